This design comes from an exercise in tuning for small area, a short achievable clock period and few clock cycles per item on the open sky130 flow, not from production work.
At most, simulation tests tie the RTL to the original design; equivalence was not proved.
Order is by start time. A run may have started before the one above it ended, and the first run may already hold edits.
The series may have gaps, and a smaller design here may also do less where the tests do not look.
For runs 1 to 3, 5 to 7 and 9, only the layout was checked, not whether the RTL still works.

### flow/run.sh
#!/bin/bash
# synth_recipe.tcl (not shown) runs the flow's synth.tcl, then flattens the netlist and writes it again
# the make line also repeats each setting of config.mk as NAME=value (left out here)
make -C /OpenROAD-flow-scripts/flow DESIGN_CONFIG=/design/flow/config.mk WORK_HOME=/design/flow/orfs CLKGATE_MAP_FILE= SYNTH_SCRIPT=/design/flow/synth_recipe.tcl finish
### flow/config.mk
export PLATFORM = sky130hd
export DESIGN_NAME = snow3g_f9hash
export DESIGN_NICKNAME = snow3g_f9hash
export VERILOG_FILES = /design/flow/design.v
export SDC_FILE = /design/flow/constraint.sdc
export NUM_CORES = 4
export LEC_CHECK = 0
export CAP_MARGIN = 20
export CORE_MARGIN = 2
export CORE_UTILIZATION = 40
export PLACE_DENSITY = 0.6
export SLEW_MARGIN = 20
### flow/constraint.sdc
create_clock -name core_clock -period 5.0 [get_ports {clk}]
set_input_delay 1.0000 -clock core_clock [delete_from_list [all_inputs] [get_ports {clk}]]
set_output_delay 1.0000 -clock core_clock [all_outputs]
set_load 0.01 [all_outputs]
### flow/design.v
module snow3g_f9hash (
    input  wire        clk,
    input  wire        rst,           
    input  wire        start_valid,
    output wire        start_ready,
    input  wire [63:0] p,
    input  wire [63:0] q,
    input  wire [31:0] z5,
    input  wire [15:0] len,           
    input  wire        blk_valid,
    output wire        blk_ready,
    input  wire [63:0] blk,
    output wire        res_valid,
    input  wire        res_ready,
    output wire [63:0] eval,
    output wire [31:0] maci
);
    localparam [2:0] ST_IDLE = 3'd0;    
    localparam [2:0] ST_BLK  = 3'd1;    
    localparam [2:0] ST_FIN1 = 3'd2;    
    localparam [2:0] ST_FIN2 = 3'd3;    
    localparam [2:0] ST_FIN  = 3'd4;    
    function [63:0] gf_sq(input [63:0] a);
        reg [127:0] t;
        integer i;
        begin
            t = 128'd0;
            for (i = 0; i < 64; i = i + 1)
                t[2 * i] = a[i];
            for (i = 126; i >= 64; i = i - 1)
                if (t[i])
                    t[i - 64 +: 5] = t[i - 64 +: 5] ^ 5'h1B;
            gf_sq = t[63:0];
        end
    endfunction
    reg [2:0]   state;
    reg [63:0]  x;              
    reg [63:0]  k_r;            
    reg [278:0] mid;            
    reg [63:0]  p_r, q_r;
    reg [31:0]  z5_r;
    reg [15:0]  len_r;
    reg [10:0]  blocks_left;    
    reg         need;           
    reg         slot;           
    reg         fresh1, fresh2; 
    reg         ev;             
    reg         rv;             
    reg [63:0]  eval_r;
    reg [31:0]  maci_r;
    wire [278:0] mid_n;
    wire [63:0]  prod;
    gf64mul_s1 u_s1 (.a(x), .b(k_r), .m(mid_n));
    gf64mul_s2 u_s2 (.m(mid), .r(prod));
    wire [63:0] prod_c = (fresh1 | fresh2) ? 64'd0 : prod;
    wire [63:0] p_sq   = gf_sq(p_r);
    wire [10:0] n_blocks = {1'b0, len[15:6]} + {10'd0, |len[5:0]};
    wire        last_blk = (blocks_left == 11'd1);
    wire [5:0]  tail     = len_r[5:0];
    wire [63:0] tailmask = (tail == 6'd0) ? {64{1'b1}} : ~({64{1'b1}} >> tail);
    wire [63:0] blk_m    = last_blk ? (blk & tailmask) : blk;
    wire go = (state == ST_FIN) && !rv;
    assign start_ready = (state == ST_IDLE) || go;
    assign blk_ready   = (state == ST_BLK) && (slot == need);
    assign res_valid   = rv;
    assign eval        = eval_r;
    assign maci        = maci_r;
    wire take_start = start_valid && start_ready;
    wire take_blk   = blk_valid && blk_ready;
    always @(posedge clk) begin
        mid <= mid_n;
        slot   <= ~slot;
        fresh1 <= 1'b0;
        fresh2 <= fresh1;
        if (rst) begin
            state <= ST_IDLE;
            rv    <= 1'b0;
            ev    <= 1'b0;
        end else begin
            if (rv && res_ready)
                rv <= 1'b0;
            ev <= go;
            if (ev) begin
                eval_r <= prod;
                maci_r <= prod[63:32] ^ maci_r;
                rv     <= 1'b1;
            end
            case (state)
                ST_BLK: begin
                    if (take_blk) begin
                        x           <= prod_c ^ blk_m;
                        k_r         <= last_blk ? p_r : p_sq;
                        need        <= ~need;
                        blocks_left <= blocks_left - 11'd1;
                        if (last_blk)
                            state <= ST_FIN1;
                    end else begin
                        x   <= prod_c;
                        k_r <= 64'd1;
                    end
                end
                ST_FIN1: begin
                    x     <= prod_c ^ {48'd0, len_r};
                    k_r   <= 64'd1;
                    state <= ST_FIN2;
                end
                ST_FIN2: begin
                    x     <= prod_c ^ x;
                    k_r   <= q_r;
                    state <= ST_FIN;
                end
                ST_FIN: begin
                    if (!rv) begin
                        maci_r <= z5_r;
                        state  <= ST_IDLE;
                    end
                end
                default: ;
            endcase
            if (take_start) begin
                p_r         <= p;
                q_r         <= q;
                z5_r        <= z5;
                len_r       <= len;
                blocks_left <= n_blocks;
                need        <= 1'b0;
                slot        <= 1'b0;
                fresh1      <= 1'b1;
                state       <= (n_blocks == 11'd0) ? ST_FIN1 : ST_BLK;
            end
        end
    end
endmodule
module gf64mul_s1 (input wire [63:0] a, input wire [63:0] b, output wire [278:0] m);
    wire [14:0] t1;
    assign t1[0] = (a[0] & b[0]);
    assign t1[1] = (a[0] & b[1]) ^ (a[1] & b[0]);
    assign t1[2] = (a[0] & b[2]) ^ (a[1] & b[1]) ^ (a[2] & b[0]);
    assign t1[3] = (a[0] & b[3]) ^ (a[1] & b[2]) ^ (a[2] & b[1]) ^ (a[3] & b[0]);
    assign t1[4] = (a[0] & b[4]) ^ (a[1] & b[3]) ^ (a[2] & b[2]) ^ (a[3] & b[1]) ^ (a[4] & b[0]);
    assign t1[5] = (a[0] & b[5]) ^ (a[1] & b[4]) ^ (a[2] & b[3]) ^ (a[3] & b[2]) ^ (a[4] & b[1]) ^ (a[5] & b[0]);
    assign t1[6] = (a[0] & b[6]) ^ (a[1] & b[5]) ^ (a[2] & b[4]) ^ (a[3] & b[3]) ^ (a[4] & b[2]) ^ (a[5] & b[1]) ^ (a[6] & b[0]);
    assign t1[7] = (a[0] & b[7]) ^ (a[1] & b[6]) ^ (a[2] & b[5]) ^ (a[3] & b[4]) ^ (a[4] & b[3]) ^ (a[5] & b[2]) ^ (a[6] & b[1]) ^ (a[7] & b[0]);
    assign t1[8] = (a[1] & b[7]) ^ (a[2] & b[6]) ^ (a[3] & b[5]) ^ (a[4] & b[4]) ^ (a[5] & b[3]) ^ (a[6] & b[2]) ^ (a[7] & b[1]);
    assign t1[9] = (a[2] & b[7]) ^ (a[3] & b[6]) ^ (a[4] & b[5]) ^ (a[5] & b[4]) ^ (a[6] & b[3]) ^ (a[7] & b[2]);
    assign t1[10] = (a[3] & b[7]) ^ (a[4] & b[6]) ^ (a[5] & b[5]) ^ (a[6] & b[4]) ^ (a[7] & b[3]);
    assign t1[11] = (a[4] & b[7]) ^ (a[5] & b[6]) ^ (a[6] & b[5]) ^ (a[7] & b[4]);
    assign t1[12] = (a[5] & b[7]) ^ (a[6] & b[6]) ^ (a[7] & b[5]);
    assign t1[13] = (a[6] & b[7]) ^ (a[7] & b[6]);
    assign t1[14] = (a[7] & b[7]);
    wire [14:0] t2;
    assign t2[0] = (a[8] & b[8]);
    assign t2[1] = (a[8] & b[9]) ^ (a[9] & b[8]);
    assign t2[2] = (a[8] & b[10]) ^ (a[9] & b[9]) ^ (a[10] & b[8]);
    assign t2[3] = (a[8] & b[11]) ^ (a[9] & b[10]) ^ (a[10] & b[9]) ^ (a[11] & b[8]);
    assign t2[4] = (a[8] & b[12]) ^ (a[9] & b[11]) ^ (a[10] & b[10]) ^ (a[11] & b[9]) ^ (a[12] & b[8]);
    assign t2[5] = (a[8] & b[13]) ^ (a[9] & b[12]) ^ (a[10] & b[11]) ^ (a[11] & b[10]) ^ (a[12] & b[9]) ^ (a[13] & b[8]);
    assign t2[6] = (a[8] & b[14]) ^ (a[9] & b[13]) ^ (a[10] & b[12]) ^ (a[11] & b[11]) ^ (a[12] & b[10]) ^ (a[13] & b[9]) ^ (a[14] & b[8]);
    assign t2[7] = (a[8] & b[15]) ^ (a[9] & b[14]) ^ (a[10] & b[13]) ^ (a[11] & b[12]) ^ (a[12] & b[11]) ^ (a[13] & b[10]) ^ (a[14] & b[9]) ^ (a[15] & b[8]);
    assign t2[8] = (a[9] & b[15]) ^ (a[10] & b[14]) ^ (a[11] & b[13]) ^ (a[12] & b[12]) ^ (a[13] & b[11]) ^ (a[14] & b[10]) ^ (a[15] & b[9]);
    assign t2[9] = (a[10] & b[15]) ^ (a[11] & b[14]) ^ (a[12] & b[13]) ^ (a[13] & b[12]) ^ (a[14] & b[11]) ^ (a[15] & b[10]);
    assign t2[10] = (a[11] & b[15]) ^ (a[12] & b[14]) ^ (a[13] & b[13]) ^ (a[14] & b[12]) ^ (a[15] & b[11]);
    assign t2[11] = (a[12] & b[15]) ^ (a[13] & b[14]) ^ (a[14] & b[13]) ^ (a[15] & b[12]);
    assign t2[12] = (a[13] & b[15]) ^ (a[14] & b[14]) ^ (a[15] & b[13]);
    assign t2[13] = (a[14] & b[15]) ^ (a[15] & b[14]);
    assign t2[14] = (a[15] & b[15]);
    wire [7:0] t3;
    assign t3[0] = (a[0] ^ a[8]);
    assign t3[1] = (a[1] ^ a[9]);
    assign t3[2] = (a[2] ^ a[10]);
    assign t3[3] = (a[3] ^ a[11]);
    assign t3[4] = (a[4] ^ a[12]);
    assign t3[5] = (a[5] ^ a[13]);
    assign t3[6] = (a[6] ^ a[14]);
    assign t3[7] = (a[7] ^ a[15]);
    wire [7:0] t4;
    assign t4[0] = (b[0] ^ b[8]);
    assign t4[1] = (b[1] ^ b[9]);
    assign t4[2] = (b[2] ^ b[10]);
    assign t4[3] = (b[3] ^ b[11]);
    assign t4[4] = (b[4] ^ b[12]);
    assign t4[5] = (b[5] ^ b[13]);
    assign t4[6] = (b[6] ^ b[14]);
    assign t4[7] = (b[7] ^ b[15]);
    wire [14:0] t5;
    assign t5[0] = (t3[0] & t4[0]);
    assign t5[1] = (t3[0] & t4[1]) ^ (t3[1] & t4[0]);
    assign t5[2] = (t3[0] & t4[2]) ^ (t3[1] & t4[1]) ^ (t3[2] & t4[0]);
    assign t5[3] = (t3[0] & t4[3]) ^ (t3[1] & t4[2]) ^ (t3[2] & t4[1]) ^ (t3[3] & t4[0]);
    assign t5[4] = (t3[0] & t4[4]) ^ (t3[1] & t4[3]) ^ (t3[2] & t4[2]) ^ (t3[3] & t4[1]) ^ (t3[4] & t4[0]);
    assign t5[5] = (t3[0] & t4[5]) ^ (t3[1] & t4[4]) ^ (t3[2] & t4[3]) ^ (t3[3] & t4[2]) ^ (t3[4] & t4[1]) ^ (t3[5] & t4[0]);
    assign t5[6] = (t3[0] & t4[6]) ^ (t3[1] & t4[5]) ^ (t3[2] & t4[4]) ^ (t3[3] & t4[3]) ^ (t3[4] & t4[2]) ^ (t3[5] & t4[1]) ^ (t3[6] & t4[0]);
    assign t5[7] = (t3[0] & t4[7]) ^ (t3[1] & t4[6]) ^ (t3[2] & t4[5]) ^ (t3[3] & t4[4]) ^ (t3[4] & t4[3]) ^ (t3[5] & t4[2]) ^ (t3[6] & t4[1]) ^ (t3[7] & t4[0]);
    assign t5[8] = (t3[1] & t4[7]) ^ (t3[2] & t4[6]) ^ (t3[3] & t4[5]) ^ (t3[4] & t4[4]) ^ (t3[5] & t4[3]) ^ (t3[6] & t4[2]) ^ (t3[7] & t4[1]);
    assign t5[9] = (t3[2] & t4[7]) ^ (t3[3] & t4[6]) ^ (t3[4] & t4[5]) ^ (t3[5] & t4[4]) ^ (t3[6] & t4[3]) ^ (t3[7] & t4[2]);
    assign t5[10] = (t3[3] & t4[7]) ^ (t3[4] & t4[6]) ^ (t3[5] & t4[5]) ^ (t3[6] & t4[4]) ^ (t3[7] & t4[3]);
    assign t5[11] = (t3[4] & t4[7]) ^ (t3[5] & t4[6]) ^ (t3[6] & t4[5]) ^ (t3[7] & t4[4]);
    assign t5[12] = (t3[5] & t4[7]) ^ (t3[6] & t4[6]) ^ (t3[7] & t4[5]);
    assign t5[13] = (t3[6] & t4[7]) ^ (t3[7] & t4[6]);
    assign t5[14] = (t3[7] & t4[7]);
    wire [7:0] t6;
    assign t6[0] = (t1[8] ^ t2[0]);
    assign t6[1] = (t1[9] ^ t2[1]);
    assign t6[2] = (t1[10] ^ t2[2]);
    assign t6[3] = (t1[11] ^ t2[3]);
    assign t6[4] = (t1[12] ^ t2[4]);
    assign t6[5] = (t1[13] ^ t2[5]);
    assign t6[6] = (t1[14] ^ t2[6]);
    assign t6[7] = t2[7];
    wire [30:0] t7;
    assign t7[0] = t1[0];
    assign t7[1] = t1[1];
    assign t7[2] = t1[2];
    assign t7[3] = t1[3];
    assign t7[4] = t1[4];
    assign t7[5] = t1[5];
    assign t7[6] = t1[6];
    assign t7[7] = t1[7];
    assign t7[8] = t6[0] ^ t1[0] ^ t5[0];
    assign t7[9] = t6[1] ^ t1[1] ^ t5[1];
    assign t7[10] = t6[2] ^ t1[2] ^ t5[2];
    assign t7[11] = t6[3] ^ t1[3] ^ t5[3];
    assign t7[12] = t6[4] ^ t1[4] ^ t5[4];
    assign t7[13] = t6[5] ^ t1[5] ^ t5[5];
    assign t7[14] = t6[6] ^ t1[6] ^ t5[6];
    assign t7[15] = t6[7] ^ t1[7] ^ t5[7];
    assign t7[16] = t6[0] ^ t2[8] ^ t5[8];
    assign t7[17] = t6[1] ^ t2[9] ^ t5[9];
    assign t7[18] = t6[2] ^ t2[10] ^ t5[10];
    assign t7[19] = t6[3] ^ t2[11] ^ t5[11];
    assign t7[20] = t6[4] ^ t2[12] ^ t5[12];
    assign t7[21] = t6[5] ^ t2[13] ^ t5[13];
    assign t7[22] = t6[6] ^ t2[14] ^ t5[14];
    assign t7[23] = t6[7];
    assign t7[24] = t2[8];
    assign t7[25] = t2[9];
    assign t7[26] = t2[10];
    assign t7[27] = t2[11];
    assign t7[28] = t2[12];
    assign t7[29] = t2[13];
    assign t7[30] = t2[14];
    wire [14:0] t8;
    assign t8[0] = (a[16] & b[16]);
    assign t8[1] = (a[16] & b[17]) ^ (a[17] & b[16]);
    assign t8[2] = (a[16] & b[18]) ^ (a[17] & b[17]) ^ (a[18] & b[16]);
    assign t8[3] = (a[16] & b[19]) ^ (a[17] & b[18]) ^ (a[18] & b[17]) ^ (a[19] & b[16]);
    assign t8[4] = (a[16] & b[20]) ^ (a[17] & b[19]) ^ (a[18] & b[18]) ^ (a[19] & b[17]) ^ (a[20] & b[16]);
    assign t8[5] = (a[16] & b[21]) ^ (a[17] & b[20]) ^ (a[18] & b[19]) ^ (a[19] & b[18]) ^ (a[20] & b[17]) ^ (a[21] & b[16]);
    assign t8[6] = (a[16] & b[22]) ^ (a[17] & b[21]) ^ (a[18] & b[20]) ^ (a[19] & b[19]) ^ (a[20] & b[18]) ^ (a[21] & b[17]) ^ (a[22] & b[16]);
    assign t8[7] = (a[16] & b[23]) ^ (a[17] & b[22]) ^ (a[18] & b[21]) ^ (a[19] & b[20]) ^ (a[20] & b[19]) ^ (a[21] & b[18]) ^ (a[22] & b[17]) ^ (a[23] & b[16]);
    assign t8[8] = (a[17] & b[23]) ^ (a[18] & b[22]) ^ (a[19] & b[21]) ^ (a[20] & b[20]) ^ (a[21] & b[19]) ^ (a[22] & b[18]) ^ (a[23] & b[17]);
    assign t8[9] = (a[18] & b[23]) ^ (a[19] & b[22]) ^ (a[20] & b[21]) ^ (a[21] & b[20]) ^ (a[22] & b[19]) ^ (a[23] & b[18]);
    assign t8[10] = (a[19] & b[23]) ^ (a[20] & b[22]) ^ (a[21] & b[21]) ^ (a[22] & b[20]) ^ (a[23] & b[19]);
    assign t8[11] = (a[20] & b[23]) ^ (a[21] & b[22]) ^ (a[22] & b[21]) ^ (a[23] & b[20]);
    assign t8[12] = (a[21] & b[23]) ^ (a[22] & b[22]) ^ (a[23] & b[21]);
    assign t8[13] = (a[22] & b[23]) ^ (a[23] & b[22]);
    assign t8[14] = (a[23] & b[23]);
    wire [14:0] t9;
    assign t9[0] = (a[24] & b[24]);
    assign t9[1] = (a[24] & b[25]) ^ (a[25] & b[24]);
    assign t9[2] = (a[24] & b[26]) ^ (a[25] & b[25]) ^ (a[26] & b[24]);
    assign t9[3] = (a[24] & b[27]) ^ (a[25] & b[26]) ^ (a[26] & b[25]) ^ (a[27] & b[24]);
    assign t9[4] = (a[24] & b[28]) ^ (a[25] & b[27]) ^ (a[26] & b[26]) ^ (a[27] & b[25]) ^ (a[28] & b[24]);
    assign t9[5] = (a[24] & b[29]) ^ (a[25] & b[28]) ^ (a[26] & b[27]) ^ (a[27] & b[26]) ^ (a[28] & b[25]) ^ (a[29] & b[24]);
    assign t9[6] = (a[24] & b[30]) ^ (a[25] & b[29]) ^ (a[26] & b[28]) ^ (a[27] & b[27]) ^ (a[28] & b[26]) ^ (a[29] & b[25]) ^ (a[30] & b[24]);
    assign t9[7] = (a[24] & b[31]) ^ (a[25] & b[30]) ^ (a[26] & b[29]) ^ (a[27] & b[28]) ^ (a[28] & b[27]) ^ (a[29] & b[26]) ^ (a[30] & b[25]) ^ (a[31] & b[24]);
    assign t9[8] = (a[25] & b[31]) ^ (a[26] & b[30]) ^ (a[27] & b[29]) ^ (a[28] & b[28]) ^ (a[29] & b[27]) ^ (a[30] & b[26]) ^ (a[31] & b[25]);
    assign t9[9] = (a[26] & b[31]) ^ (a[27] & b[30]) ^ (a[28] & b[29]) ^ (a[29] & b[28]) ^ (a[30] & b[27]) ^ (a[31] & b[26]);
    assign t9[10] = (a[27] & b[31]) ^ (a[28] & b[30]) ^ (a[29] & b[29]) ^ (a[30] & b[28]) ^ (a[31] & b[27]);
    assign t9[11] = (a[28] & b[31]) ^ (a[29] & b[30]) ^ (a[30] & b[29]) ^ (a[31] & b[28]);
    assign t9[12] = (a[29] & b[31]) ^ (a[30] & b[30]) ^ (a[31] & b[29]);
    assign t9[13] = (a[30] & b[31]) ^ (a[31] & b[30]);
    assign t9[14] = (a[31] & b[31]);
    wire [7:0] t10;
    assign t10[0] = (a[16] ^ a[24]);
    assign t10[1] = (a[17] ^ a[25]);
    assign t10[2] = (a[18] ^ a[26]);
    assign t10[3] = (a[19] ^ a[27]);
    assign t10[4] = (a[20] ^ a[28]);
    assign t10[5] = (a[21] ^ a[29]);
    assign t10[6] = (a[22] ^ a[30]);
    assign t10[7] = (a[23] ^ a[31]);
    wire [7:0] t11;
    assign t11[0] = (b[16] ^ b[24]);
    assign t11[1] = (b[17] ^ b[25]);
    assign t11[2] = (b[18] ^ b[26]);
    assign t11[3] = (b[19] ^ b[27]);
    assign t11[4] = (b[20] ^ b[28]);
    assign t11[5] = (b[21] ^ b[29]);
    assign t11[6] = (b[22] ^ b[30]);
    assign t11[7] = (b[23] ^ b[31]);
    wire [14:0] t12;
    assign t12[0] = (t10[0] & t11[0]);
    assign t12[1] = (t10[0] & t11[1]) ^ (t10[1] & t11[0]);
    assign t12[2] = (t10[0] & t11[2]) ^ (t10[1] & t11[1]) ^ (t10[2] & t11[0]);
    assign t12[3] = (t10[0] & t11[3]) ^ (t10[1] & t11[2]) ^ (t10[2] & t11[1]) ^ (t10[3] & t11[0]);
    assign t12[4] = (t10[0] & t11[4]) ^ (t10[1] & t11[3]) ^ (t10[2] & t11[2]) ^ (t10[3] & t11[1]) ^ (t10[4] & t11[0]);
    assign t12[5] = (t10[0] & t11[5]) ^ (t10[1] & t11[4]) ^ (t10[2] & t11[3]) ^ (t10[3] & t11[2]) ^ (t10[4] & t11[1]) ^ (t10[5] & t11[0]);
    assign t12[6] = (t10[0] & t11[6]) ^ (t10[1] & t11[5]) ^ (t10[2] & t11[4]) ^ (t10[3] & t11[3]) ^ (t10[4] & t11[2]) ^ (t10[5] & t11[1]) ^ (t10[6] & t11[0]);
    assign t12[7] = (t10[0] & t11[7]) ^ (t10[1] & t11[6]) ^ (t10[2] & t11[5]) ^ (t10[3] & t11[4]) ^ (t10[4] & t11[3]) ^ (t10[5] & t11[2]) ^ (t10[6] & t11[1]) ^ (t10[7] & t11[0]);
    assign t12[8] = (t10[1] & t11[7]) ^ (t10[2] & t11[6]) ^ (t10[3] & t11[5]) ^ (t10[4] & t11[4]) ^ (t10[5] & t11[3]) ^ (t10[6] & t11[2]) ^ (t10[7] & t11[1]);
    assign t12[9] = (t10[2] & t11[7]) ^ (t10[3] & t11[6]) ^ (t10[4] & t11[5]) ^ (t10[5] & t11[4]) ^ (t10[6] & t11[3]) ^ (t10[7] & t11[2]);
    assign t12[10] = (t10[3] & t11[7]) ^ (t10[4] & t11[6]) ^ (t10[5] & t11[5]) ^ (t10[6] & t11[4]) ^ (t10[7] & t11[3]);
    assign t12[11] = (t10[4] & t11[7]) ^ (t10[5] & t11[6]) ^ (t10[6] & t11[5]) ^ (t10[7] & t11[4]);
    assign t12[12] = (t10[5] & t11[7]) ^ (t10[6] & t11[6]) ^ (t10[7] & t11[5]);
    assign t12[13] = (t10[6] & t11[7]) ^ (t10[7] & t11[6]);
    assign t12[14] = (t10[7] & t11[7]);
    wire [7:0] t13;
    assign t13[0] = (t8[8] ^ t9[0]);
    assign t13[1] = (t8[9] ^ t9[1]);
    assign t13[2] = (t8[10] ^ t9[2]);
    assign t13[3] = (t8[11] ^ t9[3]);
    assign t13[4] = (t8[12] ^ t9[4]);
    assign t13[5] = (t8[13] ^ t9[5]);
    assign t13[6] = (t8[14] ^ t9[6]);
    assign t13[7] = t9[7];
    wire [30:0] t14;
    assign t14[0] = t8[0];
    assign t14[1] = t8[1];
    assign t14[2] = t8[2];
    assign t14[3] = t8[3];
    assign t14[4] = t8[4];
    assign t14[5] = t8[5];
    assign t14[6] = t8[6];
    assign t14[7] = t8[7];
    assign t14[8] = t13[0] ^ t8[0] ^ t12[0];
    assign t14[9] = t13[1] ^ t8[1] ^ t12[1];
    assign t14[10] = t13[2] ^ t8[2] ^ t12[2];
    assign t14[11] = t13[3] ^ t8[3] ^ t12[3];
    assign t14[12] = t13[4] ^ t8[4] ^ t12[4];
    assign t14[13] = t13[5] ^ t8[5] ^ t12[5];
    assign t14[14] = t13[6] ^ t8[6] ^ t12[6];
    assign t14[15] = t13[7] ^ t8[7] ^ t12[7];
    assign t14[16] = t13[0] ^ t9[8] ^ t12[8];
    assign t14[17] = t13[1] ^ t9[9] ^ t12[9];
    assign t14[18] = t13[2] ^ t9[10] ^ t12[10];
    assign t14[19] = t13[3] ^ t9[11] ^ t12[11];
    assign t14[20] = t13[4] ^ t9[12] ^ t12[12];
    assign t14[21] = t13[5] ^ t9[13] ^ t12[13];
    assign t14[22] = t13[6] ^ t9[14] ^ t12[14];
    assign t14[23] = t13[7];
    assign t14[24] = t9[8];
    assign t14[25] = t9[9];
    assign t14[26] = t9[10];
    assign t14[27] = t9[11];
    assign t14[28] = t9[12];
    assign t14[29] = t9[13];
    assign t14[30] = t9[14];
    wire [15:0] t15;
    assign t15[0] = (a[0] ^ a[16]);
    assign t15[1] = (a[1] ^ a[17]);
    assign t15[2] = (a[2] ^ a[18]);
    assign t15[3] = (a[3] ^ a[19]);
    assign t15[4] = (a[4] ^ a[20]);
    assign t15[5] = (a[5] ^ a[21]);
    assign t15[6] = (a[6] ^ a[22]);
    assign t15[7] = (a[7] ^ a[23]);
    assign t15[8] = (a[8] ^ a[24]);
    assign t15[9] = (a[9] ^ a[25]);
    assign t15[10] = (a[10] ^ a[26]);
    assign t15[11] = (a[11] ^ a[27]);
    assign t15[12] = (a[12] ^ a[28]);
    assign t15[13] = (a[13] ^ a[29]);
    assign t15[14] = (a[14] ^ a[30]);
    assign t15[15] = (a[15] ^ a[31]);
    wire [15:0] t16;
    assign t16[0] = (b[0] ^ b[16]);
    assign t16[1] = (b[1] ^ b[17]);
    assign t16[2] = (b[2] ^ b[18]);
    assign t16[3] = (b[3] ^ b[19]);
    assign t16[4] = (b[4] ^ b[20]);
    assign t16[5] = (b[5] ^ b[21]);
    assign t16[6] = (b[6] ^ b[22]);
    assign t16[7] = (b[7] ^ b[23]);
    assign t16[8] = (b[8] ^ b[24]);
    assign t16[9] = (b[9] ^ b[25]);
    assign t16[10] = (b[10] ^ b[26]);
    assign t16[11] = (b[11] ^ b[27]);
    assign t16[12] = (b[12] ^ b[28]);
    assign t16[13] = (b[13] ^ b[29]);
    assign t16[14] = (b[14] ^ b[30]);
    assign t16[15] = (b[15] ^ b[31]);
    wire [14:0] t17;
    assign t17[0] = (t15[0] & t16[0]);
    assign t17[1] = (t15[0] & t16[1]) ^ (t15[1] & t16[0]);
    assign t17[2] = (t15[0] & t16[2]) ^ (t15[1] & t16[1]) ^ (t15[2] & t16[0]);
    assign t17[3] = (t15[0] & t16[3]) ^ (t15[1] & t16[2]) ^ (t15[2] & t16[1]) ^ (t15[3] & t16[0]);
    assign t17[4] = (t15[0] & t16[4]) ^ (t15[1] & t16[3]) ^ (t15[2] & t16[2]) ^ (t15[3] & t16[1]) ^ (t15[4] & t16[0]);
    assign t17[5] = (t15[0] & t16[5]) ^ (t15[1] & t16[4]) ^ (t15[2] & t16[3]) ^ (t15[3] & t16[2]) ^ (t15[4] & t16[1]) ^ (t15[5] & t16[0]);
    assign t17[6] = (t15[0] & t16[6]) ^ (t15[1] & t16[5]) ^ (t15[2] & t16[4]) ^ (t15[3] & t16[3]) ^ (t15[4] & t16[2]) ^ (t15[5] & t16[1]) ^ (t15[6] & t16[0]);
    assign t17[7] = (t15[0] & t16[7]) ^ (t15[1] & t16[6]) ^ (t15[2] & t16[5]) ^ (t15[3] & t16[4]) ^ (t15[4] & t16[3]) ^ (t15[5] & t16[2]) ^ (t15[6] & t16[1]) ^ (t15[7] & t16[0]);
    assign t17[8] = (t15[1] & t16[7]) ^ (t15[2] & t16[6]) ^ (t15[3] & t16[5]) ^ (t15[4] & t16[4]) ^ (t15[5] & t16[3]) ^ (t15[6] & t16[2]) ^ (t15[7] & t16[1]);
    assign t17[9] = (t15[2] & t16[7]) ^ (t15[3] & t16[6]) ^ (t15[4] & t16[5]) ^ (t15[5] & t16[4]) ^ (t15[6] & t16[3]) ^ (t15[7] & t16[2]);
    assign t17[10] = (t15[3] & t16[7]) ^ (t15[4] & t16[6]) ^ (t15[5] & t16[5]) ^ (t15[6] & t16[4]) ^ (t15[7] & t16[3]);
    assign t17[11] = (t15[4] & t16[7]) ^ (t15[5] & t16[6]) ^ (t15[6] & t16[5]) ^ (t15[7] & t16[4]);
    assign t17[12] = (t15[5] & t16[7]) ^ (t15[6] & t16[6]) ^ (t15[7] & t16[5]);
    assign t17[13] = (t15[6] & t16[7]) ^ (t15[7] & t16[6]);
    assign t17[14] = (t15[7] & t16[7]);
    wire [14:0] t18;
    assign t18[0] = (t15[8] & t16[8]);
    assign t18[1] = (t15[8] & t16[9]) ^ (t15[9] & t16[8]);
    assign t18[2] = (t15[8] & t16[10]) ^ (t15[9] & t16[9]) ^ (t15[10] & t16[8]);
    assign t18[3] = (t15[8] & t16[11]) ^ (t15[9] & t16[10]) ^ (t15[10] & t16[9]) ^ (t15[11] & t16[8]);
    assign t18[4] = (t15[8] & t16[12]) ^ (t15[9] & t16[11]) ^ (t15[10] & t16[10]) ^ (t15[11] & t16[9]) ^ (t15[12] & t16[8]);
    assign t18[5] = (t15[8] & t16[13]) ^ (t15[9] & t16[12]) ^ (t15[10] & t16[11]) ^ (t15[11] & t16[10]) ^ (t15[12] & t16[9]) ^ (t15[13] & t16[8]);
    assign t18[6] = (t15[8] & t16[14]) ^ (t15[9] & t16[13]) ^ (t15[10] & t16[12]) ^ (t15[11] & t16[11]) ^ (t15[12] & t16[10]) ^ (t15[13] & t16[9]) ^ (t15[14] & t16[8]);
    assign t18[7] = (t15[8] & t16[15]) ^ (t15[9] & t16[14]) ^ (t15[10] & t16[13]) ^ (t15[11] & t16[12]) ^ (t15[12] & t16[11]) ^ (t15[13] & t16[10]) ^ (t15[14] & t16[9]) ^ (t15[15] & t16[8]);
    assign t18[8] = (t15[9] & t16[15]) ^ (t15[10] & t16[14]) ^ (t15[11] & t16[13]) ^ (t15[12] & t16[12]) ^ (t15[13] & t16[11]) ^ (t15[14] & t16[10]) ^ (t15[15] & t16[9]);
    assign t18[9] = (t15[10] & t16[15]) ^ (t15[11] & t16[14]) ^ (t15[12] & t16[13]) ^ (t15[13] & t16[12]) ^ (t15[14] & t16[11]) ^ (t15[15] & t16[10]);
    assign t18[10] = (t15[11] & t16[15]) ^ (t15[12] & t16[14]) ^ (t15[13] & t16[13]) ^ (t15[14] & t16[12]) ^ (t15[15] & t16[11]);
    assign t18[11] = (t15[12] & t16[15]) ^ (t15[13] & t16[14]) ^ (t15[14] & t16[13]) ^ (t15[15] & t16[12]);
    assign t18[12] = (t15[13] & t16[15]) ^ (t15[14] & t16[14]) ^ (t15[15] & t16[13]);
    assign t18[13] = (t15[14] & t16[15]) ^ (t15[15] & t16[14]);
    assign t18[14] = (t15[15] & t16[15]);
    wire [7:0] t19;
    assign t19[0] = (t15[0] ^ t15[8]);
    assign t19[1] = (t15[1] ^ t15[9]);
    assign t19[2] = (t15[2] ^ t15[10]);
    assign t19[3] = (t15[3] ^ t15[11]);
    assign t19[4] = (t15[4] ^ t15[12]);
    assign t19[5] = (t15[5] ^ t15[13]);
    assign t19[6] = (t15[6] ^ t15[14]);
    assign t19[7] = (t15[7] ^ t15[15]);
    wire [7:0] t20;
    assign t20[0] = (t16[0] ^ t16[8]);
    assign t20[1] = (t16[1] ^ t16[9]);
    assign t20[2] = (t16[2] ^ t16[10]);
    assign t20[3] = (t16[3] ^ t16[11]);
    assign t20[4] = (t16[4] ^ t16[12]);
    assign t20[5] = (t16[5] ^ t16[13]);
    assign t20[6] = (t16[6] ^ t16[14]);
    assign t20[7] = (t16[7] ^ t16[15]);
    wire [14:0] t21;
    assign t21[0] = (t19[0] & t20[0]);
    assign t21[1] = (t19[0] & t20[1]) ^ (t19[1] & t20[0]);
    assign t21[2] = (t19[0] & t20[2]) ^ (t19[1] & t20[1]) ^ (t19[2] & t20[0]);
    assign t21[3] = (t19[0] & t20[3]) ^ (t19[1] & t20[2]) ^ (t19[2] & t20[1]) ^ (t19[3] & t20[0]);
    assign t21[4] = (t19[0] & t20[4]) ^ (t19[1] & t20[3]) ^ (t19[2] & t20[2]) ^ (t19[3] & t20[1]) ^ (t19[4] & t20[0]);
    assign t21[5] = (t19[0] & t20[5]) ^ (t19[1] & t20[4]) ^ (t19[2] & t20[3]) ^ (t19[3] & t20[2]) ^ (t19[4] & t20[1]) ^ (t19[5] & t20[0]);
    assign t21[6] = (t19[0] & t20[6]) ^ (t19[1] & t20[5]) ^ (t19[2] & t20[4]) ^ (t19[3] & t20[3]) ^ (t19[4] & t20[2]) ^ (t19[5] & t20[1]) ^ (t19[6] & t20[0]);
    assign t21[7] = (t19[0] & t20[7]) ^ (t19[1] & t20[6]) ^ (t19[2] & t20[5]) ^ (t19[3] & t20[4]) ^ (t19[4] & t20[3]) ^ (t19[5] & t20[2]) ^ (t19[6] & t20[1]) ^ (t19[7] & t20[0]);
    assign t21[8] = (t19[1] & t20[7]) ^ (t19[2] & t20[6]) ^ (t19[3] & t20[5]) ^ (t19[4] & t20[4]) ^ (t19[5] & t20[3]) ^ (t19[6] & t20[2]) ^ (t19[7] & t20[1]);
    assign t21[9] = (t19[2] & t20[7]) ^ (t19[3] & t20[6]) ^ (t19[4] & t20[5]) ^ (t19[5] & t20[4]) ^ (t19[6] & t20[3]) ^ (t19[7] & t20[2]);
    assign t21[10] = (t19[3] & t20[7]) ^ (t19[4] & t20[6]) ^ (t19[5] & t20[5]) ^ (t19[6] & t20[4]) ^ (t19[7] & t20[3]);
    assign t21[11] = (t19[4] & t20[7]) ^ (t19[5] & t20[6]) ^ (t19[6] & t20[5]) ^ (t19[7] & t20[4]);
    assign t21[12] = (t19[5] & t20[7]) ^ (t19[6] & t20[6]) ^ (t19[7] & t20[5]);
    assign t21[13] = (t19[6] & t20[7]) ^ (t19[7] & t20[6]);
    assign t21[14] = (t19[7] & t20[7]);
    wire [7:0] t22;
    assign t22[0] = (t17[8] ^ t18[0]);
    assign t22[1] = (t17[9] ^ t18[1]);
    assign t22[2] = (t17[10] ^ t18[2]);
    assign t22[3] = (t17[11] ^ t18[3]);
    assign t22[4] = (t17[12] ^ t18[4]);
    assign t22[5] = (t17[13] ^ t18[5]);
    assign t22[6] = (t17[14] ^ t18[6]);
    assign t22[7] = t18[7];
    wire [30:0] t23;
    assign t23[0] = t17[0];
    assign t23[1] = t17[1];
    assign t23[2] = t17[2];
    assign t23[3] = t17[3];
    assign t23[4] = t17[4];
    assign t23[5] = t17[5];
    assign t23[6] = t17[6];
    assign t23[7] = t17[7];
    assign t23[8] = t22[0] ^ t17[0] ^ t21[0];
    assign t23[9] = t22[1] ^ t17[1] ^ t21[1];
    assign t23[10] = t22[2] ^ t17[2] ^ t21[2];
    assign t23[11] = t22[3] ^ t17[3] ^ t21[3];
    assign t23[12] = t22[4] ^ t17[4] ^ t21[4];
    assign t23[13] = t22[5] ^ t17[5] ^ t21[5];
    assign t23[14] = t22[6] ^ t17[6] ^ t21[6];
    assign t23[15] = t22[7] ^ t17[7] ^ t21[7];
    assign t23[16] = t22[0] ^ t18[8] ^ t21[8];
    assign t23[17] = t22[1] ^ t18[9] ^ t21[9];
    assign t23[18] = t22[2] ^ t18[10] ^ t21[10];
    assign t23[19] = t22[3] ^ t18[11] ^ t21[11];
    assign t23[20] = t22[4] ^ t18[12] ^ t21[12];
    assign t23[21] = t22[5] ^ t18[13] ^ t21[13];
    assign t23[22] = t22[6] ^ t18[14] ^ t21[14];
    assign t23[23] = t22[7];
    assign t23[24] = t18[8];
    assign t23[25] = t18[9];
    assign t23[26] = t18[10];
    assign t23[27] = t18[11];
    assign t23[28] = t18[12];
    assign t23[29] = t18[13];
    assign t23[30] = t18[14];
    wire [14:0] t24;
    assign t24[0] = (a[32] & b[32]);
    assign t24[1] = (a[32] & b[33]) ^ (a[33] & b[32]);
    assign t24[2] = (a[32] & b[34]) ^ (a[33] & b[33]) ^ (a[34] & b[32]);
    assign t24[3] = (a[32] & b[35]) ^ (a[33] & b[34]) ^ (a[34] & b[33]) ^ (a[35] & b[32]);
    assign t24[4] = (a[32] & b[36]) ^ (a[33] & b[35]) ^ (a[34] & b[34]) ^ (a[35] & b[33]) ^ (a[36] & b[32]);
    assign t24[5] = (a[32] & b[37]) ^ (a[33] & b[36]) ^ (a[34] & b[35]) ^ (a[35] & b[34]) ^ (a[36] & b[33]) ^ (a[37] & b[32]);
    assign t24[6] = (a[32] & b[38]) ^ (a[33] & b[37]) ^ (a[34] & b[36]) ^ (a[35] & b[35]) ^ (a[36] & b[34]) ^ (a[37] & b[33]) ^ (a[38] & b[32]);
    assign t24[7] = (a[32] & b[39]) ^ (a[33] & b[38]) ^ (a[34] & b[37]) ^ (a[35] & b[36]) ^ (a[36] & b[35]) ^ (a[37] & b[34]) ^ (a[38] & b[33]) ^ (a[39] & b[32]);
    assign t24[8] = (a[33] & b[39]) ^ (a[34] & b[38]) ^ (a[35] & b[37]) ^ (a[36] & b[36]) ^ (a[37] & b[35]) ^ (a[38] & b[34]) ^ (a[39] & b[33]);
    assign t24[9] = (a[34] & b[39]) ^ (a[35] & b[38]) ^ (a[36] & b[37]) ^ (a[37] & b[36]) ^ (a[38] & b[35]) ^ (a[39] & b[34]);
    assign t24[10] = (a[35] & b[39]) ^ (a[36] & b[38]) ^ (a[37] & b[37]) ^ (a[38] & b[36]) ^ (a[39] & b[35]);
    assign t24[11] = (a[36] & b[39]) ^ (a[37] & b[38]) ^ (a[38] & b[37]) ^ (a[39] & b[36]);
    assign t24[12] = (a[37] & b[39]) ^ (a[38] & b[38]) ^ (a[39] & b[37]);
    assign t24[13] = (a[38] & b[39]) ^ (a[39] & b[38]);
    assign t24[14] = (a[39] & b[39]);
    wire [14:0] t25;
    assign t25[0] = (a[40] & b[40]);
    assign t25[1] = (a[40] & b[41]) ^ (a[41] & b[40]);
    assign t25[2] = (a[40] & b[42]) ^ (a[41] & b[41]) ^ (a[42] & b[40]);
    assign t25[3] = (a[40] & b[43]) ^ (a[41] & b[42]) ^ (a[42] & b[41]) ^ (a[43] & b[40]);
    assign t25[4] = (a[40] & b[44]) ^ (a[41] & b[43]) ^ (a[42] & b[42]) ^ (a[43] & b[41]) ^ (a[44] & b[40]);
    assign t25[5] = (a[40] & b[45]) ^ (a[41] & b[44]) ^ (a[42] & b[43]) ^ (a[43] & b[42]) ^ (a[44] & b[41]) ^ (a[45] & b[40]);
    assign t25[6] = (a[40] & b[46]) ^ (a[41] & b[45]) ^ (a[42] & b[44]) ^ (a[43] & b[43]) ^ (a[44] & b[42]) ^ (a[45] & b[41]) ^ (a[46] & b[40]);
    assign t25[7] = (a[40] & b[47]) ^ (a[41] & b[46]) ^ (a[42] & b[45]) ^ (a[43] & b[44]) ^ (a[44] & b[43]) ^ (a[45] & b[42]) ^ (a[46] & b[41]) ^ (a[47] & b[40]);
    assign t25[8] = (a[41] & b[47]) ^ (a[42] & b[46]) ^ (a[43] & b[45]) ^ (a[44] & b[44]) ^ (a[45] & b[43]) ^ (a[46] & b[42]) ^ (a[47] & b[41]);
    assign t25[9] = (a[42] & b[47]) ^ (a[43] & b[46]) ^ (a[44] & b[45]) ^ (a[45] & b[44]) ^ (a[46] & b[43]) ^ (a[47] & b[42]);
    assign t25[10] = (a[43] & b[47]) ^ (a[44] & b[46]) ^ (a[45] & b[45]) ^ (a[46] & b[44]) ^ (a[47] & b[43]);
    assign t25[11] = (a[44] & b[47]) ^ (a[45] & b[46]) ^ (a[46] & b[45]) ^ (a[47] & b[44]);
    assign t25[12] = (a[45] & b[47]) ^ (a[46] & b[46]) ^ (a[47] & b[45]);
    assign t25[13] = (a[46] & b[47]) ^ (a[47] & b[46]);
    assign t25[14] = (a[47] & b[47]);
    wire [7:0] t26;
    assign t26[0] = (a[32] ^ a[40]);
    assign t26[1] = (a[33] ^ a[41]);
    assign t26[2] = (a[34] ^ a[42]);
    assign t26[3] = (a[35] ^ a[43]);
    assign t26[4] = (a[36] ^ a[44]);
    assign t26[5] = (a[37] ^ a[45]);
    assign t26[6] = (a[38] ^ a[46]);
    assign t26[7] = (a[39] ^ a[47]);
    wire [7:0] t27;
    assign t27[0] = (b[32] ^ b[40]);
    assign t27[1] = (b[33] ^ b[41]);
    assign t27[2] = (b[34] ^ b[42]);
    assign t27[3] = (b[35] ^ b[43]);
    assign t27[4] = (b[36] ^ b[44]);
    assign t27[5] = (b[37] ^ b[45]);
    assign t27[6] = (b[38] ^ b[46]);
    assign t27[7] = (b[39] ^ b[47]);
    wire [14:0] t28;
    assign t28[0] = (t26[0] & t27[0]);
    assign t28[1] = (t26[0] & t27[1]) ^ (t26[1] & t27[0]);
    assign t28[2] = (t26[0] & t27[2]) ^ (t26[1] & t27[1]) ^ (t26[2] & t27[0]);
    assign t28[3] = (t26[0] & t27[3]) ^ (t26[1] & t27[2]) ^ (t26[2] & t27[1]) ^ (t26[3] & t27[0]);
    assign t28[4] = (t26[0] & t27[4]) ^ (t26[1] & t27[3]) ^ (t26[2] & t27[2]) ^ (t26[3] & t27[1]) ^ (t26[4] & t27[0]);
    assign t28[5] = (t26[0] & t27[5]) ^ (t26[1] & t27[4]) ^ (t26[2] & t27[3]) ^ (t26[3] & t27[2]) ^ (t26[4] & t27[1]) ^ (t26[5] & t27[0]);
    assign t28[6] = (t26[0] & t27[6]) ^ (t26[1] & t27[5]) ^ (t26[2] & t27[4]) ^ (t26[3] & t27[3]) ^ (t26[4] & t27[2]) ^ (t26[5] & t27[1]) ^ (t26[6] & t27[0]);
    assign t28[7] = (t26[0] & t27[7]) ^ (t26[1] & t27[6]) ^ (t26[2] & t27[5]) ^ (t26[3] & t27[4]) ^ (t26[4] & t27[3]) ^ (t26[5] & t27[2]) ^ (t26[6] & t27[1]) ^ (t26[7] & t27[0]);
    assign t28[8] = (t26[1] & t27[7]) ^ (t26[2] & t27[6]) ^ (t26[3] & t27[5]) ^ (t26[4] & t27[4]) ^ (t26[5] & t27[3]) ^ (t26[6] & t27[2]) ^ (t26[7] & t27[1]);
    assign t28[9] = (t26[2] & t27[7]) ^ (t26[3] & t27[6]) ^ (t26[4] & t27[5]) ^ (t26[5] & t27[4]) ^ (t26[6] & t27[3]) ^ (t26[7] & t27[2]);
    assign t28[10] = (t26[3] & t27[7]) ^ (t26[4] & t27[6]) ^ (t26[5] & t27[5]) ^ (t26[6] & t27[4]) ^ (t26[7] & t27[3]);
    assign t28[11] = (t26[4] & t27[7]) ^ (t26[5] & t27[6]) ^ (t26[6] & t27[5]) ^ (t26[7] & t27[4]);
    assign t28[12] = (t26[5] & t27[7]) ^ (t26[6] & t27[6]) ^ (t26[7] & t27[5]);
    assign t28[13] = (t26[6] & t27[7]) ^ (t26[7] & t27[6]);
    assign t28[14] = (t26[7] & t27[7]);
    wire [7:0] t29;
    assign t29[0] = (t24[8] ^ t25[0]);
    assign t29[1] = (t24[9] ^ t25[1]);
    assign t29[2] = (t24[10] ^ t25[2]);
    assign t29[3] = (t24[11] ^ t25[3]);
    assign t29[4] = (t24[12] ^ t25[4]);
    assign t29[5] = (t24[13] ^ t25[5]);
    assign t29[6] = (t24[14] ^ t25[6]);
    assign t29[7] = t25[7];
    wire [30:0] t30;
    assign t30[0] = t24[0];
    assign t30[1] = t24[1];
    assign t30[2] = t24[2];
    assign t30[3] = t24[3];
    assign t30[4] = t24[4];
    assign t30[5] = t24[5];
    assign t30[6] = t24[6];
    assign t30[7] = t24[7];
    assign t30[8] = t29[0] ^ t24[0] ^ t28[0];
    assign t30[9] = t29[1] ^ t24[1] ^ t28[1];
    assign t30[10] = t29[2] ^ t24[2] ^ t28[2];
    assign t30[11] = t29[3] ^ t24[3] ^ t28[3];
    assign t30[12] = t29[4] ^ t24[4] ^ t28[4];
    assign t30[13] = t29[5] ^ t24[5] ^ t28[5];
    assign t30[14] = t29[6] ^ t24[6] ^ t28[6];
    assign t30[15] = t29[7] ^ t24[7] ^ t28[7];
    assign t30[16] = t29[0] ^ t25[8] ^ t28[8];
    assign t30[17] = t29[1] ^ t25[9] ^ t28[9];
    assign t30[18] = t29[2] ^ t25[10] ^ t28[10];
    assign t30[19] = t29[3] ^ t25[11] ^ t28[11];
    assign t30[20] = t29[4] ^ t25[12] ^ t28[12];
    assign t30[21] = t29[5] ^ t25[13] ^ t28[13];
    assign t30[22] = t29[6] ^ t25[14] ^ t28[14];
    assign t30[23] = t29[7];
    assign t30[24] = t25[8];
    assign t30[25] = t25[9];
    assign t30[26] = t25[10];
    assign t30[27] = t25[11];
    assign t30[28] = t25[12];
    assign t30[29] = t25[13];
    assign t30[30] = t25[14];
    wire [14:0] t31;
    assign t31[0] = (a[48] & b[48]);
    assign t31[1] = (a[48] & b[49]) ^ (a[49] & b[48]);
    assign t31[2] = (a[48] & b[50]) ^ (a[49] & b[49]) ^ (a[50] & b[48]);
    assign t31[3] = (a[48] & b[51]) ^ (a[49] & b[50]) ^ (a[50] & b[49]) ^ (a[51] & b[48]);
    assign t31[4] = (a[48] & b[52]) ^ (a[49] & b[51]) ^ (a[50] & b[50]) ^ (a[51] & b[49]) ^ (a[52] & b[48]);
    assign t31[5] = (a[48] & b[53]) ^ (a[49] & b[52]) ^ (a[50] & b[51]) ^ (a[51] & b[50]) ^ (a[52] & b[49]) ^ (a[53] & b[48]);
    assign t31[6] = (a[48] & b[54]) ^ (a[49] & b[53]) ^ (a[50] & b[52]) ^ (a[51] & b[51]) ^ (a[52] & b[50]) ^ (a[53] & b[49]) ^ (a[54] & b[48]);
    assign t31[7] = (a[48] & b[55]) ^ (a[49] & b[54]) ^ (a[50] & b[53]) ^ (a[51] & b[52]) ^ (a[52] & b[51]) ^ (a[53] & b[50]) ^ (a[54] & b[49]) ^ (a[55] & b[48]);
    assign t31[8] = (a[49] & b[55]) ^ (a[50] & b[54]) ^ (a[51] & b[53]) ^ (a[52] & b[52]) ^ (a[53] & b[51]) ^ (a[54] & b[50]) ^ (a[55] & b[49]);
    assign t31[9] = (a[50] & b[55]) ^ (a[51] & b[54]) ^ (a[52] & b[53]) ^ (a[53] & b[52]) ^ (a[54] & b[51]) ^ (a[55] & b[50]);
    assign t31[10] = (a[51] & b[55]) ^ (a[52] & b[54]) ^ (a[53] & b[53]) ^ (a[54] & b[52]) ^ (a[55] & b[51]);
    assign t31[11] = (a[52] & b[55]) ^ (a[53] & b[54]) ^ (a[54] & b[53]) ^ (a[55] & b[52]);
    assign t31[12] = (a[53] & b[55]) ^ (a[54] & b[54]) ^ (a[55] & b[53]);
    assign t31[13] = (a[54] & b[55]) ^ (a[55] & b[54]);
    assign t31[14] = (a[55] & b[55]);
    wire [14:0] t32;
    assign t32[0] = (a[56] & b[56]);
    assign t32[1] = (a[56] & b[57]) ^ (a[57] & b[56]);
    assign t32[2] = (a[56] & b[58]) ^ (a[57] & b[57]) ^ (a[58] & b[56]);
    assign t32[3] = (a[56] & b[59]) ^ (a[57] & b[58]) ^ (a[58] & b[57]) ^ (a[59] & b[56]);
    assign t32[4] = (a[56] & b[60]) ^ (a[57] & b[59]) ^ (a[58] & b[58]) ^ (a[59] & b[57]) ^ (a[60] & b[56]);
    assign t32[5] = (a[56] & b[61]) ^ (a[57] & b[60]) ^ (a[58] & b[59]) ^ (a[59] & b[58]) ^ (a[60] & b[57]) ^ (a[61] & b[56]);
    assign t32[6] = (a[56] & b[62]) ^ (a[57] & b[61]) ^ (a[58] & b[60]) ^ (a[59] & b[59]) ^ (a[60] & b[58]) ^ (a[61] & b[57]) ^ (a[62] & b[56]);
    assign t32[7] = (a[56] & b[63]) ^ (a[57] & b[62]) ^ (a[58] & b[61]) ^ (a[59] & b[60]) ^ (a[60] & b[59]) ^ (a[61] & b[58]) ^ (a[62] & b[57]) ^ (a[63] & b[56]);
    assign t32[8] = (a[57] & b[63]) ^ (a[58] & b[62]) ^ (a[59] & b[61]) ^ (a[60] & b[60]) ^ (a[61] & b[59]) ^ (a[62] & b[58]) ^ (a[63] & b[57]);
    assign t32[9] = (a[58] & b[63]) ^ (a[59] & b[62]) ^ (a[60] & b[61]) ^ (a[61] & b[60]) ^ (a[62] & b[59]) ^ (a[63] & b[58]);
    assign t32[10] = (a[59] & b[63]) ^ (a[60] & b[62]) ^ (a[61] & b[61]) ^ (a[62] & b[60]) ^ (a[63] & b[59]);
    assign t32[11] = (a[60] & b[63]) ^ (a[61] & b[62]) ^ (a[62] & b[61]) ^ (a[63] & b[60]);
    assign t32[12] = (a[61] & b[63]) ^ (a[62] & b[62]) ^ (a[63] & b[61]);
    assign t32[13] = (a[62] & b[63]) ^ (a[63] & b[62]);
    assign t32[14] = (a[63] & b[63]);
    wire [7:0] t33;
    assign t33[0] = (a[48] ^ a[56]);
    assign t33[1] = (a[49] ^ a[57]);
    assign t33[2] = (a[50] ^ a[58]);
    assign t33[3] = (a[51] ^ a[59]);
    assign t33[4] = (a[52] ^ a[60]);
    assign t33[5] = (a[53] ^ a[61]);
    assign t33[6] = (a[54] ^ a[62]);
    assign t33[7] = (a[55] ^ a[63]);
    wire [7:0] t34;
    assign t34[0] = (b[48] ^ b[56]);
    assign t34[1] = (b[49] ^ b[57]);
    assign t34[2] = (b[50] ^ b[58]);
    assign t34[3] = (b[51] ^ b[59]);
    assign t34[4] = (b[52] ^ b[60]);
    assign t34[5] = (b[53] ^ b[61]);
    assign t34[6] = (b[54] ^ b[62]);
    assign t34[7] = (b[55] ^ b[63]);
    wire [14:0] t35;
    assign t35[0] = (t33[0] & t34[0]);
    assign t35[1] = (t33[0] & t34[1]) ^ (t33[1] & t34[0]);
    assign t35[2] = (t33[0] & t34[2]) ^ (t33[1] & t34[1]) ^ (t33[2] & t34[0]);
    assign t35[3] = (t33[0] & t34[3]) ^ (t33[1] & t34[2]) ^ (t33[2] & t34[1]) ^ (t33[3] & t34[0]);
    assign t35[4] = (t33[0] & t34[4]) ^ (t33[1] & t34[3]) ^ (t33[2] & t34[2]) ^ (t33[3] & t34[1]) ^ (t33[4] & t34[0]);
    assign t35[5] = (t33[0] & t34[5]) ^ (t33[1] & t34[4]) ^ (t33[2] & t34[3]) ^ (t33[3] & t34[2]) ^ (t33[4] & t34[1]) ^ (t33[5] & t34[0]);
    assign t35[6] = (t33[0] & t34[6]) ^ (t33[1] & t34[5]) ^ (t33[2] & t34[4]) ^ (t33[3] & t34[3]) ^ (t33[4] & t34[2]) ^ (t33[5] & t34[1]) ^ (t33[6] & t34[0]);
    assign t35[7] = (t33[0] & t34[7]) ^ (t33[1] & t34[6]) ^ (t33[2] & t34[5]) ^ (t33[3] & t34[4]) ^ (t33[4] & t34[3]) ^ (t33[5] & t34[2]) ^ (t33[6] & t34[1]) ^ (t33[7] & t34[0]);
    assign t35[8] = (t33[1] & t34[7]) ^ (t33[2] & t34[6]) ^ (t33[3] & t34[5]) ^ (t33[4] & t34[4]) ^ (t33[5] & t34[3]) ^ (t33[6] & t34[2]) ^ (t33[7] & t34[1]);
    assign t35[9] = (t33[2] & t34[7]) ^ (t33[3] & t34[6]) ^ (t33[4] & t34[5]) ^ (t33[5] & t34[4]) ^ (t33[6] & t34[3]) ^ (t33[7] & t34[2]);
    assign t35[10] = (t33[3] & t34[7]) ^ (t33[4] & t34[6]) ^ (t33[5] & t34[5]) ^ (t33[6] & t34[4]) ^ (t33[7] & t34[3]);
    assign t35[11] = (t33[4] & t34[7]) ^ (t33[5] & t34[6]) ^ (t33[6] & t34[5]) ^ (t33[7] & t34[4]);
    assign t35[12] = (t33[5] & t34[7]) ^ (t33[6] & t34[6]) ^ (t33[7] & t34[5]);
    assign t35[13] = (t33[6] & t34[7]) ^ (t33[7] & t34[6]);
    assign t35[14] = (t33[7] & t34[7]);
    wire [7:0] t36;
    assign t36[0] = (t31[8] ^ t32[0]);
    assign t36[1] = (t31[9] ^ t32[1]);
    assign t36[2] = (t31[10] ^ t32[2]);
    assign t36[3] = (t31[11] ^ t32[3]);
    assign t36[4] = (t31[12] ^ t32[4]);
    assign t36[5] = (t31[13] ^ t32[5]);
    assign t36[6] = (t31[14] ^ t32[6]);
    assign t36[7] = t32[7];
    wire [30:0] t37;
    assign t37[0] = t31[0];
    assign t37[1] = t31[1];
    assign t37[2] = t31[2];
    assign t37[3] = t31[3];
    assign t37[4] = t31[4];
    assign t37[5] = t31[5];
    assign t37[6] = t31[6];
    assign t37[7] = t31[7];
    assign t37[8] = t36[0] ^ t31[0] ^ t35[0];
    assign t37[9] = t36[1] ^ t31[1] ^ t35[1];
    assign t37[10] = t36[2] ^ t31[2] ^ t35[2];
    assign t37[11] = t36[3] ^ t31[3] ^ t35[3];
    assign t37[12] = t36[4] ^ t31[4] ^ t35[4];
    assign t37[13] = t36[5] ^ t31[5] ^ t35[5];
    assign t37[14] = t36[6] ^ t31[6] ^ t35[6];
    assign t37[15] = t36[7] ^ t31[7] ^ t35[7];
    assign t37[16] = t36[0] ^ t32[8] ^ t35[8];
    assign t37[17] = t36[1] ^ t32[9] ^ t35[9];
    assign t37[18] = t36[2] ^ t32[10] ^ t35[10];
    assign t37[19] = t36[3] ^ t32[11] ^ t35[11];
    assign t37[20] = t36[4] ^ t32[12] ^ t35[12];
    assign t37[21] = t36[5] ^ t32[13] ^ t35[13];
    assign t37[22] = t36[6] ^ t32[14] ^ t35[14];
    assign t37[23] = t36[7];
    assign t37[24] = t32[8];
    assign t37[25] = t32[9];
    assign t37[26] = t32[10];
    assign t37[27] = t32[11];
    assign t37[28] = t32[12];
    assign t37[29] = t32[13];
    assign t37[30] = t32[14];
    wire [15:0] t38;
    assign t38[0] = (a[32] ^ a[48]);
    assign t38[1] = (a[33] ^ a[49]);
    assign t38[2] = (a[34] ^ a[50]);
    assign t38[3] = (a[35] ^ a[51]);
    assign t38[4] = (a[36] ^ a[52]);
    assign t38[5] = (a[37] ^ a[53]);
    assign t38[6] = (a[38] ^ a[54]);
    assign t38[7] = (a[39] ^ a[55]);
    assign t38[8] = (a[40] ^ a[56]);
    assign t38[9] = (a[41] ^ a[57]);
    assign t38[10] = (a[42] ^ a[58]);
    assign t38[11] = (a[43] ^ a[59]);
    assign t38[12] = (a[44] ^ a[60]);
    assign t38[13] = (a[45] ^ a[61]);
    assign t38[14] = (a[46] ^ a[62]);
    assign t38[15] = (a[47] ^ a[63]);
    wire [15:0] t39;
    assign t39[0] = (b[32] ^ b[48]);
    assign t39[1] = (b[33] ^ b[49]);
    assign t39[2] = (b[34] ^ b[50]);
    assign t39[3] = (b[35] ^ b[51]);
    assign t39[4] = (b[36] ^ b[52]);
    assign t39[5] = (b[37] ^ b[53]);
    assign t39[6] = (b[38] ^ b[54]);
    assign t39[7] = (b[39] ^ b[55]);
    assign t39[8] = (b[40] ^ b[56]);
    assign t39[9] = (b[41] ^ b[57]);
    assign t39[10] = (b[42] ^ b[58]);
    assign t39[11] = (b[43] ^ b[59]);
    assign t39[12] = (b[44] ^ b[60]);
    assign t39[13] = (b[45] ^ b[61]);
    assign t39[14] = (b[46] ^ b[62]);
    assign t39[15] = (b[47] ^ b[63]);
    wire [14:0] t40;
    assign t40[0] = (t38[0] & t39[0]);
    assign t40[1] = (t38[0] & t39[1]) ^ (t38[1] & t39[0]);
    assign t40[2] = (t38[0] & t39[2]) ^ (t38[1] & t39[1]) ^ (t38[2] & t39[0]);
    assign t40[3] = (t38[0] & t39[3]) ^ (t38[1] & t39[2]) ^ (t38[2] & t39[1]) ^ (t38[3] & t39[0]);
    assign t40[4] = (t38[0] & t39[4]) ^ (t38[1] & t39[3]) ^ (t38[2] & t39[2]) ^ (t38[3] & t39[1]) ^ (t38[4] & t39[0]);
    assign t40[5] = (t38[0] & t39[5]) ^ (t38[1] & t39[4]) ^ (t38[2] & t39[3]) ^ (t38[3] & t39[2]) ^ (t38[4] & t39[1]) ^ (t38[5] & t39[0]);
    assign t40[6] = (t38[0] & t39[6]) ^ (t38[1] & t39[5]) ^ (t38[2] & t39[4]) ^ (t38[3] & t39[3]) ^ (t38[4] & t39[2]) ^ (t38[5] & t39[1]) ^ (t38[6] & t39[0]);
    assign t40[7] = (t38[0] & t39[7]) ^ (t38[1] & t39[6]) ^ (t38[2] & t39[5]) ^ (t38[3] & t39[4]) ^ (t38[4] & t39[3]) ^ (t38[5] & t39[2]) ^ (t38[6] & t39[1]) ^ (t38[7] & t39[0]);
    assign t40[8] = (t38[1] & t39[7]) ^ (t38[2] & t39[6]) ^ (t38[3] & t39[5]) ^ (t38[4] & t39[4]) ^ (t38[5] & t39[3]) ^ (t38[6] & t39[2]) ^ (t38[7] & t39[1]);
    assign t40[9] = (t38[2] & t39[7]) ^ (t38[3] & t39[6]) ^ (t38[4] & t39[5]) ^ (t38[5] & t39[4]) ^ (t38[6] & t39[3]) ^ (t38[7] & t39[2]);
    assign t40[10] = (t38[3] & t39[7]) ^ (t38[4] & t39[6]) ^ (t38[5] & t39[5]) ^ (t38[6] & t39[4]) ^ (t38[7] & t39[3]);
    assign t40[11] = (t38[4] & t39[7]) ^ (t38[5] & t39[6]) ^ (t38[6] & t39[5]) ^ (t38[7] & t39[4]);
    assign t40[12] = (t38[5] & t39[7]) ^ (t38[6] & t39[6]) ^ (t38[7] & t39[5]);
    assign t40[13] = (t38[6] & t39[7]) ^ (t38[7] & t39[6]);
    assign t40[14] = (t38[7] & t39[7]);
    wire [14:0] t41;
    assign t41[0] = (t38[8] & t39[8]);
    assign t41[1] = (t38[8] & t39[9]) ^ (t38[9] & t39[8]);
    assign t41[2] = (t38[8] & t39[10]) ^ (t38[9] & t39[9]) ^ (t38[10] & t39[8]);
    assign t41[3] = (t38[8] & t39[11]) ^ (t38[9] & t39[10]) ^ (t38[10] & t39[9]) ^ (t38[11] & t39[8]);
    assign t41[4] = (t38[8] & t39[12]) ^ (t38[9] & t39[11]) ^ (t38[10] & t39[10]) ^ (t38[11] & t39[9]) ^ (t38[12] & t39[8]);
    assign t41[5] = (t38[8] & t39[13]) ^ (t38[9] & t39[12]) ^ (t38[10] & t39[11]) ^ (t38[11] & t39[10]) ^ (t38[12] & t39[9]) ^ (t38[13] & t39[8]);
    assign t41[6] = (t38[8] & t39[14]) ^ (t38[9] & t39[13]) ^ (t38[10] & t39[12]) ^ (t38[11] & t39[11]) ^ (t38[12] & t39[10]) ^ (t38[13] & t39[9]) ^ (t38[14] & t39[8]);
    assign t41[7] = (t38[8] & t39[15]) ^ (t38[9] & t39[14]) ^ (t38[10] & t39[13]) ^ (t38[11] & t39[12]) ^ (t38[12] & t39[11]) ^ (t38[13] & t39[10]) ^ (t38[14] & t39[9]) ^ (t38[15] & t39[8]);
    assign t41[8] = (t38[9] & t39[15]) ^ (t38[10] & t39[14]) ^ (t38[11] & t39[13]) ^ (t38[12] & t39[12]) ^ (t38[13] & t39[11]) ^ (t38[14] & t39[10]) ^ (t38[15] & t39[9]);
    assign t41[9] = (t38[10] & t39[15]) ^ (t38[11] & t39[14]) ^ (t38[12] & t39[13]) ^ (t38[13] & t39[12]) ^ (t38[14] & t39[11]) ^ (t38[15] & t39[10]);
    assign t41[10] = (t38[11] & t39[15]) ^ (t38[12] & t39[14]) ^ (t38[13] & t39[13]) ^ (t38[14] & t39[12]) ^ (t38[15] & t39[11]);
    assign t41[11] = (t38[12] & t39[15]) ^ (t38[13] & t39[14]) ^ (t38[14] & t39[13]) ^ (t38[15] & t39[12]);
    assign t41[12] = (t38[13] & t39[15]) ^ (t38[14] & t39[14]) ^ (t38[15] & t39[13]);
    assign t41[13] = (t38[14] & t39[15]) ^ (t38[15] & t39[14]);
    assign t41[14] = (t38[15] & t39[15]);
    wire [7:0] t42;
    assign t42[0] = (t38[0] ^ t38[8]);
    assign t42[1] = (t38[1] ^ t38[9]);
    assign t42[2] = (t38[2] ^ t38[10]);
    assign t42[3] = (t38[3] ^ t38[11]);
    assign t42[4] = (t38[4] ^ t38[12]);
    assign t42[5] = (t38[5] ^ t38[13]);
    assign t42[6] = (t38[6] ^ t38[14]);
    assign t42[7] = (t38[7] ^ t38[15]);
    wire [7:0] t43;
    assign t43[0] = (t39[0] ^ t39[8]);
    assign t43[1] = (t39[1] ^ t39[9]);
    assign t43[2] = (t39[2] ^ t39[10]);
    assign t43[3] = (t39[3] ^ t39[11]);
    assign t43[4] = (t39[4] ^ t39[12]);
    assign t43[5] = (t39[5] ^ t39[13]);
    assign t43[6] = (t39[6] ^ t39[14]);
    assign t43[7] = (t39[7] ^ t39[15]);
    wire [14:0] t44;
    assign t44[0] = (t42[0] & t43[0]);
    assign t44[1] = (t42[0] & t43[1]) ^ (t42[1] & t43[0]);
    assign t44[2] = (t42[0] & t43[2]) ^ (t42[1] & t43[1]) ^ (t42[2] & t43[0]);
    assign t44[3] = (t42[0] & t43[3]) ^ (t42[1] & t43[2]) ^ (t42[2] & t43[1]) ^ (t42[3] & t43[0]);
    assign t44[4] = (t42[0] & t43[4]) ^ (t42[1] & t43[3]) ^ (t42[2] & t43[2]) ^ (t42[3] & t43[1]) ^ (t42[4] & t43[0]);
    assign t44[5] = (t42[0] & t43[5]) ^ (t42[1] & t43[4]) ^ (t42[2] & t43[3]) ^ (t42[3] & t43[2]) ^ (t42[4] & t43[1]) ^ (t42[5] & t43[0]);
    assign t44[6] = (t42[0] & t43[6]) ^ (t42[1] & t43[5]) ^ (t42[2] & t43[4]) ^ (t42[3] & t43[3]) ^ (t42[4] & t43[2]) ^ (t42[5] & t43[1]) ^ (t42[6] & t43[0]);
    assign t44[7] = (t42[0] & t43[7]) ^ (t42[1] & t43[6]) ^ (t42[2] & t43[5]) ^ (t42[3] & t43[4]) ^ (t42[4] & t43[3]) ^ (t42[5] & t43[2]) ^ (t42[6] & t43[1]) ^ (t42[7] & t43[0]);
    assign t44[8] = (t42[1] & t43[7]) ^ (t42[2] & t43[6]) ^ (t42[3] & t43[5]) ^ (t42[4] & t43[4]) ^ (t42[5] & t43[3]) ^ (t42[6] & t43[2]) ^ (t42[7] & t43[1]);
    assign t44[9] = (t42[2] & t43[7]) ^ (t42[3] & t43[6]) ^ (t42[4] & t43[5]) ^ (t42[5] & t43[4]) ^ (t42[6] & t43[3]) ^ (t42[7] & t43[2]);
    assign t44[10] = (t42[3] & t43[7]) ^ (t42[4] & t43[6]) ^ (t42[5] & t43[5]) ^ (t42[6] & t43[4]) ^ (t42[7] & t43[3]);
    assign t44[11] = (t42[4] & t43[7]) ^ (t42[5] & t43[6]) ^ (t42[6] & t43[5]) ^ (t42[7] & t43[4]);
    assign t44[12] = (t42[5] & t43[7]) ^ (t42[6] & t43[6]) ^ (t42[7] & t43[5]);
    assign t44[13] = (t42[6] & t43[7]) ^ (t42[7] & t43[6]);
    assign t44[14] = (t42[7] & t43[7]);
    wire [7:0] t45;
    assign t45[0] = (t40[8] ^ t41[0]);
    assign t45[1] = (t40[9] ^ t41[1]);
    assign t45[2] = (t40[10] ^ t41[2]);
    assign t45[3] = (t40[11] ^ t41[3]);
    assign t45[4] = (t40[12] ^ t41[4]);
    assign t45[5] = (t40[13] ^ t41[5]);
    assign t45[6] = (t40[14] ^ t41[6]);
    assign t45[7] = t41[7];
    wire [30:0] t46;
    assign t46[0] = t40[0];
    assign t46[1] = t40[1];
    assign t46[2] = t40[2];
    assign t46[3] = t40[3];
    assign t46[4] = t40[4];
    assign t46[5] = t40[5];
    assign t46[6] = t40[6];
    assign t46[7] = t40[7];
    assign t46[8] = t45[0] ^ t40[0] ^ t44[0];
    assign t46[9] = t45[1] ^ t40[1] ^ t44[1];
    assign t46[10] = t45[2] ^ t40[2] ^ t44[2];
    assign t46[11] = t45[3] ^ t40[3] ^ t44[3];
    assign t46[12] = t45[4] ^ t40[4] ^ t44[4];
    assign t46[13] = t45[5] ^ t40[5] ^ t44[5];
    assign t46[14] = t45[6] ^ t40[6] ^ t44[6];
    assign t46[15] = t45[7] ^ t40[7] ^ t44[7];
    assign t46[16] = t45[0] ^ t41[8] ^ t44[8];
    assign t46[17] = t45[1] ^ t41[9] ^ t44[9];
    assign t46[18] = t45[2] ^ t41[10] ^ t44[10];
    assign t46[19] = t45[3] ^ t41[11] ^ t44[11];
    assign t46[20] = t45[4] ^ t41[12] ^ t44[12];
    assign t46[21] = t45[5] ^ t41[13] ^ t44[13];
    assign t46[22] = t45[6] ^ t41[14] ^ t44[14];
    assign t46[23] = t45[7];
    assign t46[24] = t41[8];
    assign t46[25] = t41[9];
    assign t46[26] = t41[10];
    assign t46[27] = t41[11];
    assign t46[28] = t41[12];
    assign t46[29] = t41[13];
    assign t46[30] = t41[14];
    wire [31:0] t47;
    assign t47[0] = (a[0] ^ a[32]);
    assign t47[1] = (a[1] ^ a[33]);
    assign t47[2] = (a[2] ^ a[34]);
    assign t47[3] = (a[3] ^ a[35]);
    assign t47[4] = (a[4] ^ a[36]);
    assign t47[5] = (a[5] ^ a[37]);
    assign t47[6] = (a[6] ^ a[38]);
    assign t47[7] = (a[7] ^ a[39]);
    assign t47[8] = (a[8] ^ a[40]);
    assign t47[9] = (a[9] ^ a[41]);
    assign t47[10] = (a[10] ^ a[42]);
    assign t47[11] = (a[11] ^ a[43]);
    assign t47[12] = (a[12] ^ a[44]);
    assign t47[13] = (a[13] ^ a[45]);
    assign t47[14] = (a[14] ^ a[46]);
    assign t47[15] = (a[15] ^ a[47]);
    assign t47[16] = (a[16] ^ a[48]);
    assign t47[17] = (a[17] ^ a[49]);
    assign t47[18] = (a[18] ^ a[50]);
    assign t47[19] = (a[19] ^ a[51]);
    assign t47[20] = (a[20] ^ a[52]);
    assign t47[21] = (a[21] ^ a[53]);
    assign t47[22] = (a[22] ^ a[54]);
    assign t47[23] = (a[23] ^ a[55]);
    assign t47[24] = (a[24] ^ a[56]);
    assign t47[25] = (a[25] ^ a[57]);
    assign t47[26] = (a[26] ^ a[58]);
    assign t47[27] = (a[27] ^ a[59]);
    assign t47[28] = (a[28] ^ a[60]);
    assign t47[29] = (a[29] ^ a[61]);
    assign t47[30] = (a[30] ^ a[62]);
    assign t47[31] = (a[31] ^ a[63]);
    wire [31:0] t48;
    assign t48[0] = (b[0] ^ b[32]);
    assign t48[1] = (b[1] ^ b[33]);
    assign t48[2] = (b[2] ^ b[34]);
    assign t48[3] = (b[3] ^ b[35]);
    assign t48[4] = (b[4] ^ b[36]);
    assign t48[5] = (b[5] ^ b[37]);
    assign t48[6] = (b[6] ^ b[38]);
    assign t48[7] = (b[7] ^ b[39]);
    assign t48[8] = (b[8] ^ b[40]);
    assign t48[9] = (b[9] ^ b[41]);
    assign t48[10] = (b[10] ^ b[42]);
    assign t48[11] = (b[11] ^ b[43]);
    assign t48[12] = (b[12] ^ b[44]);
    assign t48[13] = (b[13] ^ b[45]);
    assign t48[14] = (b[14] ^ b[46]);
    assign t48[15] = (b[15] ^ b[47]);
    assign t48[16] = (b[16] ^ b[48]);
    assign t48[17] = (b[17] ^ b[49]);
    assign t48[18] = (b[18] ^ b[50]);
    assign t48[19] = (b[19] ^ b[51]);
    assign t48[20] = (b[20] ^ b[52]);
    assign t48[21] = (b[21] ^ b[53]);
    assign t48[22] = (b[22] ^ b[54]);
    assign t48[23] = (b[23] ^ b[55]);
    assign t48[24] = (b[24] ^ b[56]);
    assign t48[25] = (b[25] ^ b[57]);
    assign t48[26] = (b[26] ^ b[58]);
    assign t48[27] = (b[27] ^ b[59]);
    assign t48[28] = (b[28] ^ b[60]);
    assign t48[29] = (b[29] ^ b[61]);
    assign t48[30] = (b[30] ^ b[62]);
    assign t48[31] = (b[31] ^ b[63]);
    wire [14:0] t49;
    assign t49[0] = (t47[0] & t48[0]);
    assign t49[1] = (t47[0] & t48[1]) ^ (t47[1] & t48[0]);
    assign t49[2] = (t47[0] & t48[2]) ^ (t47[1] & t48[1]) ^ (t47[2] & t48[0]);
    assign t49[3] = (t47[0] & t48[3]) ^ (t47[1] & t48[2]) ^ (t47[2] & t48[1]) ^ (t47[3] & t48[0]);
    assign t49[4] = (t47[0] & t48[4]) ^ (t47[1] & t48[3]) ^ (t47[2] & t48[2]) ^ (t47[3] & t48[1]) ^ (t47[4] & t48[0]);
    assign t49[5] = (t47[0] & t48[5]) ^ (t47[1] & t48[4]) ^ (t47[2] & t48[3]) ^ (t47[3] & t48[2]) ^ (t47[4] & t48[1]) ^ (t47[5] & t48[0]);
    assign t49[6] = (t47[0] & t48[6]) ^ (t47[1] & t48[5]) ^ (t47[2] & t48[4]) ^ (t47[3] & t48[3]) ^ (t47[4] & t48[2]) ^ (t47[5] & t48[1]) ^ (t47[6] & t48[0]);
    assign t49[7] = (t47[0] & t48[7]) ^ (t47[1] & t48[6]) ^ (t47[2] & t48[5]) ^ (t47[3] & t48[4]) ^ (t47[4] & t48[3]) ^ (t47[5] & t48[2]) ^ (t47[6] & t48[1]) ^ (t47[7] & t48[0]);
    assign t49[8] = (t47[1] & t48[7]) ^ (t47[2] & t48[6]) ^ (t47[3] & t48[5]) ^ (t47[4] & t48[4]) ^ (t47[5] & t48[3]) ^ (t47[6] & t48[2]) ^ (t47[7] & t48[1]);
    assign t49[9] = (t47[2] & t48[7]) ^ (t47[3] & t48[6]) ^ (t47[4] & t48[5]) ^ (t47[5] & t48[4]) ^ (t47[6] & t48[3]) ^ (t47[7] & t48[2]);
    assign t49[10] = (t47[3] & t48[7]) ^ (t47[4] & t48[6]) ^ (t47[5] & t48[5]) ^ (t47[6] & t48[4]) ^ (t47[7] & t48[3]);
    assign t49[11] = (t47[4] & t48[7]) ^ (t47[5] & t48[6]) ^ (t47[6] & t48[5]) ^ (t47[7] & t48[4]);
    assign t49[12] = (t47[5] & t48[7]) ^ (t47[6] & t48[6]) ^ (t47[7] & t48[5]);
    assign t49[13] = (t47[6] & t48[7]) ^ (t47[7] & t48[6]);
    assign t49[14] = (t47[7] & t48[7]);
    wire [14:0] t50;
    assign t50[0] = (t47[8] & t48[8]);
    assign t50[1] = (t47[8] & t48[9]) ^ (t47[9] & t48[8]);
    assign t50[2] = (t47[8] & t48[10]) ^ (t47[9] & t48[9]) ^ (t47[10] & t48[8]);
    assign t50[3] = (t47[8] & t48[11]) ^ (t47[9] & t48[10]) ^ (t47[10] & t48[9]) ^ (t47[11] & t48[8]);
    assign t50[4] = (t47[8] & t48[12]) ^ (t47[9] & t48[11]) ^ (t47[10] & t48[10]) ^ (t47[11] & t48[9]) ^ (t47[12] & t48[8]);
    assign t50[5] = (t47[8] & t48[13]) ^ (t47[9] & t48[12]) ^ (t47[10] & t48[11]) ^ (t47[11] & t48[10]) ^ (t47[12] & t48[9]) ^ (t47[13] & t48[8]);
    assign t50[6] = (t47[8] & t48[14]) ^ (t47[9] & t48[13]) ^ (t47[10] & t48[12]) ^ (t47[11] & t48[11]) ^ (t47[12] & t48[10]) ^ (t47[13] & t48[9]) ^ (t47[14] & t48[8]);
    assign t50[7] = (t47[8] & t48[15]) ^ (t47[9] & t48[14]) ^ (t47[10] & t48[13]) ^ (t47[11] & t48[12]) ^ (t47[12] & t48[11]) ^ (t47[13] & t48[10]) ^ (t47[14] & t48[9]) ^ (t47[15] & t48[8]);
    assign t50[8] = (t47[9] & t48[15]) ^ (t47[10] & t48[14]) ^ (t47[11] & t48[13]) ^ (t47[12] & t48[12]) ^ (t47[13] & t48[11]) ^ (t47[14] & t48[10]) ^ (t47[15] & t48[9]);
    assign t50[9] = (t47[10] & t48[15]) ^ (t47[11] & t48[14]) ^ (t47[12] & t48[13]) ^ (t47[13] & t48[12]) ^ (t47[14] & t48[11]) ^ (t47[15] & t48[10]);
    assign t50[10] = (t47[11] & t48[15]) ^ (t47[12] & t48[14]) ^ (t47[13] & t48[13]) ^ (t47[14] & t48[12]) ^ (t47[15] & t48[11]);
    assign t50[11] = (t47[12] & t48[15]) ^ (t47[13] & t48[14]) ^ (t47[14] & t48[13]) ^ (t47[15] & t48[12]);
    assign t50[12] = (t47[13] & t48[15]) ^ (t47[14] & t48[14]) ^ (t47[15] & t48[13]);
    assign t50[13] = (t47[14] & t48[15]) ^ (t47[15] & t48[14]);
    assign t50[14] = (t47[15] & t48[15]);
    wire [7:0] t51;
    assign t51[0] = (t47[0] ^ t47[8]);
    assign t51[1] = (t47[1] ^ t47[9]);
    assign t51[2] = (t47[2] ^ t47[10]);
    assign t51[3] = (t47[3] ^ t47[11]);
    assign t51[4] = (t47[4] ^ t47[12]);
    assign t51[5] = (t47[5] ^ t47[13]);
    assign t51[6] = (t47[6] ^ t47[14]);
    assign t51[7] = (t47[7] ^ t47[15]);
    wire [7:0] t52;
    assign t52[0] = (t48[0] ^ t48[8]);
    assign t52[1] = (t48[1] ^ t48[9]);
    assign t52[2] = (t48[2] ^ t48[10]);
    assign t52[3] = (t48[3] ^ t48[11]);
    assign t52[4] = (t48[4] ^ t48[12]);
    assign t52[5] = (t48[5] ^ t48[13]);
    assign t52[6] = (t48[6] ^ t48[14]);
    assign t52[7] = (t48[7] ^ t48[15]);
    wire [14:0] t53;
    assign t53[0] = (t51[0] & t52[0]);
    assign t53[1] = (t51[0] & t52[1]) ^ (t51[1] & t52[0]);
    assign t53[2] = (t51[0] & t52[2]) ^ (t51[1] & t52[1]) ^ (t51[2] & t52[0]);
    assign t53[3] = (t51[0] & t52[3]) ^ (t51[1] & t52[2]) ^ (t51[2] & t52[1]) ^ (t51[3] & t52[0]);
    assign t53[4] = (t51[0] & t52[4]) ^ (t51[1] & t52[3]) ^ (t51[2] & t52[2]) ^ (t51[3] & t52[1]) ^ (t51[4] & t52[0]);
    assign t53[5] = (t51[0] & t52[5]) ^ (t51[1] & t52[4]) ^ (t51[2] & t52[3]) ^ (t51[3] & t52[2]) ^ (t51[4] & t52[1]) ^ (t51[5] & t52[0]);
    assign t53[6] = (t51[0] & t52[6]) ^ (t51[1] & t52[5]) ^ (t51[2] & t52[4]) ^ (t51[3] & t52[3]) ^ (t51[4] & t52[2]) ^ (t51[5] & t52[1]) ^ (t51[6] & t52[0]);
    assign t53[7] = (t51[0] & t52[7]) ^ (t51[1] & t52[6]) ^ (t51[2] & t52[5]) ^ (t51[3] & t52[4]) ^ (t51[4] & t52[3]) ^ (t51[5] & t52[2]) ^ (t51[6] & t52[1]) ^ (t51[7] & t52[0]);
    assign t53[8] = (t51[1] & t52[7]) ^ (t51[2] & t52[6]) ^ (t51[3] & t52[5]) ^ (t51[4] & t52[4]) ^ (t51[5] & t52[3]) ^ (t51[6] & t52[2]) ^ (t51[7] & t52[1]);
    assign t53[9] = (t51[2] & t52[7]) ^ (t51[3] & t52[6]) ^ (t51[4] & t52[5]) ^ (t51[5] & t52[4]) ^ (t51[6] & t52[3]) ^ (t51[7] & t52[2]);
    assign t53[10] = (t51[3] & t52[7]) ^ (t51[4] & t52[6]) ^ (t51[5] & t52[5]) ^ (t51[6] & t52[4]) ^ (t51[7] & t52[3]);
    assign t53[11] = (t51[4] & t52[7]) ^ (t51[5] & t52[6]) ^ (t51[6] & t52[5]) ^ (t51[7] & t52[4]);
    assign t53[12] = (t51[5] & t52[7]) ^ (t51[6] & t52[6]) ^ (t51[7] & t52[5]);
    assign t53[13] = (t51[6] & t52[7]) ^ (t51[7] & t52[6]);
    assign t53[14] = (t51[7] & t52[7]);
    wire [7:0] t54;
    assign t54[0] = (t49[8] ^ t50[0]);
    assign t54[1] = (t49[9] ^ t50[1]);
    assign t54[2] = (t49[10] ^ t50[2]);
    assign t54[3] = (t49[11] ^ t50[3]);
    assign t54[4] = (t49[12] ^ t50[4]);
    assign t54[5] = (t49[13] ^ t50[5]);
    assign t54[6] = (t49[14] ^ t50[6]);
    assign t54[7] = t50[7];
    wire [30:0] t55;
    assign t55[0] = t49[0];
    assign t55[1] = t49[1];
    assign t55[2] = t49[2];
    assign t55[3] = t49[3];
    assign t55[4] = t49[4];
    assign t55[5] = t49[5];
    assign t55[6] = t49[6];
    assign t55[7] = t49[7];
    assign t55[8] = t54[0] ^ t49[0] ^ t53[0];
    assign t55[9] = t54[1] ^ t49[1] ^ t53[1];
    assign t55[10] = t54[2] ^ t49[2] ^ t53[2];
    assign t55[11] = t54[3] ^ t49[3] ^ t53[3];
    assign t55[12] = t54[4] ^ t49[4] ^ t53[4];
    assign t55[13] = t54[5] ^ t49[5] ^ t53[5];
    assign t55[14] = t54[6] ^ t49[6] ^ t53[6];
    assign t55[15] = t54[7] ^ t49[7] ^ t53[7];
    assign t55[16] = t54[0] ^ t50[8] ^ t53[8];
    assign t55[17] = t54[1] ^ t50[9] ^ t53[9];
    assign t55[18] = t54[2] ^ t50[10] ^ t53[10];
    assign t55[19] = t54[3] ^ t50[11] ^ t53[11];
    assign t55[20] = t54[4] ^ t50[12] ^ t53[12];
    assign t55[21] = t54[5] ^ t50[13] ^ t53[13];
    assign t55[22] = t54[6] ^ t50[14] ^ t53[14];
    assign t55[23] = t54[7];
    assign t55[24] = t50[8];
    assign t55[25] = t50[9];
    assign t55[26] = t50[10];
    assign t55[27] = t50[11];
    assign t55[28] = t50[12];
    assign t55[29] = t50[13];
    assign t55[30] = t50[14];
    wire [14:0] t56;
    assign t56[0] = (t47[16] & t48[16]);
    assign t56[1] = (t47[16] & t48[17]) ^ (t47[17] & t48[16]);
    assign t56[2] = (t47[16] & t48[18]) ^ (t47[17] & t48[17]) ^ (t47[18] & t48[16]);
    assign t56[3] = (t47[16] & t48[19]) ^ (t47[17] & t48[18]) ^ (t47[18] & t48[17]) ^ (t47[19] & t48[16]);
    assign t56[4] = (t47[16] & t48[20]) ^ (t47[17] & t48[19]) ^ (t47[18] & t48[18]) ^ (t47[19] & t48[17]) ^ (t47[20] & t48[16]);
    assign t56[5] = (t47[16] & t48[21]) ^ (t47[17] & t48[20]) ^ (t47[18] & t48[19]) ^ (t47[19] & t48[18]) ^ (t47[20] & t48[17]) ^ (t47[21] & t48[16]);
    assign t56[6] = (t47[16] & t48[22]) ^ (t47[17] & t48[21]) ^ (t47[18] & t48[20]) ^ (t47[19] & t48[19]) ^ (t47[20] & t48[18]) ^ (t47[21] & t48[17]) ^ (t47[22] & t48[16]);
    assign t56[7] = (t47[16] & t48[23]) ^ (t47[17] & t48[22]) ^ (t47[18] & t48[21]) ^ (t47[19] & t48[20]) ^ (t47[20] & t48[19]) ^ (t47[21] & t48[18]) ^ (t47[22] & t48[17]) ^ (t47[23] & t48[16]);
    assign t56[8] = (t47[17] & t48[23]) ^ (t47[18] & t48[22]) ^ (t47[19] & t48[21]) ^ (t47[20] & t48[20]) ^ (t47[21] & t48[19]) ^ (t47[22] & t48[18]) ^ (t47[23] & t48[17]);
    assign t56[9] = (t47[18] & t48[23]) ^ (t47[19] & t48[22]) ^ (t47[20] & t48[21]) ^ (t47[21] & t48[20]) ^ (t47[22] & t48[19]) ^ (t47[23] & t48[18]);
    assign t56[10] = (t47[19] & t48[23]) ^ (t47[20] & t48[22]) ^ (t47[21] & t48[21]) ^ (t47[22] & t48[20]) ^ (t47[23] & t48[19]);
    assign t56[11] = (t47[20] & t48[23]) ^ (t47[21] & t48[22]) ^ (t47[22] & t48[21]) ^ (t47[23] & t48[20]);
    assign t56[12] = (t47[21] & t48[23]) ^ (t47[22] & t48[22]) ^ (t47[23] & t48[21]);
    assign t56[13] = (t47[22] & t48[23]) ^ (t47[23] & t48[22]);
    assign t56[14] = (t47[23] & t48[23]);
    wire [14:0] t57;
    assign t57[0] = (t47[24] & t48[24]);
    assign t57[1] = (t47[24] & t48[25]) ^ (t47[25] & t48[24]);
    assign t57[2] = (t47[24] & t48[26]) ^ (t47[25] & t48[25]) ^ (t47[26] & t48[24]);
    assign t57[3] = (t47[24] & t48[27]) ^ (t47[25] & t48[26]) ^ (t47[26] & t48[25]) ^ (t47[27] & t48[24]);
    assign t57[4] = (t47[24] & t48[28]) ^ (t47[25] & t48[27]) ^ (t47[26] & t48[26]) ^ (t47[27] & t48[25]) ^ (t47[28] & t48[24]);
    assign t57[5] = (t47[24] & t48[29]) ^ (t47[25] & t48[28]) ^ (t47[26] & t48[27]) ^ (t47[27] & t48[26]) ^ (t47[28] & t48[25]) ^ (t47[29] & t48[24]);
    assign t57[6] = (t47[24] & t48[30]) ^ (t47[25] & t48[29]) ^ (t47[26] & t48[28]) ^ (t47[27] & t48[27]) ^ (t47[28] & t48[26]) ^ (t47[29] & t48[25]) ^ (t47[30] & t48[24]);
    assign t57[7] = (t47[24] & t48[31]) ^ (t47[25] & t48[30]) ^ (t47[26] & t48[29]) ^ (t47[27] & t48[28]) ^ (t47[28] & t48[27]) ^ (t47[29] & t48[26]) ^ (t47[30] & t48[25]) ^ (t47[31] & t48[24]);
    assign t57[8] = (t47[25] & t48[31]) ^ (t47[26] & t48[30]) ^ (t47[27] & t48[29]) ^ (t47[28] & t48[28]) ^ (t47[29] & t48[27]) ^ (t47[30] & t48[26]) ^ (t47[31] & t48[25]);
    assign t57[9] = (t47[26] & t48[31]) ^ (t47[27] & t48[30]) ^ (t47[28] & t48[29]) ^ (t47[29] & t48[28]) ^ (t47[30] & t48[27]) ^ (t47[31] & t48[26]);
    assign t57[10] = (t47[27] & t48[31]) ^ (t47[28] & t48[30]) ^ (t47[29] & t48[29]) ^ (t47[30] & t48[28]) ^ (t47[31] & t48[27]);
    assign t57[11] = (t47[28] & t48[31]) ^ (t47[29] & t48[30]) ^ (t47[30] & t48[29]) ^ (t47[31] & t48[28]);
    assign t57[12] = (t47[29] & t48[31]) ^ (t47[30] & t48[30]) ^ (t47[31] & t48[29]);
    assign t57[13] = (t47[30] & t48[31]) ^ (t47[31] & t48[30]);
    assign t57[14] = (t47[31] & t48[31]);
    wire [7:0] t58;
    assign t58[0] = (t47[16] ^ t47[24]);
    assign t58[1] = (t47[17] ^ t47[25]);
    assign t58[2] = (t47[18] ^ t47[26]);
    assign t58[3] = (t47[19] ^ t47[27]);
    assign t58[4] = (t47[20] ^ t47[28]);
    assign t58[5] = (t47[21] ^ t47[29]);
    assign t58[6] = (t47[22] ^ t47[30]);
    assign t58[7] = (t47[23] ^ t47[31]);
    wire [7:0] t59;
    assign t59[0] = (t48[16] ^ t48[24]);
    assign t59[1] = (t48[17] ^ t48[25]);
    assign t59[2] = (t48[18] ^ t48[26]);
    assign t59[3] = (t48[19] ^ t48[27]);
    assign t59[4] = (t48[20] ^ t48[28]);
    assign t59[5] = (t48[21] ^ t48[29]);
    assign t59[6] = (t48[22] ^ t48[30]);
    assign t59[7] = (t48[23] ^ t48[31]);
    wire [14:0] t60;
    assign t60[0] = (t58[0] & t59[0]);
    assign t60[1] = (t58[0] & t59[1]) ^ (t58[1] & t59[0]);
    assign t60[2] = (t58[0] & t59[2]) ^ (t58[1] & t59[1]) ^ (t58[2] & t59[0]);
    assign t60[3] = (t58[0] & t59[3]) ^ (t58[1] & t59[2]) ^ (t58[2] & t59[1]) ^ (t58[3] & t59[0]);
    assign t60[4] = (t58[0] & t59[4]) ^ (t58[1] & t59[3]) ^ (t58[2] & t59[2]) ^ (t58[3] & t59[1]) ^ (t58[4] & t59[0]);
    assign t60[5] = (t58[0] & t59[5]) ^ (t58[1] & t59[4]) ^ (t58[2] & t59[3]) ^ (t58[3] & t59[2]) ^ (t58[4] & t59[1]) ^ (t58[5] & t59[0]);
    assign t60[6] = (t58[0] & t59[6]) ^ (t58[1] & t59[5]) ^ (t58[2] & t59[4]) ^ (t58[3] & t59[3]) ^ (t58[4] & t59[2]) ^ (t58[5] & t59[1]) ^ (t58[6] & t59[0]);
    assign t60[7] = (t58[0] & t59[7]) ^ (t58[1] & t59[6]) ^ (t58[2] & t59[5]) ^ (t58[3] & t59[4]) ^ (t58[4] & t59[3]) ^ (t58[5] & t59[2]) ^ (t58[6] & t59[1]) ^ (t58[7] & t59[0]);
    assign t60[8] = (t58[1] & t59[7]) ^ (t58[2] & t59[6]) ^ (t58[3] & t59[5]) ^ (t58[4] & t59[4]) ^ (t58[5] & t59[3]) ^ (t58[6] & t59[2]) ^ (t58[7] & t59[1]);
    assign t60[9] = (t58[2] & t59[7]) ^ (t58[3] & t59[6]) ^ (t58[4] & t59[5]) ^ (t58[5] & t59[4]) ^ (t58[6] & t59[3]) ^ (t58[7] & t59[2]);
    assign t60[10] = (t58[3] & t59[7]) ^ (t58[4] & t59[6]) ^ (t58[5] & t59[5]) ^ (t58[6] & t59[4]) ^ (t58[7] & t59[3]);
    assign t60[11] = (t58[4] & t59[7]) ^ (t58[5] & t59[6]) ^ (t58[6] & t59[5]) ^ (t58[7] & t59[4]);
    assign t60[12] = (t58[5] & t59[7]) ^ (t58[6] & t59[6]) ^ (t58[7] & t59[5]);
    assign t60[13] = (t58[6] & t59[7]) ^ (t58[7] & t59[6]);
    assign t60[14] = (t58[7] & t59[7]);
    wire [7:0] t61;
    assign t61[0] = (t56[8] ^ t57[0]);
    assign t61[1] = (t56[9] ^ t57[1]);
    assign t61[2] = (t56[10] ^ t57[2]);
    assign t61[3] = (t56[11] ^ t57[3]);
    assign t61[4] = (t56[12] ^ t57[4]);
    assign t61[5] = (t56[13] ^ t57[5]);
    assign t61[6] = (t56[14] ^ t57[6]);
    assign t61[7] = t57[7];
    wire [30:0] t62;
    assign t62[0] = t56[0];
    assign t62[1] = t56[1];
    assign t62[2] = t56[2];
    assign t62[3] = t56[3];
    assign t62[4] = t56[4];
    assign t62[5] = t56[5];
    assign t62[6] = t56[6];
    assign t62[7] = t56[7];
    assign t62[8] = t61[0] ^ t56[0] ^ t60[0];
    assign t62[9] = t61[1] ^ t56[1] ^ t60[1];
    assign t62[10] = t61[2] ^ t56[2] ^ t60[2];
    assign t62[11] = t61[3] ^ t56[3] ^ t60[3];
    assign t62[12] = t61[4] ^ t56[4] ^ t60[4];
    assign t62[13] = t61[5] ^ t56[5] ^ t60[5];
    assign t62[14] = t61[6] ^ t56[6] ^ t60[6];
    assign t62[15] = t61[7] ^ t56[7] ^ t60[7];
    assign t62[16] = t61[0] ^ t57[8] ^ t60[8];
    assign t62[17] = t61[1] ^ t57[9] ^ t60[9];
    assign t62[18] = t61[2] ^ t57[10] ^ t60[10];
    assign t62[19] = t61[3] ^ t57[11] ^ t60[11];
    assign t62[20] = t61[4] ^ t57[12] ^ t60[12];
    assign t62[21] = t61[5] ^ t57[13] ^ t60[13];
    assign t62[22] = t61[6] ^ t57[14] ^ t60[14];
    assign t62[23] = t61[7];
    assign t62[24] = t57[8];
    assign t62[25] = t57[9];
    assign t62[26] = t57[10];
    assign t62[27] = t57[11];
    assign t62[28] = t57[12];
    assign t62[29] = t57[13];
    assign t62[30] = t57[14];
    wire [15:0] t63;
    assign t63[0] = (t47[0] ^ t47[16]);
    assign t63[1] = (t47[1] ^ t47[17]);
    assign t63[2] = (t47[2] ^ t47[18]);
    assign t63[3] = (t47[3] ^ t47[19]);
    assign t63[4] = (t47[4] ^ t47[20]);
    assign t63[5] = (t47[5] ^ t47[21]);
    assign t63[6] = (t47[6] ^ t47[22]);
    assign t63[7] = (t47[7] ^ t47[23]);
    assign t63[8] = (t47[8] ^ t47[24]);
    assign t63[9] = (t47[9] ^ t47[25]);
    assign t63[10] = (t47[10] ^ t47[26]);
    assign t63[11] = (t47[11] ^ t47[27]);
    assign t63[12] = (t47[12] ^ t47[28]);
    assign t63[13] = (t47[13] ^ t47[29]);
    assign t63[14] = (t47[14] ^ t47[30]);
    assign t63[15] = (t47[15] ^ t47[31]);
    wire [15:0] t64;
    assign t64[0] = (t48[0] ^ t48[16]);
    assign t64[1] = (t48[1] ^ t48[17]);
    assign t64[2] = (t48[2] ^ t48[18]);
    assign t64[3] = (t48[3] ^ t48[19]);
    assign t64[4] = (t48[4] ^ t48[20]);
    assign t64[5] = (t48[5] ^ t48[21]);
    assign t64[6] = (t48[6] ^ t48[22]);
    assign t64[7] = (t48[7] ^ t48[23]);
    assign t64[8] = (t48[8] ^ t48[24]);
    assign t64[9] = (t48[9] ^ t48[25]);
    assign t64[10] = (t48[10] ^ t48[26]);
    assign t64[11] = (t48[11] ^ t48[27]);
    assign t64[12] = (t48[12] ^ t48[28]);
    assign t64[13] = (t48[13] ^ t48[29]);
    assign t64[14] = (t48[14] ^ t48[30]);
    assign t64[15] = (t48[15] ^ t48[31]);
    wire [14:0] t65;
    assign t65[0] = (t63[0] & t64[0]);
    assign t65[1] = (t63[0] & t64[1]) ^ (t63[1] & t64[0]);
    assign t65[2] = (t63[0] & t64[2]) ^ (t63[1] & t64[1]) ^ (t63[2] & t64[0]);
    assign t65[3] = (t63[0] & t64[3]) ^ (t63[1] & t64[2]) ^ (t63[2] & t64[1]) ^ (t63[3] & t64[0]);
    assign t65[4] = (t63[0] & t64[4]) ^ (t63[1] & t64[3]) ^ (t63[2] & t64[2]) ^ (t63[3] & t64[1]) ^ (t63[4] & t64[0]);
    assign t65[5] = (t63[0] & t64[5]) ^ (t63[1] & t64[4]) ^ (t63[2] & t64[3]) ^ (t63[3] & t64[2]) ^ (t63[4] & t64[1]) ^ (t63[5] & t64[0]);
    assign t65[6] = (t63[0] & t64[6]) ^ (t63[1] & t64[5]) ^ (t63[2] & t64[4]) ^ (t63[3] & t64[3]) ^ (t63[4] & t64[2]) ^ (t63[5] & t64[1]) ^ (t63[6] & t64[0]);
    assign t65[7] = (t63[0] & t64[7]) ^ (t63[1] & t64[6]) ^ (t63[2] & t64[5]) ^ (t63[3] & t64[4]) ^ (t63[4] & t64[3]) ^ (t63[5] & t64[2]) ^ (t63[6] & t64[1]) ^ (t63[7] & t64[0]);
    assign t65[8] = (t63[1] & t64[7]) ^ (t63[2] & t64[6]) ^ (t63[3] & t64[5]) ^ (t63[4] & t64[4]) ^ (t63[5] & t64[3]) ^ (t63[6] & t64[2]) ^ (t63[7] & t64[1]);
    assign t65[9] = (t63[2] & t64[7]) ^ (t63[3] & t64[6]) ^ (t63[4] & t64[5]) ^ (t63[5] & t64[4]) ^ (t63[6] & t64[3]) ^ (t63[7] & t64[2]);
    assign t65[10] = (t63[3] & t64[7]) ^ (t63[4] & t64[6]) ^ (t63[5] & t64[5]) ^ (t63[6] & t64[4]) ^ (t63[7] & t64[3]);
    assign t65[11] = (t63[4] & t64[7]) ^ (t63[5] & t64[6]) ^ (t63[6] & t64[5]) ^ (t63[7] & t64[4]);
    assign t65[12] = (t63[5] & t64[7]) ^ (t63[6] & t64[6]) ^ (t63[7] & t64[5]);
    assign t65[13] = (t63[6] & t64[7]) ^ (t63[7] & t64[6]);
    assign t65[14] = (t63[7] & t64[7]);
    wire [14:0] t66;
    assign t66[0] = (t63[8] & t64[8]);
    assign t66[1] = (t63[8] & t64[9]) ^ (t63[9] & t64[8]);
    assign t66[2] = (t63[8] & t64[10]) ^ (t63[9] & t64[9]) ^ (t63[10] & t64[8]);
    assign t66[3] = (t63[8] & t64[11]) ^ (t63[9] & t64[10]) ^ (t63[10] & t64[9]) ^ (t63[11] & t64[8]);
    assign t66[4] = (t63[8] & t64[12]) ^ (t63[9] & t64[11]) ^ (t63[10] & t64[10]) ^ (t63[11] & t64[9]) ^ (t63[12] & t64[8]);
    assign t66[5] = (t63[8] & t64[13]) ^ (t63[9] & t64[12]) ^ (t63[10] & t64[11]) ^ (t63[11] & t64[10]) ^ (t63[12] & t64[9]) ^ (t63[13] & t64[8]);
    assign t66[6] = (t63[8] & t64[14]) ^ (t63[9] & t64[13]) ^ (t63[10] & t64[12]) ^ (t63[11] & t64[11]) ^ (t63[12] & t64[10]) ^ (t63[13] & t64[9]) ^ (t63[14] & t64[8]);
    assign t66[7] = (t63[8] & t64[15]) ^ (t63[9] & t64[14]) ^ (t63[10] & t64[13]) ^ (t63[11] & t64[12]) ^ (t63[12] & t64[11]) ^ (t63[13] & t64[10]) ^ (t63[14] & t64[9]) ^ (t63[15] & t64[8]);
    assign t66[8] = (t63[9] & t64[15]) ^ (t63[10] & t64[14]) ^ (t63[11] & t64[13]) ^ (t63[12] & t64[12]) ^ (t63[13] & t64[11]) ^ (t63[14] & t64[10]) ^ (t63[15] & t64[9]);
    assign t66[9] = (t63[10] & t64[15]) ^ (t63[11] & t64[14]) ^ (t63[12] & t64[13]) ^ (t63[13] & t64[12]) ^ (t63[14] & t64[11]) ^ (t63[15] & t64[10]);
    assign t66[10] = (t63[11] & t64[15]) ^ (t63[12] & t64[14]) ^ (t63[13] & t64[13]) ^ (t63[14] & t64[12]) ^ (t63[15] & t64[11]);
    assign t66[11] = (t63[12] & t64[15]) ^ (t63[13] & t64[14]) ^ (t63[14] & t64[13]) ^ (t63[15] & t64[12]);
    assign t66[12] = (t63[13] & t64[15]) ^ (t63[14] & t64[14]) ^ (t63[15] & t64[13]);
    assign t66[13] = (t63[14] & t64[15]) ^ (t63[15] & t64[14]);
    assign t66[14] = (t63[15] & t64[15]);
    wire [7:0] t67;
    assign t67[0] = (t63[0] ^ t63[8]);
    assign t67[1] = (t63[1] ^ t63[9]);
    assign t67[2] = (t63[2] ^ t63[10]);
    assign t67[3] = (t63[3] ^ t63[11]);
    assign t67[4] = (t63[4] ^ t63[12]);
    assign t67[5] = (t63[5] ^ t63[13]);
    assign t67[6] = (t63[6] ^ t63[14]);
    assign t67[7] = (t63[7] ^ t63[15]);
    wire [7:0] t68;
    assign t68[0] = (t64[0] ^ t64[8]);
    assign t68[1] = (t64[1] ^ t64[9]);
    assign t68[2] = (t64[2] ^ t64[10]);
    assign t68[3] = (t64[3] ^ t64[11]);
    assign t68[4] = (t64[4] ^ t64[12]);
    assign t68[5] = (t64[5] ^ t64[13]);
    assign t68[6] = (t64[6] ^ t64[14]);
    assign t68[7] = (t64[7] ^ t64[15]);
    wire [14:0] t69;
    assign t69[0] = (t67[0] & t68[0]);
    assign t69[1] = (t67[0] & t68[1]) ^ (t67[1] & t68[0]);
    assign t69[2] = (t67[0] & t68[2]) ^ (t67[1] & t68[1]) ^ (t67[2] & t68[0]);
    assign t69[3] = (t67[0] & t68[3]) ^ (t67[1] & t68[2]) ^ (t67[2] & t68[1]) ^ (t67[3] & t68[0]);
    assign t69[4] = (t67[0] & t68[4]) ^ (t67[1] & t68[3]) ^ (t67[2] & t68[2]) ^ (t67[3] & t68[1]) ^ (t67[4] & t68[0]);
    assign t69[5] = (t67[0] & t68[5]) ^ (t67[1] & t68[4]) ^ (t67[2] & t68[3]) ^ (t67[3] & t68[2]) ^ (t67[4] & t68[1]) ^ (t67[5] & t68[0]);
    assign t69[6] = (t67[0] & t68[6]) ^ (t67[1] & t68[5]) ^ (t67[2] & t68[4]) ^ (t67[3] & t68[3]) ^ (t67[4] & t68[2]) ^ (t67[5] & t68[1]) ^ (t67[6] & t68[0]);
    assign t69[7] = (t67[0] & t68[7]) ^ (t67[1] & t68[6]) ^ (t67[2] & t68[5]) ^ (t67[3] & t68[4]) ^ (t67[4] & t68[3]) ^ (t67[5] & t68[2]) ^ (t67[6] & t68[1]) ^ (t67[7] & t68[0]);
    assign t69[8] = (t67[1] & t68[7]) ^ (t67[2] & t68[6]) ^ (t67[3] & t68[5]) ^ (t67[4] & t68[4]) ^ (t67[5] & t68[3]) ^ (t67[6] & t68[2]) ^ (t67[7] & t68[1]);
    assign t69[9] = (t67[2] & t68[7]) ^ (t67[3] & t68[6]) ^ (t67[4] & t68[5]) ^ (t67[5] & t68[4]) ^ (t67[6] & t68[3]) ^ (t67[7] & t68[2]);
    assign t69[10] = (t67[3] & t68[7]) ^ (t67[4] & t68[6]) ^ (t67[5] & t68[5]) ^ (t67[6] & t68[4]) ^ (t67[7] & t68[3]);
    assign t69[11] = (t67[4] & t68[7]) ^ (t67[5] & t68[6]) ^ (t67[6] & t68[5]) ^ (t67[7] & t68[4]);
    assign t69[12] = (t67[5] & t68[7]) ^ (t67[6] & t68[6]) ^ (t67[7] & t68[5]);
    assign t69[13] = (t67[6] & t68[7]) ^ (t67[7] & t68[6]);
    assign t69[14] = (t67[7] & t68[7]);
    wire [7:0] t70;
    assign t70[0] = (t65[8] ^ t66[0]);
    assign t70[1] = (t65[9] ^ t66[1]);
    assign t70[2] = (t65[10] ^ t66[2]);
    assign t70[3] = (t65[11] ^ t66[3]);
    assign t70[4] = (t65[12] ^ t66[4]);
    assign t70[5] = (t65[13] ^ t66[5]);
    assign t70[6] = (t65[14] ^ t66[6]);
    assign t70[7] = t66[7];
    wire [30:0] t71;
    assign t71[0] = t65[0];
    assign t71[1] = t65[1];
    assign t71[2] = t65[2];
    assign t71[3] = t65[3];
    assign t71[4] = t65[4];
    assign t71[5] = t65[5];
    assign t71[6] = t65[6];
    assign t71[7] = t65[7];
    assign t71[8] = t70[0] ^ t65[0] ^ t69[0];
    assign t71[9] = t70[1] ^ t65[1] ^ t69[1];
    assign t71[10] = t70[2] ^ t65[2] ^ t69[2];
    assign t71[11] = t70[3] ^ t65[3] ^ t69[3];
    assign t71[12] = t70[4] ^ t65[4] ^ t69[4];
    assign t71[13] = t70[5] ^ t65[5] ^ t69[5];
    assign t71[14] = t70[6] ^ t65[6] ^ t69[6];
    assign t71[15] = t70[7] ^ t65[7] ^ t69[7];
    assign t71[16] = t70[0] ^ t66[8] ^ t69[8];
    assign t71[17] = t70[1] ^ t66[9] ^ t69[9];
    assign t71[18] = t70[2] ^ t66[10] ^ t69[10];
    assign t71[19] = t70[3] ^ t66[11] ^ t69[11];
    assign t71[20] = t70[4] ^ t66[12] ^ t69[12];
    assign t71[21] = t70[5] ^ t66[13] ^ t69[13];
    assign t71[22] = t70[6] ^ t66[14] ^ t69[14];
    assign t71[23] = t70[7];
    assign t71[24] = t66[8];
    assign t71[25] = t66[9];
    assign t71[26] = t66[10];
    assign t71[27] = t66[11];
    assign t71[28] = t66[12];
    assign t71[29] = t66[13];
    assign t71[30] = t66[14];
    assign m = {t71[30], t71[29], t71[28], t71[27], t71[26], t71[25], t71[24], t71[23], t71[22], t71[21], t71[20], t71[19], t71[18], t71[17], t71[16], t71[15], t71[14], t71[13], t71[12], t71[11], t71[10], t71[9], t71[8], t71[7], t71[6], t71[5], t71[4], t71[3], t71[2], t71[1], t71[0], t62[30], t62[29], t62[28], t62[27], t62[26], t62[25], t62[24], t62[23], t62[22], t62[21], t62[20], t62[19], t62[18], t62[17], t62[16], t62[15], t62[14], t62[13], t62[12], t62[11], t62[10], t62[9], t62[8], t62[7], t62[6], t62[5], t62[4], t62[3], t62[2], t62[1], t62[0], t55[30], t55[29], t55[28], t55[27], t55[26], t55[25], t55[24], t55[23], t55[22], t55[21], t55[20], t55[19], t55[18], t55[17], t55[16], t55[15], t55[14], t55[13], t55[12], t55[11], t55[10], t55[9], t55[8], t55[7], t55[6], t55[5], t55[4], t55[3], t55[2], t55[1], t55[0], t46[30], t46[29], t46[28], t46[27], t46[26], t46[25], t46[24], t46[23], t46[22], t46[21], t46[20], t46[19], t46[18], t46[17], t46[16], t46[15], t46[14], t46[13], t46[12], t46[11], t46[10], t46[9], t46[8], t46[7], t46[6], t46[5], t46[4], t46[3], t46[2], t46[1], t46[0], t37[30], t37[29], t37[28], t37[27], t37[26], t37[25], t37[24], t37[23], t37[22], t37[21], t37[20], t37[19], t37[18], t37[17], t37[16], t37[15], t37[14], t37[13], t37[12], t37[11], t37[10], t37[9], t37[8], t37[7], t37[6], t37[5], t37[4], t37[3], t37[2], t37[1], t37[0], t30[30], t30[29], t30[28], t30[27], t30[26], t30[25], t30[24], t30[23], t30[22], t30[21], t30[20], t30[19], t30[18], t30[17], t30[16], t30[15], t30[14], t30[13], t30[12], t30[11], t30[10], t30[9], t30[8], t30[7], t30[6], t30[5], t30[4], t30[3], t30[2], t30[1], t30[0], t23[30], t23[29], t23[28], t23[27], t23[26], t23[25], t23[24], t23[23], t23[22], t23[21], t23[20], t23[19], t23[18], t23[17], t23[16], t23[15], t23[14], t23[13], t23[12], t23[11], t23[10], t23[9], t23[8], t23[7], t23[6], t23[5], t23[4], t23[3], t23[2], t23[1], t23[0], t14[30], t14[29], t14[28], t14[27], t14[26], t14[25], t14[24], t14[23], t14[22], t14[21], t14[20], t14[19], t14[18], t14[17], t14[16], t14[15], t14[14], t14[13], t14[12], t14[11], t14[10], t14[9], t14[8], t14[7], t14[6], t14[5], t14[4], t14[3], t14[2], t14[1], t14[0], t7[30], t7[29], t7[28], t7[27], t7[26], t7[25], t7[24], t7[23], t7[22], t7[21], t7[20], t7[19], t7[18], t7[17], t7[16], t7[15], t7[14], t7[13], t7[12], t7[11], t7[10], t7[9], t7[8], t7[7], t7[6], t7[5], t7[4], t7[3], t7[2], t7[1], t7[0]};
endmodule
module gf64mul_s2 (input wire [278:0] m, output wire [63:0] r);
    wire [15:0] t1;
    assign t1[0] = (m[16] ^ m[31]);
    assign t1[1] = (m[17] ^ m[32]);
    assign t1[2] = (m[18] ^ m[33]);
    assign t1[3] = (m[19] ^ m[34]);
    assign t1[4] = (m[20] ^ m[35]);
    assign t1[5] = (m[21] ^ m[36]);
    assign t1[6] = (m[22] ^ m[37]);
    assign t1[7] = (m[23] ^ m[38]);
    assign t1[8] = (m[24] ^ m[39]);
    assign t1[9] = (m[25] ^ m[40]);
    assign t1[10] = (m[26] ^ m[41]);
    assign t1[11] = (m[27] ^ m[42]);
    assign t1[12] = (m[28] ^ m[43]);
    assign t1[13] = (m[29] ^ m[44]);
    assign t1[14] = (m[30] ^ m[45]);
    assign t1[15] = m[46];
    wire [62:0] t2;
    assign t2[0] = m[0];
    assign t2[1] = m[1];
    assign t2[2] = m[2];
    assign t2[3] = m[3];
    assign t2[4] = m[4];
    assign t2[5] = m[5];
    assign t2[6] = m[6];
    assign t2[7] = m[7];
    assign t2[8] = m[8];
    assign t2[9] = m[9];
    assign t2[10] = m[10];
    assign t2[11] = m[11];
    assign t2[12] = m[12];
    assign t2[13] = m[13];
    assign t2[14] = m[14];
    assign t2[15] = m[15];
    assign t2[16] = t1[0] ^ m[0] ^ m[62];
    assign t2[17] = t1[1] ^ m[1] ^ m[63];
    assign t2[18] = t1[2] ^ m[2] ^ m[64];
    assign t2[19] = t1[3] ^ m[3] ^ m[65];
    assign t2[20] = t1[4] ^ m[4] ^ m[66];
    assign t2[21] = t1[5] ^ m[5] ^ m[67];
    assign t2[22] = t1[6] ^ m[6] ^ m[68];
    assign t2[23] = t1[7] ^ m[7] ^ m[69];
    assign t2[24] = t1[8] ^ m[8] ^ m[70];
    assign t2[25] = t1[9] ^ m[9] ^ m[71];
    assign t2[26] = t1[10] ^ m[10] ^ m[72];
    assign t2[27] = t1[11] ^ m[11] ^ m[73];
    assign t2[28] = t1[12] ^ m[12] ^ m[74];
    assign t2[29] = t1[13] ^ m[13] ^ m[75];
    assign t2[30] = t1[14] ^ m[14] ^ m[76];
    assign t2[31] = t1[15] ^ m[15] ^ m[77];
    assign t2[32] = t1[0] ^ m[47] ^ m[78];
    assign t2[33] = t1[1] ^ m[48] ^ m[79];
    assign t2[34] = t1[2] ^ m[49] ^ m[80];
    assign t2[35] = t1[3] ^ m[50] ^ m[81];
    assign t2[36] = t1[4] ^ m[51] ^ m[82];
    assign t2[37] = t1[5] ^ m[52] ^ m[83];
    assign t2[38] = t1[6] ^ m[53] ^ m[84];
    assign t2[39] = t1[7] ^ m[54] ^ m[85];
    assign t2[40] = t1[8] ^ m[55] ^ m[86];
    assign t2[41] = t1[9] ^ m[56] ^ m[87];
    assign t2[42] = t1[10] ^ m[57] ^ m[88];
    assign t2[43] = t1[11] ^ m[58] ^ m[89];
    assign t2[44] = t1[12] ^ m[59] ^ m[90];
    assign t2[45] = t1[13] ^ m[60] ^ m[91];
    assign t2[46] = t1[14] ^ m[61] ^ m[92];
    assign t2[47] = t1[15];
    assign t2[48] = m[47];
    assign t2[49] = m[48];
    assign t2[50] = m[49];
    assign t2[51] = m[50];
    assign t2[52] = m[51];
    assign t2[53] = m[52];
    assign t2[54] = m[53];
    assign t2[55] = m[54];
    assign t2[56] = m[55];
    assign t2[57] = m[56];
    assign t2[58] = m[57];
    assign t2[59] = m[58];
    assign t2[60] = m[59];
    assign t2[61] = m[60];
    assign t2[62] = m[61];
    wire [15:0] t3;
    assign t3[0] = (m[109] ^ m[124]);
    assign t3[1] = (m[110] ^ m[125]);
    assign t3[2] = (m[111] ^ m[126]);
    assign t3[3] = (m[112] ^ m[127]);
    assign t3[4] = (m[113] ^ m[128]);
    assign t3[5] = (m[114] ^ m[129]);
    assign t3[6] = (m[115] ^ m[130]);
    assign t3[7] = (m[116] ^ m[131]);
    assign t3[8] = (m[117] ^ m[132]);
    assign t3[9] = (m[118] ^ m[133]);
    assign t3[10] = (m[119] ^ m[134]);
    assign t3[11] = (m[120] ^ m[135]);
    assign t3[12] = (m[121] ^ m[136]);
    assign t3[13] = (m[122] ^ m[137]);
    assign t3[14] = (m[123] ^ m[138]);
    assign t3[15] = m[139];
    wire [62:0] t4;
    assign t4[0] = m[93];
    assign t4[1] = m[94];
    assign t4[2] = m[95];
    assign t4[3] = m[96];
    assign t4[4] = m[97];
    assign t4[5] = m[98];
    assign t4[6] = m[99];
    assign t4[7] = m[100];
    assign t4[8] = m[101];
    assign t4[9] = m[102];
    assign t4[10] = m[103];
    assign t4[11] = m[104];
    assign t4[12] = m[105];
    assign t4[13] = m[106];
    assign t4[14] = m[107];
    assign t4[15] = m[108];
    assign t4[16] = t3[0] ^ m[93] ^ m[155];
    assign t4[17] = t3[1] ^ m[94] ^ m[156];
    assign t4[18] = t3[2] ^ m[95] ^ m[157];
    assign t4[19] = t3[3] ^ m[96] ^ m[158];
    assign t4[20] = t3[4] ^ m[97] ^ m[159];
    assign t4[21] = t3[5] ^ m[98] ^ m[160];
    assign t4[22] = t3[6] ^ m[99] ^ m[161];
    assign t4[23] = t3[7] ^ m[100] ^ m[162];
    assign t4[24] = t3[8] ^ m[101] ^ m[163];
    assign t4[25] = t3[9] ^ m[102] ^ m[164];
    assign t4[26] = t3[10] ^ m[103] ^ m[165];
    assign t4[27] = t3[11] ^ m[104] ^ m[166];
    assign t4[28] = t3[12] ^ m[105] ^ m[167];
    assign t4[29] = t3[13] ^ m[106] ^ m[168];
    assign t4[30] = t3[14] ^ m[107] ^ m[169];
    assign t4[31] = t3[15] ^ m[108] ^ m[170];
    assign t4[32] = t3[0] ^ m[140] ^ m[171];
    assign t4[33] = t3[1] ^ m[141] ^ m[172];
    assign t4[34] = t3[2] ^ m[142] ^ m[173];
    assign t4[35] = t3[3] ^ m[143] ^ m[174];
    assign t4[36] = t3[4] ^ m[144] ^ m[175];
    assign t4[37] = t3[5] ^ m[145] ^ m[176];
    assign t4[38] = t3[6] ^ m[146] ^ m[177];
    assign t4[39] = t3[7] ^ m[147] ^ m[178];
    assign t4[40] = t3[8] ^ m[148] ^ m[179];
    assign t4[41] = t3[9] ^ m[149] ^ m[180];
    assign t4[42] = t3[10] ^ m[150] ^ m[181];
    assign t4[43] = t3[11] ^ m[151] ^ m[182];
    assign t4[44] = t3[12] ^ m[152] ^ m[183];
    assign t4[45] = t3[13] ^ m[153] ^ m[184];
    assign t4[46] = t3[14] ^ m[154] ^ m[185];
    assign t4[47] = t3[15];
    assign t4[48] = m[140];
    assign t4[49] = m[141];
    assign t4[50] = m[142];
    assign t4[51] = m[143];
    assign t4[52] = m[144];
    assign t4[53] = m[145];
    assign t4[54] = m[146];
    assign t4[55] = m[147];
    assign t4[56] = m[148];
    assign t4[57] = m[149];
    assign t4[58] = m[150];
    assign t4[59] = m[151];
    assign t4[60] = m[152];
    assign t4[61] = m[153];
    assign t4[62] = m[154];
    wire [15:0] t5;
    assign t5[0] = (m[202] ^ m[217]);
    assign t5[1] = (m[203] ^ m[218]);
    assign t5[2] = (m[204] ^ m[219]);
    assign t5[3] = (m[205] ^ m[220]);
    assign t5[4] = (m[206] ^ m[221]);
    assign t5[5] = (m[207] ^ m[222]);
    assign t5[6] = (m[208] ^ m[223]);
    assign t5[7] = (m[209] ^ m[224]);
    assign t5[8] = (m[210] ^ m[225]);
    assign t5[9] = (m[211] ^ m[226]);
    assign t5[10] = (m[212] ^ m[227]);
    assign t5[11] = (m[213] ^ m[228]);
    assign t5[12] = (m[214] ^ m[229]);
    assign t5[13] = (m[215] ^ m[230]);
    assign t5[14] = (m[216] ^ m[231]);
    assign t5[15] = m[232];
    wire [62:0] t6;
    assign t6[0] = m[186];
    assign t6[1] = m[187];
    assign t6[2] = m[188];
    assign t6[3] = m[189];
    assign t6[4] = m[190];
    assign t6[5] = m[191];
    assign t6[6] = m[192];
    assign t6[7] = m[193];
    assign t6[8] = m[194];
    assign t6[9] = m[195];
    assign t6[10] = m[196];
    assign t6[11] = m[197];
    assign t6[12] = m[198];
    assign t6[13] = m[199];
    assign t6[14] = m[200];
    assign t6[15] = m[201];
    assign t6[16] = t5[0] ^ m[186] ^ m[248];
    assign t6[17] = t5[1] ^ m[187] ^ m[249];
    assign t6[18] = t5[2] ^ m[188] ^ m[250];
    assign t6[19] = t5[3] ^ m[189] ^ m[251];
    assign t6[20] = t5[4] ^ m[190] ^ m[252];
    assign t6[21] = t5[5] ^ m[191] ^ m[253];
    assign t6[22] = t5[6] ^ m[192] ^ m[254];
    assign t6[23] = t5[7] ^ m[193] ^ m[255];
    assign t6[24] = t5[8] ^ m[194] ^ m[256];
    assign t6[25] = t5[9] ^ m[195] ^ m[257];
    assign t6[26] = t5[10] ^ m[196] ^ m[258];
    assign t6[27] = t5[11] ^ m[197] ^ m[259];
    assign t6[28] = t5[12] ^ m[198] ^ m[260];
    assign t6[29] = t5[13] ^ m[199] ^ m[261];
    assign t6[30] = t5[14] ^ m[200] ^ m[262];
    assign t6[31] = t5[15] ^ m[201] ^ m[263];
    assign t6[32] = t5[0] ^ m[233] ^ m[264];
    assign t6[33] = t5[1] ^ m[234] ^ m[265];
    assign t6[34] = t5[2] ^ m[235] ^ m[266];
    assign t6[35] = t5[3] ^ m[236] ^ m[267];
    assign t6[36] = t5[4] ^ m[237] ^ m[268];
    assign t6[37] = t5[5] ^ m[238] ^ m[269];
    assign t6[38] = t5[6] ^ m[239] ^ m[270];
    assign t6[39] = t5[7] ^ m[240] ^ m[271];
    assign t6[40] = t5[8] ^ m[241] ^ m[272];
    assign t6[41] = t5[9] ^ m[242] ^ m[273];
    assign t6[42] = t5[10] ^ m[243] ^ m[274];
    assign t6[43] = t5[11] ^ m[244] ^ m[275];
    assign t6[44] = t5[12] ^ m[245] ^ m[276];
    assign t6[45] = t5[13] ^ m[246] ^ m[277];
    assign t6[46] = t5[14] ^ m[247] ^ m[278];
    assign t6[47] = t5[15];
    assign t6[48] = m[233];
    assign t6[49] = m[234];
    assign t6[50] = m[235];
    assign t6[51] = m[236];
    assign t6[52] = m[237];
    assign t6[53] = m[238];
    assign t6[54] = m[239];
    assign t6[55] = m[240];
    assign t6[56] = m[241];
    assign t6[57] = m[242];
    assign t6[58] = m[243];
    assign t6[59] = m[244];
    assign t6[60] = m[245];
    assign t6[61] = m[246];
    assign t6[62] = m[247];
    wire [31:0] t7;
    assign t7[0] = (t2[32] ^ t4[0]);
    assign t7[1] = (t2[33] ^ t4[1]);
    assign t7[2] = (t2[34] ^ t4[2]);
    assign t7[3] = (t2[35] ^ t4[3]);
    assign t7[4] = (t2[36] ^ t4[4]);
    assign t7[5] = (t2[37] ^ t4[5]);
    assign t7[6] = (t2[38] ^ t4[6]);
    assign t7[7] = (t2[39] ^ t4[7]);
    assign t7[8] = (t2[40] ^ t4[8]);
    assign t7[9] = (t2[41] ^ t4[9]);
    assign t7[10] = (t2[42] ^ t4[10]);
    assign t7[11] = (t2[43] ^ t4[11]);
    assign t7[12] = (t2[44] ^ t4[12]);
    assign t7[13] = (t2[45] ^ t4[13]);
    assign t7[14] = (t2[46] ^ t4[14]);
    assign t7[15] = (t2[47] ^ t4[15]);
    assign t7[16] = (t2[48] ^ t4[16]);
    assign t7[17] = (t2[49] ^ t4[17]);
    assign t7[18] = (t2[50] ^ t4[18]);
    assign t7[19] = (t2[51] ^ t4[19]);
    assign t7[20] = (t2[52] ^ t4[20]);
    assign t7[21] = (t2[53] ^ t4[21]);
    assign t7[22] = (t2[54] ^ t4[22]);
    assign t7[23] = (t2[55] ^ t4[23]);
    assign t7[24] = (t2[56] ^ t4[24]);
    assign t7[25] = (t2[57] ^ t4[25]);
    assign t7[26] = (t2[58] ^ t4[26]);
    assign t7[27] = (t2[59] ^ t4[27]);
    assign t7[28] = (t2[60] ^ t4[28]);
    assign t7[29] = (t2[61] ^ t4[29]);
    assign t7[30] = (t2[62] ^ t4[30]);
    assign t7[31] = t4[31];
    wire [126:0] t8;
    assign t8[0] = t2[0];
    assign t8[1] = t2[1];
    assign t8[2] = t2[2];
    assign t8[3] = t2[3];
    assign t8[4] = t2[4];
    assign t8[5] = t2[5];
    assign t8[6] = t2[6];
    assign t8[7] = t2[7];
    assign t8[8] = t2[8];
    assign t8[9] = t2[9];
    assign t8[10] = t2[10];
    assign t8[11] = t2[11];
    assign t8[12] = t2[12];
    assign t8[13] = t2[13];
    assign t8[14] = t2[14];
    assign t8[15] = t2[15];
    assign t8[16] = t2[16];
    assign t8[17] = t2[17];
    assign t8[18] = t2[18];
    assign t8[19] = t2[19];
    assign t8[20] = t2[20];
    assign t8[21] = t2[21];
    assign t8[22] = t2[22];
    assign t8[23] = t2[23];
    assign t8[24] = t2[24];
    assign t8[25] = t2[25];
    assign t8[26] = t2[26];
    assign t8[27] = t2[27];
    assign t8[28] = t2[28];
    assign t8[29] = t2[29];
    assign t8[30] = t2[30];
    assign t8[31] = t2[31];
    assign t8[32] = t7[0] ^ t2[0] ^ t6[0];
    assign t8[33] = t7[1] ^ t2[1] ^ t6[1];
    assign t8[34] = t7[2] ^ t2[2] ^ t6[2];
    assign t8[35] = t7[3] ^ t2[3] ^ t6[3];
    assign t8[36] = t7[4] ^ t2[4] ^ t6[4];
    assign t8[37] = t7[5] ^ t2[5] ^ t6[5];
    assign t8[38] = t7[6] ^ t2[6] ^ t6[6];
    assign t8[39] = t7[7] ^ t2[7] ^ t6[7];
    assign t8[40] = t7[8] ^ t2[8] ^ t6[8];
    assign t8[41] = t7[9] ^ t2[9] ^ t6[9];
    assign t8[42] = t7[10] ^ t2[10] ^ t6[10];
    assign t8[43] = t7[11] ^ t2[11] ^ t6[11];
    assign t8[44] = t7[12] ^ t2[12] ^ t6[12];
    assign t8[45] = t7[13] ^ t2[13] ^ t6[13];
    assign t8[46] = t7[14] ^ t2[14] ^ t6[14];
    assign t8[47] = t7[15] ^ t2[15] ^ t6[15];
    assign t8[48] = t7[16] ^ t2[16] ^ t6[16];
    assign t8[49] = t7[17] ^ t2[17] ^ t6[17];
    assign t8[50] = t7[18] ^ t2[18] ^ t6[18];
    assign t8[51] = t7[19] ^ t2[19] ^ t6[19];
    assign t8[52] = t7[20] ^ t2[20] ^ t6[20];
    assign t8[53] = t7[21] ^ t2[21] ^ t6[21];
    assign t8[54] = t7[22] ^ t2[22] ^ t6[22];
    assign t8[55] = t7[23] ^ t2[23] ^ t6[23];
    assign t8[56] = t7[24] ^ t2[24] ^ t6[24];
    assign t8[57] = t7[25] ^ t2[25] ^ t6[25];
    assign t8[58] = t7[26] ^ t2[26] ^ t6[26];
    assign t8[59] = t7[27] ^ t2[27] ^ t6[27];
    assign t8[60] = t7[28] ^ t2[28] ^ t6[28];
    assign t8[61] = t7[29] ^ t2[29] ^ t6[29];
    assign t8[62] = t7[30] ^ t2[30] ^ t6[30];
    assign t8[63] = t7[31] ^ t2[31] ^ t6[31];
    assign t8[64] = t7[0] ^ t4[32] ^ t6[32];
    assign t8[65] = t7[1] ^ t4[33] ^ t6[33];
    assign t8[66] = t7[2] ^ t4[34] ^ t6[34];
    assign t8[67] = t7[3] ^ t4[35] ^ t6[35];
    assign t8[68] = t7[4] ^ t4[36] ^ t6[36];
    assign t8[69] = t7[5] ^ t4[37] ^ t6[37];
    assign t8[70] = t7[6] ^ t4[38] ^ t6[38];
    assign t8[71] = t7[7] ^ t4[39] ^ t6[39];
    assign t8[72] = t7[8] ^ t4[40] ^ t6[40];
    assign t8[73] = t7[9] ^ t4[41] ^ t6[41];
    assign t8[74] = t7[10] ^ t4[42] ^ t6[42];
    assign t8[75] = t7[11] ^ t4[43] ^ t6[43];
    assign t8[76] = t7[12] ^ t4[44] ^ t6[44];
    assign t8[77] = t7[13] ^ t4[45] ^ t6[45];
    assign t8[78] = t7[14] ^ t4[46] ^ t6[46];
    assign t8[79] = t7[15] ^ t4[47] ^ t6[47];
    assign t8[80] = t7[16] ^ t4[48] ^ t6[48];
    assign t8[81] = t7[17] ^ t4[49] ^ t6[49];
    assign t8[82] = t7[18] ^ t4[50] ^ t6[50];
    assign t8[83] = t7[19] ^ t4[51] ^ t6[51];
    assign t8[84] = t7[20] ^ t4[52] ^ t6[52];
    assign t8[85] = t7[21] ^ t4[53] ^ t6[53];
    assign t8[86] = t7[22] ^ t4[54] ^ t6[54];
    assign t8[87] = t7[23] ^ t4[55] ^ t6[55];
    assign t8[88] = t7[24] ^ t4[56] ^ t6[56];
    assign t8[89] = t7[25] ^ t4[57] ^ t6[57];
    assign t8[90] = t7[26] ^ t4[58] ^ t6[58];
    assign t8[91] = t7[27] ^ t4[59] ^ t6[59];
    assign t8[92] = t7[28] ^ t4[60] ^ t6[60];
    assign t8[93] = t7[29] ^ t4[61] ^ t6[61];
    assign t8[94] = t7[30] ^ t4[62] ^ t6[62];
    assign t8[95] = t7[31];
    assign t8[96] = t4[32];
    assign t8[97] = t4[33];
    assign t8[98] = t4[34];
    assign t8[99] = t4[35];
    assign t8[100] = t4[36];
    assign t8[101] = t4[37];
    assign t8[102] = t4[38];
    assign t8[103] = t4[39];
    assign t8[104] = t4[40];
    assign t8[105] = t4[41];
    assign t8[106] = t4[42];
    assign t8[107] = t4[43];
    assign t8[108] = t4[44];
    assign t8[109] = t4[45];
    assign t8[110] = t4[46];
    assign t8[111] = t4[47];
    assign t8[112] = t4[48];
    assign t8[113] = t4[49];
    assign t8[114] = t4[50];
    assign t8[115] = t4[51];
    assign t8[116] = t4[52];
    assign t8[117] = t4[53];
    assign t8[118] = t4[54];
    assign t8[119] = t4[55];
    assign t8[120] = t4[56];
    assign t8[121] = t4[57];
    assign t8[122] = t4[58];
    assign t8[123] = t4[59];
    assign t8[124] = t4[60];
    assign t8[125] = t4[61];
    assign t8[126] = t4[62];
    assign r = {t8[63] ^ t8[123] ^ t8[124] ^ t8[126], t8[62] ^ t8[122] ^ t8[123] ^ t8[125] ^ t8[126], t8[61] ^ t8[121] ^ t8[122] ^ t8[124] ^ t8[125], t8[60] ^ t8[120] ^ t8[121] ^ t8[123] ^ t8[124], t8[59] ^ t8[119] ^ t8[120] ^ t8[122] ^ t8[123], t8[58] ^ t8[118] ^ t8[119] ^ t8[121] ^ t8[122], t8[57] ^ t8[117] ^ t8[118] ^ t8[120] ^ t8[121], t8[56] ^ t8[116] ^ t8[117] ^ t8[119] ^ t8[120], t8[55] ^ t8[115] ^ t8[116] ^ t8[118] ^ t8[119], t8[54] ^ t8[114] ^ t8[115] ^ t8[117] ^ t8[118], t8[53] ^ t8[113] ^ t8[114] ^ t8[116] ^ t8[117], t8[52] ^ t8[112] ^ t8[113] ^ t8[115] ^ t8[116], t8[51] ^ t8[111] ^ t8[112] ^ t8[114] ^ t8[115], t8[50] ^ t8[110] ^ t8[111] ^ t8[113] ^ t8[114], t8[49] ^ t8[109] ^ t8[110] ^ t8[112] ^ t8[113], t8[48] ^ t8[108] ^ t8[109] ^ t8[111] ^ t8[112], t8[47] ^ t8[107] ^ t8[108] ^ t8[110] ^ t8[111], t8[46] ^ t8[106] ^ t8[107] ^ t8[109] ^ t8[110], t8[45] ^ t8[105] ^ t8[106] ^ t8[108] ^ t8[109], t8[44] ^ t8[104] ^ t8[105] ^ t8[107] ^ t8[108], t8[43] ^ t8[103] ^ t8[104] ^ t8[106] ^ t8[107], t8[42] ^ t8[102] ^ t8[103] ^ t8[105] ^ t8[106], t8[41] ^ t8[101] ^ t8[102] ^ t8[104] ^ t8[105], t8[40] ^ t8[100] ^ t8[101] ^ t8[103] ^ t8[104], t8[39] ^ t8[99] ^ t8[100] ^ t8[102] ^ t8[103], t8[38] ^ t8[98] ^ t8[99] ^ t8[101] ^ t8[102], t8[37] ^ t8[97] ^ t8[98] ^ t8[100] ^ t8[101], t8[36] ^ t8[96] ^ t8[97] ^ t8[99] ^ t8[100], t8[35] ^ t8[95] ^ t8[96] ^ t8[98] ^ t8[99], t8[34] ^ t8[94] ^ t8[95] ^ t8[97] ^ t8[98], t8[33] ^ t8[93] ^ t8[94] ^ t8[96] ^ t8[97], t8[32] ^ t8[92] ^ t8[93] ^ t8[95] ^ t8[96], t8[31] ^ t8[91] ^ t8[92] ^ t8[94] ^ t8[95], t8[30] ^ t8[90] ^ t8[91] ^ t8[93] ^ t8[94], t8[29] ^ t8[89] ^ t8[90] ^ t8[92] ^ t8[93], t8[28] ^ t8[88] ^ t8[89] ^ t8[91] ^ t8[92], t8[27] ^ t8[87] ^ t8[88] ^ t8[90] ^ t8[91], t8[26] ^ t8[86] ^ t8[87] ^ t8[89] ^ t8[90], t8[25] ^ t8[85] ^ t8[86] ^ t8[88] ^ t8[89], t8[24] ^ t8[84] ^ t8[85] ^ t8[87] ^ t8[88], t8[23] ^ t8[83] ^ t8[84] ^ t8[86] ^ t8[87], t8[22] ^ t8[82] ^ t8[83] ^ t8[85] ^ t8[86], t8[21] ^ t8[81] ^ t8[82] ^ t8[84] ^ t8[85], t8[20] ^ t8[80] ^ t8[81] ^ t8[83] ^ t8[84], t8[19] ^ t8[79] ^ t8[80] ^ t8[82] ^ t8[83], t8[18] ^ t8[78] ^ t8[79] ^ t8[81] ^ t8[82], t8[17] ^ t8[77] ^ t8[78] ^ t8[80] ^ t8[81], t8[16] ^ t8[76] ^ t8[77] ^ t8[79] ^ t8[80], t8[15] ^ t8[75] ^ t8[76] ^ t8[78] ^ t8[79], t8[14] ^ t8[74] ^ t8[75] ^ t8[77] ^ t8[78], t8[13] ^ t8[73] ^ t8[74] ^ t8[76] ^ t8[77], t8[12] ^ t8[72] ^ t8[73] ^ t8[75] ^ t8[76], t8[11] ^ t8[71] ^ t8[72] ^ t8[74] ^ t8[75], t8[10] ^ t8[70] ^ t8[71] ^ t8[73] ^ t8[74], t8[9] ^ t8[69] ^ t8[70] ^ t8[72] ^ t8[73], t8[8] ^ t8[68] ^ t8[69] ^ t8[71] ^ t8[72], t8[7] ^ t8[67] ^ t8[68] ^ t8[70] ^ t8[71], t8[6] ^ t8[66] ^ t8[67] ^ t8[69] ^ t8[70] ^ t8[126], t8[5] ^ t8[65] ^ t8[66] ^ t8[68] ^ t8[69] ^ t8[125] ^ t8[126] ^ t8[126], t8[4] ^ t8[64] ^ t8[65] ^ t8[67] ^ t8[68] ^ t8[124] ^ t8[125] ^ t8[125] ^ t8[126], t8[3] ^ t8[64] ^ t8[66] ^ t8[67] ^ t8[124] ^ t8[125] ^ t8[126], t8[2] ^ t8[65] ^ t8[66] ^ t8[125] ^ t8[126] ^ t8[126], t8[1] ^ t8[64] ^ t8[65] ^ t8[124] ^ t8[125] ^ t8[125] ^ t8[126], t8[0] ^ t8[64] ^ t8[124] ^ t8[125]};
endmodule
==> impl_metrics.toml, run 1 <==
[run_status]
status = "no timing/DRC/antenna violations"

[worst_setup_path]
cp_num_cells = 8
rr_worst_depth = 8
crit_slowest_cell = "xnor2_1"
cp_cell_sequence = "xnor3_2 > xnor3_2 > xnor2_2 > xnor2_1 > xnor2_2 > xnor2_1 > nand2_1 > xor2_1"
crit_path_max_fanout = 4
crit_family = "XOR/XNOR gates"
crit_required_ns = 5.43
cp.arrival_ns = 4.43
critPathKind = "flip-flop to flip-flop"
cp-end-kind = "flip-flop"
r2r_slack_ns = 1.00
start_kind = "flip-flop"
worstReg2RegStart = "mid[141]"
rr_endpoint = "x[18]"
cp_num_buf_inv = 0
critPathMaxStageDelay_ns = 0.92

[yosys]
syn_nets = 6361
synthDominantCellAreaShare_pct = 31.5
syn_area_um2 = 54400
ys_ff_latch = 699
ys_seq_area_share_pct = 33.3
synthFlopType = "edfxtp_1"
synth_top_cells_by_count = "xnor2_1, nor2_1, nand2_1, xor2_1, edfxtp_1"
yosys-top-cells-area = "xnor2_1, edfxtp_1, dfxtp_1"
synthDistinctLibCells = 54
synth_edf_count = 412
post-synth-top-count-cell = "xnor2_1"
avgSynthCellArea_um2 = 8.90
synth_top_area_cell = "xnor2_1"
async_flop_share_pct = 0
syn_inst = 6112
yosys_warnings = 1

[sta]
rsz0062_at_grt = "false"
slew_viol_final = 0
worstMarginPinSlew_ns = 1.35
layout_min_cycle_time_ns = 4.00
post-route-period-util_pct = 79.9
tns_ns = 0
setup_viol_count_final = 0
timing.fmax_mhz = 250
finalHoldViolCount = 0
max_slew_margin_pct = 9.45
clock_skew_ns = 0.0390

[run]
maxCapViolCount = 0

[die]
fp-row-count = 135
die_w_um = 373
die_h_um = 373
start_util_pct = 40.2
io_pins = 344
core-area_um2 = 135000
dieArea_um2 = 139000

[detailed_routing]
drtIter0Drc = 5894
wl_um = 231000
ant_nets = 0
met3_wirelength_um = 27600
wl_per_cell_um = 27.4
highest_layer = "met5"
vias = 44941
wl_met1_um = 92500
drc_errors = 0
first_pass_iters = 6
dr_wl_met2_um = 98100
via_per_inst = 5.33

[cts]
post_cts_resized = 0
cts-root-buf = "clkbuf_16"
post_cts_buffers = 0
clock_latency_ns = 0.72
cts_max_path_buffers = 3
cts-hold-fix-buffers = 0
cts_buffers = 82
htreeDepth = 3
cts_tree = "built"
path_clk_slew_ns = 0.06
cts.sinks = 699

[global_routing]
grt_pass1_wl_um = 323000
grt_max_degree = 146
first_global_vias = 42871
grt_overflow_total = 0
antenna_found_initial = 18
grt_util_all_layers_pct = 32.4

[cells_and_area]
fin_nets = 6827
multi_input_area_um2 = 35400
drive_gt1_share_pct = 8.45
area_delta_synth_final_pct = 18.2
seqCellArea_um2 = 18100
nFillCells = 12857

[placement]
io_buffers = 343
routabilityCongestion = 1.04
dp_hpwl_um = 181000

[worst_hold_path]
min_path_cells = 0
min_to = "fresh2"
min_from = "fresh1"
hold_class = "flip-flop to flip-flop"
[per-stage QoR]
step	worst slack [ns]	util [%]	area [um^2]	hold slack, ns	std cells
after detailed placement	1.17	45.5	61500	0.393	8275
final	1.00	47.5	64300	0.400	8430
after floorplan	0.220	-	54400	0.332	6112
after CTS	1.16	47.5	64300	0.400	8428
after global routing	1.00	47.5	64300	0.402	8428
after global placement	1.08	45.4	61500	0.378	8273
[registers in the layout (all words and copies together), names as in the netlist, 11 cells and up]
register	cells
z5_r	32
k_r	64
mid	279
eval_r	64
q_r	64
len_r	16
x	64
blocks_left	11
maci_r	32
p_r	64
[layer usage]
| metal | vias up | GRT usage (%) |
|---|---|---|
| li1 | 20113 | - |
| met1 | 21616 | 43.4 |
| met3 | 495 | 9.12 |
| met5 | - | 0 |
| met2 | 2703 | 48.0 |
| met4 | 14 | 15.2 |
[cell families after synthesis]
| logic type | after synthesis | share of synthesized area (%) |
|---|---|---|
| flops | 699 | 33.3 |
| xor+xnor | 2664 | 46.0 |
| mux | 19 | 0.356 |
| buf+inv | 271 | 1.89 |
| compound gates | 301 | 3.19 |
| simple gates | 2154 | 15.2 |
| fa+ha+maj | 4 | 0.0920 |
[how the worst max path moves through the flow]
stage	from	end	slack [ns]
6_report	mid[141]	x[18]	1.00
5_1_grt	mid[141]	x[18]	1.00
4_1_cts	mid[153]	maci_r[0]	1.16
3_5_place_dp	mid[153]	maci_r[0]	1.17
3_3_place_gp	mid[140]	x[48]	1.08
2_1_floorplan	rst	k_r[0]	0.22
[layout by cell type (no fill, tap or decap), drive strengths merged, types with 17 or more instances in the layout]
master | Yosys | routed
xnor2 | 2050 | 2050
a21oi | 85 | 85
a32oi | 40 | 40
clkdlybuf4s50 | 0 | 343
clkinv | 0 | 32
dfxtp | 287 | 287
xor2 | 548 | 548
inv | 10 | 17
nand3 | 19 | 19
o21ai | 145 | 145
edfxtp | 412 | 412
nand2 | 762 | 762
xnor3 | 60 | 60
nor2 | 1313 | 1313
buf | 69 | 300
clkbuf | 192 | 101
[final cells by class]
cell class,count,share of cell area (%)
multi-input combinational,5142,55.0
sequential,699,28.2
timing repair buffer,643,8.97
clock buffer,101,3.48
tap,1781,3.47
clock inverter,52,0.805
inverter,10,0.0584
antenna,2,0.00778
Power of run 1 is not shown: default switching activity piles up to over one toggle a cycle in this logic, so the estimate is an artifact.
==> run 2: changes to the inputs <==
--- a/flow/design.v
+++ b/flow/design.v
@@ -44,7 +44,7 @@
     reg         need;           
     reg         slot;           
     reg         fresh1, fresh2; 
-    reg         ev;             
+    reg         ev1, ev;        
     reg         rv;             
     reg [63:0]  eval_r;
     reg [31:0]  maci_r;
@@ -59,7 +59,7 @@
     wire [5:0]  tail     = len_r[5:0];
     wire [63:0] tailmask = (tail == 6'd0) ? {64{1'b1}} : ~({64{1'b1}} >> tail);
     wire [63:0] blk_m    = last_blk ? (blk & tailmask) : blk;
-    wire go = (state == ST_FIN) && !rv;
+    wire go = ((state == ST_FIN2) || (state == ST_FIN)) && !rv && !ev1 && !ev;
     assign start_ready = (state == ST_IDLE) || go;
     assign blk_ready   = (state == ST_BLK) && (slot == need);
     assign res_valid   = rv;
@@ -75,11 +75,13 @@
         if (rst) begin
             state <= ST_IDLE;
             rv    <= 1'b0;
+            ev1   <= 1'b0;
             ev    <= 1'b0;
         end else begin
             if (rv && res_ready)
                 rv <= 1'b0;
-            ev <= go;
+            ev1 <= go;
+            ev  <= ev1;
             if (ev) begin
                 eval_r <= prod;
                 maci_r <= prod[63:32] ^ maci_r;
@@ -108,9 +110,13 @@
                     x     <= prod_c ^ x;
                     k_r   <= q_r;
                     state <= ST_FIN;
+                    if (go) begin
+                        maci_r <= z5_r;
+                        state  <= ST_IDLE;
+                    end
                 end
                 ST_FIN: begin
-                    if (!rv) begin
+                    if (go) begin
                         maci_r <= z5_r;
                         state  <= ST_IDLE;
                     end
--- a/flow/config.mk
+++ b/flow/config.mk
@@ -9,4 +9,5 @@
 export CORE_MARGIN = 2
 export CORE_UTILIZATION = 40
 export PLACE_DENSITY = 0.6
+export SETUP_SLACK_MARGIN = 1.5
 export SLEW_MARGIN = 20
==> impl_metrics.toml, run 2 <==
[global_routing]
antenna_found_initial = 20
grt_max_degree = 124
grt_pass1_wl_um = 343000
first_global_vias = 42946
grt_util_all_layers_pct = 34.7
grt_overflow_total = 0

[cts]
htreeDepth = 3
cts-hold-fix-buffers = 0
cts_buffers = 85
cts-root-buf = "clkbuf_16"
cts_tree = "built"
clock_latency_ns = 0.72
cts_max_path_buffers = 3
cts.sinks = 700
path_clk_slew_ns = 0.07

[detailed_routing]
via_per_inst = 5.39
drc_errors = 0
first_pass_iters = 6
ant_nets = 0
wl_per_cell_um = 29.1
drtIter0Drc = 6253
vias = 45941
wl_um = 248000

[sta]
timing.fmax_mhz = 278
rsz0062_at_grt = "true"
worstMarginPinSlew_ns = 1.35
layout_min_cycle_time_ns = 3.59
tns_ns = 0
max_slew_margin_pct = 9.52
setup_viol_count_final = 0
slew_viol_final = 0
finalHoldViolCount = 0
clock_skew_ns = 0.0366
post-route-period-util_pct = 71.9

[yosys]
post-synth-top-count-cell = "xnor2_1"
async_flop_share_pct = 0
ys_ff_latch = 700
avgSynthCellArea_um2 = 8.89
ys_seq_area_share_pct = 33.3
synthDistinctLibCells = 56
synthDominantCellAreaShare_pct = 32.1
yosys_warnings = 1
syn_area_um2 = 54400
synth_top_cells_by_count = "xnor2_1, nor2_1, nand2_1, xor2_1, edfxtp_1"
synth_top_area_cell = "xnor2_1"
syn_inst = 6120
synthFlopType = "edfxtp_1"
yosys-top-cells-area = "xnor2_1, edfxtp_1, dfxtp_1"
syn_nets = 6369
synth_edf_count = 412

[cells_and_area]
fin_nets = 6906
finalInstanceArea_um2 = 65300
area_delta_synth_final_pct = 20.0
max_flop_register = "mid"
drive_gt1_share_pct = 9.53
final_common_cell = "xnor2_1"
final_cell_mix = "xnor2_1, nor2_1, nand2_1"
largest_reg_flops = 279

[die]
dieArea_um2 = 139000
core-area_um2 = 135000
die_w_um = 373
io_pins = 344
fp-row-count = 135
start_util_pct = 40.2
die_h_um = 373

[worst_setup_path]
cp.arrival_ns = 4.04
cp_num_buf_inv = 0
crit_required_ns = 5.45
critPathKind = "flip-flop to flip-flop"
cp_cell_sequence = "xnor3_1 > xor2_4 > xor2_1 > xnor2_1 > xnor2_1 > xnor2_1 > nand2_1 > xor2_1"
critPathMaxStageDelay_ns = 0.70
crit_path_max_fanout = 4
start_kind = "flip-flop"
crit_top_cell = "xnor2_1"
cp-end-kind = "flip-flop"
crit_family = "XOR/XNOR gates"
crit_slowest_cell = "xnor3_1"

[run_status]
status = "no timing/DRC/antenna violations"

[worst_hold_path]
hold_class = "flip-flop to flip-flop"

[placement]
io_buffers = 343
routabilityCongestion = 1.05
dp_hpwl_um = 193000
place_area_um2 = 61800

[run]
maxCapViolCount = 0
## run 2: changes by cell type after synthesis, moves of 10 or more
| cell | change |
|---|---|
| nand3_1 | -13 |
| xnor2_1 | +35 |
| xor2_1 | +10 |
| a31oi_1 | +11 |
| buf_2 | +18 |
| o21ai_0 | -26 |
| xnor2_2 | -16 |
| o21ai_1 | -12 |
| nor2_1 | +46 |
| clkbuf_1 | -19 |
| nand2_1 | -20 |
| a21oi_1 | +25 |
| buf_1 | -16 |
## run 2: path summary, 6_finish.rpt
kind         slack [ns]  startpoint  cells past startpoint      to
max                1.41    mid[142]                      8   x[21]
min                0.38      fresh1                      0  fresh2
max reg2reg        1.41    mid[142]                      8   x[21]
min reg2reg        0.38      fresh1                      0  fresh2
## run 2: area by class of cell
type / instances / area (um^2)
multi-input combinational: 5167 / 35900
clock inverter: 51 / 544
timing repair buffer: 694 / 6170
fill: 12832 / 69900
antenna: 8 / 20.0
clock buffer: 108 / 2270
tap: 1781 / 2230
inverter: 9 / 33.8
sequential: 700 / 18100
## run 2: metal layers
layer / global-route usage, % / vias to the layer above / wire [um]
met5: 0 / - / 138
met4: 18.8 / 20 / 16200
met3: 8.24 / 572 / 28100
li1: - / 20289 / -
met1: 47.2 / 22248 / 99700
met2: 50.8 / 2812 / 103000
## run 2: worst register-to-register path: cells and delay by family, from the launching register on
family | cells | cell delay (ns)
AND/OR/NAND/NOR | 1 | 0.33
XOR/XNOR | 7 | 2.37
flip-flops | 1 | 0.60
## run 2: what timing repair did
item	in CTS	in global routing
gates cloned	1	0
endpoints found under the hold margin	0	0
pin swaps	3	1
setup buffers	10	13
setup endpoints to repair	47	29
gates resized for setup	30	30
## run 2: stage by stage
step | setup slack [ns] | utilization, % | cells | hold WS, ns
global route | 1.42 | 48.3 | 8510 | 0.396
detailed placement | 0.864 | 45.7 | 8327 | 0.384
global placement | 0.811 | 45.7 | 8326 | 0.378
finish | 1.41 | 48.3 | 8518 | 0.384
floorplan | 0.342 | - | 6120 | 0.332
CTS | 1.49 | 48.0 | 8497 | 0.387
## run 2: logic make-up (layout without fill, tap and decap cells)
family                   count (synthesis)  after routing  synth area share (%)
AO/OA/AOI/OAI                          292            292                  3.09
buffers and inverters                  254            862                  1.82
flip-flops                             700            700                  33.3
adder cells (fa/ha/maj)                  4              4                0.0920
other                                    0              8                     0
XOR/XNOR                              2689           2689                  46.0
multiplexers                            18             18                 0.336
AND/OR/NAND/NOR                       2163           2164                  15.3
Power of run 2 is left out for the same reason.
==> run 3: changes to the inputs <==
--- a/flow/design.v
+++ b/flow/design.v
@@ -67,8 +67,12 @@
     assign maci        = maci_r;
     wire take_start = start_valid && start_ready;
     wire take_blk   = blk_valid && blk_ready;
+    wire [63:0] k_next = (state != ST_BLK) ? q_r :
+                         !take_blk         ? 64'd1 :
+                         last_blk          ? p_r : p_sq;
     always @(posedge clk) begin
         mid <= mid_n;
+        k_r <= k_next;
         slot   <= ~slot;
         fresh1 <= 1'b0;
         fresh2 <= fresh1;
@@ -91,24 +95,20 @@
                 ST_BLK: begin
                     if (take_blk) begin
                         x           <= prod_c ^ blk_m;
-                        k_r         <= last_blk ? p_r : p_sq;
                         need        <= ~need;
                         blocks_left <= blocks_left - 11'd1;
                         if (last_blk)
                             state <= ST_FIN1;
                     end else begin
                         x   <= prod_c;
-                        k_r <= 64'd1;
                     end
                 end
                 ST_FIN1: begin
                     x     <= prod_c ^ {48'd0, len_r};
-                    k_r   <= 64'd1;
                     state <= ST_FIN2;
                 end
                 ST_FIN2: begin
                     x     <= prod_c ^ x;
-                    k_r   <= q_r;
                     state <= ST_FIN;
                     if (go) begin
                         maci_r <= z5_r;
--- a/flow/config.mk
+++ b/flow/config.mk
@@ -9,5 +9,5 @@
 export CORE_MARGIN = 2
 export CORE_UTILIZATION = 40
 export PLACE_DENSITY = 0.6
-export SETUP_SLACK_MARGIN = 1.5
+export SETUP_SLACK_MARGIN = 2.5
 export SLEW_MARGIN = 20
==> impl_metrics.toml, run 3 <==
[cells_and_area]
fin_nets = 7481
drive_gt1_share_pct = 28.5
max_flop_register = "mid"
nFillCells = 10795
largest_reg_flops = 279
area_delta_synth_final_pct = 46.9
final_cell_mix = "xnor2_1, nor2_1, nand2_1"
final_common_cell = "xnor2_1"

[yosys]
yosys-top-cells-area = "xnor2_1, edfxtp_1, dfxtp_1"
synth_edf_count = 348
avgSynthCellArea_um2 = 8.81
syn_inst = 6114
ys_seq_area_share_pct = 32.5
synth_top_area_cell = "xnor2_1"
ys_ff_latch = 700
synthDistinctLibCells = 58
synthDominantCellAreaShare_pct = 31.8
synth_top_cells_by_count = "xnor2_1, nor2_1, nand2_1, xor2_1, dfxtp_1"
post-synth-top-count-cell = "xnor2_1"
syn_nets = 6363
async_flop_share_pct = 0
syn_area_um2 = 53900
yosys_warnings = 1
synthFlopType = "dfxtp_1"

[worst_setup_path]
cp-end-kind = "output pin"
critPathKind = "flip-flop to output pin"
critPathMaxStageDelay_ns = 0.44
crit_slowest_cell = "or3_4"
cp_cell_sequence = "or3_4 > nor3_4 > nor2_2 > o21bai_4 > buf_6"
start_kind = "flip-flop"
cp.arrival_ns = 1.98
crit_required_ns = 4.00
crit_path_max_fanout = 5
rr_worst_depth = 9

[cts]
cts_tree = "built"
cts-hold-fix-buffers = 0
cts_buffers = 83
htreeDepth = 3
cts.sinks = 700
cts-root-buf = "clkbuf_16"
clock_latency_ns = 0.73
cts_max_path_buffers = 3
path_clk_slew_ns = 0.06

[run_status]
status = "no timing/DRC/antenna violations"

[worst_hold_path]
min_path_cells = 0
hold_class = "flip-flop to flip-flop"

[placement]
dp_hpwl_um = 186000
io_buffers = 343
routabilityCongestion = 1.05

[detailed_routing]
ant_nets = 0
via_per_inst = 5.47
first_pass_iters = 6
wl_um = 257000
vias = 49658
drtIter0Drc = 7021
wl_per_cell_um = 28.3
drc_errors = 0

[sta]
layout_min_cycle_time_ns = 2.98
tns_ns = 0
setup_viol_count_final = 0
slew_viol_final = 0
finalHoldViolCount = 0
max_slew_margin_pct = 12.4
hold_ws_ns = 0.407
timing.fmax_mhz = 336
worstMarginPinSlew_ns = 1.30
post-route-period-util_pct = 59.6
clock_skew_ns = 0.0496
rsz0062_at_grt = "true"

[die]
die_w_um = 371
io_pins = 344
core-area_um2 = 134000
start_util_pct = 40.3
dieArea_um2 = 138000
die_h_um = 371
fp-row-count = 134

[global_routing]
grt_pass1_wl_um = 342000
grt_util_all_layers_pct = 35.1
grt_max_degree = 66
antenna_found_initial = 20
first_global_vias = 44858
grt_overflow_total = 0

[run]
maxCapViolCount = 0
-- run 3: cell count changes after synthesis, sizes merged, moves of 5 or more --
cell / before / now
nand3: 6 / 27
xnor2: 2068 / 2057
nand2: 742 / 768
o211ai: 1 / 6
nor2: 1359 / 1315
o21ai: 107 / 142
a21oi: 110 / 82
clkbuf: 174 / 182
a31oi: 14 / 1
dfxtp: 288 / 352
edfxtp: 412 / 348
-- run 3: per-stage QoR --
stage	instance area [um^2]	setup slack (ns)	std cells	util, %
6_report	79100	2.02	9070	59.2
5_1_grt	79100	1.96	9069	59.2
4_1_cts	72200	1.97	8741	54.0
3_5_place_dp	61100	0.945	8266	45.7
3_3_place_gp	61100	1.11	8266	45.7
2_1_floorplan	54100	0.405	6114	-
-- run 3: area by class of cell --
type	count	area, um^2	share of cell area, %
Multi-Input combinational cell	5159	43700	55.2
Tap cell	1768	2210	2.80
Timing Repair Buffer	1279	12800	16.2
Antenna cell	1	2.50	0.00316
Inverter	9	37.5	0.0474
Sequential cell	700	17700	22.3
Clock inverter	47	512	0.647
Clock buffer	107	2240	2.83
-- run 3: path summary, 6_finish.rpt --
kind / from / endpoint / slack [ns]
max: ev1 / start_ready / 2.02
min: fresh1 / fresh2 / 0.41
max reg2reg: mid[101] / x[9] / 2.08
min reg2reg: fresh1 / fresh2 / 0.41
-- run 3: routing by layer --
| layer | track usage [%] | part of all wire [%] | vias to the layer above | wire [um] |
|---|---|---|---|---|
| li1 | - | - | 21379 | - |
| met1 | 46.9 | 38 | 23993 | 97500 |
| met2 | 51.7 | 42 | 3533 | 108000 |
| met3 | 8.85 | 12 | 735 | 31900 |
| met4 | 19.6 | 7.4 | 18 | 19000 |
| met5 | 0 | 0.045 | - | 115 |
-- run 3: cells by family (layout without fill, tap and decap cells) --
| kind of cell | count (synthesis) | count (layout) | share of synthesized area, % |
|---|---|---|---|
| AOI/OAI and AO/OA | 295 | 295 | 3.17 |
| xor gates and xnor gates | 2675 | 2675 | 46.7 |
| adders and majority gates | 4 | 4 | 0.0929 |
| buffers and inverters | 259 | 1442 | 1.85 |
| DFF | 700 | 700 | 32.5 |
| muxes | 20 | 20 | 0.378 |
| other | 0 | 1 | 0 |
| and+or+nand+nor | 2161 | 2165 | 15.4 |
-- run 3: critical path: cells and delay by family, from the launching register on --
| kind | cells | cell delay, ns |
|---|---|---|
| AO/OA/AOI/OAI | 1 | 0.21 |
| flip-flops | 1 | 0.30 |
| buffers and inverters | 1 | 0.14 |
| AND/OR/NAND/NOR | 3 | 0.63 |
-- run 3: repair_timing --
item                       4_1_cts  5_1_grt
gates resized for setup        978      677
gates cloned                     6       13
setup endpoints to repair      735      307
setup buffers                  315      315
pin swaps                      291      411
Power of run 3 is left out for the same reason.
==> run 4: changes to the inputs <==
--- a/flow/design.v
+++ b/flow/design.v
@@ -59,80 +59,79 @@
     wire [5:0]  tail     = len_r[5:0];
     wire [63:0] tailmask = (tail == 6'd0) ? {64{1'b1}} : ~({64{1'b1}} >> tail);
     wire [63:0] blk_m    = last_blk ? (blk & tailmask) : blk;
-    wire go = ((state == ST_FIN2) || (state == ST_FIN)) && !rv && !ev1 && !ev;
-    assign start_ready = (state == ST_IDLE) || go;
-    assign blk_ready   = (state == ST_BLK) && (slot == need);
+    reg sr_r, br_r;
+    wire go = sr_r && (state != ST_IDLE);
+    assign start_ready = sr_r;
+    assign blk_ready   = br_r;
     assign res_valid   = rv;
     assign eval        = eval_r;
     assign maci        = maci_r;
-    wire take_start = start_valid && start_ready;
-    wire take_blk   = blk_valid && blk_ready;
+    wire take_start = start_valid && sr_r;
+    wire take_blk   = blk_valid && br_r;
+    reg [2:0] state_n;
+    reg       rv_n, ev1_n, ev_n, slot_n, need_n;
+    always @* begin
+        case (state)
+            ST_BLK:  state_n = (take_blk && last_blk) ? ST_FIN1 : ST_BLK;
+            ST_FIN1: state_n = ST_FIN2;
+            ST_FIN2: state_n = go ? ST_IDLE : ST_FIN;
+            ST_FIN:  state_n = go ? ST_IDLE : ST_FIN;
+            default: state_n = ST_IDLE;
+        endcase
+        if (take_start)
+            state_n = (n_blocks == 11'd0) ? ST_FIN1 : ST_BLK;
+        rv_n   = ev || (rv && !res_ready);
+        ev1_n  = go;
+        ev_n   = ev1;
+        slot_n = take_start ? 1'b0 : ~slot;
+        need_n = take_start ? 1'b0 : (need ^ take_blk);
+        if (rst) begin
+            state_n = ST_IDLE;
+            rv_n    = 1'b0;
+            ev1_n   = 1'b0;
+            ev_n    = 1'b0;
+        end
+    end
+    wire sr_n = (state_n == ST_IDLE) ||
+                (((state_n == ST_FIN2) || (state_n == ST_FIN)) && !rv_n && !ev1_n && !ev_n);
+    wire br_n = (state_n == ST_BLK) && (slot_n == need_n);
     wire [63:0] k_next = (state != ST_BLK) ? q_r :
                          !take_blk         ? 64'd1 :
                          last_blk          ? p_r : p_sq;
     always @(posedge clk) begin
-        mid <= mid_n;
-        k_r <= k_next;
-        slot   <= ~slot;
-        fresh1 <= 1'b0;
+        mid    <= mid_n;
+        k_r    <= k_next;
+        state  <= state_n;
+        rv     <= rv_n;
+        ev1    <= ev1_n;
+        ev     <= ev_n;
+        slot   <= slot_n;
+        need   <= need_n;
+        sr_r   <= sr_n;
+        br_r   <= br_n;
+        fresh1 <= take_start && !rst;
         fresh2 <= fresh1;
-        if (rst) begin
-            state <= ST_IDLE;
-            rv    <= 1'b0;
-            ev1   <= 1'b0;
-            ev    <= 1'b0;
-        end else begin
-            if (rv && res_ready)
-                rv <= 1'b0;
-            ev1 <= go;
-            ev  <= ev1;
+        if (!rst) begin
             if (ev) begin
                 eval_r <= prod;
                 maci_r <= prod[63:32] ^ maci_r;
-                rv     <= 1'b1;
             end
+            if (go)
+                maci_r <= z5_r;
             case (state)
-                ST_BLK: begin
-                    if (take_blk) begin
-                        x           <= prod_c ^ blk_m;
-                        need        <= ~need;
-                        blocks_left <= blocks_left - 11'd1;
-                        if (last_blk)
-                            state <= ST_FIN1;
-                    end else begin
-                        x   <= prod_c;
-                    end
-                end
-                ST_FIN1: begin
-                    x     <= prod_c ^ {48'd0, len_r};
-                    state <= ST_FIN2;
-                end
-                ST_FIN2: begin
-                    x     <= prod_c ^ x;
-                    state <= ST_FIN;
-                    if (go) begin
-                        maci_r <= z5_r;
-                        state  <= ST_IDLE;
-                    end
-                end
-                ST_FIN: begin
-                    if (go) begin
-                        maci_r <= z5_r;
-                        state  <= ST_IDLE;
-                    end
-                end
-                default: ;
+                ST_BLK:  x <= prod_c ^ (take_blk ? blk_m : 64'd0);
+                ST_FIN1: x <= prod_c ^ {48'd0, len_r};
+                ST_FIN2: x <= prod_c ^ x;
+                default: ;       
             endcase
+            if (take_blk)
+                blocks_left <= blocks_left - 11'd1;
             if (take_start) begin
                 p_r         <= p;
                 q_r         <= q;
                 z5_r        <= z5;
                 len_r       <= len;
                 blocks_left <= n_blocks;
-                need        <= 1'b0;
-                slot        <= 1'b0;
-                fresh1      <= 1'b1;
-                state       <= (n_blocks == 11'd0) ? ST_FIN1 : ST_BLK;
             end
         end
     end
==> impl_metrics.toml, run 4 <==
[cells_and_area]
final_common_cell = "xnor2_1"
stdcell_count = 9062
max_flop_register = "mid"
drive_gt1_share_pct = 26.5
final_cell_mix = "xnor2_1, nor2_1, nand2_1"
largest_reg_flops = 279
finalInstanceArea_um2 = 77300
fin_nets = 7463
area_delta_synth_final_pct = 44.7

[die]
start_util_pct = 40.2
die_h_um = 370
fp-row-count = 134
dieArea_um2 = 137000
core-area_um2 = 133000
io_pins = 344
die_w_um = 370

[yosys]
synthDominantCellAreaShare_pct = 34.4
synth_edf_count = 347
async_flop_share_pct = 0
synthDistinctLibCells = 47
yosys-top-cells-area = "xnor2_1, edfxtp_1, dfxtp_1"
synthFlopType = "dfxtp_1"
syn_nets = 6403
syn_inst = 6154
syn_area_um2 = 53400
post-synth-top-count-cell = "xnor2_1"
synth_top_cells_by_count = "xnor2_1, nor2_1, nand2_1, xor2_1, dfxtp_1"
ys_seq_area_share_pct = 32.8
synth_top_area_cell = "xnor2_1"
yosys_warnings = 1
ys_ff_latch = 702
avgSynthCellArea_um2 = 8.68

[detailed_routing]
drtIter0Drc = 6497
first_pass_iters = 7
wl_um = 264000
ant_nets = 0
via_per_inst = 5.43
vias = 49166
wl_per_cell_um = 29.1
drc_errors = 0

[worst_setup_path]
cp_num_buf_inv = 1
crit_required_ns = 5.45
crit_path_max_fanout = 2
cp_cell_sequence = "xor2_4 > xnor3_2 > xnor2_4 > xor3_2 > xnor3_1 > xnor2_1 > buf_4 > nand2_2 > xor2_1"
r2r_slack_ns = 2.03
rr_worst_depth = 9
crit_slowest_cell = "xnor3_2"
crit_family = "XOR/XNOR gates"
cp.arrival_ns = 3.42
critPathKind = "flip-flop to flip-flop"
cp-end-kind = "flip-flop"
start_kind = "flip-flop"
cp_num_cells = 9
critPathMaxStageDelay_ns = 0.49

[sta]
clock_skew_ns = 0.0510
layout_min_cycle_time_ns = 2.97
rsz0062_at_grt = "true"
setup_viol_count_final = 0
tns_ns = 0
timing.fmax_mhz = 337
post-route-period-util_pct = 59.4
finalHoldViolCount = 0
max_slew_margin_pct = 31.5
worstMarginPinSlew_ns = 1.02
slew_viol_final = 0

[run_status]
status = "no timing/DRC/antenna violations"

[cts]
cts_tree = "built"
cts_max_path_buffers = 3
cts-root-buf = "clkbuf_16"
path_clk_slew_ns = 0.06
clock_latency_ns = 0.74
cts_buffers = 85
cts.sinks = 702
htreeDepth = 3

[placement]
io_buffers = 343
dp_hpwl_um = 194000
place_area_um2 = 61100
dpl.cell_count = 8349
routabilityCongestion = 1.09

[worst_hold_path]
hold_class = "flip-flop to flip-flop"
min_path_cells = 0

[global_routing]
grt_max_degree = 101
grt_pass1_wl_um = 353000
grt_util_all_layers_pct = 36.6
grt_overflow_total = 0
antenna_found_initial = 24
first_global_vias = 45669

[run]
maxCapViolCount = 0
==> run 4: changes by cell type in the layout (fill, tap and decap cells not counted), moves of 17 or more <==
cell	before	now
a21oi_1	68	109
xnor2_1	1495	1631
a32oi_1	7	34
xor2_1	457	420
buf_12	116	90
xnor2_4	213	182
o21ai_0	99	71
buf_6	191	168
xnor3_2	39	22
nand2_1	714	662
nor2_1	1269	1334
==> run 4: final timing paths <==
check,endpoint,start
worst max-delay path,x[13],mid[59]
worst min-delay path,fresh2,fresh1
worst max register to register,x[13],mid[59]
worst min register to register,fresh2,fresh1
==> run 4: timing repair <==
action,4_1_cts,5_1_grt
pin swaps,164,423
gates cloned,5,20
hold buffers,0,0
endpoints found under the setup margin,464,379
setup buffers,262,259
resized for setup,860,705
==> run 4: cells by family after synthesis <==
group / share of synthesized area, %
AO/OA/AOI/OAI: 3.46
XOR/XNOR: 46.2
adder cells (fa/ha/maj): 0.0937
buffers and inverters: 1.88
flip-flops: 32.8
multiplexers: 0.101
AND/OR/NAND/NOR: 15.5
==> run 4: cell type report <==
class	instances	area, um^2
multi-input combinational	5187	42500
antenna	10	25.0
inverter	19	71.3
fill	11212	55600
sequential	702	17700
tap	1768	2210
clock buffer	109	2330
timing repair buffer	1219	11900
clock inverter	48	527
==> run 4: through the flow <==
step           utilization (%)  setup WS (ns)  hold WS (ns)
6_report                  58.2           2.03         0.407
5_1_grt                   58.1           2.03         0.418
4_1_cts                   53.4           2.04         0.405
3_5_place_dp              46.0           1.26         0.397
3_3_place_gp              46.0           1.32         0.385
2_1_floorplan                -          0.748         0.344
==> run 4: metal layers <==
metal / share of wire, % / vias up / track usage (%)
li1: - / 21388 / -
met1: 37 / 23593 / 46.3
met2: 43 / 3272 / 55.3
met3: 11 / 889 / 10.2
met4: 8.3 / 24 / 22.3
met5: 0.089 / - / 0
Testbench counts for the RTL of run 4, summed over its fixed seeds: cycles 1,918, blocks 1,787.
Power of run 4 is left out for the same reason.
==> run 5: changes to the inputs <==
--- a/flow/design.v
+++ b/flow/design.v
@@ -19,7 +19,8 @@
     localparam [2:0] ST_BLK  = 3'd1;    
     localparam [2:0] ST_FIN1 = 3'd2;    
     localparam [2:0] ST_FIN2 = 3'd3;    
-    localparam [2:0] ST_FIN  = 3'd4;    
+    localparam [2:0] ST_FW0  = 3'd4;    
+    localparam [2:0] ST_FW1  = 3'd5;    
     function [63:0] gf_sq(input [63:0] a);
         reg [127:0] t;
         integer i;
@@ -60,7 +61,7 @@
     wire [63:0] tailmask = (tail == 6'd0) ? {64{1'b1}} : ~({64{1'b1}} >> tail);
     wire [63:0] blk_m    = last_blk ? (blk & tailmask) : blk;
     reg sr_r, br_r;
-    wire go = sr_r && (state != ST_IDLE);
+    wire go = sr_r && (state != ST_IDLE);    
     assign start_ready = sr_r;
     assign blk_ready   = br_r;
     assign res_valid   = rv;
@@ -74,8 +75,9 @@
         case (state)
             ST_BLK:  state_n = (take_blk && last_blk) ? ST_FIN1 : ST_BLK;
             ST_FIN1: state_n = ST_FIN2;
-            ST_FIN2: state_n = go ? ST_IDLE : ST_FIN;
-            ST_FIN:  state_n = go ? ST_IDLE : ST_FIN;
+            ST_FIN2: state_n = go ? ST_IDLE : ST_FW0;
+            ST_FW0:  state_n = ST_FW1;
+            ST_FW1:  state_n = go ? ST_IDLE : ST_FW0;
             default: state_n = ST_IDLE;
         endcase
         if (take_start)
@@ -93,14 +95,17 @@
         end
     end
     wire sr_n = (state_n == ST_IDLE) ||
-                (((state_n == ST_FIN2) || (state_n == ST_FIN)) && !rv_n && !ev1_n && !ev_n);
+                (((state_n == ST_FIN2) || (state_n == ST_FW1)) && !rv_n && !ev1_n && !ev_n);
     wire br_n = (state_n == ST_BLK) && (slot_n == need_n);
-    wire [63:0] k_next = (state != ST_BLK) ? q_r :
-                         !take_blk         ? 64'd1 :
-                         last_blk          ? p_r : p_sq;
+    wire [63:0] k_next = take_blk ? (last_blk ? p_r : p_sq) :
+                         go       ? q_r : 64'd1;
+    wire [63:0] x_add = (state == ST_BLK)  ? (take_blk ? blk_m : 64'd0) :
+                        (state == ST_FIN1) ? {48'd0, len_r} :
+                        (state == ST_FIN2) ? x : 64'd0;
     always @(posedge clk) begin
         mid    <= mid_n;
         k_r    <= k_next;
+        x      <= prod_c ^ x_add;
         state  <= state_n;
         rv     <= rv_n;
         ev1    <= ev1_n;
@@ -118,12 +123,6 @@
             end
             if (go)
                 maci_r <= z5_r;
-            case (state)
-                ST_BLK:  x <= prod_c ^ (take_blk ? blk_m : 64'd0);
-                ST_FIN1: x <= prod_c ^ {48'd0, len_r};
-                ST_FIN2: x <= prod_c ^ x;
-                default: ;       
-            endcase
             if (take_blk)
                 blocks_left <= blocks_left - 11'd1;
             if (take_start) begin
--- a/flow/config.mk
+++ b/flow/config.mk
@@ -9,5 +9,5 @@
 export CORE_MARGIN = 2
 export CORE_UTILIZATION = 40
 export PLACE_DENSITY = 0.6
-export SETUP_SLACK_MARGIN = 2.5
+export SETUP_SLACK_MARGIN = 2.0
 export SLEW_MARGIN = 20
==> impl_metrics.toml, run 5 <==
[yosys]
syn_nets = 6325
synthDistinctLibCells = 56
async_flop_share_pct = 0
synth_edf_count = 283
synthAdderAreaFrac_pct = 0.0939
synthFlopType = "dfxtp_1"
yosys_warnings = 1
syn_inst = 6076
synth_top_cells_by_count = "xnor2_1, nor2_1, nand2_1, xor2_1, dfxtp_1"
synth_mux_area_share_pct = 0.0211
yosys-top-cells-area = "xnor2_1, edfxtp_1, dfxtp_1"
synth_compound_gate_area_share_pct = 3.43
avgSynthCellArea_um2 = 8.77
post-synth-top-count-cell = "xnor2_1"
syn_area_um2 = 53300
yosys.area_share.simple_pct = 15.2
synth_top_area_cell = "xnor2_1"
ys_seq_area_share_pct = 31.7
synthDominantCellAreaShare_pct = 32.6
synth_xor_area_share_pct = 47.5
synth_comb_area_leader = "XOR/XNOR gates"
ys_ff_latch = 702

[sta]
worstMarginPinSlew_ns = 1.24
slew_viol_final = 0
layout_min_cycle_time_ns = 3.09
clock_skew_ns = 0.0600
timing.fmax_mhz = 323
max_slew_margin_pct = 16.7
rsz0062_at_grt = "true"
tns_ns = 0
setup_viol_count_final = 0
worst_slack_ns = 1.91
post-route-period-util_pct = 61.8
finalHoldViolCount = 0

[detailed_routing]
drtIter0Drc = 6336
via_per_inst = 5.36
vias = 45072
wl_um = 237000
ant_nets = 0
first_pass_iters = 7
wl_met1_um = 94700
highest_layer = "met5"
met3_wirelength_um = 27700
drc_errors = 0
dr_wl_met2_um = 98200
wl_per_cell_um = 28.2

[worst_setup_path]
crit_family = "XOR/XNOR gates"
cp-end-kind = "flip-flop"
cp_num_buf_inv = 1
critPathKind = "flip-flop to flip-flop"
crit_slowest_cell = "xnor2_1"
cp_cell_sequence = "buf_4 > nand2_1 > xnor2_1 > xnor2_1 > xnor2_1 > xnor2_1 > xnor2_1"
cp.arrival_ns = 3.61
critPathMaxStageDelay_ns = 0.77
start_kind = "flip-flop"
crit_path_max_fanout = 10
crit_top_cell = "xnor2_1"
crit_required_ns = 5.52

[placement]
dpl.cell_count = 8198
dp_hpwl_um = 185000
dp_slack_ns = 1.34
routabilityCongestion = 1.08
io_buffers = 343

[global_routing]
first_global_vias = 42440
grt_max_degree = 96
grt_overflow_total = 0
grt_util_all_layers_pct = 33.8
grt_pass1_wl_um = 327000
antenna_found_initial = 16

[die]
dieArea_um2 = 136000
start_util_pct = 40.4
fp-row-count = 133
io_pins = 344
die_h_um = 369
core-area_um2 = 132000
die_w_um = 369

[run]
maxCapViolCount = 0

[cts]
cts_max_path_buffers = 3
path_clk_slew_ns = 0.06
cts.sinks = 702
cts_buffers = 85
htreeDepth = 3
cts-root-buf = "clkbuf_16"
clock_latency_ns = 0.73
cts_tree = "built"

[cells_and_area]
nFillCells = 12412
stdcell_count = 8406
final_cell_mix = "xnor2_1, nor2_1, nand2_1"
drive_gt1_share_pct = 11.3
final_common_cell = "xnor2_1"
fin_nets = 6826
area_delta_synth_final_pct = 22.2
multi_input_area_um2 = 37000
max_flop_register = "mid"
seqCellArea_um2 = 16900
largest_reg_flops = 279

[run_status]
status = "no timing/DRC/antenna violations"

[worst_hold_path]
hold_class = "flip-flop to flip-flop"
## run 5: area by class of cell
class,count,area share [%]
clock buffers,113,3.69
flip-flops and latches,702,26.0
inverters,24,0.138
multi-input cells,5109,56.8
clock inverters,44,0.880
well taps,1755,3.37
repair buffers,655,9.14
diodes,4,0.0154
## run 5: kinds of logic (layout without fill, tap and decap cells)
kind of cell / Yosys count / count (layout)
xor gates and xnor gates: 2685 / 2685
and+or+nand+nor: 2104 / 2106
DFF: 702 / 702
AOI/OAI and AO/OA: 313 / 313
buffers and inverters: 267 / 836
adders and majority gates: 4 / 4
muxes: 1 / 1
other: 0 / 4
## run 5: worst paths after layout
path                              from       to  slack, ns  cells after the start
worst max-delay path             x[14]  mid[14]       1.91                      7
worst min-delay path            fresh1   fresh2       0.39                      0
worst max register to register   x[14]  mid[14]       1.91                      7
worst min register to register  fresh1   fresh2       0.39                      0
## run 5: timing repair
item,CTS,global route
gates cloned,2,0
resized for setup,112,87
setup buffers,26,19
hold buffers,0,0
setup endpoints to repair,120,61
pin swaps,15,16
## run 5: stage by stage
| stage | utilization (%) | instance area, um^2 | hold WS [ns] |
|---|---|---|---|
| after global placement | 45.5 | 60000 | 0.384 |
| after CTS | 48.8 | 64300 | 0.398 |
| after detailed placement | 45.6 | 60200 | 0.390 |
| final | 49.4 | 65100 | 0.395 |
| after floorplan | - | 53300 | 0.344 |
| after global routing | 49.4 | 65100 | 0.414 |
## run 5: per-layer routing
metal | up-vias | track usage [%]
met3 | 575 | 9.19
met2 | 2855 | 49.1
met1 | 21655 | 45.1
li1 | 19969 | -
met4 | 18 | 19.2
met5 | - | 0.0712
Power of run 5 is left out for the same reason.
==> run 6: changes to the inputs <==
--- a/flow/config.mk
+++ b/flow/config.mk
@@ -8,6 +8,7 @@
 export CAP_MARGIN = 20
 export CORE_MARGIN = 2
 export CORE_UTILIZATION = 40
+export CTS_BUF_LIST = sky130_fd_sc_hd__clkbuf_4 sky130_fd_sc_hd__clkbuf_8
 export PLACE_DENSITY = 0.6
 export SETUP_SLACK_MARGIN = 2.0
 export SLEW_MARGIN = 20
==> impl_metrics.toml, run 6 <==
[global_routing]
grt_pass1_wl_um = 328000
first_global_vias = 42742
grt_overflow_total = 0
grt_util_all_layers_pct = 34.0
antenna_found_initial = 15
grt_max_degree = 96

[cts]
clock_latency_ns = 0.91
cts_max_path_buffers = 3
htreeDepth = 4
path_clk_slew_ns = 0.06
cts-root-buf = "clkbuf_8"
cts.sinks = 702
cts_buffers = 133
cts_tree = "built"

[yosys]
synthAdderAreaFrac_pct = 0.0939
synth_top_cells_by_count = "xnor2_1, nor2_1, nand2_1, xor2_1, dfxtp_1"
synth_edf_count = 283
synth_comb_area_leader = "XOR/XNOR gates"
synthFlopType = "dfxtp_1"
syn_nets = 6325
synth_mux_area_share_pct = 0.0211
synthDistinctLibCells = 56
ys_seq_area_share_pct = 31.7
syn_inst = 6076
synth_compound_gate_area_share_pct = 3.43
yosys-top-cells-area = "xnor2_1, edfxtp_1, dfxtp_1"
async_flop_share_pct = 0
syn_area_um2 = 53300
synthDominantCellAreaShare_pct = 32.6
yosys_warnings = 1
yosys.area_share.simple_pct = 15.2
ys_ff_latch = 702
synth_top_area_cell = "xnor2_1"
avgSynthCellArea_um2 = 8.77
post-synth-top-count-cell = "xnor2_1"
synth_xor_area_share_pct = 47.5

[sta]
post-route-period-util_pct = 64.0
setup_viol_count_final = 0
finalHoldViolCount = 0
max_slew_margin_pct = 17.5
worstMarginPinSlew_ns = 1.23
layout_min_cycle_time_ns = 3.20
timing.fmax_mhz = 312
rsz0062_at_grt = "true"
slew_viol_final = 0
clock_skew_ns = 0.0603
tns_ns = 0

[worst_hold_path]
min_path_cells = 0
min_from = "fresh1"
min_to = "fresh2"
hold_class = "flip-flop to flip-flop"

[worst_setup_path]
rr_worst_depth = 8
worstReg2RegStart = "mid[49]"
cp-end-kind = "flip-flop"
cp.arrival_ns = 3.98
critPathKind = "flip-flop to flip-flop"
rr_endpoint = "x[3]"
r2r_slack_ns = 1.80
crit_required_ns = 5.77
crit_path_max_fanout = 3
cp-startpoint = "mid[49]"
start_kind = "flip-flop"

[die]
dieArea_um2 = 136000
die_h_um = 369
core-area_um2 = 132000
io_pins = 344
start_util_pct = 40.4
die_w_um = 369
fp-row-count = 133

[cells_and_area]
max_flop_register = "mid"
largest_reg_flops = 279
final_cell_mix = "xnor2_1, nor2_1, nand2_1"
area_delta_synth_final_pct = 22.1
fin_nets = 6874
final_common_cell = "xnor2_1"
drive_gt1_share_pct = 12.4

[detailed_routing]
ant_nets = 0
first_pass_iters = 5
drc_errors = 0
via_per_inst = 5.31
drtIter0Drc = 6430
vias = 45155
wl_per_cell_um = 27.9
wl_um = 237000

[placement]
io_buffers = 343
dp_hpwl_um = 185000
routabilityCongestion = 1.08

[run]
maxCapViolCount = 0

[run_status]
status = "no timing/DRC/antenna violations"
## run 6: cell counts after synthesis
No cell type changed its count.
## run 6: cell type report
class / count / area [um^2]
antenna: 8 / 20.0
clock buffer: 185 / 2310
clock inverter: 58 / 656
fill: 12487 / 66700
inverter: 24 / 90.1
multi-input combinational: 5109 / 36900
sequential: 702 / 16900
tap: 1755 / 2200
timing repair buffer: 655 / 5940
## run 6: worst max path at each step
stage / to / slack (ns) / depth (start not counted)
after detailed placement: br_r / 1.34 / 11
after global placement: br_r / 1.31 / 11
after floorplan: len_r[0] / 0.75 / 3
after global routing: x[3] / 1.85 / 8
final: x[3] / 1.80 / 8
after CTS: x[3] / 1.91 / 8
## run 6: metrics by stage
| stage | instances | hold slack [ns] | setup WS, ns | util (%) | instance area (um^2) |
|---|---|---|---|---|---|
| after floorplan | 6076 | 0.344 | 0.750 | - | 53300 |
| after global placement | 8195 | 0.384 | 1.31 | 45.5 | 60000 |
| after detailed placement | 8198 | 0.390 | 1.34 | 45.6 | 60200 |
| after CTS | 8463 | 0.398 | 1.91 | 48.6 | 64100 |
| after global routing | 8489 | 0.413 | 1.85 | 49.4 | 65000 |
| final | 8496 | 0.394 | 1.80 | 49.4 | 65100 |
## run 6: logic make-up (layout without fill, tap and decap cells)
group,Yosys count,count (layout)
AO/OA/AOI/OAI,313,313
XOR/XNOR,2685,2685
adder cells (fa/ha/maj),4,4
buffers and inverters,267,922
flip-flops,702,702
multiplexers,1,1
other,0,8
AND/OR/NAND/NOR,2104,2106
## run 6: repair_timing
| item | CTS | global route |
|---|---|---|
| setup buffers | 20 | 23 |
| hold buffers | 0 | 0 |
| cloned | 2 | 0 |
| pin swaps | 13 | 18 |
| resized for setup | 120 | 83 |
| setup endpoints to repair | 129 | 55 |
## run 6: critical path, cell delays in order (launching register included)
cell and delay, ns:
dfxtp_1 0.45, xnor3_1 0.39, xnor2_1 0.65, xnor2_2 0.23
xor2_2 0.27, xnor2_4 0.34, xor2_2 0.44, nand2_1 0.16
xor2_1 0.16
## run 6: per-layer routing
metal | up-vias | global-route usage, % | share of wire [%]
met5 | - | 0 | 0.049
met4 | 16 | 20.0 | 6.9
met3 | 599 | 9.66 | 12
met2 | 2917 | 48.8 | 41
met1 | 21532 | 45.1 | 40
li1 | 20091 | - | -
Power of run 6 is left out for the same reason.
==> run 7: changes to the inputs <==
--- a/flow/config.mk
+++ b/flow/config.mk
@@ -7,8 +7,7 @@
 export LEC_CHECK = 0
 export CAP_MARGIN = 20
 export CORE_MARGIN = 2
-export CORE_UTILIZATION = 40
-export CTS_BUF_LIST = sky130_fd_sc_hd__clkbuf_4 sky130_fd_sc_hd__clkbuf_8
-export PLACE_DENSITY = 0.6
+export CORE_UTILIZATION = 55
+export PLACE_DENSITY = 0.7
 export SETUP_SLACK_MARGIN = 2.0
 export SLEW_MARGIN = 20
==> impl_metrics.toml, run 7 <==
[die]
die_h_um = 315
fp-row-count = 114
start_util_pct = 55.3
dieArea_um2 = 99400
io_pins = 344
core-area_um2 = 96400
die_w_um = 315

[yosys]
synthDistinctLibCells = 56
synth_top_cells_by_count = "xnor2_1, nor2_1, nand2_1, xor2_1, dfxtp_1"
synthDominantCellAreaShare_pct = 32.6
yosys-top-cells-area = "xnor2_1, edfxtp_1, dfxtp_1"
ys_ff_latch = 702
post-synth-top-count-cell = "xnor2_1"
avgSynthCellArea_um2 = 8.77
ys_seq_area_share_pct = 31.7
synth_edf_count = 283
syn_inst = 6076
syn_area_um2 = 53300
async_flop_share_pct = 0
syn_nets = 6325
synth_top_area_cell = "xnor2_1"
yosys_warnings = 1
synthFlopType = "dfxtp_1"

[global_routing]
grt_util_all_layers_pct = 43.8
busiest_layer = "met2"
met3_usage_pct = 14.1
grt_util_met2_pct = 63.3
grt_pass1_wl_um = 311000
first_global_vias = 43012
grt_overflow_total = 0
antenna_found_initial = 15
grt_max_degree = 77
grtUsageMet1_pct = 56.3

[detailed_routing]
ant_nets = 0
via_per_inst = 5.79
first_pass_iters = 8
vias = 45745
wl_um = 223000
drtIter0Drc = 6208
wl_per_cell_um = 28.3
drc_errors = 0

[cts]
clock_latency_ns = 0.69
cts-root-buf = "clkbuf_16"
cts-hold-fix-buffers = 0
cts_buffers = 83
htreeDepth = 3
cts_max_path_buffers = 3
cts_tree = "built"
path_clk_slew_ns = 0.07
cts.sinks = 702

[cells_and_area]
drive_gt1_share_pct = 11.6
area_delta_synth_final_pct = 20.3
fin_nets = 6797
largest_reg_flops = 279
final_cell_mix = "xnor2_1, nor2_1, nand2_1"
nFillCells = 7937
final_common_cell = "xnor2_1"
max_flop_register = "mid"

[worst_setup_path]
cp.arrival_ns = 3.62
rr_worst_depth = 8
rr_endpoint = "maci_r[17]"
worstReg2RegStart = "mid[17]"
start_kind = "flip-flop"
cp-end-kind = "flip-flop"
crit_required_ns = 5.42
r2r_slack_ns = 1.80
critPathKind = "flip-flop to flip-flop"
crit_path_max_fanout = 3

[worst_hold_path]
hold_class = "flip-flop to flip-flop"
min_path_cells = 0
min_to = "fresh2"
min_from = "fresh1"

[sta]
rsz0062_at_grt = "true"
max_slew_margin_pct = 21.7
post-route-period-util_pct = 64.0
worst_slack_ns = 1.80
setup_viol_count_final = 0
tns_ns = 0
worstMarginPinSlew_ns = 1.17
layout_min_cycle_time_ns = 3.20
finalHoldViolCount = 0
clock_skew_ns = 0.0407
slew_viol_final = 0
timing.fmax_mhz = 313

[run]
maxCapViolCount = 0

[run_status]
status = "no timing/DRC/antenna violations"

[placement]
dp_hpwl_um = 170000
dp_slack_ns = 1.31
routabilityCongestion = 1.09
io_buffers = 343
-- run 7: changes by cell type in the layout (fill, tap and decap cells not counted), moves of 13 or more --
cell           delta
xnor2_2          +48
clkbuf_8        -146
xnor2_1          -26
dfxtp_2          +21
buf_4            -17
clkbuf_4         -38
dlygate4sd2_1    -13
clkbuf_16        +83
dfxtp_1          -20
xnor2_4          -22
-- run 7: how the worst max path moves through the flow --
| stage | depth (start not counted) | start | end |
|---|---|---|---|
| after floorplan | 3 | start_valid | len_r[0] |
| after global placement | 10 | len_r[2] | x[14] |
| after detailed placement | 11 | len[3] | br_r |
| after CTS | 8 | mid[146] | maci_r[9] |
| after global routing | 8 | mid[218] | maci_r[17] |
| final | 8 | mid[17] | maci_r[17] |
-- run 7: final cells by class --
cell class	count	area, um^2	area share [%]
clock inverters	63	768	1.20
inverters	24	90.1	0.140
repair buffers	628	5630	8.78
diodes	8	20.0	0.0312
flip-flops and latches	702	16900	26.4
multi-input cells	5109	37000	57.6
clock buffers	90	2110	3.29
well taps	1276	1600	2.49
-- run 7: worst max-delay path, stage by stage, from the launching register on --
cell and delay [ns]:
dfxtp_1 0.35, xor2_1 0.55, xnor2_1 0.27, xnor2_1 0.36
xnor2_1 0.14, xnor2_1 0.17, xnor2_1 0.81, xor2_1 0.20
a21oi_1 0.08
-- run 7: kinds of logic after synthesis --
family,count (synthesis),share of synthesized area [%]
AOI/OAI and AO/OA,313,3.43
DFF,702,31.7
and+or+nand+nor,2104,15.2
adders and majority gates,4,0.0939
xor gates and xnor gates,2685,47.5
muxes,1,0.0211
buffers and inverters,267,2.09
-- run 7: metrics by stage --
step / area, um^2 / hold slack [ns] / util, % / std cells
6_report: 64100 / 0.399 / 66.5 / 7900
5_1_grt: 64100 / 0.410 / 66.5 / 7893
4_1_cts: 63200 / 0.402 / 65.6 / 7875
3_5_place_dp: 59400 / 0.394 / 61.6 / 7713
3_3_place_gp: 59400 / 0.385 / 61.6 / 7713
2_1_floorplan: 53300 / 0.344 / - / 6076
-- run 7: per-layer routing --
metal	routed length [um]	part of all wire (%)
met2	91800	41
met4	17800	8.0
met1	83600	37
met3	30000	13
met5	130	0.058
-- run 7: what timing repair did --
action	CTS	global route
setup endpoints to repair	114	130
pin swaps	8	22
gates resized for setup	127	110
setup buffers	9	15
cloned	0	2
Power of run 7 is left out for the same reason.
==> run 8: changes to the inputs <==
--- a/flow/design.v
+++ b/flow/design.v
@@ -81,7 +81,7 @@
             default: state_n = ST_IDLE;
         endcase
         if (take_start)
-            state_n = (n_blocks == 11'd0) ? ST_FIN1 : ST_BLK;
+            state_n = (len == 16'd0) ? ST_FIN1 : ST_BLK;
         rv_n   = ev || (rv && !res_ready);
         ev1_n  = go;
         ev_n   = ev1;
==> flow/flow/run.sh (new file) <==
#!/bin/bash
# The standard layout (standard.sh: ORFS with the standard synthesis),
# with one change: the buffers that buffer_ports puts on every input and output
# port are sky130_fd_sc_hd__buf_1 instead of the delay cell
# sky130_fd_sc_hd__clkdlybuf4s50_1 that the resizer picks by default.
# The full output of the make run goes to flow_make.log in the work folder;
# each ORFS step also keeps its own log under orfs/logs/.
set -euo pipefail
export BUFFER_PORTS_ARGS="-buffer_cell sky130_fd_sc_hd__buf_1"
bash standard.sh finish > flow_make.log 2>&1
==> flow/standard.sh (new file) <==
#!/bin/bash
# synth_recipe.tcl (not shown) runs the flow's synth.tcl, then flattens the netlist and writes it again
# the make line also repeats each setting of config.mk as NAME=value (left out here)
make -C /OpenROAD-flow-scripts/flow DESIGN_CONFIG=/design/flow/config.mk WORK_HOME=/design/flow/orfs CLKGATE_MAP_FILE= SYNTH_SCRIPT=/design/flow/synth_recipe.tcl "${@:-finish}"
--- a/flow/config.mk
+++ b/flow/config.mk
@@ -7,7 +7,7 @@
 export LEC_CHECK = 0
 export CAP_MARGIN = 20
 export CORE_MARGIN = 2
-export CORE_UTILIZATION = 55
-export PLACE_DENSITY = 0.7
+export CORE_UTILIZATION = 40
+export PLACE_DENSITY = 0.6
 export SETUP_SLACK_MARGIN = 2.0
 export SLEW_MARGIN = 20
removed: flow/run.sh
==> impl_metrics.toml, run 8 <==
[global_routing]
antenna_found_initial = 15
grt_max_degree = 114
grt_pass1_wl_um = 330000
grt_overflow_total = 0
grt_util_all_layers_pct = 34.3
first_global_vias = 42284

[sta]
tns_ns = 0
timing.fmax_mhz = 329
finalHoldViolCount = 0
clock_skew_ns = 0.0493
layout_min_cycle_time_ns = 3.04
slew_viol_final = 0
max_slew_margin_pct = 23.2
post-route-period-util_pct = 60.9
hold_ws_ns = 0.402
worstMarginPinSlew_ns = 1.14
rsz0062_at_grt = "true"
setup_viol_count_final = 0

[yosys]
ys_seq_area_share_pct = 31.8
avgSynthCellArea_um2 = 8.72
syn_area_um2 = 53200
syn_nets = 6346
synthDistinctLibCells = 53
syn_inst = 6097
synth_edf_count = 283
yosys-top-cells-area = "xnor2_1, edfxtp_1, dfxtp_1"
async_flop_share_pct = 0
synthDominantCellAreaShare_pct = 33.1
ys_ff_latch = 702
synthFlopType = "dfxtp_1"
post-synth-top-count-cell = "xnor2_1"
yosys_warnings = 1
synth_top_cells_by_count = "xnor2_1, nor2_1, nand2_1, xor2_1, dfxtp_1"
synth_top_area_cell = "xnor2_1"

[placement]
io_buffers = 343
place_area_um2 = 57600
dpl.cell_count = 8170
dp_hpwl_um = 186000
routabilityCongestion = 1.10

[die]
die_w_um = 369
dieArea_um2 = 136000
start_util_pct = 40.4
core-area_um2 = 132000
fp-row-count = 133
die_h_um = 369
io_pins = 344

[cells_and_area]
fin_nets = 6789
largest_reg_flops = 279
final_common_cell = "xnor2_1"
stdcell_count = 8368
finalInstanceArea_um2 = 62200
max_flop_register = "mid"
area_delta_synth_final_pct = 17.1
drive_gt1_share_pct = 10.9
final_cell_mix = "xnor2_1, nor2_1, nand2_1"

[worst_hold_path]
hold_class = "flip-flop to flip-flop"

[worst_setup_path]
critPathKind = "flip-flop to flip-flop"
crit_required_ns = 5.60
start_kind = "flip-flop"
crit_path_max_fanout = 2
cp-end-kind = "flip-flop"
cp.arrival_ns = 3.64

[cts]
clock_latency_ns = 0.74
path_clk_slew_ns = 0.06
cts_buffers = 82
cts.sinks = 702
htreeDepth = 3
cts-hold-fix-buffers = 0
cts-root-buf = "clkbuf_16"
cts_tree = "built"
cts_max_path_buffers = 3

[detailed_routing]
wl_um = 239000
drc_errors = 0
wl_per_cell_um = 28.6
drtIter0Drc = 6539
ant_nets = 0
via_per_inst = 5.43
vias = 45434
first_pass_iters = 8

[run_status]
status = "no timing/DRC/antenna violations"

[run]
maxCapViolCount = 0
## run 8: cell types whose count changed after synthesis, sizes merged, moves of 8 or more
cell | previous run | this run
nand2b | 2 | 13
buf | 83 | 72
clkbuf | 160 | 187
xnor2 | 2112 | 2097
mux2 | 1 | 15
a32oi | 44 | 54
xor2 | 518 | 530
a22o | 8 | 0
## run 8: layer usage
layer	wire length, um	GRT usage [%]	vias to the layer above
met3	28200	8.97	672
met5	57	0	-
met4	17500	20.3	10
met1	94700	45.8	21880
met2	98900	49.4	2990
li1	-	-	19882
## run 8: worst paths after layout
| check | cells after the start | start | end | slack, ns |
|---|---|---|---|---|
| max | 8 | mid[49] | x[18] | 1.96 |
| min | 0 | fresh1 | fresh2 | 0.40 |
| max reg2reg | 8 | mid[49] | x[18] | 1.96 |
| min reg2reg | 0 | fresh1 | fresh2 | 0.40 |
## run 8: logic make-up (layout without fill, tap and decap cells)
logic type / count (synthesis) / count (layout) / share of synthesized area [%]
AOI/OAI and AO/OA: 299 / 299 / 3.32
xor gates and xnor gates: 2682 / 2682 / 47.0
muxes: 15 / 15 / 0.318
other: 0 / 8 / 0
adders and majority gates: 4 / 4 / 0.0942
and+or+nand+nor: 2119 / 2121 / 15.4
DFF: 702 / 702 / 31.8
buffers and inverters: 276 / 782 / 2.10
## run 8: critical path, stage by stage, from the launching register on
cell	delay, ns
dfxtp_1	0.59
xnor3_1	0.35
xor2_1	0.39
xnor2_1	0.25
xnor2_1	0.36
xnor2_1	0.13
xnor2_1	0.53
nand2_1	0.14
xor2_1	0.20
## run 8: what timing repair did
item	CTS	global route
endpoints found under the setup margin	153	69
gates cloned	2	0
resized for setup	156	82
pin swaps	9	11
setup buffers	12	26
## run 8: layout make-up
type	instances	area (um^2)
antenna	8	20.0
clock buffer	105	2220
clock inverter	44	512
fill	12578	69400
inverter	17	63.8
multi-input combinational	5121	36800
sequential	702	17000
tap	1755	2200
timing repair buffer	616	3430
## run 8: through the flow
step                      utilization (%)  setup WS (ns)
final                                47.3           1.96
after global routing                 47.3           1.94
after floorplan                         -          0.748
after CTS                            46.6           1.99
after global placement               43.7           1.07
after detailed placement             43.7           1.12
Testbench counts for the RTL of run 8, summed over its fixed seeds: cycles 1,921, blocks 1,787.
Power of run 8 is left out for the same reason.
==> run 9: changes to the inputs <==
--- a/flow/design.v
+++ b/flow/design.v
@@ -56,7 +56,7 @@
     wire [63:0] prod_c = (fresh1 | fresh2) ? 64'd0 : prod;
     wire [63:0] p_sq   = gf_sq(p_r);
     wire [10:0] n_blocks = {1'b0, len[15:6]} + {10'd0, |len[5:0]};
-    wire        last_blk = (blocks_left == 11'd1);
+    reg         last_blk;       
     wire [5:0]  tail     = len_r[5:0];
     wire [63:0] tailmask = (tail == 6'd0) ? {64{1'b1}} : ~({64{1'b1}} >> tail);
     wire [63:0] blk_m    = last_blk ? (blk & tailmask) : blk;
@@ -123,14 +123,17 @@
             end
             if (go)
                 maci_r <= z5_r;
-            if (take_blk)
+            if (take_blk) begin
                 blocks_left <= blocks_left - 11'd1;
+                last_blk    <= (blocks_left == 11'd2);
+            end
             if (take_start) begin
                 p_r         <= p;
                 q_r         <= q;
                 z5_r        <= z5;
                 len_r       <= len;
                 blocks_left <= n_blocks;
+                last_blk    <= (n_blocks == 11'd1);
             end
         end
     end
==> impl_metrics.toml, run 9 <==
[sta]
layout_min_cycle_time_ns = 3.15
slew_viol_final = 0
post-route-period-util_pct = 62.9
worst_slack_ns = 1.85
finalHoldViolCount = 0
timing.fmax_mhz = 318
tns_ns = 0
rsz0062_at_grt = "true"
clock_skew_ns = 0.0467
setup_viol_count_final = 0
worstMarginPinSlew_ns = 1.42
max_slew_margin_pct = 4.87

[detailed_routing]
first_pass_iters = 6
drtIter0Drc = 6220
wl_um = 239000
wl_per_cell_um = 28.5
drc_errors = 0
via_per_inst = 5.41
vias = 45335
ant_nets = 0

[worst_setup_path]
worstReg2RegStart = "mid[220]"
cp.arrival_ns = 3.59
cp_num_buf_inv = 0
rr_worst_depth = 7
crit_path_max_fanout = 3
crit_family = "XOR/XNOR gates"
critPathMaxStageDelay_ns = 0.84
cp-startpoint = "mid[220]"
crit_top_cell = "xnor2_1"
cp_cell_sequence = "xnor2_1 > xnor2_1 > xnor2_1 > xnor2_1 > xnor2_1 > xor2_1 > o21ai_0"
cp-end-kind = "flip-flop"
crit_slowest_cell = "xnor2_1"
critPathKind = "flip-flop to flip-flop"
r2r_slack_ns = 1.85
rr_endpoint = "maci_r[19]"
start_kind = "flip-flop"
crit_required_ns = 5.44

[cells_and_area]
max_flop_register = "mid"
area_delta_synth_final_pct = 17.3
final_common_cell = "xnor2_1"
largest_reg_flops = 279
drive_gt1_share_pct = 10.4
final_cell_mix = "xnor2_1, nor2_1, nand2_1"
fin_nets = 6777
finalInstanceArea_um2 = 62700

[yosys]
syn_area_um2 = 53500
ys_ff_latch = 703
async_flop_share_pct = 0
yosys_warnings = 1
synthDominantCellAreaShare_pct = 32.6
synth_top_area_cell = "xnor2_1"
synthFlopType = "dfxtp_1"
ys_seq_area_share_pct = 31.6
synth_edf_count = 284
post-synth-top-count-cell = "xnor2_1"
synth_top_cells_by_count = "xnor2_1, nor2_1, nand2_1, xor2_1, dfxtp_1"
syn_nets = 6351
yosys-top-cells-area = "xnor2_1, edfxtp_1, dfxtp_1"
avgSynthCellArea_um2 = 8.76
synthDistinctLibCells = 56
syn_inst = 6102

[worst_hold_path]
min_to = "fresh2"
min_path_cells = 0
min_from = "fresh1"
hold_class = "flip-flop to flip-flop"

[cts]
cts-hold-fix-buffers = 0
cts_buffers = 86
cts-root-buf = "clkbuf_16"
clock_latency_ns = 0.73
cts_tree = "built"
cts.sinks = 703
path_clk_slew_ns = 0.06
htreeDepth = 3
cts_max_path_buffers = 3

[die]
die_w_um = 370
dieArea_um2 = 137000
core-area_um2 = 133000
die_h_um = 370
start_util_pct = 40.2
fp-row-count = 134
io_pins = 344

[global_routing]
first_global_vias = 43038
grt_pass1_wl_um = 331000
grt_overflow_total = 0
antenna_found_initial = 15
grt_util_all_layers_pct = 34.1
grt_max_degree = 121

[placement]
routabilityCongestion = 1.07
dp_hpwl_um = 185000
io_buffers = 343
place_area_um2 = 57700
dp_slack_ns = 1.35

[run]
maxCapViolCount = 0

[run_status]
status = "no timing/DRC/antenna violations"
-- run 9: cell count changes in the layout (fill, tap and decap cells not counted), sizes merged, moves of 9 or more --
| cell | delta |
|---|---|
| mux2 | -11 |
| nor2 | -34 |
| a22o | +12 |
| a31oi | +12 |
| o21ai | +37 |
| xnor2 | +19 |
| a21oi | -29 |
| nand2 | -44 |
| buf | -19 |
| clkbuf | +18 |
| nand3 | +73 |
| a32oi | -9 |
-- run 9: stage by stage --
step | hold WS, ns | utilization, % | cells
4_1_cts | 0.399 | 46.5 | 8344
5_1_grt | 0.422 | 47.1 | 8370
2_1_floorplan | 0.344 | - | 6102
3_5_place_dp | 0.394 | 43.4 | 8174
3_3_place_gp | 0.384 | 43.3 | 8174
6_report | 0.403 | 47.1 | 8373
-- run 9: worst max path at each step --
stage                  to  cells after the start
2_1_floorplan    len_r[0]                      3
3_3_place_gp     mid[263]                      8
3_5_place_dp     mid[263]                      8
4_1_cts          mid[263]                      8
5_1_grt          mid[263]                      8
6_report       maci_r[19]                      7
-- run 9: cell type report --
type	count	area [um^2]
clock buffer	124	2480
clock inverter	38	493
tap	1768	2210
fill	12754	70400
antenna	3	7.51
timing repair buffer	596	3290
sequential	703	17000
multi-input combinational	5122	37200
inverter	19	71.3
-- run 9: cell families after synthesis --
logic type | after synthesis | synth area share, %
simple gates | 2100 | 15.2
flops | 703 | 31.6
mux | 5 | 0.110
buf+inv | 277 | 2.10
xor+xnor | 2694 | 47.3
compound gates | 319 | 3.52
fa+ha+maj | 4 | 0.0936
-- run 9: metal layers --
metal | part of all wire [%] | vias up | wire, um | track usage (%)
li1 | - | 19964 | - | -
met1 | 39 | 21653 | 94100 | 45.4
met2 | 42 | 3056 | 101000 | 50.9
met3 | 12 | 644 | 28400 | 8.35
met4 | 6.3 | 18 | 15000 | 17.9
met5 | 0.045 | - | 108 | 0
-- run 9: repair_timing --
| action | 4_1_cts | 5_1_grt |
|---|---|---|
| setup buffers | 8 | 26 |
| pin swaps | 7 | 20 |
| hold endpoints to repair | 0 | 0 |
| gates resized for setup | 155 | 77 |
| setup endpoints to repair | 130 | 74 |
Power of run 9 is left out for the same reason.
==> run 10: changes to the inputs <==
--- a/flow/design.v
+++ b/flow/design.v
@@ -56,7 +56,7 @@
     wire [63:0] prod_c = (fresh1 | fresh2) ? 64'd0 : prod;
     wire [63:0] p_sq   = gf_sq(p_r);
     wire [10:0] n_blocks = {1'b0, len[15:6]} + {10'd0, |len[5:0]};
-    reg         last_blk;       
+    wire        last_blk = (blocks_left == 11'd1);
     wire [5:0]  tail     = len_r[5:0];
     wire [63:0] tailmask = (tail == 6'd0) ? {64{1'b1}} : ~({64{1'b1}} >> tail);
     wire [63:0] blk_m    = last_blk ? (blk & tailmask) : blk;
@@ -123,17 +123,14 @@
             end
             if (go)
                 maci_r <= z5_r;
-            if (take_blk) begin
+            if (take_blk)
                 blocks_left <= blocks_left - 11'd1;
-                last_blk    <= (blocks_left == 11'd2);
-            end
             if (take_start) begin
                 p_r         <= p;
                 q_r         <= q;
                 z5_r        <= z5;
                 len_r       <= len;
                 blocks_left <= n_blocks;
-                last_blk    <= (n_blocks == 11'd1);
             end
         end
     end
--- a/flow/config.mk
+++ b/flow/config.mk
@@ -8,6 +8,6 @@
 export CAP_MARGIN = 20
 export CORE_MARGIN = 2
 export CORE_UTILIZATION = 40
-export PLACE_DENSITY = 0.6
+export PLACE_DENSITY = 0.5
 export SETUP_SLACK_MARGIN = 2.0
 export SLEW_MARGIN = 20
==> impl_metrics.toml, run 10 <==
[sta]
layout_min_cycle_time_ns = 3.09
clock_skew_ns = 0.0575
finalHoldViolCount = 0
setup_viol_count_final = 0
slew_viol_final = 0
rsz0062_at_grt = "true"
tns_ns = 0
max_slew_margin_pct = 17.8
post-route-period-util_pct = 61.9
worstMarginPinSlew_ns = 1.22
timing.fmax_mhz = 323

[yosys]
syn_area_um2 = 53200
syn_nets = 6346
synthFlopType = "dfxtp_1"
syn_inst = 6097
ys_seq_area_share_pct = 31.8
synth_top_cells_by_count = "xnor2_1, nor2_1, nand2_1, xor2_1, dfxtp_1"
yosys-top-cells-area = "xnor2_1, edfxtp_1, dfxtp_1"
synth_edf_count = 283
ys_ff_latch = 702
synth_top_area_cell = "xnor2_1"
synthDominantCellAreaShare_pct = 33.1
async_flop_share_pct = 0
yosys_warnings = 1
synthDistinctLibCells = 53
post-synth-top-count-cell = "xnor2_1"
avgSynthCellArea_um2 = 8.72

[worst_setup_path]
crit_top_cell = "xnor2_1"
rr_worst_depth = 7
crit_path_max_fanout = 3
crit_required_ns = 5.45
start_kind = "flip-flop"
crit_slowest_cell = "xnor2_1"
worstReg2RegStart = "mid[21]"
cp-end-kind = "flip-flop"
cp_cell_sequence = "xnor2_1 > xnor2_1 > xnor2_1 > xnor2_1 > xnor2_1 > xor2_1 > a21oi_1"
r2r_slack_ns = 1.91
cp.arrival_ns = 3.55
critPathKind = "flip-flop to flip-flop"
rr_endpoint = "maci_r[5]"
critPathMaxStageDelay_ns = 0.65

[cts]
cts_tree = "built"
path_clk_slew_ns = 0.06
clock_latency_ns = 0.73
cts_max_path_buffers = 3
cts_buffers = 89
cts-root-buf = "clkbuf_16"
cts.sinks = 702
htreeDepth = 3

[placement]
routabilityCongestion = 1.02
dp_hpwl_um = 198000
io_buffers = 343

[worst_hold_path]
min_path_cells = 0
hold_class = "flip-flop to flip-flop"
min_to = "fresh2"
min_from = "fresh1"

[cells_and_area]
nFillCells = 12780
fin_nets = 6891
final_cell_mix = "xnor2_1, nor2_1, nand2_1"
max_flop_register = "mid"
final_common_cell = "xnor2_1"
largest_reg_flops = 279
area_delta_synth_final_pct = 18.7
drive_gt1_share_pct = 12.1

[global_routing]
antenna_found_initial = 12
grt_overflow_total = 0
grt_util_all_layers_pct = 36.4
first_global_vias = 42434
grt_max_degree = 69
grt_pass1_wl_um = 347000

[die]
fp-row-count = 133
die_w_um = 369
io_pins = 344
die_h_um = 369
start_util_pct = 40.4
dieArea_um2 = 136000
core-area_um2 = 132000

[detailed_routing]
vias = 44707
drc_errors = 0
wl_um = 253000
via_per_inst = 5.28
first_pass_iters = 6
wl_per_cell_um = 29.9
ant_nets = 0
drtIter0Drc = 5375

[run_status]
status = "no timing/DRC/antenna violations"

[run]
maxCapViolCount = 0
[run 10: cell count changes after synthesis, moves of 17 or more]
cell | previous run | this run
nand2_1 | 638 | 681
xnor2_1 | 1989 | 2006
nand3_1 | 78 | 5
o21ai_0 | 130 | 101
a21oi_1 | 89 | 118
nor2_1 | 1323 | 1357
xnor2_2 | 125 | 91
[run 10: critical path, delay by kind of cell (launching register included)]
| family | cells | cell delay [ns] |
|---|---|---|
| compound gates | 1 | 0.08 |
| xor+xnor | 6 | 2.42 |
| flops | 1 | 0.32 |
[run 10: area by class of cell]
type	count	area [um^2]	area share (%)
Antenna cell	3	7.51	0.0119
Clock buffer	115	2460	3.90
Clock inverter	49	528	0.837
Inverter	17	63.8	0.101
Multi-Input combinational cell	5121	36700	58.2
Sequential cell	702	17000	26.9
Tap cell	1755	2200	3.48
Timing Repair Buffer	711	4150	6.58
[run 10: logic make-up (layout without fill, tap and decap cells)]
kind of cell | after synthesis | in the layout | share of synthesized area (%)
compound gates | 299 | 299 | 3.32
xor+xnor | 2682 | 2682 | 47.0
fa+ha+maj | 4 | 4 | 0.0942
buf+inv | 276 | 892 | 2.10
flops | 702 | 702 | 31.8
mux | 15 | 15 | 0.318
other cells | 0 | 3 | 0
simple gates | 2119 | 2121 | 15.4
[run 10: through the flow]
stage          util, %  setup slack, ns  cell area (um^2)  std cells  hold slack, ns
5_1_grt           47.9             1.98             63100       8471           0.403
4_1_cts           47.3             1.84             62300       8445           0.396
3_5_place_dp      44.3             1.19             58300       8268           0.389
6_report          47.9             1.91             63100       8473           0.395
2_1_floorplan        -            0.748             53200       6097           0.344
3_3_place_gp      44.3             1.13             58300       8268           0.385
[run 10: worst max path at each step]
stage | startpoint | endpoint | cells after the start
2_1_floorplan | start_valid | len_r[0] | 3
3_3_place_gp | mid[152] | maci_r[12] | 8
3_5_place_dp | blocks_left[4] | x[15] | 7
4_1_cts | k_r[20] | mid[262] | 9
5_1_grt | blocks_left[5] | x[15] | 8
6_report | mid[21] | maci_r[5] | 7
[run 10: what timing repair did]
item | in CTS | in global routing
gates cloned | 2 | 0
resized for setup | 147 | 68
hold buffers | 0 | 0
setup endpoints to repair | 162 | 78
setup buffers | 11 | 24
pin swaps | 7 | 15
[run 10: layer usage]
layer	share of wire [%]	up-vias	track usage, %
met5	0.022	-	0
met4	6.6	10	20.6
met3	9.1	544	7.95
met2	44	2391	55.6
met1	40	21664	47.4
li1	-	20098	-
Testbench counts for the RTL of run 10, summed over its fixed seeds: cycles 1,921, blocks 1,787.
Power of run 10 is left out for the same reason.
==> run 11: changes to the inputs <==
--- a/flow/config.mk
+++ b/flow/config.mk
@@ -8,6 +8,6 @@
 export CAP_MARGIN = 20
 export CORE_MARGIN = 2
 export CORE_UTILIZATION = 40
-export PLACE_DENSITY = 0.5
-export SETUP_SLACK_MARGIN = 2.0
+export PLACE_DENSITY = 0.6
+export SETUP_SLACK_MARGIN = 1.5
 export SLEW_MARGIN = 20
==> impl_metrics.toml, run 11 <==
[run_status]
status = "no timing/DRC/antenna violations"

[worst_setup_path]
crit_required_ns = 5.60
start_kind = "flip-flop"
crit_path_max_fanout = 3
r2r_slack_ns = 1.46
rr_worst_depth = 8
rr_endpoint = "x[7]"
cp-end-kind = "flip-flop"
worstReg2RegStart = "mid[96]"
cp.arrival_ns = 4.14
critPathKind = "flip-flop to flip-flop"

[sta]
rsz0062_at_grt = "true"
slew_viol_final = 0
worstMarginPinSlew_ns = 1.19
finalHoldViolCount = 0
max_slew_margin_pct = 20.0
tns_ns = 0
clock_skew_ns = 0.0492
post-route-period-util_pct = 70.8
layout_min_cycle_time_ns = 3.54
setup_viol_count_final = 0
timing.fmax_mhz = 283
hold_ws_ns = 0.401

[global_routing]
grt_max_degree = 114
grt_util_all_layers_pct = 34.1
antenna_found_initial = 13
grt_pass1_wl_um = 328000
grt_overflow_total = 0
first_global_vias = 42011

[die]
start_util_pct = 40.4
die_w_um = 369
io_pins = 344
core-area_um2 = 132000
fp-row-count = 133
die_h_um = 369
dieArea_um2 = 136000

[cts]
cts-root-buf = "clkbuf_16"
clock_latency_ns = 0.74
cts-hold-fix-buffers = 0
path_clk_slew_ns = 0.06
cts_max_path_buffers = 3
cts_tree = "built"
htreeDepth = 3
cts.sinks = 702
cts_buffers = 82

[cells_and_area]
seqCellArea_um2 = 16900
final_common_cell = "xnor2_1"
multi_input_area_um2 = 35600
drive_gt1_share_pct = 8.34
largest_reg_flops = 279
area_delta_synth_final_pct = 14.0
finalInstanceArea_um2 = 60600
max_flop_register = "mid"
fin_nets = 6752
final_cell_mix = "xnor2_1, nor2_1, nand2_1"
nFillCells = 12727
stdcell_count = 8329

[yosys]
synthDistinctLibCells = 53
synth_compound_gate_area_share_pct = 3.32
syn_nets = 6346
async_flop_share_pct = 0
yosys-top-cells-area = "xnor2_1, edfxtp_1, dfxtp_1"
synth_xor_area_share_pct = 47.0
yosys.area_share.simple_pct = 15.4
synthFlopType = "dfxtp_1"
synth_top_cells_by_count = "xnor2_1, nor2_1, nand2_1, xor2_1, dfxtp_1"
synth_edf_count = 283
post-synth-top-count-cell = "xnor2_1"
ys_ff_latch = 702
synth_comb_area_leader = "XOR/XNOR gates"
avgSynthCellArea_um2 = 8.72
syn_area_um2 = 53200
synth_mux_area_share_pct = 0.318
syn_inst = 6097
synth_top_area_cell = "xnor2_1"
yosys_warnings = 1
synthDominantCellAreaShare_pct = 33.1
synthAdderAreaFrac_pct = 0.0942
ys_seq_area_share_pct = 31.8

[run]
maxCapViolCount = 0

[placement]
place_area_um2 = 57600
dpl.cell_count = 8170
routabilityCongestion = 1.10
dp_hpwl_um = 186000
io_buffers = 343

[worst_hold_path]
hold_class = "flip-flop to flip-flop"
min_to = "fresh2"
min_path_cells = 0
min_from = "fresh1"

[detailed_routing]
wl_per_cell_um = 28.6
drc_errors = 0
vias = 45074
wl_um = 238000
ant_nets = 0
first_pass_iters = 6
drtIter0Drc = 6279
via_per_inst = 5.41
-- run 11: cell counts after synthesis --
Identical to the previous run, type by type.
-- run 11: per-stage QoR --
| step | setup WS [ns] | utilization [%] |
|---|---|---|
| after floorplan | 0.748 | - |
| after global placement | 1.07 | 43.7 |
| after detailed placement | 1.12 | 43.7 |
| after CTS | 1.41 | 45.9 |
| after global routing | 1.32 | 46.0 |
| final | 1.46 | 46.0 |
-- run 11: worst max path at each step --
stage,slack (ns),startpoint,end
2_1_floorplan,0.75,start_valid,len_r[0]
3_3_place_gp,1.07,mid[152],maci_r[12]
3_5_place_dp,1.12,mid[152],maci_r[12]
4_1_cts,1.41,mid[152],maci_r[12]
5_1_grt,1.32,blocks_left[4],x[61]
6_report,1.46,mid[96],x[7]
-- run 11: cells by family after synthesis --
family,count (synthesis)
AO/OA/AOI/OAI,299
AND/OR/NAND/NOR,2119
multiplexers,15
buffers and inverters,276
adder cells (fa/ha/maj),4
flip-flops,702
XOR/XNOR,2682
-- run 11: routing by layer --
metal / GRT usage, % / routed length (um)
met5: 0 / 5
met4: 19.9 / 16700
met3: 9.25 / 27900
met2: 49.2 / 98500
met1: 45.4 / 95100
-- run 11: timing repair --
item	in CTS	in global routing
setup endpoints to repair	26	31
setup buffers	0	1
gates cloned	0	1
resized for setup	12	32
pin swaps	0	1
-- run 11: final cells by class --
type	count	share of cell area (%)
Multi-Input combinational cell	5120	58.7
Sequential cell	702	27.9
Timing Repair Buffer	580	5.12
Clock buffer	105	3.66
Tap cell	1755	3.62
Clock inverter	44	0.844
Inverter	17	0.105
Antenna cell	6	0.0248
-- run 11: worst max-delay path, stage by stage, from the launching register on --
cell and delay (ns):
dfxtp_1 0.31, xnor2_1 0.78, xor3_1 0.56, xor2_1 0.46, xnor3_1 0.42, xnor2_1 0.22
xnor2_2 0.37, nand2_1 0.12, xor2_1 0.18
Power of run 11 is left out for the same reason.
==> run 12: changes to the inputs <==
==> flow/config.mk (replaced) <==
export PLATFORM = sky130hd
export DESIGN_NAME = snow3g_f9hash
export DESIGN_NICKNAME = snow3g_f9hash
export VERILOG_FILES = /design/flow/design.v
export SDC_FILE = /design/flow/constraint.sdc
export NUM_CORES = 4
export LEC_CHECK = 0
export CAP_MARGIN = 0
export CORE_MARGIN = 2
export CORE_UTILIZATION = 40
export PLACE_DENSITY = 0.6
export SETUP_SLACK_MARGIN = 2.0
export SLEW_MARGIN = 0
==> impl_metrics.toml, run 12 <==
[sta]
post-route-period-util_pct = 61.9
finalHoldViolCount = 0
tns_ns = 0
rsz0062_at_grt = "true"
timing.fmax_mhz = 323
clock_skew_ns = 0.0555
slew_viol_final = 0
worstMarginPinSlew_ns = 1.14
setup_viol_count_final = 0
layout_min_cycle_time_ns = 3.10
max_slew_margin_pct = 23.5

[cts]
cts.sinks = 702
path_clk_slew_ns = 0.07
cts-hold-fix-buffers = 0
clock_latency_ns = 0.75
cts_tree = "built"
htreeDepth = 3
cts-root-buf = "clkbuf_16"
cts_buffers = 84
cts_max_path_buffers = 3

[worst_setup_path]
cp.arrival_ns = 3.69
crit_path_max_fanout = 9
start_kind = "flip-flop"
cp-end-kind = "flip-flop"
critPathKind = "flip-flop to flip-flop"
rr_worst_depth = 8
crit_required_ns = 5.59

[cells_and_area]
fin_nets = 6782
final_cell_mix = "xnor2_1, nor2_1, nand2_1"
area_delta_synth_final_pct = 17.1
largest_reg_flops = 279
max_flop_register = "mid"
drive_gt1_share_pct = 11.0
final_common_cell = "xnor2_1"

[die]
start_util_pct = 40.4
die_w_um = 369
fp-row-count = 133
dieArea_um2 = 136000
io_pins = 344
core-area_um2 = 132000
die_h_um = 369

[yosys]
syn_inst = 6097
synthDominantCellAreaShare_pct = 33.1
synthDistinctLibCells = 53
yosys_warnings = 1
syn_area_um2 = 53200
synth_top_cells_by_count = "xnor2_1, nor2_1, nand2_1, xor2_1, dfxtp_1"
syn_nets = 6346
yosys-top-cells-area = "xnor2_1, edfxtp_1, dfxtp_1"
synthFlopType = "dfxtp_1"
ys_seq_area_share_pct = 31.8
synth_edf_count = 283
post-synth-top-count-cell = "xnor2_1"
synth_top_area_cell = "xnor2_1"
ys_ff_latch = 702
avgSynthCellArea_um2 = 8.72
async_flop_share_pct = 0

[worst_hold_path]
hold_class = "flip-flop to flip-flop"
min_path_cells = 0

[placement]
dp_hpwl_um = 186000
routabilityCongestion = 1.10
io_buffers = 343

[global_routing]
first_global_vias = 42240
grt_max_degree = 114
grt_pass1_wl_um = 330000
antenna_found_initial = 9
grt_overflow_total = 0
grt_util_all_layers_pct = 34.3

[detailed_routing]
vias = 45188
first_pass_iters = 6
via_per_inst = 5.40
ant_nets = 0
wl_um = 239000
drc_errors = 0
wl_per_cell_um = 28.6
drtIter0Drc = 6384

[run]
maxCapViolCount = 0

[run_status]
status = "no timing/DRC/antenna violations"
-- run 12: cell types whose count changed in the layout (fill, tap and decap cells not counted), moves of 5 or more --
cell / delta
xnor3_1: -6
a32oi_2: +5
dfxtp_2: +37
xnor2_4: +42
xor2_1: -20
a32oi_1: -6
xnor2_1: -65
buf_4: +28
xnor3_2: +6
dfxtp_1: -37
xor2_2: +20
xnor2_2: +23
-- run 12: per-stage QoR --
stage                     instance area, um^2  util [%]  worst slack (ns)  std cells  hold slack [ns]
after floorplan                         53200         -             0.748       6097            0.344
after global placement                  57500      43.7              1.07       8169            0.383
after detailed placement                57500      43.7              1.13       8169            0.389
after CTS                               61500      46.7              1.96       8340            0.390
after global routing                    62200      47.3              1.84       8360            0.400
final                                   62300      47.3              1.90       8366            0.395
-- run 12: kinds of logic (layout without fill, tap and decap cells) --
| group | after synthesis | count (layout) | synth area share (%) |
|---|---|---|---|
| AOI/OAI and AO/OA | 299 | 299 | 3.32 |
| xor gates and xnor gates | 2682 | 2682 | 47.0 |
| muxes | 15 | 15 | 0.318 |
| buffers and inverters | 276 | 781 | 2.10 |
| DFF | 702 | 702 | 31.8 |
| other | 0 | 7 | 0 |
| and+or+nand+nor | 2119 | 2121 | 15.4 |
| adders and majority gates | 4 | 4 | 0.0942 |
-- run 12: cell type report --
| type | count | area [um^2] |
|---|---|---|
| Timing Repair Buffer | 607 | 3320 |
| Fill cell | 12508 | 69400 |
| Clock inverter | 48 | 539 |
| Sequential cell | 702 | 16900 |
| Inverter | 17 | 63.8 |
| Tap cell | 1755 | 2200 |
| Multi-Input combinational cell | 5121 | 36800 |
| Antenna cell | 7 | 17.5 |
| Clock buffer | 109 | 2360 |
-- run 12: path summary, 6_finish.rpt --
path | startpoint | to | slack [ns]
max | x[58] | mid[229] | 1.90
min | fresh1 | fresh2 | 0.40
max reg2reg | x[58] | mid[229] | 1.90
min reg2reg | fresh1 | fresh2 | 0.40
-- run 12: metal layers --
metal | share of wire [%] | routed length (um) | vias up | track usage, %
met1 | 40 | 95100 | 21773 | 46.1
li1 | - | - | 19872 | -
met2 | 41 | 98900 | 2893 | 49.7
met5 | 0.019 | 46 | - | 0
met3 | 12 | 28300 | 642 | 8.61
met4 | 7.0 | 16800 | 8 | 20.0
-- run 12: what timing repair did --
item | CTS | global route
setup buffers | 12 | 19
setup endpoints to repair | 146 | 73
resized for setup | 156 | 80
cloned | 2 | 0
pin swaps | 7 | 12
-- run 12: worst max-delay path, stage by stage (launching register included) --
cell and delay (ns):
dfxtp_1 0.72, xnor2_1 0.25, buf_4 0.25, xnor2_1 0.68, nor2_1 0.17, xnor2_1 0.25
xnor2_1 0.18, xnor2_1 0.11, xnor2_1 0.31
Power of run 12 is left out for the same reason.
==> run 13: changes to the inputs <==
==> flow/config.mk (replaced) <==
export PLATFORM = sky130hd
export DESIGN_NAME = snow3g_f9hash
export DESIGN_NICKNAME = snow3g_f9hash
export VERILOG_FILES = /design/flow/design.v
export SDC_FILE = /design/flow/constraint.sdc
export NUM_CORES = 4
export LEC_CHECK = 0
export CAP_MARGIN = 20
export CORE_MARGIN = 2
export CORE_UTILIZATION = 40
export PLACE_DENSITY = 0.6
export SETUP_SLACK_MARGIN = 2.25
export SLEW_MARGIN = 20
==> impl_metrics.toml, run 13 <==
[yosys]
yosys_warnings = 1
synthFlopType = "dfxtp_1"
yosys-top-cells-area = "xnor2_1, edfxtp_1, dfxtp_1"
syn_nets = 6346
ys_ff_latch = 702
ys_seq_area_share_pct = 31.8
syn_area_um2 = 53200
synthDistinctLibCells = 53
yosys.area_share.simple_pct = 15.4
synth_xor_area_share_pct = 47.0
synth_compound_gate_area_share_pct = 3.32
synth_edf_count = 283
synthDominantCellAreaShare_pct = 33.1
synth_comb_area_leader = "XOR/XNOR gates"
synth_top_cells_by_count = "xnor2_1, nor2_1, nand2_1, xor2_1, dfxtp_1"
async_flop_share_pct = 0
synth_top_area_cell = "xnor2_1"
avgSynthCellArea_um2 = 8.72
post-synth-top-count-cell = "xnor2_1"
synthAdderAreaFrac_pct = 0.0942
syn_inst = 6097
synth_mux_area_share_pct = 0.318

[placement]
io_buffers = 343
place_area_um2 = 57600
dp_hpwl_um = 186000
dp_slack_ns = 1.12
routabilityCongestion = 1.10

[die]
dieArea_um2 = 136000
die_h_um = 369
die_w_um = 369
io_pins = 344
start_util_pct = 40.4
core-area_um2 = 132000
fp-row-count = 133

[sta]
worst_slack_ns = 2.05
rsz0062_at_grt = "true"
clock_skew_ns = 0.0488
max_slew_margin_pct = 25.8
finalHoldViolCount = 0
slew_viol_final = 0
timing.fmax_mhz = 339
tns_ns = 0
post-route-period-util_pct = 59.1
hold_ws_ns = 0.402
setup_viol_count_final = 0
worstMarginPinSlew_ns = 1.11
layout_min_cycle_time_ns = 2.95

[detailed_routing]
drtIter0Drc = 6224
drc_errors = 0
wl_per_cell_um = 28.6
vias = 45439
ant_nets = 0
via_per_inst = 5.40
wl_um = 240000
first_pass_iters = 6

[global_routing]
antenna_found_initial = 16
grt_pass1_wl_um = 332000
first_global_vias = 42661
grt_max_degree = 114
grt_overflow_total = 0
grt_util_all_layers_pct = 34.4

[worst_setup_path]
crit_top_cell = "xnor2_1"
rr_endpoint = "mid[48]"
worstReg2RegStart = "x[27]"
crit_path_max_fanout = 11
start_kind = "flip-flop"
cp-end-kind = "flip-flop"
cp_num_buf_inv = 1
crit_slowest_cell = "xnor2_1"
cp.arrival_ns = 3.49
critPathMaxStageDelay_ns = 0.61
critPathKind = "flip-flop to flip-flop"
crit_required_ns = 5.54
crit_family = "XOR/XNOR gates"
r2r_slack_ns = 2.05
cp_cell_sequence = "buf_4 > nand2_1 > xnor2_1 > xnor2_1 > xnor2_1 > xnor2_1 > xnor2_1"
rr_worst_depth = 7

[cells_and_area]
fin_nets = 6835
drive_gt1_share_pct = 14.1
max_flop_register = "mid"
largest_reg_flops = 279
multi_input_area_um2 = 38300
seqCellArea_um2 = 17000
nFillCells = 12401
final_common_cell = "xnor2_1"
final_cell_mix = "xnor2_1, nor2_1, nand2_1"
finalInstanceArea_um2 = 64200
area_delta_synth_final_pct = 20.7

[cts]
cts.sinks = 702
cts_tree = "built"
cts_buffers = 82
path_clk_slew_ns = 0.07
htreeDepth = 3
cts_max_path_buffers = 3
cts-hold-fix-buffers = 0
clock_latency_ns = 0.73
cts-root-buf = "clkbuf_16"

[run_status]
status = "no timing/DRC/antenna violations"

[run]
maxCapViolCount = 0

[worst_hold_path]
min_to = "fresh2"
hold_class = "flip-flop to flip-flop"
min_from = "fresh1"
min_path_cells = 0
-- run 13: cell counts after synthesis --
Identical to the previous run, type by type.
-- run 13: cell families after synthesis --
logic type	after synthesis
compound gates	299
buf+inv	276
xor+xnor	2682
fa+ha+maj	4
flops	702
mux	15
simple gates	2119
-- run 13: area by class of cell --
cell class              instances  share of cell area [%]
inverters                      17                  0.0995
clock buffers                 105                    3.46
well taps                    1755                    3.42
repair buffers                662                    5.96
multi-input cells            5121                    59.7
diodes                          5                  0.0195
clock inverters                44                   0.798
flip-flops and latches        702                    26.5
-- run 13: stage by stage --
stage / instances / utilization (%)
finish: 8411 / 48.7
global route: 8407 / 48.7
CTS: 8372 / 47.7
detailed placement: 8170 / 43.7
global placement: 8169 / 43.7
floorplan: 6097 / -
-- run 13: metal layers --
metal / GRT usage [%] / share of wire [%] / up-vias
met5: 0 / 0.023 / -
met4: 19.8 / 7.1 / 10
met3: 9.60 / 12 / 654
met2: 49.9 / 41 / 3011
met1: 45.6 / 39 / 21806
li1: - / - / 19958
-- run 13: how the worst max path moves through the flow --
stage                  to  cells past startpoint  slack, ns   startpoint
3_5_place_dp   maci_r[12]                      8       1.12     mid[152]
4_1_cts          mid[265]                      8       2.12      k_r[63]
3_3_place_gp   maci_r[12]                      8       1.07     mid[152]
6_report          mid[48]                      7       2.05        x[27]
5_1_grt         maci_r[8]                      9       2.11     mid[132]
2_1_floorplan    len_r[0]                      3       0.75  start_valid
-- run 13: what timing repair did --
action                     in CTS  in global routing
gates cloned                    2                  0
setup buffers                  51                 33
pin swaps                      39                 44
resized for setup             318                155
setup endpoints to repair     247                137
Power of run 13 is left out for the same reason.
==> run 14: changes to the inputs <==
--- a/flow/design.v
+++ b/flow/design.v
@@ -48,7 +48,7 @@
     reg         ev1, ev;        
     reg         rv;             
     reg [63:0]  eval_r;
-    reg [31:0]  maci_r;
+    reg [31:0]  z5_o;           
     wire [278:0] mid_n;
     wire [63:0]  prod;
     gf64mul_s1 u_s1 (.a(x), .b(k_r), .m(mid_n));
@@ -56,7 +56,7 @@
     wire [63:0] prod_c = (fresh1 | fresh2) ? 64'd0 : prod;
     wire [63:0] p_sq   = gf_sq(p_r);
     wire [10:0] n_blocks = {1'b0, len[15:6]} + {10'd0, |len[5:0]};
-    wire        last_blk = (blocks_left == 11'd1);
+    reg         last_blk;       
     wire [5:0]  tail     = len_r[5:0];
     wire [63:0] tailmask = (tail == 6'd0) ? {64{1'b1}} : ~({64{1'b1}} >> tail);
     wire [63:0] blk_m    = last_blk ? (blk & tailmask) : blk;
@@ -66,7 +66,7 @@
     assign blk_ready   = br_r;
     assign res_valid   = rv;
     assign eval        = eval_r;
-    assign maci        = maci_r;
+    assign maci        = eval_r[63:32] ^ z5_o;
     wire take_start = start_valid && sr_r;
     wire take_blk   = blk_valid && br_r;
     reg [2:0] state_n;
@@ -119,18 +119,20 @@
         if (!rst) begin
             if (ev) begin
                 eval_r <= prod;
-                maci_r <= prod[63:32] ^ maci_r;
             end
             if (go)
-                maci_r <= z5_r;
-            if (take_blk)
+                z5_o   <= z5_r;
+            if (take_blk) begin
                 blocks_left <= blocks_left - 11'd1;
+                last_blk    <= (blocks_left == 11'd2);
+            end
             if (take_start) begin
                 p_r         <= p;
                 q_r         <= q;
                 z5_r        <= z5;
                 len_r       <= len;
                 blocks_left <= n_blocks;
+                last_blk    <= (n_blocks == 11'd1);
             end
         end
     end
--- a/flow/config.mk
+++ b/flow/config.mk
@@ -9,5 +9,5 @@
 export CORE_MARGIN = 2
 export CORE_UTILIZATION = 40
 export PLACE_DENSITY = 0.6
-export SETUP_SLACK_MARGIN = 2.25
+export SETUP_SLACK_MARGIN = 2.0
 export SLEW_MARGIN = 20
==> impl_metrics.toml, run 14 <==
[cells_and_area]
final_common_cell = "xnor2_1"
fin_nets = 6693
drive_gt1_share_pct = 10.3
final_cell_mix = "xnor2_1, nor2_1, nand2_1"
area_delta_synth_final_pct = 17.4
max_flop_register = "mid"
largest_reg_flops = 279

[cts]
cts-hold-fix-buffers = 0
cts-root-buf = "clkbuf_16"
htreeDepth = 3
cts_max_path_buffers = 3
cts.sinks = 703
path_clk_slew_ns = 0.07
cts_buffers = 83
clock_latency_ns = 0.74
cts_tree = "built"

[worst_setup_path]
cp_cell_sequence = "xnor3_1 > xor2_2 > xor2_4 > xnor2_1 > xor2_1 > xnor2_2 > nand2_1 > xor2_1"
worstReg2RegStart = "mid[153]"
crit_slowest_cell = "xnor3_1"
cp-end-kind = "flip-flop"
critPathMaxStageDelay_ns = 0.54
crit_path_max_fanout = 4
rr_worst_depth = 8
cp-startpoint = "mid[153]"
cp.arrival_ns = 3.77
crit_top_cell = "xor2_1"
rr_endpoint = "x[30]"
r2r_slack_ns = 1.84
crit_end = "x[30]"
critPathKind = "flip-flop to flip-flop"
crit_required_ns = 5.60
start_kind = "flip-flop"

[global_routing]
grt_pass1_wl_um = 320000
grt_util_met2_pct = 48.1
met3_usage_pct = 10.6
busiest_layer = "met2"
grt_overflow_total = 0
antenna_found_initial = 14
grt_max_degree = 99
grt_util_all_layers_pct = 33.2
first_global_vias = 41475
grtUsageMet1_pct = 44.8

[run]
maxCapViolCount = 0

[die]
start_util_pct = 40.2
die_h_um = 367
fp-row-count = 133
dieArea_um2 = 135000
core-area_um2 = 131000
io_pins = 344
die_w_um = 367

[yosys]
synthDistinctLibCells = 50
yosys_warnings = 1
synth_top_area_cell = "xnor2_1"
syn_area_um2 = 52800
synthDominantCellAreaShare_pct = 32.5
async_flop_share_pct = 0
synth_top_cells_by_count = "xnor2_1, nor2_1, nand2_1, xor2_1, dfxtp_1"
synth_comb_area_leader = "XOR/XNOR gates"
synth_mux_area_share_pct = 0.0640
synth_compound_gate_area_share_pct = 3.42
yosys.area_share.simple_pct = 15.0
synthAdderAreaFrac_pct = 0.0949
ys_ff_latch = 703
synth_xor_area_share_pct = 47.5
synthFlopType = "dfxtp_1"
synth_edf_count = 284
yosys-top-cells-area = "xnor2_1, edfxtp_1, dfxtp_1"
avgSynthCellArea_um2 = 8.78
syn_nets = 6256
ys_seq_area_share_pct = 32.1
post-synth-top-count-cell = "xnor2_1"
syn_inst = 6007

[sta]
tns_ns = 0
clock_skew_ns = 0.0402
slew_viol_final = 0
rsz0062_at_grt = "true"
timing.fmax_mhz = 316
post-route-period-util_pct = 63.3
layout_min_cycle_time_ns = 3.16
setup_viol_count_final = 0
worstMarginPinSlew_ns = 1.22
finalHoldViolCount = 0
max_slew_margin_pct = 18.2

[detailed_routing]
first_pass_iters = 18
ant_nets = 0
vias = 44868
via_per_inst = 5.42
drtIter0Drc = 6358
drc_errors = 0
wl_per_cell_um = 28.0
wl_um = 231000

[worst_hold_path]
hold_class = "flip-flop to flip-flop"

[placement]
dp_hpwl_um = 179000
io_buffers = 343
routabilityCongestion = 1.07

[run_status]
status = "no timing/DRC/antenna violations"
## run 14: cell count changes after synthesis, sizes merged, moves of 15 or more
cell,previous run,this run
xnor2,2097,2061
a21oi,118,85
o22ai,2,66
xor2,530,581
a31oi,5,20
o21ai,101,48
nor2,1357,1306
## run 14: kinds of logic (layout without fill, tap and decap cells)
kind of cell	after synthesis	in the layout
xor gates and xnor gates	2692	2692
DFF	703	703
muxes	3	3
other	0	6
adders and majority gates	4	4
AOI/OAI and AO/OA	289	289
and+or+nand+nor	2060	2060
buffers and inverters	256	764
## run 14: per-layer routing
| metal | routed length [um] | part of all wire, % |
|---|---|---|
| met5 | 43 | 0.019 |
| met4 | 13100 | 5.6 |
| met3 | 30500 | 13 |
| met2 | 95000 | 41 |
| met1 | 92800 | 40 |
## run 14: timing repair
action / CTS / global route
pin swaps: 7 / 7
setup buffers: 11 / 6
setup endpoints to repair: 94 / 54
resized for setup: 135 / 82
## run 14: stage by stage
stage / std cells / util, % / area, um^2 / hold slack [ns] / setup WS [ns]
detailed placement: 8097 / 43.6 / 57200 / 0.384 / 1.18
global route: 8270 / 47.2 / 61900 / 0.394 / 1.88
global placement: 8097 / 43.6 / 57200 / 0.375 / 1.06
finish: 8276 / 47.2 / 61900 / 0.388 / 1.84
CTS: 8264 / 46.7 / 61200 / 0.388 / 1.91
floorplan: 6007 / - / 52800 / 0.332 / 0.620
## run 14: final cells by class
type                    count  area, um^2
clock buffers             116        2440
well taps                1755        2200
inverters                   7        26.3
repair buffers            601        3300
diodes                      6        15.0
flip-flops and latches    703       17000
clock inverters            40         578
multi-input cells        5048       36400
fillers                 12497       69200
## run 14: how the worst min path moves through the flow
stage / from / end / slack [ns] / cells past startpoint
4_1_cts: fresh1 / fresh2 / 0.39 / 0
5_1_grt: fresh1 / fresh2 / 0.39 / 0
6_report: fresh1 / fresh2 / 0.39 / 0
2_1_floorplan: fresh1 / fresh2 / 0.33 / 0
3_5_place_dp: fresh1 / fresh2 / 0.38 / 0
3_3_place_gp: fresh1 / fresh2 / 0.38 / 0
## run 14: critical path, delay by kind of cell (launching register included)
kind	cells	cell delay, ns
DFF	1	0.52
xor gates and xnor gates	7	2.22
and+or+nand+nor	1	0.32
Testbench counts for the RTL of run 14, summed over its fixed seeds: cycles 1,921, blocks 1,787.
Power of run 14 is left out for the same reason.
==> run 15: changes to the inputs <==
--- a/flow/config.mk
+++ b/flow/config.mk
@@ -9,5 +9,5 @@
 export CORE_MARGIN = 2
 export CORE_UTILIZATION = 40
 export PLACE_DENSITY = 0.6
-export SETUP_SLACK_MARGIN = 2.0
+export SETUP_SLACK_MARGIN = 2.25
 export SLEW_MARGIN = 20
==> impl_metrics.toml, run 15 <==
[yosys]
post-synth-top-count-cell = "xnor2_1"
synthDistinctLibCells = 50
synthDominantCellAreaShare_pct = 32.5
synthFlopType = "dfxtp_1"
avgSynthCellArea_um2 = 8.78
ys_ff_latch = 703
synth_top_cells_by_count = "xnor2_1, nor2_1, nand2_1, xor2_1, dfxtp_1"
syn_inst = 6007
async_flop_share_pct = 0
synth_edf_count = 284
syn_area_um2 = 52800
yosys-top-cells-area = "xnor2_1, edfxtp_1, dfxtp_1"
syn_nets = 6256
yosys_warnings = 1
synth_top_area_cell = "xnor2_1"
ys_seq_area_share_pct = 32.1

[cts]
path_clk_slew_ns = 0.06
cts_buffers = 83
cts_tree = "built"
cts-root-buf = "clkbuf_16"
cts.sinks = 703
cts_max_path_buffers = 3
clock_latency_ns = 0.74
htreeDepth = 3
cts-hold-fix-buffers = 0

[worst_setup_path]
cp-end-kind = "flip-flop"
crit_path_max_fanout = 3
critPathKind = "flip-flop to flip-flop"
start_kind = "flip-flop"
crit_required_ns = 5.66
cp.arrival_ns = 3.56

[die]
core-area_um2 = 131000
fp-row-count = 133
start_util_pct = 40.2
io_pins = 344
dieArea_um2 = 135000
die_h_um = 367
die_w_um = 367

[placement]
dp_slack_ns = 1.18
dpl.cell_count = 8097
routabilityCongestion = 1.07
dp_hpwl_um = 179000
io_buffers = 343

[cells_and_area]
final_common_cell = "xnor2_1"
max_flop_register = "mid"
largest_reg_flops = 279
multi_input_area_um2 = 38000
fin_nets = 6763
stdcell_count = 8345
area_delta_synth_final_pct = 21.9
seqCellArea_um2 = 17000
drive_gt1_share_pct = 13.6
final_cell_mix = "xnor2_1, nor2_1, nand2_1"
nFillCells = 12241

[sta]
layout_min_cycle_time_ns = 2.91
tns_ns = 0
finalHoldViolCount = 0
worstMarginPinSlew_ns = 1.17
rsz0062_at_grt = "true"
post-route-period-util_pct = 58.1
slew_viol_final = 0
setup_viol_count_final = 0
clock_skew_ns = 0.0384
timing.fmax_mhz = 344
worst_slack_ns = 2.09
max_slew_margin_pct = 21.8

[worst_hold_path]
hold_class = "flip-flop to flip-flop"

[detailed_routing]
ant_nets = 0
via_per_inst = 5.39
first_pass_iters = 6
vias = 44980
wl_um = 232000
drc_errors = 0
drtIter0Drc = 6373
wl_per_cell_um = 27.9

[global_routing]
grt_max_degree = 99
first_global_vias = 41876
grt_util_all_layers_pct = 33.3
antenna_found_initial = 13
grt_overflow_total = 0
grt_pass1_wl_um = 321000

[run]
maxCapViolCount = 0

[run_status]
status = "no timing/DRC/antenna violations"
run 15: cell types whose count changed in the layout (fill, tap and decap cells not counted), sizes merged:
| cell | previous run | this run |
|---|---|---|
| diode | 6 | 5 |
| buf | 601 | 671 |
run 15: timing repair:
item,in CTS,in global routing
setup buffers,49,38
pin swaps,38,43
resized for setup,307,146
endpoints found under the setup margin,171,78
run 15: final cells by class:
type	instances	area share (%)
antenna	5	0.0195
tap	1755	3.41
multi-input combinational	5048	59.0
sequential	703	26.5
clock buffer	116	3.79
clock inverter	40	0.899
inverter	7	0.0409
timing repair buffer	671	6.33
run 15: critical path: stages (launching register included):
cell and delay (ns):
dfxtp_1 0.54, xnor2_1 0.19, xnor2_2 0.44, xor2_1 0.32, xnor2_1 0.12, xnor2_1 0.32
xor3_1 0.55, nand2_2 0.21, xor2_1 0.15
run 15: metrics by stage:
stage / utilization, % / cell area, um^2 / hold slack (ns)
finish: 49.0 / 64300 / 0.387
global route: 49.0 / 64300 / 0.394
CTS: 47.9 / 62800 / 0.388
detailed placement: 43.6 / 57200 / 0.384
global placement: 43.6 / 57200 / 0.375
floorplan: - / 52800 / 0.332
run 15: kinds of logic (layout without fill, tap and decap cells):
family / Yosys count / in the layout / synth area share [%]
buffers and inverters: 256 / 834 / 1.90
and+or+nand+nor: 2060 / 2060 / 15.0
adders and majority gates: 4 / 4 / 0.0949
other: 0 / 5 / 0
muxes: 3 / 3 / 0.0640
DFF: 703 / 703 / 32.1
AOI/OAI and AO/OA: 289 / 289 / 3.42
xor gates and xnor gates: 2692 / 2692 / 47.5
run 15: final timing paths:
kind                                from      to  slack [ns]  cells after the start
worst max-delay path            mid[144]    x[4]        2.09                      8
worst min-delay path              fresh1  fresh2        0.39                      0
worst max register to register  mid[144]    x[4]        2.09                      8
worst min register to register    fresh1  fresh2        0.39                      0
run 15: per-layer routing:
metal / up-vias / track usage (%) / part of all wire [%]
met5: - / 0 / 0.015
met4: 6 / 15.2 / 5.5
met3: 587 / 11.4 / 13
met2: 3009 / 48.1 / 41
met1: 21560 / 44.7 / 40
li1: 19818 / - / -
Power of run 15 is left out for the same reason.
==> run 16: changes to the inputs <==
--- a/flow/config.mk
+++ b/flow/config.mk
@@ -9,5 +9,5 @@
 export CORE_MARGIN = 2
 export CORE_UTILIZATION = 40
 export PLACE_DENSITY = 0.6
-export SETUP_SLACK_MARGIN = 2.25
+export SETUP_SLACK_MARGIN = 2.4
 export SLEW_MARGIN = 20
==> impl_metrics.toml, run 16 <==
[yosys]
synthDistinctLibCells = 50
avgSynthCellArea_um2 = 8.78
syn_nets = 6256
synth_top_area_cell = "xnor2_1"
synth_comb_area_leader = "XOR/XNOR gates"
ys_seq_area_share_pct = 32.1
yosys-top-cells-area = "xnor2_1, edfxtp_1, dfxtp_1"
synthAdderAreaFrac_pct = 0.0949
synth_edf_count = 284
synth_top_cells_by_count = "xnor2_1, nor2_1, nand2_1, xor2_1, dfxtp_1"
yosys.area_share.simple_pct = 15.0
synth_compound_gate_area_share_pct = 3.42
synthDominantCellAreaShare_pct = 32.5
yosys_warnings = 1
synth_xor_area_share_pct = 47.5
synthFlopType = "dfxtp_1"
syn_area_um2 = 52800
synth_mux_area_share_pct = 0.0640
post-synth-top-count-cell = "xnor2_1"
async_flop_share_pct = 0
ys_ff_latch = 703
syn_inst = 6007

[worst_setup_path]
cp-startpoint = "mid[7]"
start_kind = "flip-flop"
critPathKind = "flip-flop to flip-flop"
rr_worst_depth = 9
cp-end-kind = "flip-flop"
crit_required_ns = 5.59
r2r_slack_ns = 2.15
crit_path_max_fanout = 2
rr_endpoint = "x[23]"
cp.arrival_ns = 3.45
worstReg2RegStart = "mid[7]"

[detailed_routing]
first_pass_iters = 9
met3_wirelength_um = 32300
wl_met1_um = 92000
vias = 46072
wl_per_cell_um = 27.7
drc_errors = 0
wl_um = 236000
dr_wl_met2_um = 96600
via_per_inst = 5.42
drtIter0Drc = 6768
highest_layer = "met5"
ant_nets = 0

[worst_hold_path]
min_to = "fresh2"
min_from = "fresh1"
min_path_cells = 0
hold_class = "flip-flop to flip-flop"

[sta]
worstMarginPinSlew_ns = 1.11
slew_viol_final = 0
setup_viol_count_final = 0
rsz0062_at_grt = "true"
layout_min_cycle_time_ns = 2.85
max_slew_margin_pct = 25.8
finalHoldViolCount = 0
tns_ns = 0
hold_ws_ns = 0.389
post-route-period-util_pct = 57.1
timing.fmax_mhz = 351
clock_skew_ns = 0.0321

[cells_and_area]
nFillCells = 11848
drive_gt1_share_pct = 18.0
final_common_cell = "xnor2_1"
multi_input_area_um2 = 39200
final_cell_mix = "xnor2_1, nor2_1, nand2_1"
area_delta_synth_final_pct = 28.1
fin_nets = 6920
seqCellArea_um2 = 17100
max_flop_register = "mid"
largest_reg_flops = 279

[cts]
htreeDepth = 3
cts.sinks = 703
clock_latency_ns = 0.73
cts_buffers = 83
cts_tree = "built"
cts-root-buf = "clkbuf_16"
path_clk_slew_ns = 0.07
cts_max_path_buffers = 3
cts-hold-fix-buffers = 0

[global_routing]
grt_max_degree = 99
first_global_vias = 42441
grt_pass1_wl_um = 323000
antenna_found_initial = 13
grt_util_all_layers_pct = 33.6
grt_overflow_total = 0

[run_status]
status = "no timing/DRC/antenna violations"

[die]
dieArea_um2 = 135000
fp-row-count = 133
core-area_um2 = 131000
die_h_um = 367
io_pins = 344
die_w_um = 367
start_util_pct = 40.2

[run]
maxCapViolCount = 0

[placement]
routabilityCongestion = 1.07
io_buffers = 343
dp_hpwl_um = 179000
-- run 16: cell counts after synthesis --
Identical to the previous run, type by type.
-- run 16: layer usage --
metal	vias up	global-route usage (%)
met5	-	0
met4	6	15.9
met3	652	11.2
met2	3269	48.4
met1	22008	44.9
li1	20137	-
-- run 16: critical path, stage by stage (launching register included) --
cell and delay, ns:
dfxtp_1 0.47, xor2_1 0.51, xnor2_1 0.16, xnor2_1 0.18, xnor2_1 0.39, xnor2_1 0.18, xnor2_1 0.26, buf_4 0.24
nand2_1 0.10, xor2_1 0.22
-- run 16: repair_timing --
item                       CTS  global route
setup endpoints to repair  213           124
setup buffers              147            94
gates cloned                 0             3
resized for setup          470           287
pin swaps                   99           107
-- run 16: cell type report --
| class | instances | area share, % |
|---|---|---|
| clock inverter | 40 | 0.855 |
| clock buffer | 116 | 3.61 |
| multi-input combinational | 5050 | 58.1 |
| tap | 1755 | 3.25 |
| sequential | 703 | 25.4 |
| timing repair buffer | 826 | 8.80 |
| inverter | 7 | 0.0389 |
| antenna | 6 | 0.0222 |
-- run 16: stage by stage --
| step | utilization, % | std cells | cell area, um^2 | setup slack (ns) |
|---|---|---|---|---|
| 5_1_grt | 51.5 | 8498 | 67600 | 2.19 |
| 4_1_cts | 49.4 | 8400 | 64800 | 2.30 |
| 6_report | 51.5 | 8503 | 67600 | 2.15 |
| 3_3_place_gp | 43.6 | 8097 | 57200 | 1.06 |
| 3_5_place_dp | 43.6 | 8097 | 57200 | 1.18 |
| 2_1_floorplan | - | 6007 | 52800 | 0.620 |
-- run 16: logic make-up after synthesis --
kind of cell / after synthesis
xor+xnor: 2692
simple gates: 2060
flops: 703
compound gates: 289
buf+inv: 256
fa+ha+maj: 4
mux: 3
-- run 16: worst max-delay path by stage --
stage / end / slack [ns] / cells after the start
final: x[23] / 2.15 / 9
after CTS: mid[201] / 2.30 / 9
after detailed placement: x[6] / 1.18 / 8
after global routing: x[23] / 2.19 / 9
after floorplan: len_r[0] / 0.62 / 4
after global placement: x[6] / 1.06 / 8
Power of run 16 is left out for the same reason.
==> run 17: changes to the inputs <==
--- a/flow/config.mk
+++ b/flow/config.mk
@@ -8,6 +8,8 @@
 export CAP_MARGIN = 20
 export CORE_MARGIN = 2
 export CORE_UTILIZATION = 40
+export CTS_CLUSTER_DIAMETER = 60
+export CTS_CLUSTER_SIZE = 20
 export PLACE_DENSITY = 0.6
-export SETUP_SLACK_MARGIN = 2.4
+export SETUP_SLACK_MARGIN = 2.25
 export SLEW_MARGIN = 20
==> impl_metrics.toml, run 17 <==
[cells_and_area]
stdcell_count = 8354
final_cell_mix = "xnor2_1, nor2_1, nand2_1"
fin_nets = 6780
drive_gt1_share_pct = 14.0
area_delta_synth_final_pct = 21.7
seqCellArea_um2 = 17000
max_flop_register = "mid"
nFillCells = 12282
final_common_cell = "xnor2_1"
largest_reg_flops = 279
multi_input_area_um2 = 37800

[cts]
cts-hold-fix-buffers = 0
clock_latency_ns = 0.73
cts_max_path_buffers = 3
cts_tree = "built"
cts_buffers = 76
cts.sinks = 703
path_clk_slew_ns = 0.07
cts-root-buf = "clkbuf_16"
htreeDepth = 3

[sta]
max_slew_margin_pct = 23.6
slew_viol_final = 0
worstMarginPinSlew_ns = 1.14
rsz0062_at_grt = "true"
clock_skew_ns = 0.0393
tns_ns = 0
hold_ws_ns = 0.389
timing.fmax_mhz = 346
finalHoldViolCount = 0
post-route-period-util_pct = 57.8
setup_viol_count_final = 0
layout_min_cycle_time_ns = 2.89

[worst_setup_path]
crit_required_ns = 5.59
critPathKind = "flip-flop to flip-flop"
cp.arrival_ns = 3.48
crit_path_max_fanout = 2
cp-end-kind = "flip-flop"
start_kind = "flip-flop"

[run]
maxCapViolCount = 0

[global_routing]
grt_overflow_total = 0
grt_max_degree = 99
antenna_found_initial = 11
grt_pass1_wl_um = 320000
grt_util_all_layers_pct = 33.3
first_global_vias = 41546

[worst_hold_path]
hold_class = "flip-flop to flip-flop"

[yosys]
yosys.area_share.simple_pct = 15.0
synth_compound_gate_area_share_pct = 3.42
ys_ff_latch = 703
avgSynthCellArea_um2 = 8.78
syn_nets = 6256
yosys_warnings = 1
synthDistinctLibCells = 50
syn_inst = 6007
synth_top_area_cell = "xnor2_1"
synth_top_cells_by_count = "xnor2_1, nor2_1, nand2_1, xor2_1, dfxtp_1"
ys_seq_area_share_pct = 32.1
synth_mux_area_share_pct = 0.0640
synth_edf_count = 284
synth_xor_area_share_pct = 47.5
yosys-top-cells-area = "xnor2_1, edfxtp_1, dfxtp_1"
post-synth-top-count-cell = "xnor2_1"
synthAdderAreaFrac_pct = 0.0949
synthFlopType = "dfxtp_1"
synthDominantCellAreaShare_pct = 32.5
async_flop_share_pct = 0
syn_area_um2 = 52800
synth_comb_area_leader = "XOR/XNOR gates"

[placement]
io_buffers = 343
dpl.cell_count = 8097
dp_hpwl_um = 179000
routabilityCongestion = 1.07

[detailed_routing]
drtIter0Drc = 6381
met3_wirelength_um = 31300
via_per_inst = 5.39
drc_errors = 0
ant_nets = 0
highest_layer = "met5"
wl_per_cell_um = 27.8
wl_um = 232000
wl_met1_um = 91700
vias = 45049
dr_wl_met2_um = 94800
first_pass_iters = 7

[die]
io_pins = 344
die_w_um = 367
start_util_pct = 40.2
fp-row-count = 133
core-area_um2 = 131000
die_h_um = 367
dieArea_um2 = 135000

[run_status]
status = "no timing/DRC/antenna violations"
[run 17: cell counts after synthesis]
Identical to the previous run, type by type.
[run 17: final timing paths]
path | from | endpoint | slack (ns) | cells after the start
hold / removal | fresh1 | fresh2 | 0.39 | 0
setup / recovery | mid[40] | x[57] | 2.11 | 6
hold reg to reg | fresh1 | fresh2 | 0.39 | 0
setup reg to reg | mid[40] | x[57] | 2.11 | 6
[run 17: per-layer routing]
| layer | up-vias | track usage (%) |
|---|---|---|
| met4 | 8 | 15.4 |
| met3 | 600 | 10.7 |
| met1 | 21516 | 44.8 |
| li1 | 19843 | - |
| met2 | 3082 | 48.0 |
| met5 | - | 0 |
[run 17: layout make-up]
type,count,area share [%]
diodes,4,0.0156
flip-flops and latches,703,26.5
repair buffers,695,6.66
inverters,7,0.0409
clock buffers,85,3.11
clock inverters,57,1.22
multi-input cells,5048,59.0
well taps,1755,3.42
[run 17: cells by family after synthesis]
kind of cell             after synthesis
adder cells (fa/ha/maj)                4
flip-flops                           703
AO/OA/AOI/OAI                        289
buffers and inverters                256
XOR/XNOR                            2692
AND/OR/NAND/NOR                     2060
multiplexers                           3
[run 17: timing repair]
| action | 4_1_cts | 5_1_grt |
|---|---|---|
| setup buffers | 55 | 56 |
| pin swaps | 41 | 52 |
| endpoints found under the setup margin | 171 | 83 |
| gates resized for setup | 304 | 150 |
[run 17: through the flow]
| stage | setup slack [ns] | cell area [um^2] | util, % |
|---|---|---|---|
| global placement | 1.06 | 57200 | 43.6 |
| detailed placement | 1.18 | 57200 | 43.6 |
| global route | 2.11 | 64200 | 48.9 |
| finish | 2.11 | 64200 | 48.9 |
| floorplan | 0.620 | 52800 | - |
| CTS | 2.19 | 62500 | 47.7 |
[run 17: critical path: stages (launching register included)]
cell and delay, ns:
dfxtp_1 0.33, xnor2_1 0.25, xnor2_1 0.96, xnor2_1 0.21, xnor2_1 0.46, nand2_1 0.29, xor2_1 0.23
Power of run 17 is left out for the same reason.
==> run 18: changes to the inputs <==
--- a/flow/config.mk
+++ b/flow/config.mk
@@ -8,8 +8,7 @@
 export CAP_MARGIN = 20
 export CORE_MARGIN = 2
 export CORE_UTILIZATION = 40
-export CTS_CLUSTER_DIAMETER = 60
-export CTS_CLUSTER_SIZE = 20
+export CTS_CLUSTER_SIZE = 30
 export PLACE_DENSITY = 0.6
 export SETUP_SLACK_MARGIN = 2.25
 export SLEW_MARGIN = 20
==> impl_metrics.toml, run 18 <==
[run_status]
status = "no timing/DRC/antenna violations"

[cells_and_area]
max_flop_register = "mid"
final_cell_mix = "xnor2_1, nor2_1, nand2_1"
drive_gt1_share_pct = 13.6
fin_nets = 6763
largest_reg_flops = 279
finish.utilization_pct = 49.0
final_common_cell = "xnor2_1"
area_delta_synth_final_pct = 21.9

[worst_setup_path]
cp_num_cells = 8
crit_top_cell = "xnor2_1"
cp-startpoint = "mid[144]"
critPathKind = "flip-flop to flip-flop"
rr_worst_depth = 8
crit_family = "XOR/XNOR gates"
crit_path_max_fanout = 3
start_kind = "flip-flop"
cp-end-kind = "flip-flop"
cp_num_buf_inv = 0
cp_cell_sequence = "xnor2_1 > xnor2_2 > xor2_1 > xnor2_1 > xnor2_1 > xor3_1 > nand2_2 > xor2_1"
crit_slowest_cell = "xor3_1"
cp.arrival_ns = 3.56
r2r_slack_ns = 2.09
crit_end = "x[4]"
crit_required_ns = 5.66
worstReg2RegStart = "mid[144]"
critPathMaxStageDelay_ns = 0.55
rr_endpoint = "x[4]"

[cts]
cts.sinks = 703
cts-root-buf = "clkbuf_16"
path_clk_slew_ns = 0.06
cts-hold-fix-buffers = 0
htreeDepth = 3
cts_buffers = 83
cts_max_path_buffers = 3
clock_latency_ns = 0.74
cts_tree = "built"

[global_routing]
grt_pass1_wl_um = 321000
grt_overflow_total = 0
antenna_found_initial = 13
grt_max_degree = 99
grt_util_all_layers_pct = 33.3
first_global_vias = 41876

[yosys]
synthDistinctLibCells = 50
synth_top_area_cell = "xnor2_1"
avgSynthCellArea_um2 = 8.78
yosys-top-cells-area = "xnor2_1, edfxtp_1, dfxtp_1"
synth_edf_count = 284
yosys_warnings = 1
async_flop_share_pct = 0
synthDominantCellAreaShare_pct = 32.5
post-synth-top-count-cell = "xnor2_1"
synth_top_cells_by_count = "xnor2_1, nor2_1, nand2_1, xor2_1, dfxtp_1"
syn_area_um2 = 52800
synthFlopType = "dfxtp_1"
ys_ff_latch = 703
syn_inst = 6007
syn_nets = 6256
ys_seq_area_share_pct = 32.1

[sta]
rsz0062_at_grt = "true"
finalHoldViolCount = 0
max_slew_margin_pct = 21.8
worstMarginPinSlew_ns = 1.17
setup_viol_count_final = 0
timing.fmax_mhz = 344
post-route-period-util_pct = 58.1
slew_viol_final = 0
tns_ns = 0
clock_skew_ns = 0.0384
hold_ws_ns = 0.387
layout_min_cycle_time_ns = 2.91

[detailed_routing]
vias = 44980
ant_nets = 0
highest_layer = "met5"
drc_errors = 0
wl_per_cell_um = 27.9
wl_met1_um = 92400
first_pass_iters = 6
via_per_inst = 5.39
dr_wl_met2_um = 95800
met3_wirelength_um = 31300
wl_um = 232000
drtIter0Drc = 6373

[die]
die_h_um = 367
start_util_pct = 40.2
core-area_um2 = 131000
io_pins = 344
dieArea_um2 = 135000
fp-row-count = 133
die_w_um = 367

[placement]
routabilityCongestion = 1.07
io_buffers = 343
dp_hpwl_um = 179000

[run]
maxCapViolCount = 0

[worst_hold_path]
hold_class = "flip-flop to flip-flop"
==> run 18: stage by stage <==
step           setup slack [ns]  cells  area [um^2]
4_1_cts                    2.08   8302        62800
5_1_grt                    2.11   8340        64300
2_1_floorplan             0.620   6007        52800
6_report                   2.09   8345        64300
3_3_place_gp               1.06   8097        57200
3_5_place_dp               1.18   8097        57200
==> run 18: worst min-delay path by stage <==
stage / slack, ns / cells after the start / end / startpoint
finish: 0.39 / 0 / fresh2 / fresh1
global route: 0.39 / 0 / fresh2 / fresh1
CTS: 0.39 / 0 / fresh2 / fresh1
detailed placement: 0.38 / 0 / fresh2 / fresh1
global placement: 0.38 / 0 / fresh2 / fresh1
floorplan: 0.33 / 0 / fresh2 / fresh1
==> run 18: timing repair <==
item,in CTS,in global routing
endpoints found under the setup margin,171,78
resized for setup,307,146
pin swaps,38,43
setup buffers,49,38
==> run 18: layout make-up <==
type                       count  area, um^2
timing repair buffer         671        4070
fill                       12241       66800
tap                         1755        2200
clock buffer                 116        2440
multi-input combinational   5048       38000
antenna                        5        12.5
inverter                       7        26.3
sequential                   703       17000
clock inverter                40         578
==> run 18: cells by family (layout without fill, tap and decap cells) <==
group | after synthesis | in the layout | share of synthesized area, %
and+or+nand+nor | 2060 | 2060 | 15.0
muxes | 3 | 3 | 0.0640
AOI/OAI and AO/OA | 289 | 289 | 3.42
DFF | 703 | 703 | 32.1
other | 0 | 5 | 0
xor gates and xnor gates | 2692 | 2692 | 47.5
buffers and inverters | 256 | 834 | 1.90
adders and majority gates | 4 | 4 | 0.0949
==> run 18: routing by layer <==
| layer | track usage [%] | vias to the layer above |
|---|---|---|
| met1 | 44.7 | 21560 |
| met3 | 11.4 | 587 |
| li1 | - | 19818 |
| met2 | 48.1 | 3009 |
| met5 | 0 | - |
| met4 | 15.2 | 6 |
Power of run 18 is left out for the same reason.

[what the ideal ports hide]
The results above use ideal ports. As a check the final layouts listed here were re-extracted and re-timed, cells and wires unchanged.
Step 1 (the two cells are an assumption about what drives the block):
set clk [get_ports {clk}]
set_driving_cell -lib_cell sky130_fd_sc_hd__clkbuf_16 $clk
set_driving_cell -lib_cell sky130_fd_sc_hd__buf_2 [delete_from_list [all_inputs] $clk]
Step 2 moves the port delays by t, midway between the first and last clock arrival at a register: inputs arrive t later, outputs are due t later. That takes back most of the time a late clock gives input paths.
a / b / c = no drivers / after step 1 / after step 2; a / b = the first two.
run	shift t [ns]	setup slack, ns	hold slack, ns	worst register clock-pin slew, ns	cell pins on the clock port's net
run 1	0.776	1.004 / 1.004 / 0.931	0.400 / 0.400 / 0.400	0.07 / 0.07	1
run 2	0.790	1.406 / 1.406 / 1.232	0.384 / 0.384 / 0.384	0.08 / 0.08	1
run 3	0.786	2.021 / 1.935 / 1.599	0.407 / 0.407 / 0.407	0.07 / 0.07	1
run 4	0.793	2.032 / 2.032 / 1.604	0.407 / 0.407 / 0.407	0.08 / 0.08	1
run 5	0.786	1.908 / 1.908 / 1.386	0.395 / 0.395 / 0.395	0.07 / 0.07	1
run 6	0.964	1.799 / 1.799 / 1.321	0.394 / 0.394 / 0.394	0.07 / 0.07	1
run 7	0.753	1.801 / 1.801 / 1.437	0.399 / 0.399 / 0.399	0.07 / 0.07	1
run 8	0.798	1.957 / 1.957 / 1.866	0.402 / 0.372 / 0.402	0.08 / 0.08	1
run 9	0.789	1.854 / 1.854 / 1.803	0.403 / 0.375 / 0.403	0.07 / 0.07	1
run 10	0.785	1.906 / 1.906 / 1.706	0.395 / 0.377 / 0.395	0.07 / 0.07	1
run 11	0.793	1.460 / 1.460 / 1.460	0.401 / 0.377 / 0.401	0.07 / 0.07	1
run 12	0.805	1.904 / 1.904 / 1.836	0.395 / 0.371 / 0.395	0.07 / 0.07	1
run 13	0.788	2.047 / 2.047 / 1.935	0.402 / 0.381 / 0.402	0.08 / 0.08	1
run 14	0.808	1.836 / 1.836 / 1.461	0.388 / 0.372 / 0.388	0.07 / 0.07	1
run 15	0.809	2.093 / 2.093 / 1.694	0.387 / 0.373 / 0.387	0.07 / 0.07	1
run 16	0.804	2.147 / 2.147 / 1.758	0.389 / 0.373 / 0.389	0.07 / 0.07	1
run 17	0.788	2.111 / 2.111 / 1.547	0.389 / 0.380 / 0.389	0.08 / 0.08	1
run 18	0.809	2.093 / 2.093 / 1.694	0.387 / 0.373 / 0.387	0.07 / 0.07	1
After both steps setup and hold are still met in every run listed. The setup slack of run 17, which loses most, moves by 0.000 ns with the drivers and by -0.564 ns with both steps.
